This design comes from an exercise in tuning for small area, a short achievable clock period and few clock cycles on the open sky130 flow, not from production work. At most, simulation tests tie the RTL to the original design; equivalence was not proved. Runs are listed by start time; runs that overlapped did not see each other's results, and the first one shown may already differ from the original design. The series may have gaps, and a smaller design here may also do less where the tests do not look. Only the layout flow was run in runs 1, 5, 6, 8, 9 and 18; the RTL was not checked for function there.

## flow/run.sh

```bash
#!/bin/bash
# synth_recipe.tcl (not shown) runs the flow's synth.tcl, then flattens the netlist and writes it again
# the make line also repeats each setting of config.mk as NAME=value (left out here)
make -C /OpenROAD-flow-scripts/flow DESIGN_CONFIG=/design/flow/config.mk WORK_HOME=/design/flow/orfs CLKGATE_MAP_FILE= SYNTH_SCRIPT=/design/flow/synth_recipe.tcl finish
```

## flow/config.mk

```make
export PLATFORM = sky130hd
export DESIGN_NAME = fha_sponge
export DESIGN_NICKNAME = fha_sponge
export VERILOG_FILES = /design/flow/design.v
export SDC_FILE = /design/flow/constraint.sdc
export NUM_CORES = 8
export LEC_CHECK = 0
export ABC_CLOCK_PERIOD_IN_PS = 9000
export CAP_MARGIN = 30
export CORE_MARGIN = 2
export CORE_UTILIZATION = 40
export SLEW_MARGIN = 30
```

## flow/constraint.sdc

```tcl
create_clock -name core_clock -period 20.0 [get_ports {clk}]
set_input_delay 4.0000 -clock core_clock [delete_from_list [all_inputs] [get_ports {clk}]]
set_output_delay 4.0000 -clock core_clock [all_outputs]
set_load 0.01 [all_outputs]
```

## flow/design.v

```verilog
module fha_rc_rom (
    input  wire [2:0]  round,
    input  wire [2:0]  lane,
    output reg  [63:0] rc
);
    always @* begin
        case ({round, lane})
            6'd0: rc = 64'hE220A8397B1DCDAF;
            6'd1: rc = 64'h6E789E6AA1B965F4;
            6'd2: rc = 64'h06C45D188009454F;
            6'd3: rc = 64'hF88BB8A8724C81EC;
            6'd4: rc = 64'h1B39896A51A8749B;
            6'd5: rc = 64'h53CB9F0C747EA2EA;
            6'd6: rc = 64'h2C829ABE1F4532E1;
            6'd7: rc = 64'hC584133AC916AB3C;
            6'd8: rc = 64'h3EE5789041C98AC3;
            6'd9: rc = 64'hF3B8488C368CB0A6;
            6'd10: rc = 64'h657EECDD3CB13D09;
            6'd11: rc = 64'hC2D326E0055BDEF6;
            6'd12: rc = 64'h8621A03FE0BBDB7B;
            6'd13: rc = 64'h8E1F7555983AA92F;
            6'd14: rc = 64'hB54E0F1600CC4D19;
            6'd15: rc = 64'h84BB3F97971D80AB;
            6'd16: rc = 64'h7D29825C75521255;
            6'd17: rc = 64'hC3CF17102B7F7F86;
            6'd18: rc = 64'h3466E9A083914F64;
            6'd19: rc = 64'hD81A8D2B5A4485AC;
            6'd20: rc = 64'hDB01602B100B9ED7;
            6'd21: rc = 64'hA9038A921825F10D;
            6'd22: rc = 64'hEDF5F1D90DCA2F6A;
            6'd23: rc = 64'h54496AD67BD2634C;
            6'd24: rc = 64'hDD7C01D4F5407269;
            6'd25: rc = 64'h935E82F1DB4C4F7B;
            6'd26: rc = 64'h69B82EBC92233300;
            6'd27: rc = 64'h40D29EB57DE1D510;
            6'd28: rc = 64'hA2F09DABB45C6316;
            6'd29: rc = 64'hEE521D7A0F4D3872;
            6'd30: rc = 64'hF16952EE72F3454F;
            6'd31: rc = 64'h377D35DEA8E40225;
            6'd32: rc = 64'h0C7DE8064963BAB0;
            6'd33: rc = 64'h05582D37111AC529;
            6'd34: rc = 64'hD254741F599DC6F7;
            6'd35: rc = 64'h69630F7593D108C3;
            6'd36: rc = 64'h417EF96181DAA383;
            6'd37: rc = 64'h3C3C41A3B43343A1;
            6'd38: rc = 64'h6E19905DCBE531DF;
            6'd39: rc = 64'h4FA9FA7324851729;
            6'd40: rc = 64'h84EB4454A792922A;
            6'd41: rc = 64'h134F7096918175CE;
            6'd42: rc = 64'h07DC930B302278A8;
            6'd43: rc = 64'h12C015A97019E937;
            6'd44: rc = 64'hCC06C31652EBF438;
            6'd45: rc = 64'hECEE65630A691E37;
            6'd46: rc = 64'h3E84ECB1763E79AD;
            6'd47: rc = 64'h690ED476743AAE49;
            6'd48: rc = 64'h774615D7B1A1F2E1;
            6'd49: rc = 64'h22B353F04F4F52DA;
            6'd50: rc = 64'hE3DDD86BA71A5EB1;
            6'd51: rc = 64'hDF268ADEB6513356;
            6'd52: rc = 64'h2098EB73D4367D77;
            6'd53: rc = 64'h03D6845323CE3C71;
            6'd54: rc = 64'hC952C5620043C714;
            6'd55: rc = 64'h9B196BCA844F1705;
            6'd56: rc = 64'h30260345DD9E0EC1;
            6'd57: rc = 64'hCF448A5882BB9698;
            6'd58: rc = 64'hF4A578DCCBC87656;
            6'd59: rc = 64'hBFDEAED9A17B3C8F;
            6'd60: rc = 64'hED79402D1D5C5D7B;
            6'd61: rc = 64'h55F070AB1CBBF170;
            6'd62: rc = 64'h3E00A34929A88F1D;
            6'd63: rc = 64'hE255B237B8BB18FB;
            default: rc = 64'd0;
        endcase
    end
endmodule
module fha_round (
    input  wire [2:0]  step,
    input  wire [63:0] w0,
    input  wire [63:0] w1,
    input  wire [63:0] w2,
    input  wire [63:0] w3,
    input  wire [63:0] a0,
    input  wire [63:0] b0,
    input  wire [63:0] b1,
    input  wire [63:0] rc,
    output wire [63:0] a_out,
    output wire [63:0] b_out,
    output wire [63:0] c_out
);
    function [63:0] rotl;
        input [63:0] v;
        input integer n;
        rotl = (v << n) | (v >> (64 - n));
    endfunction
    reg [63:0] p;
    always @* begin
        case (step)
            3'd0: p = rotl(w1, 63);
            3'd1: p = rotl(w1, 19);
            3'd2: p = rotl(w1, 39);
            3'd3: p = rotl(w1, 15);
            3'd4: p = rotl(w1, 23);
            3'd5: p = rotl(w1, 31);
            3'd6: p = rotl(w1, 11);
            default: p = rotl(a0, 5);
        endcase
    end
    wire [63:0] a_j = w0 + p;
    reg [63:0] q;
    always @* begin
        case (step)
            3'd0: q = rotl(w3, 39);
            3'd1: q = rotl(w3, 15);
            3'd2: q = rotl(w3, 23);
            3'd3: q = rotl(w3, 31);
            3'd4: q = rotl(w3, 11);
            default: q = rotl(a0, 5);
        endcase
    end
    wire [63:0] a_j2 = w2 + q;
    reg [63:0] r;
    always @* begin
        case (step)
            3'd0: r = rotl(a_j2, 64 - 21);
            3'd1: r = rotl(a_j2, 64 - 3);
            3'd2: r = rotl(a_j2, 64 - 31);
            3'd3: r = rotl(a_j2, 64 - 33);
            3'd4: r = rotl(a_j2, 64 - 45);
            3'd5: r = rotl(a_j2, 64 - 5);
            3'd6: r = rotl(b0, 64 - 17);
            default: r = rotl(b1, 64 - 7);
        endcase
    end
    wire [63:0] b_j = a_j ^ r;
    assign a_out = a_j;
    assign b_out = b_j;
    assign c_out = b_j + rc;
endmodule
module fha_sponge (
    input  wire        clk,
    input  wire        rst,         
    input  wire        bus_we,
    input  wire [1:0]  bus_addr,
    input  wire [31:0] bus_wdata,
    output reg  [31:0] bus_rdata
);
    localparam [3:0] ERR_NONE     = 4'h0;
    localparam [3:0] ERR_BUSY     = 4'h1;
    localparam [3:0] ERR_ILLEGAL  = 4'h2;
    localparam [3:0] ERR_CONFIG   = 4'h3;
    localparam [3:0] ERR_SEQUENCE = 4'h4;
    localparam [1:0] S_IDLE = 2'd0;    
    localparam [1:0] S_CMD  = 2'd1;    
    localparam [1:0] S_PERM = 2'd2;    
    localparam [1:0] S_INIT = 2'd3;    
    reg [1:0]    fsm;
    reg [31:0]   pend;
    reg [2:0]    rnd;
    reg [2:0]    stp;
    reg [511:0]  ra;      
    reg [511:0]  rb;      
    reg [2:0]    aoff;
    reg [2:0]    boff;
    reg [63:0]   tacc;
    reg [63:0]   a0r;
    reg [63:0]   b0r;
    reg [63:0]   b1r;
    reg [6:0]    fill;
    reg [6:0]    outpos;
    reg          rsel;
    reg          v;
    reg          sqz;
    reg [3:0]    err;
    reg [7:0]    dout;
    wire busy = (fsm != S_IDLE);
    wire [6:0] rate = rsel ? 7'd96 : 7'd64;
    wire cmd_write = bus_we && (bus_addr == 2'd0);
    wire [31:0] w = busy ? pend : bus_wdata;
    wire exec = (fsm == S_IDLE) ? cmd_write : (fsm == S_CMD);
    wire [7:0] arg   = w[15:8];
    wire [7:0] ratef = w[23:16];
    wire is_init   = (w[7:0] == 8'h01) && (w[31:24] == 8'h00);
    wire is_absorb = (w[7:0] == 8'h02) && (w[31:16] == 16'h0000);
    wire is_final  = (w == 32'h0000_0003);
    wire is_sqbyte = (w == 32'h0000_0004);
    wire is_clrerr = (w == 32'h0000_0005);
    wire is_legal  = is_init | is_absorb | is_final | is_sqbyte | is_clrerr;
    wire ratef_ok  = (ratef == 8'h40) || (ratef == 8'h60);
    wire e_illegal = !is_legal;
    wire e_config  = is_init && !ratef_ok;
    wire e_seq     = ((is_absorb || is_final || is_sqbyte) && !v) || (is_sqbyte && !sqz);
    wire ok_abs    = is_absorb && v;
    wire ok_fin    = is_final && v;
    wire ok_sq     = is_sqbyte && v && sqz;
    wire sq_perm   = ok_sq && (outpos == rate);
    wire [3:0] lk  = is_sqbyte ? outpos[6:3] : fill[6:3];
    wire [2:0] bi  = is_sqbyte ? outpos[2:0] : fill[2:0];
    wire acc = lk[3] ? (boff == lk[2:0]) : (aoff == lk[2:0]);
    wire do_abs  = ok_abs && acc;
    wire do_fin  = ok_fin && acc;
    wire do_sq   = ok_sq && !sq_perm && acc;
    wire seek    = (ok_abs || ok_fin || (ok_sq && !sq_perm)) && !acc;
    wire abs_end = do_abs && (fill + 7'd1 == rate);
    wire lane_end = (do_abs || do_sq) && (bi == 3'd7);
    wire exec_done = e_illegal || is_clrerr || e_config || e_seq ||
                     (do_abs && !abs_end) || do_sq;
    wire exec_perm = abs_end || do_fin || sq_perm;
    wire perm_step = (fsm == S_PERM) && (aoff == 3'd0) && (boff == 3'd0);
    wire init_step = (fsm == S_INIT);
    wire [63:0] rc;
    wire [63:0] f_a, f_b, f_c;
    fha_rc_rom u_rom (.round(rnd), .lane(stp), .rc(rc));
    fha_round  u_f (
        .step(stp),
        .w0(rb[63:0]), .w1(rb[127:64]), .w2(rb[191:128]), .w3(rb[255:192]),
        .a0(a0r), .b0(b0r), .b1(b1r), .rc(rc),
        .a_out(f_a), .b_out(f_b), .c_out(f_c)
    );
    wire [63:0] t_all = tacc ^ f_c;
    wire [63:0] tg = (perm_step && (stp == 3'd7)) ? t_all : 64'd0;
    function [63:0] rotl;
        input [63:0] x;
        input integer n;
        rotl = (x << n) | (x >> (64 - n));
    endfunction
    wire [511:0] tcor = {rotl(tg, 1), rotl(tg, 7), rotl(tg, 47), rotl(tg, 63),
                         rotl(tg, 5), rotl(tg, 51), rotl(tg, 45), rotl(tg, 25)};
    wire head_b = lk[3];
    wire [7:0] xbyte = do_abs ? arg : 8'h01;
    wire [63:0] xlane = (exec && (do_abs || do_fin)) ? ({56'd0, xbyte} << {bi, 3'b000}) : 64'd0;
    wire pad2 = exec && do_fin;
    wire [2:0] p2pos_a = 3'd7 - aoff;
    wire [2:0] p2pos_b = 3'd3 - boff;
    wire [7:0] p2a = (pad2 && !rsel) ? (8'd1 << p2pos_a) : 8'd0;
    wire [7:0] p2b = (pad2 &&  rsel) ? (8'd1 << p2pos_b) : 8'd0;
    wire [63:0] xa = head_b ? 64'd0 : xlane;
    wire [63:0] xb = head_b ? xlane : 64'd0;
    wire ex_rot = exec && (seek || lane_end);
    wire sh_a = perm_step || init_step || (ex_rot && !head_b) ||
                ((fsm == S_PERM) && (aoff != 3'd0));
    wire sh_b = perm_step || init_step || (ex_rot && head_b) ||
                ((fsm == S_PERM) && (boff != 3'd0));
    reg [63:0] init_lane;
    always @* begin
        case (stp)
            3'd0: init_lane = 64'h0000004141414141;
            3'd1: init_lane = 64'h0000424242424242;
            3'd2: init_lane = 64'h0000434343434343;
            3'd3: init_lane = {56'd0, pend[15:8]};
            default: init_lane = 64'd0;
        endcase
    end
    wire [63:0] a_head = ra[63:0] ^ xa;
    wire [63:0] b_head = rb[63:0] ^ xb;
    wire [63:0] a_in = perm_step ? rb[63:0] : init_step ? init_lane : a_head;
    wire [63:0] b_in = perm_step ? (ra[63:0] ^ f_c ^ tcor[511:448]) :
                       init_step ? 64'd0 : b_head;
    reg [511:0] ra_n, rb_n;
    integer k;
    always @* begin
        ra_n = ra;
        rb_n = rb;
        if (sh_a) begin
            ra_n = {a_in, ra[511:64]};
        end else begin
            ra_n[63:0] = a_head;
            for (k = 0; k < 8; k = k + 1)
                ra_n[64*k + 63] = ra_n[64*k + 63] ^ p2a[k];
        end
        if (sh_b) begin
            rb_n = {b_in, rb[511:64] ^ tcor[447:0]};
        end else begin
            rb_n[63:0] = b_head;
            for (k = 0; k < 8; k = k + 1)
                rb_n[64*k + 63] = rb_n[64*k + 63] ^ p2b[k];
        end
    end
    wire perm_last = perm_step && (rnd == 3'd7) && (stp == 3'd7);
    wire init_last = init_step && (stp == 3'd7);
    wire completing = (exec && exec_done) || perm_last || init_last;
    wire accept = cmd_write && (!busy || completing);
    always @(posedge clk) begin
        ra <= ra_n;
        rb <= rb_n;
        if (sh_a && !perm_step && !init_step) aoff <= aoff + 3'd1;
        if (sh_b && !perm_step && !init_step) boff <= boff + 3'd1;
        if (perm_step) begin
            stp  <= stp + 3'd1;
            if (stp == 3'd7) rnd <= rnd + 3'd1;
            tacc <= (stp == 3'd0) ? f_c : t_all;
            if (stp == 3'd0) begin
                a0r <= f_a;
                b0r <= f_b;
            end
            if (stp == 3'd1) b1r <= f_b;
        end
        if (init_step) stp <= stp + 3'd1;
        if (rst) begin
            fsm    <= S_IDLE;
            fill   <= 7'd0;
            outpos <= 7'd0;
            rsel   <= 1'b0;
            v      <= 1'b0;
            sqz    <= 1'b0;
            err    <= ERR_NONE;
            dout   <= 8'h00;
            aoff   <= 3'd0;
            boff   <= 3'd0;
        end else begin
            if (exec && is_clrerr)
                err <= ERR_NONE;
            else if (err == ERR_NONE) begin
                if (exec && e_illegal)      err <= ERR_ILLEGAL;
                else if (exec && e_config)  err <= ERR_CONFIG;
                else if (exec && e_seq)     err <= ERR_SEQUENCE;
                else if (cmd_write && busy && !completing) err <= ERR_BUSY;
            end
            if (exec && do_abs && !abs_end) begin
                fill <= fill + 7'd1;
                sqz  <= 1'b0;
            end
            if (exec && do_sq) begin
                dout   <= bi[2] ? (bi[1] ? (bi[0] ? (head_b ? rb[63:56] : ra[63:56]) : (head_b ? rb[55:48] : ra[55:48]))
                                         : (bi[0] ? (head_b ? rb[47:40] : ra[47:40]) : (head_b ? rb[39:32] : ra[39:32])))
                                : (bi[1] ? (bi[0] ? (head_b ? rb[31:24] : ra[31:24]) : (head_b ? rb[23:16] : ra[23:16]))
                                         : (bi[0] ? (head_b ? rb[15:8]  : ra[15:8])  : (head_b ? rb[7:0]   : ra[7:0])));
                outpos <= outpos + 7'd1;
            end
            if (exec && exec_perm) begin
                rnd <= 3'd0;
                stp <= 3'd0;
            end
            if (exec && is_init && ratef_ok)
                stp <= 3'd0;
            if (perm_last) begin
                if (pend[2:0] == 3'd2) begin           
                    fill <= 7'd0;
                    sqz  <= 1'b0;
                end else if (pend[2:0] == 3'd3) begin  
                    fill   <= 7'd0;
                    outpos <= 7'd0;
                    sqz    <= 1'b1;
                end else begin                         
                    dout   <= ra[71:64];
                    outpos <= 7'd1;
                end
            end
            if (init_last) begin
                fill   <= 7'd0;
                outpos <= 7'd0;
                sqz    <= 1'b0;
                v      <= 1'b1;
                rsel   <= (pend[23:16] == 8'h60);
                aoff   <= 3'd0;
                boff   <= 3'd0;
            end
            if (accept) pend <= bus_wdata;
            if (accept && busy) begin
                fsm <= S_CMD;
            end else if (exec) begin
                if (exec_done)              fsm <= S_IDLE;
                else if (exec_perm)         fsm <= S_PERM;
                else if (is_init)           fsm <= S_INIT;
                else                        fsm <= S_CMD;
            end else if (completing) begin
                fsm <= S_IDLE;
            end
        end
    end
    wire [31:0] status = {9'd0, outpos, 1'b0, fill, err, rsel, sqz, v, busy};
    always @* begin
        case (bus_addr)
            2'd1:    bus_rdata = status;
            2'd2:    bus_rdata = {24'd0, dout};
            default: bus_rdata = 32'd0;
        endcase
    end
endmodule
```

==> out/qor.yml, run 1 <==
run_status:
  status: "complete, no violations"
synth:
  synth_cells: 8155
  synthSimpleGateAreaFrac_pct: 12.24
  yosysTopAreaCellShare_pct: 42.49
  yosys_register_bits: 1418
  synth.most_common_cell: "edfxtp_1"
  synth_edf_count: 1170
  synth_comb_area_leader: "compound AO/OA/AOI/OAI gates"
  yosys-top-cells-count: "edfxtp_1, nand2_1, xnor2_1, a21oi_1, nor2_1"
  synthXorXnorAreaFrac_pct: 11.26
  synth-compound-area-share_pct: 19.38
  yosys.area_share.adder_pct: 3.825
  muxShareOfSynthArea_pct: 1.551
  synth.yosys.seq_area_share_pct: 48.49
  syn_area_per_cell_um2: 10.14
  yosys-top-cells-area: "edfxtp_1, xnor2_1, dfxtp_1"
  ys_async_sr_fraction_pct: 0
  yosysWarnings: 3
  yosysUniqueCellTypes: 99
  yosys_most_used_dff: "edfxtp_1"
  syn_area_um2: 82700
  yosys.area.top_type: "edfxtp_1"
drt:
  viasPerCell: 6.780
  wl_met3_um: 55360
  wl_per_cell_um: 38.73
  wl_met2_um: 166200
  vias: 73410
  first_pass_iters: 14
  top_layer_used: "met5"
  m1WireLength_um: 156600
  remaining_drc_errors: 0
  drt_iter0_drc: 14460
  ant_nets: 0
  wl_um: 419400
clock_tree:
  numCtsBuffers: 154
  clk_latency_ns: 0.86
  cts_tree: "done"
  postCtsSetupBuffers: 0
  htreeDepth: 4
  hold_buffers: 0
  cts_resized: 0
  clock-sinks: 1418
  clk_pin_slew_worst_paths_ns: 0.07
  clk_path_buf_depth: 3
  root_buffer: "clkbuf_16"
floorplanning:
  die_area_um2: 210400
  ios: 69
  start_util_pct: 40.34
  die_h_um: 458.7
  rows: 166
  core_um2: 205000
  die_w_um: 458.7
timing:
  min_period_ns: 13.48
  min_period_over_period_pct: 67.38
  finalSetupViolCount: 0
  finalHoldViolations: 0
  timing.final.max_slew_violations: 0
  tightestPinTransition_ns: 1.193
  finalSetupTns_ns: 0
  clock_skew_ns: 0.08603
  rsz0062_at_grt: "false"
  max_freq_mhz: 74.20
  relSlewSlack_pct: 20.39
setup_path:
  cp.arrival_ns: 14.08
  critPathCaptureType: "register"
  path_max_fanout: 119
  critPathMaxStageDelay_ns: 0.85
  critPathKind: "reg -> reg"
  rr_worst_depth: 32
  reg2reg_slack_ns: 6.52
  required_ns: 20.60
  crit_path_start_kind: "register"
  slowest_stage: "xor2_1"
  cp_common_cell: "nor2_1"
global_route:
  grt_pass1_wl_um: 564100
  antenna_found_initial: 28
  overflow: 0
  grtUsageTotal_pct: 38.63
  grt_pass1_vias: 66770
  grt_max_degree: 201
placed_design:
  gp_congestion: 1.108
  dp_hpwl_um: 315200
  port_buffers: 58
cells_and_area:
  layout-drive-gt1-share_pct: 7.802
  final_util_pct: 44.88
  fin_nets: 8270
  area.growth.synth_to_final_pct: 11.25
flow_run:
  drv_cap: 0
worst_hold_path:
  holdPathStages: 0
  min_path_type: "reg -> reg"
[metrics by stage]
stage | setup WS (ns) | hold slack [ns] | instances | area (µm²)
finish | 6.523 | 0.3821 | 10830 | 92000
global placement | 7.201 | 0.4001 | 10510 | 86320
CTS | 7.184 | 0.3876 | 10800 | 91840
global route | 6.305 | 0.3807 | 10800 | 91930
floorplan | 0.1956 | 0.4003 | 8164 | 82730
detailed placement | 7.193 | 0.4045 | 10510 | 86590
[routing by layer]
metal  global-route usage, %  vias up
met1                   49.47    35860
met3                   12.73     1430
met5                  0.5511        -
met2                   53.50     5879
li1                        -    30230
met4                   29.65       18
[kinds of logic (layout without fill, tap and decap cells)]
logic type / Yosys count / after routing
compound gates: 2376 / 2376
xor+xnor: 1038 / 1038
fa+ha+maj: 251 / 251
buf+inv: 689 / 638
flops: 1418 / 1418
mux: 124 / 124
other cells: 1 / 37
simple gates: 2258 / 2258
[flip-flops by register name, summed over array words and instances (netlist names)]
name,count
b0r,64
fsm,2
ra,512
boff,3
v,1
b1r,64
pend,32
rnd,3
dout,8
err,3
aoff,3
a0r,64
rsel,1
tacc,64
fill,7
outpos,7
rb,512
stp,3
sqz,1
u_f.rc,64
[path summary, 6_finish.rpt]
path | end | from
min reg2reg | ra[72] | ra[136]
max | rb[366] | stp[0]
min | ra[72] | ra[136]
max reg2reg | rb[366] | stp[0]
[cell usage in the layout, fill, tap and decap left out, types with 74 or more instances in the layout]
master,n
dfxtp_1,247
a221oi_1,207
inv_1,84
a31oi_1,113
edfxtp_1,1170
nor3_1,112
ha_1,243
xor2_1,284
nand2_1,858
a22oi_1,76
nand3_1,274
o21ai_0,423
a21o_1,139
buf_4,187
nand4_1,74
xnor2_1,700
a221o_1,78
nor2_1,583
mux2i_1,82
clkbuf_16,157
a21oi_1,605
[critical path: cells and delay by family, from the launching register on]
kind	cells	cell delay, ns
compound gates	12	3.78
xor+xnor	5	2.70
fa+ha+maj	3	1.55
buf+inv	5	1.82
flops	1	0.40
simple gates	7	2.66
[area by class of cell]
class	instances	area, µm²
sequential	1418	40100
fill	19100	113000
timing repair buffer	259	2238
multi-input combinational	6057	40620
clock inverter	87	1109
tap	2688	3363
antenna	27	67.56
inverter	92	359.1
clock buffer	200	4140
Power of run 1 is not shown: the default activity estimate is doubtful for this run.
==> run 2: changes to the inputs <==
--- a/flow/design.v
+++ b/flow/design.v
@@ -75,5 +75,5 @@
 endmodule
 module fha_round (
-    input  wire [2:0]  step,
+    input  wire [7:0]  sel,      
     input  wire [63:0] w0,
     input  wire [63:0] w1,
@@ -93,47 +93,47 @@
         rotl = (v << n) | (v >> (64 - n));
     endfunction
-    reg [63:0] p;
-    always @* begin
-        case (step)
-            3'd0: p = rotl(w1, 63);
-            3'd1: p = rotl(w1, 19);
-            3'd2: p = rotl(w1, 39);
-            3'd3: p = rotl(w1, 15);
-            3'd4: p = rotl(w1, 23);
-            3'd5: p = rotl(w1, 31);
-            3'd6: p = rotl(w1, 11);
-            default: p = rotl(a0, 5);
-        endcase
-    end
-    wire [63:0] a_j = w0 + p;
-    reg [63:0] q;
-    always @* begin
-        case (step)
-            3'd0: q = rotl(w3, 39);
-            3'd1: q = rotl(w3, 15);
-            3'd2: q = rotl(w3, 23);
-            3'd3: q = rotl(w3, 31);
-            3'd4: q = rotl(w3, 11);
-            default: q = rotl(a0, 5);
-        endcase
-    end
-    wire [63:0] a_j2 = w2 + q;
-    reg [63:0] r;
-    always @* begin
-        case (step)
-            3'd0: r = rotl(a_j2, 64 - 21);
-            3'd1: r = rotl(a_j2, 64 - 3);
-            3'd2: r = rotl(a_j2, 64 - 31);
-            3'd3: r = rotl(a_j2, 64 - 33);
-            3'd4: r = rotl(a_j2, 64 - 45);
-            3'd5: r = rotl(a_j2, 64 - 5);
-            3'd6: r = rotl(b0, 64 - 17);
-            default: r = rotl(b1, 64 - 7);
-        endcase
-    end
+    wire [63:0] p = ({64{sel[0]}} & rotl(w1, 63)) | ({64{sel[1]}} & rotl(w1, 19)) |
+                    ({64{sel[2]}} & rotl(w1, 39)) | ({64{sel[3]}} & rotl(w1, 15)) |
+                    ({64{sel[4]}} & rotl(w1, 23)) | ({64{sel[5]}} & rotl(w1, 31)) |
+                    ({64{sel[6]}} & rotl(w1, 11)) | ({64{sel[7]}} & rotl(a0, 5));
+    wire [63:0] a_j;
+    fha_add64 u_add1 (.a(w0), .b(p), .s(a_j));
+    wire [63:0] q = ({64{sel[0]}} & rotl(w3, 39)) | ({64{sel[1]}} & rotl(w3, 15)) |
+                    ({64{sel[2]}} & rotl(w3, 23)) | ({64{sel[3]}} & rotl(w3, 31)) |
+                    ({64{sel[4]}} & rotl(w3, 11)) | ({64{sel[5]}} & rotl(a0, 5));
+    wire [63:0] a_j2;
+    fha_add64 u_add2 (.a(w2), .b(q), .s(a_j2));
+    wire [63:0] r = ({64{sel[0]}} & rotl(a_j2, 64 - 21)) | ({64{sel[1]}} & rotl(a_j2, 64 - 3)) |
+                    ({64{sel[2]}} & rotl(a_j2, 64 - 31)) | ({64{sel[3]}} & rotl(a_j2, 64 - 33)) |
+                    ({64{sel[4]}} & rotl(a_j2, 64 - 45)) | ({64{sel[5]}} & rotl(a_j2, 64 - 5)) |
+                    ({64{sel[6]}} & rotl(b0, 64 - 17)) | ({64{sel[7]}} & rotl(b1, 64 - 7));
     wire [63:0] b_j = a_j ^ r;
     assign a_out = a_j;
     assign b_out = b_j;
-    assign c_out = b_j + rc;
+    fha_add64 u_add3 (.a(b_j), .b(rc), .s(c_out));
+endmodule
+module fha_add64 (
+    input  wire [63:0] a,
+    input  wire [63:0] b,
+    output wire [63:0] s
+);
+    reg [63:0] g, p;
+    integer l, i;
+    always @* begin
+        g = a & b;
+        p = a ^ b;
+        for (l = 0; l < 6; l = l + 1)
+            for (i = 0; i < 64; i = i + 1)
+                if (((i + 1) % (2 << l)) == 0) begin
+                    g[i] = g[i] | (p[i] & g[i - (1 << l)]);
+                    p[i] = p[i] & p[i - (1 << l)];
+                end
+        for (l = 4; l >= 0; l = l - 1)
+            for (i = 3 * (1 << l) - 1; i < 64; i = i + (2 << l)) begin
+                g[i] = g[i] | (p[i] & g[i - (1 << l)]);
+                p[i] = p[i] & p[i - (1 << l)];
+            end
+    end
+    assign s = a ^ b ^ {g[62:0], 1'b0};
 endmodule
 module fha_sponge (
@@ -158,4 +158,5 @@
     reg [2:0]    rnd;
     reg [2:0]    stp;
+    reg [7:0]    soh;     
     reg [511:0]  ra;      
     reg [511:0]  rb;      
@@ -212,5 +213,5 @@
     fha_rc_rom u_rom (.round(rnd), .lane(stp), .rc(rc));
     fha_round  u_f (
-        .step(stp),
+        .sel(soh),
         .w0(rb[63:0]), .w1(rb[127:64]), .w2(rb[191:128]), .w3(rb[255:192]),
         .a0(a0r), .b0(b0r), .b1(b1r), .rc(rc),
@@ -218,5 +219,5 @@
     );
     wire [63:0] t_all = tacc ^ f_c;
-    wire [63:0] tg = (perm_step && (stp == 3'd7)) ? t_all : 64'd0;
+    wire [63:0] tg = (perm_step && soh[7]) ? t_all : 64'd0;
     function [63:0] rotl;
         input [63:0] x;
@@ -287,4 +288,5 @@
         if (perm_step) begin
             stp  <= stp + 3'd1;
+            soh  <= {soh[6:0], soh[7]};
             if (stp == 3'd7) rnd <= rnd + 3'd1;
             tacc <= (stp == 3'd0) ? f_c : t_all;
@@ -330,4 +332,5 @@
                 rnd <= 3'd0;
                 stp <= 3'd0;
+                soh <= 8'd1;
             end
             if (exec && is_init && ratef_ok)
==> run 2 against run 1 <==
Compared with the run above:
- maximum frequency rose by 8.9%
- die area down 7.6%
- non-clock buffer count increased by 28
- via count shrank 13%
- core utilization rose by 0.55 points
- sequential share of layout area rose by 3.1 points
==> out/qor.yml, run 2 <==
run_status:
  status: "complete, no violations"
synth:
  synth_edf_count: 1170
  yosysUniqueCellTypes: 82
  yosys-top-cells-count: "edfxtp_1, a22oi_1, nand2_1, xnor2_1, nor2_1"
  yosys_register_bits: 1426
  syn_area_per_cell_um2: 11.18
  yosysWarnings: 4
  yosys.area.top_type: "edfxtp_1"
  synth.most_common_cell: "edfxtp_1"
  ys_async_sr_fraction_pct: 0
  yosys_most_used_dff: "edfxtp_1"
  synth.yosys.seq_area_share_pct: 52.71
  synth_cells: 6832
  syn_area_um2: 76380
  yosysTopAreaCellShare_pct: 46.00
  yosys-top-cells-area: "edfxtp_1, xnor2_1, dfxtp_1"
setup_path:
  required_ns: 20.59
  path_max_fanout: 61
  critPathMaxStageDelay_ns: 0.92
  reg2reg_slack_ns: 7.62
  slowest_stage: "dfxtp_4"
  critPathCaptureType: "register"
  crit_path_start_kind: "register"
  cp.arrival_ns: 12.97
  timing.rr.end: "rb[388]"
  critPathKind: "reg -> reg"
  regToRegStartpoint: "soh[5]"
  rr_worst_depth: 37
timing:
  relSlewSlack_pct: 22.68
  tightestPinTransition_ns: 1.156
  timing.final.max_slew_violations: 0
  clock_skew_ns: 0.1043
  max_freq_mhz: 80.79
  min_period_ns: 12.38
  finalSetupTns_ns: 0
  rsz0062_at_grt: "false"
  min_period_over_period_pct: 61.89
  finalHoldViolations: 0
  finalSetupViolCount: 0
worst_hold_path:
  holdPathStages: 0
  min_path_type: "reg -> reg"
  hold_start: "ra[476]"
  hold_path_end: "ra[412]"
floorplanning:
  die_w_um: 441.0
  ios: 69
  core_um2: 190000
  start_util_pct: 40.21
  die_area_um2: 194500
  rows: 160
  die_h_um: 441.0
drt:
  drt_iter0_drc: 12070
  ant_nets: 0
  first_pass_iters: 8
  viasPerCell: 6.702
  wl_um: 390500
  wl_per_cell_um: 41.19
  remaining_drc_errors: 0
  vias: 63540
cells_and_area:
  design_area_um2: 86300
  fin_nets: 7184
  area.growth.synth_to_final_pct: 12.98
  layout-drive-gt1-share_pct: 8.640
  final_common_cell: "edfxtp_1"
  top_regs: "ra x512, rb x512"
  layout_common_cells: "edfxtp_1, a22oi_1, xnor2_1"
  final_util_pct: 45.42
global_route:
  grt_max_degree: 187
  grtUsageTotal_pct: 39.40
  grt_pass1_vias: 58660
  grt_pass1_wl_um: 519900
  overflow: 0
  antenna_found_initial: 33
clock_tree:
  cts_resized: 0
  postCtsSetupBuffers: 0
  cts_tree: "done"
  hold_buffers: 0
  root_buffer: "clkbuf_16"
  clk_path_buf_depth: 3
  htreeDepth: 4
  clk_latency_ns: 0.87
  numCtsBuffers: 159
  clk_pin_slew_worst_paths_ns: 0.07
  clock-sinks: 1426
placed_design:
  dpl_cell_area_um2: 80550
  dp_hpwl_um: 287000
  port_buffers: 58
  gp_congestion: 1.042
flow_run:
  drv_cap: 0
[run 2: changes by cell type after synthesis, moves of 62 or more]
cell      change
a22oi_1     +555
nand2_1     -262
a21oi_1     -250
a221oi_1    -201
nor2_1      -201
o21ai_0     -187
xnor2_1     -120
clkbuf_1     -94
fa_1         +93
a31oi_1      -72
xor2_1       +72
mux2i_1      -68
a221o_1      -66
nand4_1      +62
[run 2: cells by family after synthesis]
kind of cell / count (synthesis) / synth area share, %
fa+ha+maj: 329 / 6.333
flops: 1426 / 52.71
other cells: 1 / 0.004909
compound gates: 1843 / 16.56
simple gates: 1678 / 10.02
xor+xnor: 973 / 11.16
mux: 33 / 0.4488
buf+inv: 549 / 2.772
[run 2: layout make-up]
type / count / area (µm²)
repair buffers: 287 / 2514
multi-input cells: 4866 / 34380
clock buffers: 181 / 4113
flip-flops and latches: 1426 / 40290
well taps: 2511 / 3142
inverters: 78 / 322.8
clock inverters: 118 / 1506
fillers: 17460 / 103700
diodes: 14 / 35.03
[run 2: worst max path at each step]
| stage | startpoint | to | slack [ns] | depth (start not counted) |
|---|---|---|---|---|
| after floorplan | bus_wdata[16] | aoff[0] | 3.20 | 15 |
| after detailed placement | soh[5] | rb[448] | 7.68 | 40 |
| after CTS | soh[5] | rb[448] | 7.61 | 40 |
| after global placement | soh[5] | rb[448] | 7.72 | 40 |
| after global routing | soh[5] | rb[448] | 7.09 | 40 |
| final | soh[5] | rb[388] | 7.62 | 37 |
[run 2: metrics by stage]
step / worst slack (ns) / std cells / hold slack (ns)
final: 7.622 / 9481 / 0.3948
after global routing: 7.090 / 9467 / 0.4082
after detailed placement: 7.684 / 9164 / 0.4045
after CTS: 7.612 / 9463 / 0.3953
after floorplan: 3.204 / 6841 / 0.4003
after global placement: 7.723 / 9159 / 0.4000
[run 2: worst max-delay path, delay by kind of cell (launching register included)]
kind / cells / cell delay (ns)
AO/OA/AOI/OAI: 20 / 4.98
XOR/XNOR: 5 / 2.59
AND/OR/NAND/NOR: 7 / 1.46
adder cells (fa/ha/maj): 4 / 1.40
flip-flops: 1 / 0.92
buffers and inverters: 1 / 0.70
[run 2: routing by layer]
layer	GRT usage [%]	part of all wire, %	vias up	routed length [µm]
met2	55.44	41	4995	159600
li1	-	-	25650	-
met4	28.95	9.2	22	35760
met5	0	0.036	-	140
met1	51.18	38	31670	148000
met3	11.70	12	1210	46990
Testbench counts for the RTL of run 2, summed over its fixed seeds: cycles 35,470.
Power of run 2 is not shown: the default activity estimate is doubtful for this run.
==> run 3: changes to the inputs <==
==> flow/flow/run.sh (new file) <==
#!/bin/bash
# Standard layout, with timing repair aiming for a setup slack of 8 ns
# (a tighter target than the 20 ns clock) so the achieved period improves.
set -euo pipefail
bash standard.sh SETUP_SLACK_MARGIN=8 finish > layout.log 2>&1
==> flow/standard.sh (new file) <==
#!/bin/bash
# synth_recipe.tcl (not shown) runs the flow's synth.tcl, then flattens the netlist and writes it again
# the make line also repeats each setting of config.mk as NAME=value (left out here)
make -C /OpenROAD-flow-scripts/flow DESIGN_CONFIG=/design/flow/config.mk WORK_HOME=/design/flow/orfs CLKGATE_MAP_FILE= SYNTH_SCRIPT=/design/flow/synth_recipe.tcl "${@:-finish}"
removed: flow/run.sh
==> run 3 against run 2 <==
Compared with the run above:
- still clean on timing, DRC and antenna
- synthesized cell count unchanged
- non-clock buffer count up 24
- worst hold slack better by 0.00083 ns
- global-route usage up 0.42 points
- final area down 0.29%
- sequential cell count unchanged
- wire length up 1.1%
- highest routed layer unchanged
==> out/qor.yml, run 3 <==
drt:
  ant_nets: 0
  wl_per_cell_um: 41.59
  drt_iter0_drc: 12330
  vias: 63080
  remaining_drc_errors: 0
  first_pass_iters: 12
  wl_um: 394900
  viasPerCell: 6.643
floorplanning:
  die_w_um: 441.0
  die_h_um: 441.0
  core_um2: 190000
  start_util_pct: 40.21
  rows: 160
  die_area_um2: 194500
  ios: 69
setup_path:
  crit_path_start_kind: "register"
  slowest_stage: "buf_4"
  critPathCaptureType: "register"
  critPathMaxStageDelay_ns: 0.74
  path_max_fanout: 113
  required_ns: 20.74
  cp.arrival_ns: 12.19
  critPathKind: "reg -> reg"
  cp_common_cell: "a21o_1"
cells_and_area:
  layout-drive-gt1-share_pct: 8.831
  nFillCells: 17450
  area.growth.synth_to_final_pct: 12.66
  fin_nets: 7203
  layout_common_cells: "edfxtp_1, a22oi_1, xnor2_1"
  final_common_cell: "edfxtp_1"
  top_regs: "ra x512, rb x512"
placed_design:
  gp_congestion: 1.037
  dp_hpwl_um: 291900
  port_buffers: 58
synth:
  yosys_register_bits: 1426
  yosys.area.top_type: "edfxtp_1"
  synth.most_common_cell: "edfxtp_1"
  synth_cells: 6832
  yosys-top-cells-area: "edfxtp_1, xnor2_1, dfxtp_1"
  yosysUniqueCellTypes: 82
  yosys_most_used_dff: "edfxtp_1"
  synth.yosys.seq_area_share_pct: 52.71
  yosysTopAreaCellShare_pct: 46.00
  syn_area_per_cell_um2: 11.18
  yosys-top-cells-count: "edfxtp_1, a22oi_1, nand2_1, xnor2_1, nor2_1"
  synth_edf_count: 1170
  yosysWarnings: 4
  syn_area_um2: 76380
  ys_async_sr_fraction_pct: 0
global_route:
  overflow: 0
  grtUsageTotal_pct: 39.82
  grt_max_degree: 189
  grt_pass1_vias: 57980
  grt_pass1_wl_um: 523600
  antenna_found_initial: 32
run_status:
  status: "complete, no violations"
timing:
  finalSetupTns_ns: 0
  timing.final.max_slew_violations: 0
  tightestPinTransition_ns: 1.185
  clock_skew_ns: 0.05543
  rsz0062_at_grt: "false"
  max_freq_mhz: 87.39
  finalSetupViolCount: 0
  min_period_over_period_pct: 57.22
  min_period_ns: 11.44
  relSlewSlack_pct: 20.78
  finalHoldViolations: 0
clock_tree:
  numCtsBuffers: 154
  cts_tree: "done"
  htreeDepth: 4
  clk_latency_ns: 0.84
  clk_path_buf_depth: 3
  root_buffer: "clkbuf_16"
  clock-sinks: 1426
  hold_buffers: 0
  clk_pin_slew_worst_paths_ns: 0.06
worst_hold_path:
  min_path_type: "reg -> reg"
flow_run:
  drv_cap: 0
-- run 3: path summary, 6_finish.rpt --
check / slack, ns / end / from / depth (start not counted)
worst min-delay path: 0.40 / ra[248] / ra[312] / 0
worst min register to register: 0.40 / ra[248] / ra[312] / 0
worst max-delay path: 8.56 / rb[20] / soh[2] / 35
worst max register to register: 8.56 / rb[20] / soh[2] / 35
-- run 3: layout make-up --
type	count	area, µm²	area share [%]
repair buffers	311	2633	3.059
clock inverters	93	1027	1.194
multi-input cells	4866	34530	40.13
diodes	20	50.05	0.05816
clock buffers	190	4071	4.731
well taps	2511	3142	3.651
flip-flops and latches	1426	40290	46.82
inverters	78	310.3	0.3606
-- run 3: what timing repair did --
item | 4_1_cts | 5_1_grt
setup buffers | 0 | 2
endpoints found under the setup margin | 0 | 51
gates resized for setup | 0 | 19
-- run 3: kinds of logic (layout without fill, tap and decap cells) --
kind of cell | Yosys count | count (layout) | synth area share, %
compound gates | 1843 | 1843 | 16.56
simple gates | 1678 | 1678 | 10.02
flops | 1426 | 1426 | 52.71
xor+xnor | 973 | 973 | 11.16
buf+inv | 549 | 672 | 2.772
fa+ha+maj | 329 | 329 | 6.333
mux | 33 | 33 | 0.4488
other cells | 1 | 30 | 0.004909
-- run 3: worst max-delay path, delay by kind of cell, from the launching register on --
family          cells  cell delay [ns]
compound gates     17             4.19
simple gates        8             1.90
fa+ha+maj           4             1.79
xor+xnor            4             1.48
buf+inv             2             1.21
flops               1             0.61
-- run 3: metal layers --
| layer | global-route usage (%) | wire (µm) |
|---|---|---|
| met3 | 10.30 | 45770 |
| met1 | 52.06 | 149800 |
| met2 | 56.04 | 161300 |
| met4 | 30.94 | 37980 |
| met5 | 0 | 54 |
-- run 3: through the flow --
stage                     utilization (%)  instances  hold slack, ns  instance area [µm²]  setup WS (ns)
after floorplan                         -       6841          0.4003                76610          6.612
after global placement              42.43       9185          0.4003                80610          7.695
after detailed placement            42.48       9185          0.4045                80700          8.030
after CTS                           45.16       9468          0.3969                85800          8.037
after global routing                45.27       9476          0.3969                86000          7.981
final                               45.29       9495          0.3956                86050          8.557
Power of run 3 is not shown: the default activity estimate is doubtful for this run.
==> run 4: changes to the inputs <==
==> flow/flow/run.sh (replaced) <==
#!/bin/bash
# Standard layout, with timing repair aiming for a setup slack of 11 ns
# (a tighter target than the 20 ns clock) so the achieved period improves.
set -euo pipefail
bash standard.sh SETUP_SLACK_MARGIN=11 finish > layout.log 2>&1
==> run 4 against run 3 <==
Compared with the run above:
- final area increased by 8.5%
- sequential share of layout area decreased by 3.7 points
- sequential cell count unchanged
- via count increased by 4.0%
- synthesized area unchanged
- wire length increased by 3.5%
- non-clock buffer count increased by 285
==> out/qor.yml, run 4 <==
run_status:
  status: "complete, no violations"
setup_path:
  required_ns: 20.70
  path_max_fanout: 57
  cp.arrival_ns: 10.56
  slowest_stage: "xor2_1"
  critPathMaxStageDelay_ns: 0.94
  critPathCaptureType: "register"
  crit_path_start_kind: "register"
  critPathKind: "reg -> reg"
  cp_common_cell: "xor2_1"
timing:
  timing.final.max_slew_violations: 0
  min_period_ns: 9.863
  finalSetupTns_ns: 0
  relSlewSlack_pct: 24.15
  finalSetupViolCount: 0
  rsz0062_at_grt: "true"
  min_period_over_period_pct: 49.31
  finalHoldViolations: 0
  clock_skew_ns: 0.07468
  tightestPinTransition_ns: 1.134
  max_freq_mhz: 101.4
  whs_ns: 0.4011
synth:
  synthXorXnorAreaFrac_pct: 11.16
  yosysWarnings: 4
  muxShareOfSynthArea_pct: 0.4488
  syn_area_per_cell_um2: 11.18
  yosys_most_used_dff: "edfxtp_1"
  yosys_register_bits: 1426
  yosysTopAreaCellShare_pct: 46.00
  syn_area_um2: 76380
  synthSimpleGateAreaFrac_pct: 10.02
  yosysUniqueCellTypes: 82
  ys_async_sr_fraction_pct: 0
  yosys.area.top_type: "edfxtp_1"
  synth_comb_area_leader: "compound AO/OA/AOI/OAI gates"
  synth-compound-area-share_pct: 16.56
  yosys-top-cells-count: "edfxtp_1, a22oi_1, nand2_1, xnor2_1, nor2_1"
  synth.most_common_cell: "edfxtp_1"
  synth_cells: 6832
  yosys-top-cells-area: "edfxtp_1, xnor2_1, dfxtp_1"
  synth_edf_count: 1170
  synth.yosys.seq_area_share_pct: 52.71
  yosys.area_share.adder_pct: 6.333
drt:
  wl_per_cell_um: 41.73
  vias: 65630
  drt_iter0_drc: 12110
  wl_um: 408600
  first_pass_iters: 13
  ant_nets: 0
  remaining_drc_errors: 0
  viasPerCell: 6.703
floorplanning:
  die_w_um: 441.0
  die_h_um: 441.0
  ios: 69
  core_um2: 190000
  start_util_pct: 40.21
  rows: 160
  die_area_um2: 194500
clock_tree:
  htreeDepth: 4
  hold_buffers: 0
  numCtsBuffers: 157
  clock-sinks: 1426
  cts_tree: "done"
  clk_latency_ns: 0.86
  root_buffer: "clkbuf_16"
  clk_pin_slew_worst_paths_ns: 0.07
  clk_path_buf_depth: 3
cells_and_area:
  fin_nets: 7497
  final_common_cell: "edfxtp_1"
  layout_common_cells: "edfxtp_1, a22oi_1, nand2_1"
  layout-drive-gt1-share_pct: 18.73
  area.growth.synth_to_final_pct: 22.21
  stdcell_count: 9791
  top_regs: "ra x512, rb x512"
placed_design:
  dp_hpwl_um: 290200
  gp_congestion: 1.050
  dp.cells: 9173
  port_buffers: 58
global_route:
  grt_pass1_wl_um: 538700
  grtUsageTotal_pct: 41.00
  grt_max_degree: 99
  antenna_found_initial: 26
  grt_pass1_vias: 60160
  overflow: 0
worst_hold_path:
  min_path_type: "reg -> reg"
flow_run:
  drv_cap: 0
[run 4: what timing repair did]
item,CTS,global route
endpoints found under the hold margin,0,0
pin swaps,89,103
setup buffers,166,124
endpoints found under the setup margin,1469,1070
gates cloned,17,2
gates resized for setup,515,281
[run 4: path summary, 6_finish.rpt]
| check | start | end | slack (ns) | depth (start not counted) |
|---|---|---|---|---|
| setup / recovery | soh[6] | rb[24] | 10.14 | 31 |
| hold reg to reg | ra[304] | ra[240] | 0.40 | 0 |
| setup reg to reg | soh[6] | rb[24] | 10.14 | 31 |
| hold / removal | ra[304] | ra[240] | 0.40 | 0 |
[run 4: layout make-up]
type,instances,area [µm²]
fill,16800,96640
antenna,19,47.55
inverter,78,340.3
tap,2511,3142
sequential,1426,40290
timing repair buffer,596,6077
multi-input combinational,4869,38060
clock inverter,98,1259
clock buffer,191,4118
timing repair inverter,3,20.02
[run 4: critical path, delay by kind of cell, from the launching register on]
family                   cells  cell delay [ns]
AO/OA/AOI/OAI               11             2.58
XOR/XNOR                     6             2.45
adder cells (fa/ha/maj)      4             1.57
buffers and inverters        2             0.71
flip-flops                   1             0.73
AND/OR/NAND/NOR              8             1.64
[run 4: layer usage]
metal	vias to the layer above	GRT usage, %	wire length [µm]	share of wire (%)
met5	-	0.02481	111	0.027
met4	18	31.19	39950	9.8
met3	1351	11.74	49370	12
met2	5298	57.97	166800	41
met1	32760	52.88	152400	37
li1	26210	-	-	-
[run 4: logic make-up (layout without fill, tap and decap cells)]
kind of cell | after synthesis | after routing
flops | 1426 | 1426
mux | 33 | 33
xor+xnor | 973 | 973
other cells | 1 | 29
compound gates | 1843 | 1843
simple gates | 1678 | 1681
fa+ha+maj | 329 | 329
buf+inv | 549 | 966
[run 4: through the flow]
stage	utilization [%]	area, µm²	setup slack (ns)
4_1_cts	47.62	90480	10.35
2_1_floorplan	-	76760	6.612
5_1_grt	49.12	93310	10.15
3_5_place_dp	42.50	80730	8.196
6_report	49.13	93350	10.14
3_3_place_gp	42.42	80580	7.926
Power of run 4 is not shown: the default activity estimate is doubtful for this run.
==> run 5: changes to the inputs <==
--- a/flow/design.v
+++ b/flow/design.v
@@ -2,77 +2,73 @@
     input  wire [2:0]  round,
     input  wire [2:0]  lane,
-    output reg  [63:0] rc
+    output wire [63:0] rc
 );
-    always @* begin
-        case ({round, lane})
-            6'd0: rc = 64'hE220A8397B1DCDAF;
-            6'd1: rc = 64'h6E789E6AA1B965F4;
-            6'd2: rc = 64'h06C45D188009454F;
-            6'd3: rc = 64'hF88BB8A8724C81EC;
-            6'd4: rc = 64'h1B39896A51A8749B;
-            6'd5: rc = 64'h53CB9F0C747EA2EA;
-            6'd6: rc = 64'h2C829ABE1F4532E1;
-            6'd7: rc = 64'hC584133AC916AB3C;
-            6'd8: rc = 64'h3EE5789041C98AC3;
-            6'd9: rc = 64'hF3B8488C368CB0A6;
-            6'd10: rc = 64'h657EECDD3CB13D09;
-            6'd11: rc = 64'hC2D326E0055BDEF6;
-            6'd12: rc = 64'h8621A03FE0BBDB7B;
-            6'd13: rc = 64'h8E1F7555983AA92F;
-            6'd14: rc = 64'hB54E0F1600CC4D19;
-            6'd15: rc = 64'h84BB3F97971D80AB;
-            6'd16: rc = 64'h7D29825C75521255;
-            6'd17: rc = 64'hC3CF17102B7F7F86;
-            6'd18: rc = 64'h3466E9A083914F64;
-            6'd19: rc = 64'hD81A8D2B5A4485AC;
-            6'd20: rc = 64'hDB01602B100B9ED7;
-            6'd21: rc = 64'hA9038A921825F10D;
-            6'd22: rc = 64'hEDF5F1D90DCA2F6A;
-            6'd23: rc = 64'h54496AD67BD2634C;
-            6'd24: rc = 64'hDD7C01D4F5407269;
-            6'd25: rc = 64'h935E82F1DB4C4F7B;
-            6'd26: rc = 64'h69B82EBC92233300;
-            6'd27: rc = 64'h40D29EB57DE1D510;
-            6'd28: rc = 64'hA2F09DABB45C6316;
-            6'd29: rc = 64'hEE521D7A0F4D3872;
-            6'd30: rc = 64'hF16952EE72F3454F;
-            6'd31: rc = 64'h377D35DEA8E40225;
-            6'd32: rc = 64'h0C7DE8064963BAB0;
-            6'd33: rc = 64'h05582D37111AC529;
-            6'd34: rc = 64'hD254741F599DC6F7;
-            6'd35: rc = 64'h69630F7593D108C3;
-            6'd36: rc = 64'h417EF96181DAA383;
-            6'd37: rc = 64'h3C3C41A3B43343A1;
-            6'd38: rc = 64'h6E19905DCBE531DF;
-            6'd39: rc = 64'h4FA9FA7324851729;
-            6'd40: rc = 64'h84EB4454A792922A;
-            6'd41: rc = 64'h134F7096918175CE;
-            6'd42: rc = 64'h07DC930B302278A8;
-            6'd43: rc = 64'h12C015A97019E937;
-            6'd44: rc = 64'hCC06C31652EBF438;
-            6'd45: rc = 64'hECEE65630A691E37;
-            6'd46: rc = 64'h3E84ECB1763E79AD;
-            6'd47: rc = 64'h690ED476743AAE49;
-            6'd48: rc = 64'h774615D7B1A1F2E1;
-            6'd49: rc = 64'h22B353F04F4F52DA;
-            6'd50: rc = 64'hE3DDD86BA71A5EB1;
-            6'd51: rc = 64'hDF268ADEB6513356;
-            6'd52: rc = 64'h2098EB73D4367D77;
-            6'd53: rc = 64'h03D6845323CE3C71;
-            6'd54: rc = 64'hC952C5620043C714;
-            6'd55: rc = 64'h9B196BCA844F1705;
-            6'd56: rc = 64'h30260345DD9E0EC1;
-            6'd57: rc = 64'hCF448A5882BB9698;
-            6'd58: rc = 64'hF4A578DCCBC87656;
-            6'd59: rc = 64'hBFDEAED9A17B3C8F;
-            6'd60: rc = 64'hED79402D1D5C5D7B;
-            6'd61: rc = 64'h55F070AB1CBBF170;
-            6'd62: rc = 64'h3E00A34929A88F1D;
-            6'd63: rc = 64'hE255B237B8BB18FB;
-            default: rc = 64'd0;
-        endcase
-    end
+    wire [63:0] dec = 64'd1 << {round, lane};
+    assign rc[0] = |(dec & 64'hD9B5E8FEC331F555);
+    assign rc[1] = |(dec & 64'h9C1A2B5C7252BB35);
+    assign rc[2] = |(dec & 64'h4CD86A44D0BF2A8F);
+    assign rc[3] = |(dec & 64'hDA02D7C243E8F4BD);
+    assign rc[4] = |(dec & 64'hF67E38453A115892);
+    assign rc[5] = |(dec & 64'hB0357DA7A34CBAEB);
+    assign rc[6] = |(dec & 64'hB53B824C63D5196E);
+    assign rc[7] = |(dec & 64'h8B07467D001A8B7B);
+    assign rc[8] = |(dec & 64'h70D84AF25EEE748F);
+    assign rc[9] = |(dec & 64'h47CFA1B597D719E0);
+    assign rc[10] = |(dec & 64'h5FF4B2864A5E4C17);
+    assign rc[11] = |(dec & 64'hD934EC0922567D81);
+    assign rc[12] = |(dec & 64'hBEBF77C12D331E50);
+    assign rc[13] = |(dec & 64'h2C39DE5135E226F2);
+    assign rc[14] = |(dec & 64'h34575E265BA65817);
+    assign rc[15] = |(dec & 64'h624199170838BBA9);
+    assign rc[16] = |(dec & 64'hAACB3AED6C369D47);
+    assign rc[17] = |(dec & 64'hABF6D53344D338A0);
+    assign rc[18] = |(dec & 64'h11B240C4B22AC2E9);
+    assign rc[19] = |(dec & 64'hFFA6F8163252FB3F);
+    assign rc[20] = |(dec & 64'hBB1CC93E5087BCA3);
+    assign rc[21] = |(dec & 64'hEA11F461CC223432);
+    assign rc[22] = |(dec & 64'h1CEA3059FBCB4968);
+    assign rc[23] = |(dec & 64'hE72113DCC8C45712);
+    assign rc[24] = |(dec & 64'h5D27035F2BC789D3);
+    assign rc[25] = |(dec & 64'h062E7148668E8249);
+    assign rc[26] = |(dec & 64'h319EC1A039418E60);
+    assign rc[27] = |(dec & 64'hF5022045AAEA24C1);
+    assign rc[28] = |(dec & 64'hB119DE2E5FB9A679);
+    assign rc[29] = |(dec & 64'hC82DCDA0D983162B);
+    assign rc[30] = |(dec & 64'h0512D8454B8911B9);
+    assign rc[31] = |(dec & 64'h8F9D03789704B086);
+    assign rc[32] = |(dec & 64'hF9356CFE1A58B401);
+    assign rc[33] = |(dec & 64'hA0FDB6A7F0B8D0D2);
+    assign rc[34] = |(dec & 64'h9509934FCD81F660);
+    assign rc[35] = |(dec & 64'h7E8C0C44F45916FF);
+    assign rc[36] = |(dec & 64'h8E3BD3CEAFE3F5C5);
+    assign rc[37] = |(dec & 64'hB056E8BA7E1C18DB);
+    assign rc[38] = |(dec & 64'h4FFFA1D8E3C12C12);
+    assign rc[39] = |(dec & 64'h2C8B4A20DFE48F48);
+    assign rc[40] = |(dec & 64'h41D33C3AB14EE0B4);
+    assign rc[41] = |(dec & 64'hCB9A14884EA3C8E2);
+    assign rc[42] = |(dec & 64'h0861E90EBC0AEC26);
+    assign rc[43] = |(dec & 64'h0E9C409B3CACC77F);
+    assign rc[44] = |(dec & 64'hA4078ED4F842A1EE);
+    assign rc[45] = |(dec & 64'hEC90629784D4BD09);
+    assign rc[46] = |(dec & 64'h34D6F3B540D42704);
+    assign rc[47] = |(dec & 64'hCA7CD4D11A6D147B);
+    assign rc[48] = |(dec & 64'h948603C9C0F3B938);
+    assign rc[49] = |(dec & 64'h096BB3182A2EEC68);
+    assign rc[50] = |(dec & 64'h8F2DF63583466584);
+    assign rc[51] = |(dec & 64'h1894A7F3C78BE63A);
+    assign rc[52] = |(dec & 64'hB8F60477BF48AE12);
+    assign rc[53] = |(dec & 64'h350A21B9D5459713);
+    assign rc[54] = |(dec & 64'hBA652F1FFBC64D26);
+    assign rc[55] = |(dec & 64'h2C366D801C428BEC);
+    assign rc[56] = |(dec & 64'h3AED869AC77346B0);
+    assign rc[57] = |(dec & 64'hCAAF4EC4B2123B37);
+    assign rc[58] = |(dec & 64'h7E0975E3A1C5F5C6);
+    assign rc[59] = |(dec & 64'h5AC8F0E92579215A);
+    assign rc[60] = |(dec & 64'h6D894A24C39D4338);
+    assign rc[61] = |(dec & 64'hDD17E068F465474B);
+    assign rc[62] = |(dec & 64'hB64DB0DC6DDB0EAB);
+    assign rc[63] = |(dec & 64'h9ECC3104737AFA89);
 endmodule
-module fha_round (
+module fha_round_s1 (
     input  wire [7:0]  sel,      
     input  wire [63:0] w0,
@@ -83,8 +79,6 @@
     input  wire [63:0] b0,
     input  wire [63:0] b1,
-    input  wire [63:0] rc,
     output wire [63:0] a_out,
-    output wire [63:0] b_out,
-    output wire [63:0] c_out
+    output wire [63:0] ra_out
 );
     function [63:0] rotl;
@@ -97,19 +91,24 @@
                     ({64{sel[4]}} & rotl(w1, 23)) | ({64{sel[5]}} & rotl(w1, 31)) |
                     ({64{sel[6]}} & rotl(w1, 11)) | ({64{sel[7]}} & rotl(a0, 5));
-    wire [63:0] a_j;
-    fha_add64 u_add1 (.a(w0), .b(p), .s(a_j));
+    fha_add64 u_add1 (.a(w0), .b(p), .s(a_out));
     wire [63:0] q = ({64{sel[0]}} & rotl(w3, 39)) | ({64{sel[1]}} & rotl(w3, 15)) |
                     ({64{sel[2]}} & rotl(w3, 23)) | ({64{sel[3]}} & rotl(w3, 31)) |
                     ({64{sel[4]}} & rotl(w3, 11)) | ({64{sel[5]}} & rotl(a0, 5));
-    wire [63:0] a_j2;
-    fha_add64 u_add2 (.a(w2), .b(q), .s(a_j2));
-    wire [63:0] r = ({64{sel[0]}} & rotl(a_j2, 64 - 21)) | ({64{sel[1]}} & rotl(a_j2, 64 - 3)) |
-                    ({64{sel[2]}} & rotl(a_j2, 64 - 31)) | ({64{sel[3]}} & rotl(a_j2, 64 - 33)) |
-                    ({64{sel[4]}} & rotl(a_j2, 64 - 45)) | ({64{sel[5]}} & rotl(a_j2, 64 - 5)) |
+    wire [63:0] a_k2;
+    fha_add64 u_add2 (.a(w2), .b(q), .s(a_k2));
+    assign ra_out = ({64{sel[0]}} & rotl(a_k2, 64 - 21)) | ({64{sel[1]}} & rotl(a_k2, 64 - 3)) |
+                    ({64{sel[2]}} & rotl(a_k2, 64 - 31)) | ({64{sel[3]}} & rotl(a_k2, 64 - 33)) |
+                    ({64{sel[4]}} & rotl(a_k2, 64 - 45)) | ({64{sel[5]}} & rotl(a_k2, 64 - 5)) |
                     ({64{sel[6]}} & rotl(b0, 64 - 17)) | ({64{sel[7]}} & rotl(b1, 64 - 7));
-    wire [63:0] b_j = a_j ^ r;
-    assign a_out = a_j;
-    assign b_out = b_j;
-    fha_add64 u_add3 (.a(b_j), .b(rc), .s(c_out));
+endmodule
+module fha_round_s2 (
+    input  wire [63:0] a,
+    input  wire [63:0] ra,
+    input  wire [63:0] rc,
+    output wire [63:0] b_out,
+    output wire [63:0] c_out
+);
+    assign b_out = a ^ ra;
+    fha_add64 u_add3 (.a(b_out), .b(rc), .s(c_out));
 endmodule
 module fha_add64 (
@@ -155,8 +154,13 @@
     localparam [1:0] S_INIT = 2'd3;    
     reg [1:0]    fsm;
-    reg [31:0]   pend;
+    reg [14:0]   pend;    
     reg [2:0]    rnd;
     reg [2:0]    stp;
     reg [7:0]    soh;     
+    reg [7:0]    s1oh;    
+    reg          pre;     
+    reg [63:0]   xl;      
+    reg [63:0]   f1a;     
+    reg [63:0]   f1r;     
     reg [511:0]  ra;      
     reg [511:0]  rb;      
@@ -177,15 +181,19 @@
     wire [6:0] rate = rsel ? 7'd96 : 7'd64;
     wire cmd_write = bus_we && (bus_addr == 2'd0);
-    wire [31:0] w = busy ? pend : bus_wdata;
     wire exec = (fsm == S_IDLE) ? cmd_write : (fsm == S_CMD);
-    wire [7:0] arg   = w[15:8];
-    wire [7:0] ratef = w[23:16];
-    wire is_init   = (w[7:0] == 8'h01) && (w[31:24] == 8'h00);
-    wire is_absorb = (w[7:0] == 8'h02) && (w[31:16] == 16'h0000);
-    wire is_final  = (w == 32'h0000_0003);
-    wire is_sqbyte = (w == 32'h0000_0004);
-    wire is_clrerr = (w == 32'h0000_0005);
+    wire [31:0] w = bus_wdata;
+    wire [14:0] wdec = {w[15:8], (w[23:16] == 8'h60), (w[23:16] == 8'h40) || (w[23:16] == 8'h60),
+                        (w == 32'h0000_0005), (w == 32'h0000_0004), (w == 32'h0000_0003),
+                        (w[7:0] == 8'h02) && (w[31:16] == 16'h0000),
+                        (w[7:0] == 8'h01) && (w[31:24] == 8'h00)};
+    wire [14:0] cmd = busy ? pend : wdec;
+    wire [7:0] arg = cmd[14:7];
+    wire is_init   = cmd[0];
+    wire is_absorb = cmd[1];
+    wire is_final  = cmd[2];
+    wire is_sqbyte = cmd[3];
+    wire is_clrerr = cmd[4];
+    wire ratef_ok  = cmd[5];
     wire is_legal  = is_init | is_absorb | is_final | is_sqbyte | is_clrerr;
-    wire ratef_ok  = (ratef == 8'h40) || (ratef == 8'h60);
     wire e_illegal = !is_legal;
     wire e_config  = is_init && !ratef_ok;
@@ -207,15 +215,18 @@
                      (do_abs && !abs_end) || do_sq;
     wire exec_perm = abs_end || do_fin || sq_perm;
-    wire perm_step = (fsm == S_PERM) && (aoff == 3'd0) && (boff == 3'd0);
+    wire perm_go   = (fsm == S_PERM) && (aoff == 3'd0) && (boff == 3'd0);
+    wire pre_step  = perm_go && pre;
+    wire perm_step = perm_go && !pre;
     wire init_step = (fsm == S_INIT);
     wire [63:0] rc;
-    wire [63:0] f_a, f_b, f_c;
+    wire [63:0] f_a, f_r, f_b, f_c;
     fha_rc_rom u_rom (.round(rnd), .lane(stp), .rc(rc));
-    fha_round  u_f (
-        .sel(soh),
+    fha_round_s1 u_f1 (
+        .sel(s1oh),
         .w0(rb[63:0]), .w1(rb[127:64]), .w2(rb[191:128]), .w3(rb[255:192]),
-        .a0(a0r), .b0(b0r), .b1(b1r), .rc(rc),
-        .a_out(f_a), .b_out(f_b), .c_out(f_c)
+        .a0(a0r), .b0(b0r), .b1(b1r),
+        .a_out(f_a), .ra_out(f_r)
     );
+    fha_round_s2 u_f2 (.a(f1a), .ra(f1r), .rc(rc), .b_out(f_b), .c_out(f_c));
     wire [63:0] t_all = tacc ^ f_c;
     wire [63:0] tg = (perm_step && soh[7]) ? t_all : 64'd0;
@@ -240,5 +251,5 @@
     wire sh_a = perm_step || init_step || (ex_rot && !head_b) ||
                 ((fsm == S_PERM) && (aoff != 3'd0));
-    wire sh_b = perm_step || init_step || (ex_rot && head_b) ||
+    wire sh_b = perm_go || init_step || (ex_rot && head_b) ||
                 ((fsm == S_PERM) && (boff != 3'd0));
     reg [63:0] init_lane;
@@ -248,5 +259,5 @@
             3'd1: init_lane = 64'h0000424242424242;
             3'd2: init_lane = 64'h0000434343434343;
-            3'd3: init_lane = {56'd0, pend[15:8]};
+            3'd3: init_lane = {56'd0, pend[14:7]};
             default: init_lane = 64'd0;
         endcase
@@ -254,5 +265,5 @@
     wire [63:0] a_head = ra[63:0] ^ xa;
     wire [63:0] b_head = rb[63:0] ^ xb;
-    wire [63:0] a_in = perm_step ? rb[63:0] : init_step ? init_lane : a_head;
+    wire [63:0] a_in = perm_step ? xl : init_step ? init_lane : a_head;
     wire [63:0] b_in = perm_step ? (ra[63:0] ^ f_c ^ tcor[511:448]) :
                        init_step ? 64'd0 : b_head;
@@ -284,16 +295,27 @@
         ra <= ra_n;
         rb <= rb_n;
+        xl <= rb[63:0];
+        f1a <= f_a;
+        f1r <= f_r;
+        if (pre_step) begin
+            pre  <= 1'b0;
+            s1oh <= {s1oh[6:0], s1oh[7]};
+        end
         if (sh_a && !perm_step && !init_step) aoff <= aoff + 3'd1;
-        if (sh_b && !perm_step && !init_step) boff <= boff + 3'd1;
+        if (sh_b && !perm_go && !init_step) boff <= boff + 3'd1;
         if (perm_step) begin
             stp  <= stp + 3'd1;
             soh  <= {soh[6:0], soh[7]};
-            if (stp == 3'd7) rnd <= rnd + 3'd1;
-            tacc <= (stp == 3'd0) ? f_c : t_all;
-            if (stp == 3'd0) begin
-                a0r <= f_a;
+            if (!soh[7]) s1oh <= {s1oh[6:0], s1oh[7]};
+            if (soh[7]) begin
+                rnd <= rnd + 3'd1;
+                pre <= 1'b1;
+            end
+            tacc <= soh[0] ? f_c : t_all;
+            if (soh[0]) begin
+                a0r <= f1a;
                 b0r <= f_b;
             end
-            if (stp == 3'd1) b1r <= f_b;
+            if (soh[1]) b1r <= f_b;
         end
         if (init_step) stp <= stp + 3'd1;
@@ -333,12 +355,14 @@
                 stp <= 3'd0;
                 soh <= 8'd1;
+                s1oh <= 8'd1;
+                pre <= 1'b1;
             end
             if (exec && is_init && ratef_ok)
                 stp <= 3'd0;
             if (perm_last) begin
-                if (pend[2:0] == 3'd2) begin           
+                if (pend[1]) begin                     
                     fill <= 7'd0;
                     sqz  <= 1'b0;
-                end else if (pend[2:0] == 3'd3) begin  
+                end else if (pend[2]) begin            
                     fill   <= 7'd0;
                     outpos <= 7'd0;
@@ -354,9 +378,9 @@
                 sqz    <= 1'b0;
                 v      <= 1'b1;
-                rsel   <= (pend[23:16] == 8'h60);
+                rsel   <= pend[6];
                 aoff   <= 3'd0;
                 boff   <= 3'd0;
             end
-            if (accept) pend <= bus_wdata;
+            if (accept) pend <= wdec;
             if (accept && busy) begin
                 fsm <= S_CMD;
==> run 5 against run 4 <==
Compared with the run above:
- still clean
- maximum frequency grew 9.5%
- core utilization shrank 3.7 points
- register-to-register slack gained 0.86 ns
- sequential share of layout area grew 4.7 points
- critical path type unchanged
- critical endpoint is now rb[511]
==> out/qor.yml, run 5 <==
floorplanning:
  die_h_um: 447.8
  die_area_um2: 200500
  ios: 69
  die_w_um: 447.8
  start_util_pct: 40.31
  core_um2: 195400
  rows: 162
synth:
  yosys-top-cells-area: "edfxtp_1, dfxtp_1, xnor2_1"
  synth_cells: 7056
  ys_async_sr_fraction_pct: 0
  yosys.area.top_type: "edfxtp_1"
  yosysWarnings: 3
  synth.yosys.seq_area_share_pct: 53.94
  yosys-top-cells-count: "edfxtp_1, xnor2_1, nand2_1, a22oi_1, dfxtp_1"
  yosysTopAreaCellShare_pct: 43.95
  yosysUniqueCellTypes: 86
  yosys_most_used_dff: "edfxtp_1"
  synth.most_common_cell: "edfxtp_1"
  syn_area_um2: 78770
  yosys_register_bits: 1546
  syn_area_per_cell_um2: 11.16
  synth_edf_count: 1153
global_route:
  grt_pass1_wl_um: 526900
  grtUsageTotal_pct: 38.83
  grt_pass1_vias: 58630
  overflow: 0
  antenna_found_initial: 33
  grt_max_degree: 144
cells_and_area:
  fin_nets: 7397
  final_common_cell: "edfxtp_1"
  top_regs: "ra x512, rb x512"
  design_area_um2: 88810
  final_util_pct: 45.45
  layout_common_cells: "edfxtp_1, xnor2_1, nand2_1"
  area.growth.synth_to_final_pct: 12.74
  layout-drive-gt1-share_pct: 8.800
setup_path:
  critPathCaptureType: "register"
  crit_path_start_kind: "register"
  critPathKind: "reg -> reg"
  critPathMaxStageDelay_ns: 0.87
  slowest_stage: "or4b_2"
  required_ns: 20.68
  cp_common_cell: "o21a_1"
  path_max_fanout: 32
  cp.arrival_ns: 9.68
clock_tree:
  root_buffer: "clkbuf_16"
  numCtsBuffers: 165
  clk_path_buf_depth: 3
  htreeDepth: 4
  clk_pin_slew_worst_paths_ns: 0.06
  clk_latency_ns: 0.86
  cts_tree: "done"
  clock-sinks: 1546
placed_design:
  dp_hpwl_um: 290500
  gp_congestion: 1.057
  dpl_cell_area_um2: 82900
  port_buffers: 58
run_status:
  status: "complete, no violations"
drt:
  wl_um: 396800
  vias: 63980
  viasPerCell: 6.510
  first_pass_iters: 10
  drt_iter0_drc: 11610
  wl_per_cell_um: 40.37
  remaining_drc_errors: 0
  ant_nets: 0
timing:
  finalSetupTns_ns: 0
  relSlewSlack_pct: 24.61
  rsz0062_at_grt: "true"
  tightestPinTransition_ns: 1.127
  min_period_ns: 9.003
  finalHoldViolations: 0
  max_freq_mhz: 111.1
  timing.final.max_slew_violations: 0
  min_period_over_period_pct: 45.01
  clock_skew_ns: 0.07642
  finalSetupViolCount: 0
worst_hold_path:
  min_path_type: "reg -> reg"
flow_run:
  drv_cap: 0
run 5: cell families (layout without fill, tap and decap cells):
| kind of cell | count (synthesis) | in the layout | synth area share (%) |
|---|---|---|---|
| simple gates | 1773 | 1773 | 10.70 |
| compound gates | 1707 | 1707 | 14.73 |
| flops | 1546 | 1546 | 53.94 |
| xor+xnor | 975 | 975 | 10.86 |
| buf+inv | 718 | 846 | 3.515 |
| fa+ha+maj | 306 | 306 | 5.775 |
| mux | 30 | 30 | 0.4733 |
| other cells | 1 | 21 | 0.004761 |
run 5: layout make-up:
type,instances,area [µm²]
fillers,18140,106600
flip-flops and latches,1546,42520
well taps,2624,3283
repair buffers,282,2480
multi-input cells,4801,33960
clock buffers,209,4384
repair inverters,1,16.27
diodes,11,27.53
clock inverters,97,1127
inverters,257,1003
run 5: critical path, delay by kind of cell (launching register included):
family	cells	cell delay (ns)
flops	1	0.33
compound gates	12	2.49
simple gates	8	2.53
xor+xnor	3	0.80
fa+ha+maj	2	1.01
buf+inv	4	1.68
run 5: worst paths after layout:
kind	from	endpoint	slack [ns]	cells past startpoint
setup reg to reg	rnd[1]	rb[511]	11.00	29
hold reg to reg	ra[335]	ra[271]	0.40	0
setup / recovery	rnd[1]	rb[511]	11.00	29
hold / removal	ra[335]	ra[271]	0.40	0
run 5: timing repair:
action                     in CTS  in global routing
hold buffers                    0                  0
gates cloned                    4                  1
setup buffers                   3                  3
gates resized for setup       104                 49
setup endpoints to repair     551                574
pin swaps                       1                  2
run 5: per-layer routing:
layer	global-route usage [%]	routed length, µm
met1	51.44	154100
met2	55.02	162700
met3	10.65	45860
met4	26.54	34010
met5	0	107
run 5: per-stage QoR:
step                hold WS (ns)  setup WS, ns  instances
floorplan                 0.3308         11.21       7065
global placement          0.3772         8.953       9492
detailed placement        0.3640         9.150       9498
CTS                       0.3904         10.89       9811
global route              0.3946         10.78       9821
finish                    0.3980         11.00       9828
Power of run 5 is not shown: the default activity estimate is doubtful for this run.
==> run 6: changes to the inputs <==
--- a/flow/design.v
+++ b/flow/design.v
@@ -167,4 +167,6 @@
     reg [2:0]    aoff;
     reg [2:0]    boff;
+    reg          rot_a;   
+    reg          rot_b;   
     reg [63:0]   tacc;
     reg [63:0]   a0r;
@@ -181,5 +183,6 @@
     wire [6:0] rate = rsel ? 7'd96 : 7'd64;
     wire cmd_write = bus_we && (bus_addr == 2'd0);
-    wire exec = (fsm == S_IDLE) ? cmd_write : (fsm == S_CMD);
+    wire rotp = rot_a || rot_b;
+    wire exec = !rotp && ((fsm == S_IDLE) ? cmd_write : (fsm == S_CMD));
     wire [31:0] w = bus_wdata;
     wire [14:0] wdec = {w[15:8], (w[23:16] == 8'h60), (w[23:16] == 8'h40) || (w[23:16] == 8'h60),
@@ -219,7 +222,8 @@
     wire perm_step = perm_go && !pre;
     wire init_step = (fsm == S_INIT);
-    wire [63:0] rc;
+    wire [63:0] rc_n;
+    reg  [63:0] rc;      
     wire [63:0] f_a, f_r, f_b, f_c;
-    fha_rc_rom u_rom (.round(rnd), .lane(stp), .rc(rc));
+    fha_rc_rom u_rom (.round(rnd), .lane(pre ? stp : stp + 3'd1), .rc(rc_n));
     fha_round_s1 u_f1 (
         .sel(s1oh),
@@ -248,8 +252,8 @@
     wire [63:0] xa = head_b ? 64'd0 : xlane;
     wire [63:0] xb = head_b ? xlane : 64'd0;
-    wire ex_rot = exec && (seek || lane_end);
-    wire sh_a = perm_step || init_step || (ex_rot && !head_b) ||
+    wire ex_rot = exec && (fsm == S_CMD) && seek;
+    wire sh_a = perm_step || init_step || (ex_rot && !head_b) || rot_a ||
                 ((fsm == S_PERM) && (aoff != 3'd0));
-    wire sh_b = perm_go || init_step || (ex_rot && head_b) ||
+    wire sh_b = perm_go || init_step || (ex_rot && head_b) || rot_b ||
                 ((fsm == S_PERM) && (boff != 3'd0));
     reg [63:0] init_lane;
@@ -295,4 +299,5 @@
         ra <= ra_n;
         rb <= rb_n;
+        rc <= rc_n;
         xl <= rb[63:0];
         f1a <= f_a;
@@ -320,5 +325,9 @@
         end
         if (init_step) stp <= stp + 3'd1;
+        rot_a <= exec && lane_end && !head_b;
+        rot_b <= exec && lane_end && head_b;
         if (rst) begin
+            rot_a  <= 1'b0;
+            rot_b  <= 1'b0;
             fsm    <= S_IDLE;
             fill   <= 7'd0;
@@ -390,4 +399,6 @@
                 else if (is_init)           fsm <= S_INIT;
                 else                        fsm <= S_CMD;
+            end else if (accept) begin
+                fsm <= S_CMD;        
             end else if (completing) begin
                 fsm <= S_IDLE;
@@ -396,10 +407,8 @@
     end
     wire [31:0] status = {9'd0, outpos, 1'b0, fill, err, rsel, sqz, v, busy};
+    wire rd_status = !bus_addr[1] &&  bus_addr[0];
+    wire rd_dout   =  bus_addr[1] && !bus_addr[0];
     always @* begin
-        case (bus_addr)
-            2'd1:    bus_rdata = status;
-            2'd2:    bus_rdata = {24'd0, dout};
-            default: bus_rdata = 32'd0;
-        endcase
+        bus_rdata = ({32{rd_status}} & status) | ({32{rd_dout}} & {24'd0, dout});
     end
 endmodule
==> run 6 against run 5 <==
Compared with the run above:
- die area is 1.9% higher
- maximum frequency is 1.1% higher
- via count is 0.46% lower
- non-clock buffer count is 15 lower
- count of clock-buffer cells in the layout is 22 higher
- critical path type is now in -> out
- critical endpoint is now bus_rdata[3]
==> out/qor.yml, run 6 <==
floorplanning:
  die_w_um: 452.0
  die_area_um2: 204300
  start_util_pct: 40.21
  die_h_um: 452.0
  rows: 164
  core_um2: 199700
  ios: 69
synth:
  syn_area_um2: 80290
  yosys_register_bits: 1612
  synth.yosys.seq_area_share_pct: 54.57
  synth_edf_count: 1153
  ys_async_sr_fraction_pct: 0
  yosys-top-cells-area: "edfxtp_1, dfxtp_1, a22oi_1"
  yosysWarnings: 3
  yosys.area_share.adder_pct: 5.632
  yosysTopAreaCellShare_pct: 43.12
  yosys-top-cells-count: "edfxtp_1, a22oi_1, xnor2_1, nand2_1, xor2_1"
  synthSimpleGateAreaFrac_pct: 9.453
  muxShareOfSynthArea_pct: 0.3756
  yosys_most_used_dff: "edfxtp_1"
  synth_cells: 7045
  synth_comb_area_leader: "compound AO/OA/AOI/OAI gates"
  yosysUniqueCellTypes: 89
  synth-compound-area-share_pct: 15.67
  syn_area_per_cell_um2: 11.40
  synth.most_common_cell: "edfxtp_1"
  yosys.area.top_type: "edfxtp_1"
  synthXorXnorAreaFrac_pct: 10.99
cells_and_area:
  area.growth.synth_to_final_pct: 13.00
  multiInputGateArea_um2: 34380
  design_area_um2: 90730
  fin_nets: 7338
  top_regs: "ra x512, rb x512"
  final_common_cell: "edfxtp_1"
  nFillCells: 18300
  regArea_um2: 43850
  layout_common_cells: "edfxtp_1, a22oi_1, xnor2_1"
  layout-drive-gt1-share_pct: 8.881
clock_tree:
  numCtsBuffers: 176
  clk_pin_slew_worst_paths_ns: 0.06
  clock-sinks: 1612
  clk_path_buf_depth: 3
  cts_tree: "done"
  htreeDepth: 4
  clk_latency_ns: 0.89
  root_buffer: "clkbuf_16"
placed_design:
  dp_hpwl_um: 267600
  gp_congestion: 1.042
  port_buffers: 58
  dpl_cell_area_um2: 84250
setup_path:
  timing.rr.end: "f1r[30]"
  critPathKind: "in -> out"
  reg2reg_slack_ns: 12.28
  setup.worst_path.start: "bus_addr[1]"
  cp.arrival_ns: 4.90
  rr_worst_depth: 21
  critPathCaptureType: "output port"
  required_ns: 16.00
  crit_path_start_kind: "input port"
  path_max_fanout: 6
  regToRegStartpoint: "s1oh[3]"
flow_run:
  drv_cap: 0
timing:
  max_freq_mhz: 112.3
  finalHoldViolations: 0
  rsz0062_at_grt: "false"
  clock_skew_ns: 0.08135
  finalSetupTns_ns: 0
  tightestPinTransition_ns: 1.182
  min_period_over_period_pct: 44.51
  relSlewSlack_pct: 20.23
  timing.final.max_slew_violations: 0
  whs_ns: 0.4013
  min_period_ns: 8.901
  finalSetupViolCount: 0
global_route:
  grtUsageTotal_pct: 35.84
  overflow: 0
  grt_max_degree: 163
  antenna_found_initial: 17
  grt_pass1_wl_um: 506100
  grt_pass1_vias: 59130
drt:
  vias: 63690
  remaining_drc_errors: 0
  drt_iter0_drc: 11470
  wl_per_cell_um: 38.20
  ant_nets: 0
  wl_um: 375100
  viasPerCell: 6.486
  first_pass_iters: 8
worst_hold_path:
  min_path_type: "reg -> reg"
  hold_path_end: "ra[133]"
  hold_start: "ra[197]"
  holdPathStages: 0
run_status:
  status: "complete, no violations"
## run 6: cell types whose count changed after synthesis, sizes merged, moves of 84 or more
| cell | delta |
|---|---|
| nor2b | -88 |
| nand2 | -149 |
| xor2 | +229 |
| xnor2 | -200 |
| nor2 | +84 |
| a21oi | +85 |
## run 6: worst max-delay path by stage
stage                         end  cells after the start
floorplan                 ra[100]                     13
global placement          rb[208]                     14
detailed placement        rb[208]                     14
CTS                 bus_rdata[10]                      4
global route              ra[362]                     14
finish               bus_rdata[3]                      5
## run 6: cell families (layout without fill, tap and decap cells)
family,after synthesis,in the layout
compound gates,1845,1845
flops,1612,1612
simple gates,1573,1576
xor+xnor,1004,1004
buf+inv,681,774
fa+ha+maj,304,304
mux,25,25
other cells,1,24
## run 6: final cells by class
cell class	instances	area share [%]
Sequential cell	1612	48.34
Clock inverter	99	1.466
Antenna cell	14	0.03861
Timing Repair inverter	2	0.02344
Clock buffer	231	5.249
Tap cell	2656	3.663
Multi-Input combinational cell	4764	37.89
Inverter	175	0.7654
Timing Repair Buffer	267	2.567
## run 6: layer usage
| layer | vias to the layer above | track usage (%) | routed length [µm] |
|---|---|---|---|
| met5 | - | 0 | 52 |
| met1 | 31850 | 46.84 | 143500 |
| met4 | 8 | 25.68 | 33020 |
| met2 | 4790 | 50.01 | 151800 |
| li1 | 25970 | - | - |
| met3 | 1075 | 11.23 | 46740 |
## run 6: per-stage QoR
step                setup WS [ns]  utilization, %  cells
floorplan                   6.492               -   7054
global placement            8.647           42.07   9454
detailed placement          8.570           42.20   9457
CTS                         10.93           45.34   9801
global route                11.01           45.42   9807
finish                      11.10           45.44   9820
## run 6: timing repair
action | in CTS | in global routing
setup buffers | 9 | 3
hold buffers | 0 | 0
endpoints found under the setup margin | 976 | 425
gates resized for setup | 43 | 34
cloned | 5 | 1
pin swaps | 2 | 3
## run 6: critical path, stage by stage
cell and delay (ns):
buf_4 0.16, nor2b_4 0.14, buf_4 0.14, a22o_1 0.18, dlygate4sd2_1 0.28
Power of run 6 is not shown: the default activity estimate is doubtful for this run.
==> run 7: changes to the inputs <==
--- a/flow/design.v
+++ b/flow/design.v
@@ -222,8 +222,7 @@
     wire perm_step = perm_go && !pre;
     wire init_step = (fsm == S_INIT);
-    wire [63:0] rc_n;
-    reg  [63:0] rc;      
+    wire [63:0] rc;
     wire [63:0] f_a, f_r, f_b, f_c;
-    fha_rc_rom u_rom (.round(rnd), .lane(pre ? stp : stp + 3'd1), .rc(rc_n));
+    fha_rc_rom u_rom (.round(rnd), .lane(stp), .rc(rc));
     fha_round_s1 u_f1 (
         .sel(s1oh),
@@ -299,5 +298,4 @@
         ra <= ra_n;
         rb <= rb_n;
-        rc <= rc_n;
         xl <= rb[63:0];
         f1a <= f_a;
@@ -407,8 +405,10 @@
     end
     wire [31:0] status = {9'd0, outpos, 1'b0, fill, err, rsel, sqz, v, busy};
-    wire rd_status = !bus_addr[1] &&  bus_addr[0];
-    wire rd_dout   =  bus_addr[1] && !bus_addr[0];
     always @* begin
-        bus_rdata = ({32{rd_status}} & status) | ({32{rd_dout}} & {24'd0, dout});
+        case (bus_addr)
+            2'd1:    bus_rdata = status;
+            2'd2:    bus_rdata = {24'd0, dout};
+            default: bus_rdata = 32'd0;
+        endcase
     end
 endmodule
==> run 7 against run 6 <==
Compared with the run above:
- count of clock-buffer cells in the layout decreased by 17
- die area fell by 2.1%
- non-clock buffer count fell by 11
- synthesized area is 2.1% lower
- register-to-register slack worse by 1.1 ns
- maximum frequency decreased by 0.26%
- via count is essentially flat
- synthesized cell count shrank 1.3%
- first-iteration DRC count is 3.2% higher
- highest routed layer unchanged
==> out/qor.yml, run 7 <==
flow_run:
  drv_cap: 0
synth:
  yosys-top-cells-area: "edfxtp_1, dfxtp_1, xnor2_1"
  synth.most_common_cell: "edfxtp_1"
  yosys_most_used_dff: "edfxtp_1"
  synth_cells: 6953
  yosys.area.top_type: "edfxtp_1"
  yosysWarnings: 3
  syn_area_um2: 78610
  syn_area_per_cell_um2: 11.31
  yosysUniqueCellTypes: 86
  ys_async_sr_fraction_pct: 0
  synth.yosys.seq_area_share_pct: 54.10
  yosysTopAreaCellShare_pct: 44.04
  yosys_register_bits: 1548
  synth_edf_count: 1153
  yosys-top-cells-count: "edfxtp_1, xnor2_1, nand2_1, a22oi_1, dfxtp_1"
clock_tree:
  numCtsBuffers: 166
  htreeDepth: 4
  root_buffer: "clkbuf_16"
  clock-sinks: 1548
  clk_path_buf_depth: 3
  cts_tree: "done"
  hold_buffers: 0
  clk_pin_slew_worst_paths_ns: 0.06
  clk_latency_ns: 0.87
cells_and_area:
  final_util_pct: 45.41
  fin_nets: 7296
  layout-drive-gt1-share_pct: 8.903
  design_area_um2: 88640
  top_regs: "ra x512, rb x512"
  layout_common_cells: "edfxtp_1, xnor2_1, nand2_1"
  area.growth.synth_to_final_pct: 12.76
  final_common_cell: "edfxtp_1"
floorplanning:
  rows: 162
  core_um2: 195200
  die_w_um: 447.3
  die_area_um2: 200100
  ios: 69
  start_util_pct: 40.27
  die_h_um: 447.3
placed_design:
  dp_hpwl_um: 294300
  dpl_cell_area_um2: 82570
  gp_congestion: 1.039
  port_buffers: 58
  post-place-ws_ns: 9.314
global_route:
  overflow: 0
  antenna_found_initial: 27
  grtUsageTotal_pct: 38.62
  grt_pass1_vias: 58910
  grt_pass1_wl_um: 522900
  grt_max_degree: 196
timing:
  setup_ws_ns: 11.08
  rsz0062_at_grt: "false"
  min_period_ns: 8.925
  min_period_over_period_pct: 44.62
  relSlewSlack_pct: 22.91
  tightestPinTransition_ns: 1.156
  finalSetupTns_ns: 0
  finalSetupViolCount: 0
  clock_skew_ns: 0.06066
  max_freq_mhz: 112.1
  finalHoldViolations: 0
  timing.final.max_slew_violations: 0
worst_hold_path:
  min_path_type: "reg -> reg"
drt:
  viasPerCell: 6.534
  wl_per_cell_um: 40.44
  wl_um: 394100
  vias: 63670
  drt_iter0_drc: 11830
  remaining_drc_errors: 0
  ant_nets: 0
  first_pass_iters: 10
setup_path:
  cp_top_family: "buffers and inverters"
  path_cells: "buf_2 -> inv_2 -> ha_4 -> buf_6 -> and3_1 -> buf_2"
  critPathKind: "in -> out"
  critPathMaxStageDelay_ns: 0.30
  slowest_stage: "ha_4"
  cp_num_buf_inv: 4
  cp_common_cell: "buf_2"
  crit_path_start_kind: "input port"
  cp.arrival_ns: 4.92
  reg2reg_slack_ns: 11.14
  critPathCaptureType: "output port"
  required_ns: 16.00
  path_max_fanout: 10
run_status:
  status: "complete, no violations"
==> run 7: cell types whose count changed in the layout (fill, tap and decap cells not counted), moves of 57 or more <==
| cell | delta |
|---|---|
| xor2_1 | -266 |
| xnor2_1 | +249 |
| a21oi_1 | -241 |
| nand2_1 | +119 |
| nor2_1 | -93 |
| inv_1 | +81 |
| nor2b_1 | +80 |
| nand2b_1 | -66 |
| dfxtp_1 | -62 |
| nor4_1 | +61 |
| nand3_1 | +60 |
| nand4_1 | +57 |
==> run 7: logic make-up (layout without fill, tap and decap cells) <==
group | Yosys count | in the layout | share of synthesized area, %
mux | 50 | 50 | 0.6605
simple gates | 1874 | 1874 | 11.79
fa+ha+maj | 306 | 306 | 5.787
other cells | 1 | 32 | 0.004770
buf+inv | 694 | 831 | 3.416
compound gates | 1512 | 1512 | 13.44
xor+xnor | 968 | 968 | 10.79
flops | 1548 | 1548 | 54.10
==> run 7: through the flow <==
| stage | hold slack [ns] | std cells |
|---|---|---|
| 4_1_cts | 0.3956 | 9717 |
| 2_1_floorplan | 0.3508 | 6962 |
| 6_report | 0.3913 | 9745 |
| 5_1_grt | 0.3980 | 9727 |
| 3_3_place_gp | 0.4002 | 9396 |
| 3_5_place_dp | 0.4045 | 9396 |
==> run 7: worst reg2reg max path, cell delays in order, from the launching register on <==
cell	delay [ns]
dfxtp_1	0.30
buf_4	0.36
inv_1	0.18
ha_1	0.44
and2_1	0.38
nand2_1	0.49
nand2_1	0.42
a21oi_2	0.47
nand3_1	0.25
or4_1	0.61
ha_1	0.43
a21oi_1	0.09
o21ai_0	0.42
o31ai_4	0.18
o211a_1	0.33
o21ai_0	0.27
a21oi_1	0.13
o21ai_0	0.51
nor2_1	0.15
fa_1	0.96
xnor2_1	0.19
nand2_1	0.44
xnor2_1	0.62
nand2_1	0.10
o21ai_0	0.10
==> run 7: repair_timing <==
item	4_1_cts	5_1_grt
setup endpoints to repair	524	550
resized for setup	122	21
setup buffers	6	1
gates cloned	1	3
pin swaps	1	0
==> run 7: path summary, 6_finish.rpt <==
| kind | start | end | cells past startpoint |
|---|---|---|---|
| worst min register to register | ra[196] | ra[132] | 0 |
| worst max register to register | stp[2] | rb[21] | 24 |
| worst min-delay path | ra[196] | ra[132] | 0 |
| worst max-delay path | bus_addr[0] | bus_rdata[10] | 6 |
==> run 7: layout make-up <==
cell class                      count  area (µm²)
Timing Repair Buffer              256        2136
Inverter                          258        1033
Clock buffer                      214        4539
Tap cell                         2624        3283
Timing Repair inverter              3       26.28
Multi-Input combinational cell   4720       33870
Antenna cell                       22       55.05
Sequential cell                  1548       42560
Clock inverter                    100        1140
Fill cell                       17990      106600
==> run 7: routing by layer <==
metal / wire [µm] / vias up / track usage (%) / share of wire (%)
met4: 35550 / 8 / 27.98 / 9.0
met2: 162300 / 5002 / 54.83 / 41
met3: 45320 / 1144 / 9.409 / 12
met1: 150800 / 31800 / 51.26 / 38
met5: 57 / - / 0 / 0.014
li1: - / 25720 / - / -
Testbench counts for the RTL of run 7, summed over its fixed seeds: cycles 36,595.
Power of run 7 is not shown: the default activity estimate is doubtful for this run.
==> run 8: changes to the inputs <==
--- a/flow/design.v
+++ b/flow/design.v
@@ -268,7 +268,7 @@
     wire [63:0] a_head = ra[63:0] ^ xa;
     wire [63:0] b_head = rb[63:0] ^ xb;
-    wire [63:0] a_in = perm_step ? xl : init_step ? init_lane : a_head;
+    wire [63:0] a_in = perm_step ? xl : init_step ? init_lane : ra[63:0];
     wire [63:0] b_in = perm_step ? (ra[63:0] ^ f_c ^ tcor[511:448]) :
-                       init_step ? 64'd0 : b_head;
+                       init_step ? 64'd0 : rb[63:0];
     reg [511:0] ra_n, rb_n;
     integer k;
@@ -300,4 +300,5 @@
         xl <= rb[63:0];
         f1a <= f_a;
+        tacc <= soh[0] ? f_c : t_all;    
         f1r <= f_r;
         if (pre_step) begin
@@ -315,5 +316,4 @@
                 pre <= 1'b1;
             end
-            tacc <= soh[0] ? f_c : t_all;
             if (soh[0]) begin
                 a0r <= f1a;
@@ -405,10 +405,8 @@
     end
     wire [31:0] status = {9'd0, outpos, 1'b0, fill, err, rsel, sqz, v, busy};
+    wire rd_status = !bus_addr[1] &&  bus_addr[0];
+    wire rd_dout   =  bus_addr[1] && !bus_addr[0];
     always @* begin
-        case (bus_addr)
-            2'd1:    bus_rdata = status;
-            2'd2:    bus_rdata = {24'd0, dout};
-            default: bus_rdata = 32'd0;
-        endcase
+        bus_rdata = ({32{rd_status}} & status) | ({32{rd_dout}} & {24'd0, dout});
     end
 endmodule
==> run 8 against run 7 <==
Compared with the run above:
- register-to-register slack lost 0.27 ns
- sequential share of layout area shrank 0.95 points
- die area shrank 0.11%
- critical endpoint is now rb[0]
- largest cell class unchanged
- highest routed layer unchanged
==> out/qor.yml, run 8 <==
run_status:
  status: "complete, no violations"
worst_hold_path:
  min_path_type: "reg -> reg"
floorplanning:
  core_um2: 195000
  die_area_um2: 199900
  ios: 69
  start_util_pct: 40.27
  rows: 162
  die_w_um: 447.1
  die_h_um: 447.1
placed_design:
  dp_hpwl_um: 310500
  gp_congestion: 1.052
  post-place-ws_ns: 9.388
  port_buffers: 58
  dp.cells: 9550
timing:
  min_period_ns: 9.125
  relSlewSlack_pct: 18.13
  timing.final.max_slew_violations: 0
  finalSetupViolCount: 0
  tightestPinTransition_ns: 1.219
  finalSetupTns_ns: 0
  min_period_over_period_pct: 45.63
  max_freq_mhz: 109.6
  finalHoldViolations: 0
  setup_ws_ns: 10.87
  clock_skew_ns: 0.07306
  rsz0062_at_grt: "true"
clock_tree:
  htreeDepth: 4
  clk_pin_slew_worst_paths_ns: 0.06
  cts_tree: "done"
  clk_latency_ns: 0.86
  clock-sinks: 1548
  clk_path_buf_depth: 3
  root_buffer: "clkbuf_16"
  hold_buffers: 0
  numCtsBuffers: 166
setup_path:
  cp.arrival_ns: 9.85
  critPathKind: "reg -> reg"
  crit_path_start_kind: "register"
  critPathCaptureType: "register"
  slowest_stage: "xnor2_1"
  cp_common_cell: "a21o_1"
  required_ns: 20.73
  path_max_fanout: 38
  critPathMaxStageDelay_ns: 1.02
synth:
  synthSimpleGateAreaFrac_pct: 12.08
  synth_edf_count: 1089
  ys_async_sr_fraction_pct: 0
  yosysTopAreaCellShare_pct: 41.65
  yosysWarnings: 3
  yosys.area.top_type: "edfxtp_1"
  synth.yosys.seq_area_share_pct: 53.35
  yosysUniqueCellTypes: 95
  syn_area_per_cell_um2: 11.05
  synthXorXnorAreaFrac_pct: 10.87
  yosys-top-cells-count: "edfxtp_1, xnor2_1, nand2_1, a22oi_1, dfxtp_1"
  synth-compound-area-share_pct: 13.40
  yosys-top-cells-area: "edfxtp_1, dfxtp_1, xnor2_1"
  syn_area_um2: 78520
  muxShareOfSynthArea_pct: 1.044
  synth_comb_area_leader: "compound AO/OA/AOI/OAI gates"
  yosys.area_share.adder_pct: 5.746
  synth.most_common_cell: "edfxtp_1"
  yosys_register_bits: 1548
  synth_cells: 7109
  yosys_most_used_dff: "edfxtp_1"
drt:
  remaining_drc_errors: 0
  wl_um: 415100
  drt_iter0_drc: 11700
  wl_per_cell_um: 41.95
  vias: 64610
  ant_nets: 0
  first_pass_iters: 10
  viasPerCell: 6.530
cells_and_area:
  multiInputGateArea_um2: 34580
  final_common_cell: "edfxtp_1"
  stdcell_count: 9895
  regArea_um2: 41930
  layout-drive-gt1-share_pct: 9.187
  top_regs: "ra x512, rb x512"
  layout_common_cells: "edfxtp_1, xnor2_1, nand2_1"
  fin_nets: 7456
  area.growth.synth_to_final_pct: 13.44
  nFillCells: 18080
global_route:
  grt_max_degree: 119
  antenna_found_initial: 47
  grtUsageTotal_pct: 40.69
  grt_pass1_wl_um: 546800
  overflow: 0
  grt_pass1_vias: 59260
flow_run:
  drv_cap: 0
-- run 8: changes by cell type in the layout (fill, tap and decap cells not counted), moves of 31 or more --
cell / delta
o221ai_1: -59
o21ai_1: +31
a21oi_1: +52
nor2_1: +84
dfxtp_1: +60
nand2_1: +45
edfxtp_1: -64
mux2i_1: +35
a21o_1: -34
-- run 8: kinds of logic after synthesis --
kind of cell    count (synthesis)
compound gates               1543
xor+xnor                      968
fa+ha+maj                     303
buf+inv                       713
flops                        1548
mux                            76
other cells                     1
simple gates                 1957
-- run 8: area by class of cell --
class,count,share of cell area [%]
Multi-Input combinational cell,4860,38.82
Clock inverter,99,1.320
Inverter,255,1.077
Tap cell,2624,3.686
Sequential cell,1548,47.07
Timing Repair Buffer,285,2.903
Clock buffer,213,5.089
Antenna cell,11,0.03090
-- run 8: path summary, 6_finish.rpt --
| path | startpoint | end | slack [ns] | cells after the start |
|---|---|---|---|---|
| hold / removal | ra[422] | ra[358] | 0.40 | 0 |
| setup / recovery | stp[2] | rb[0] | 10.87 | 25 |
| hold reg to reg | ra[422] | ra[358] | 0.40 | 0 |
| setup reg to reg | stp[2] | rb[0] | 10.87 | 25 |
-- run 8: critical path: cells and delay by family (launching register included) --
kind,cells,cell delay [ns]
compound gates,11,2.48
xor+xnor,3,1.80
fa+ha+maj,3,1.06
buf+inv,3,0.81
flops,1,0.31
simple gates,5,2.50
-- run 8: what timing repair did --
| action | CTS | global route |
|---|---|---|
| setup endpoints to repair | 532 | 551 |
| gates resized for setup | 42 | 28 |
| setup buffers | 6 | 7 |
| pin swaps | 0 | 2 |
| gates cloned | 6 | 0 |
-- run 8: metrics by stage --
| stage | hold slack (ns) | utilization [%] | area, µm² |
|---|---|---|---|
| 2_1_floorplan | 0.3632 | - | 78570 |
| 3_3_place_gp | 0.4004 | 42.30 | 82480 |
| 3_5_place_dp | 0.4045 | 42.45 | 82780 |
| 4_1_cts | 0.4063 | 45.51 | 88730 |
| 5_1_grt | 0.4167 | 45.67 | 89050 |
| 6_report | 0.3959 | 45.68 | 89080 |
-- run 8: metal layers --
layer	track usage [%]	vias to the layer above	routed length (µm)
met1	56.84	32530	169700
met3	14.32	1086	55540
met5	0	-	203
met2	54.55	4957	162000
met4	21.84	30	27630
li1	-	26010	-
Power of run 8 is not shown: the default activity estimate is doubtful for this run.
==> run 9: changes to the inputs <==
--- a/flow/config.mk
+++ b/flow/config.mk
@@ -10,3 +10,4 @@
 export CORE_MARGIN = 2
 export CORE_UTILIZATION = 40
+export CTS_BUF_LIST = sky130_fd_sc_hd__clkbuf_8
 export SLEW_MARGIN = 30
==> run 9 against run 8 <==
Compared with the run above:
- still clean on timing, DRC and antenna
- first-iteration DRC count grew 3.5%
- global-route usage grew 0.17 points
- synthesized area is the same
- final area shrank 0.68%
- core utilization shrank 0.31 points
- worst setup slack gained 0.028 ns
- via count grew 1.2%
- wire length grew 0.48%
- critical path depth grew 1
- synthesized cell count is the same
- sequential share of layout area grew 0.32 points
- critical endpoint is now rb[12]
==> out/qor.yml, run 9 <==
run_status:
  status: "complete, no violations"
floorplanning:
  ios: 69
  start_util_pct: 40.27
  core_um2: 195000
  rows: 162
  die_w_um: 447.1
  die_area_um2: 199900
  die_h_um: 447.1
global_route:
  antenna_found_initial: 64
  grtUsageTotal_pct: 40.86
  overflow: 0
  grt_max_degree: 179
  grt_pass1_vias: 60080
  grt_pass1_wl_um: 549400
cells_and_area:
  layout-drive-gt1-share_pct: 10.17
  layout_common_cells: "edfxtp_1, xnor2_1, nand2_1"
  final_common_cell: "edfxtp_1"
  top_regs: "ra x512, rb x512"
  design_area_um2: 88470
  area.growth.synth_to_final_pct: 12.67
  final_util_pct: 45.37
  nFillCells: 18310
  fin_nets: 7572
timing:
  relSlewSlack_pct: 24.09
  rsz0062_at_grt: "false"
  clock_skew_ns: 0.09739
  finalHoldViolations: 0
  whs_ns: 0.3947
  max_freq_mhz: 109.9
  min_period_ns: 9.098
  finalSetupTns_ns: 0
  finalSetupViolCount: 0
  min_period_over_period_pct: 45.49
  tightestPinTransition_ns: 1.139
  timing.final.max_slew_violations: 0
clock_tree:
  clk_pin_slew_worst_paths_ns: 0.07
  clk_path_buf_depth: 4
  clk_latency_ns: 1.06
  numCtsBuffers: 285
  cts_tree: "done"
  htreeDepth: 5
  hold_buffers: 0
  clock-sinks: 1548
  root_buffer: "clkbuf_8"
setup_path:
  cp_num_buf_inv: 4
  critPathCaptureType: "register"
  reg2reg_slack_ns: 10.90
  slowest_stage: "nor4_1"
  path_max_fanout: 28
  cp_top_family: "simple AND/OR/NAND/NOR gates"
  cp.arrival_ns: 10.03
  required_ns: 20.93
  crit_path_start_kind: "register"
  critPathMaxStageDelay_ns: 0.68
  critPathKind: "reg -> reg"
worst_hold_path:
  min_path_type: "reg -> reg"
drt:
  first_pass_iters: 10
  wl_um: 417100
  wl_per_cell_um: 41.38
  remaining_drc_errors: 0
  viasPerCell: 6.484
  ant_nets: 0
  drt_iter0_drc: 12100
  vias: 65370
synth:
  synth.most_common_cell: "edfxtp_1"
  synth_edf_count: 1089
  synth.yosys.seq_area_share_pct: 53.35
  ys_async_sr_fraction_pct: 0
  yosysTopAreaCellShare_pct: 41.65
  yosys_register_bits: 1548
  yosys-top-cells-area: "edfxtp_1, dfxtp_1, xnor2_1"
  yosysUniqueCellTypes: 95
  syn_area_per_cell_um2: 11.05
  yosys_most_used_dff: "edfxtp_1"
  yosys-top-cells-count: "edfxtp_1, xnor2_1, nand2_1, a22oi_1, dfxtp_1"
  yosys.area.top_type: "edfxtp_1"
  yosysWarnings: 3
  syn_area_um2: 78520
  synth_cells: 7109
placed_design:
  dp_hpwl_um: 310500
  dpl_cell_area_um2: 82780
  port_buffers: 58
  gp_congestion: 1.052
flow_run:
  drv_cap: 0
## run 9: worst paths after layout
path,startpoint,to,cells after the start
max,rnd[2],rb[12],26
min,rb[62],xl[62],0
max reg2reg,rnd[2],rb[12],26
min reg2reg,rb[62],xl[62],0
## run 9: logic make-up after synthesis
logic type | after synthesis | synth area share (%)
xor gates and xnor gates | 968 | 10.87
AOI/OAI and AO/OA | 1543 | 13.40
DFF | 1548 | 53.35
other | 1 | 0.004776
muxes | 76 | 1.044
and+or+nand+nor | 1957 | 12.08
adders and majority gates | 303 | 5.746
buffers and inverters | 713 | 3.509
## run 9: metrics by stage
| stage | cells | worst slack [ns] |
|---|---|---|
| finish | 10080 | 10.90 |
| global route | 10070 | 10.99 |
| CTS | 10060 | 10.93 |
| global placement | 9548 | 9.486 |
| detailed placement | 9550 | 9.388 |
| floorplan | 7118 | 11.23 |
## run 9: repair_timing
item                       4_1_cts  5_1_grt
pin swaps                        0        1
setup endpoints to repair      532      542
setup buffers                    8        2
cloned                           4        2
gates resized for setup         47       25
## run 9: layer usage
layer	share of wire (%)	GRT usage (%)	vias to the layer above
met1	41	56.78	32770
li1	-	-	26260
met5	0.069	0	-
met3	14	14.52	1133
met2	39	54.64	5150
met4	6.7	22.71	46
## run 9: cell type report
cell class                      count  area [µm²]  share of cell area, %
Clock inverter                    185       885.9                  1.001
Multi-Input combinational cell   4860       34550                  39.06
Clock buffer                      313        4308                  4.869
Tap cell                         2624        3283                  3.711
Sequential cell                  1548       41930                  47.39
Antenna cell                       14       35.03                0.03960
Inverter                          255       959.7                  1.085
Timing Repair Buffer              282        2519                  2.847
Power of run 9 is not shown: the default activity estimate is doubtful for this run.
==> run 10: changes to the inputs <==
--- a/flow/design.v
+++ b/flow/design.v
@@ -268,7 +268,7 @@
     wire [63:0] a_head = ra[63:0] ^ xa;
     wire [63:0] b_head = rb[63:0] ^ xb;
-    wire [63:0] a_in = perm_step ? xl : init_step ? init_lane : ra[63:0];
+    wire [63:0] a_in = perm_step ? xl : init_step ? init_lane : a_head;
     wire [63:0] b_in = perm_step ? (ra[63:0] ^ f_c ^ tcor[511:448]) :
-                       init_step ? 64'd0 : rb[63:0];
+                       init_step ? 64'd0 : b_head;
     reg [511:0] ra_n, rb_n;
     integer k;
@@ -300,5 +300,4 @@
         xl <= rb[63:0];
         f1a <= f_a;
-        tacc <= soh[0] ? f_c : t_all;    
         f1r <= f_r;
         if (pre_step) begin
@@ -316,4 +315,5 @@
                 pre <= 1'b1;
             end
+            tacc <= soh[0] ? f_c : t_all;
             if (soh[0]) begin
                 a0r <= f1a;
@@ -405,8 +405,10 @@
     end
     wire [31:0] status = {9'd0, outpos, 1'b0, fill, err, rsel, sqz, v, busy};
-    wire rd_status = !bus_addr[1] &&  bus_addr[0];
-    wire rd_dout   =  bus_addr[1] && !bus_addr[0];
     always @* begin
-        bus_rdata = ({32{rd_status}} & status) | ({32{rd_dout}} & {24'd0, dout});
+        case (bus_addr)
+            2'd1:    bus_rdata = status;
+            2'd2:    bus_rdata = {24'd0, dout};
+            default: bus_rdata = 32'd0;
+        endcase
     end
 endmodule
--- a/flow/config.mk
+++ b/flow/config.mk
@@ -9,5 +9,4 @@
 export CAP_MARGIN = 30
 export CORE_MARGIN = 2
-export CORE_UTILIZATION = 40
-export CTS_BUF_LIST = sky130_fd_sc_hd__clkbuf_8
+export CORE_UTILIZATION = 50
 export SLEW_MARGIN = 30
==> run 10 against run 9 <==
Compared with the run above:
- still clean on timing, DRC and antenna
- non-clock buffer count shrank 47
- first-iteration DRC count is 10% higher
- sequential cell count unchanged
- wire length decreased by 9.1%
- synthesized cell count down 2.2%
- cell count decreased by 9.4%
- critical path depth is 15 lower
- worst setup slack better by 0.088 ns
- critical endpoint is now ra[467]
- highest routed layer unchanged
==> out/qor.yml, run 10 <==
timing:
  tightestPinTransition_ns: 1.162
  max_freq_mhz: 111.0
  finalSetupTns_ns: 0
  timing.final.max_slew_violations: 0
  min_period_ns: 9.009
  whs_ns: 0.3983
  relSlewSlack_pct: 22.24
  clock_skew_ns: 0.06511
  rsz0062_at_grt: "true"
  min_period_over_period_pct: 45.05
  finalHoldViolations: 0
  finalSetupViolCount: 0
synth:
  synth.yosys.seq_area_share_pct: 54.10
  syn_area_um2: 78610
  syn_area_per_cell_um2: 11.31
  synth.most_common_cell: "edfxtp_1"
  yosys-top-cells-count: "edfxtp_1, xnor2_1, nand2_1, a22oi_1, dfxtp_1"
  yosysUniqueCellTypes: 86
  yosys_register_bits: 1548
  yosysWarnings: 3
  yosys.area.top_type: "edfxtp_1"
  yosys_most_used_dff: "edfxtp_1"
  ys_async_sr_fraction_pct: 0
  synth_edf_count: 1153
  synth_cells: 6953
  yosys-top-cells-area: "edfxtp_1, dfxtp_1, xnor2_1"
  yosysTopAreaCellShare_pct: 44.04
worst_hold_path:
  min_path_type: "reg -> reg"
drt:
  drt_iter0_drc: 13330
  ant_nets: 0
  remaining_drc_errors: 0
  viasPerCell: 7.074
  wl_per_cell_um: 41.52
  vias: 64610
  wl_um: 379300
  first_pass_iters: 13
clock_tree:
  numCtsBuffers: 158
  clk_pin_slew_worst_paths_ns: 0.06
  clk_latency_ns: 0.84
  cts_tree: "done"
  htreeDepth: 4
  clock-sinks: 1548
  clk_path_buf_depth: 3
  root_buffer: "clkbuf_16"
floorplanning:
  rows: 145
  core_um2: 156200
  start_util_pct: 50.32
  die_area_um2: 160400
  die_w_um: 400.5
  die_h_um: 400.5
  ios: 69
setup_path:
  cp.arrival_ns: 9.56
  critPathKind: "in -> reg"
  path_max_fanout: 21
  critPathCaptureType: "register"
  crit_path_start_kind: "input port"
  required_ns: 20.55
  reg2reg_slack_ns: 11.09
global_route:
  use_met3_pct: 17.06
  grt_pass1_vias: 59630
  grt_pass1_wl_um: 508700
  grt_max_degree: 163
  grtUsageTotal_pct: 46.19
  busiest_layer: "met2"
  use_met1_pct: 58.43
  antenna_found_initial: 24
  overflow: 0
  met2_usage_pct: 63.20
flow_run:
  drv_cap: 0
cells_and_area:
  fin_nets: 7266
  area.growth.synth_to_final_pct: 11.78
  stdcell_count: 9134
  final_common_cell: "edfxtp_1"
  layout-drive-gt1-share_pct: 8.742
  nFillCells: 13090
  top_regs: "ra x512, rb x512"
  layout_common_cells: "edfxtp_1, xnor2_1, nand2_1"
  final_util_pct: 56.25
run_status:
  status: "complete, no violations"
placed_design:
  dp.cells: 8805
  dp_hpwl_um: 277100
  gp_congestion: 1.103
  port_buffers: 58
[run 10: area by class of cell]
| class | count | area [µm²] | share of cell area [%] |
|---|---|---|---|
| antenna | 18 | 45.04 | 0.05126 |
| clock buffer | 205 | 4190 | 4.769 |
| clock inverter | 90 | 1151 | 1.310 |
| inverter | 258 | 1010 | 1.149 |
| multi-input combinational | 4720 | 34100 | 38.81 |
| sequential | 1548 | 42560 | 48.44 |
| tap | 2058 | 2575 | 2.931 |
| timing repair buffer | 235 | 2216 | 2.522 |
| timing repair inverter | 2 | 17.52 | 0.01994 |
[run 10: metal layers]
layer	up-vias	wire length [µm]
li1	25620	-
met1	31440	135500
met2	5943	149300
met3	1583	54210
met4	22	40090
met5	-	184
[run 10: worst paths after layout]
kind,from,to,depth (start not counted)
max,bus_wdata[12],ra[467],11
min reg2reg,ra[206],ra[142],0
min,ra[206],ra[142],0
max reg2reg,stp[0],rb[511],26
[run 10: repair_timing]
item | in CTS | in global routing
endpoints found under the setup margin | 828 | 452
gates cloned | 6 | 2
pin swaps | 2 | 1
hold buffers | 0 | 0
setup buffers | 5 | 0
resized for setup | 147 | 27
[run 10: metrics by stage]
| stage | area (µm²) | setup WS, ns |
|---|---|---|
| 6_report | 87870 | 10.99 |
| 3_5_place_dp | 81830 | 8.332 |
| 4_1_cts | 87530 | 10.94 |
| 5_1_grt | 87830 | 10.95 |
| 3_3_place_gp | 81470 | 8.375 |
| 2_1_floorplan | 78670 | 11.17 |
[run 10: cells by family (layout without fill, tap and decap cells)]
logic type | count (synthesis) | in the layout | share of synthesized area, %
muxes | 50 | 50 | 0.6605
adders and majority gates | 306 | 306 | 5.787
AOI/OAI and AO/OA | 1512 | 1512 | 13.44
other | 1 | 28 | 0.004770
xor gates and xnor gates | 968 | 968 | 10.79
DFF | 1548 | 1548 | 54.10
and+or+nand+nor | 1874 | 1874 | 11.79
buffers and inverters | 694 | 790 | 3.416
[run 10: worst max-delay path: stages]
cell             delay, ns
clkdlybuf4s50_1       0.47
or4_1                 0.65
or3_4                 0.45
o311ai_0              0.55
and3_2                0.76
nand2b_1              0.44
nor3_1                0.63
nand3_1               0.72
nor2_1                0.32
xnor2_1               0.11
o21ai_0               0.42
Testbench counts for the RTL of run 10, summed over its fixed seeds: cycles 36,595.
Power of run 10 is not shown: the default activity estimate is doubtful for this run.
==> run 11: changes to the inputs <==
==> flow/flow/run.sh (replaced) <==
#!/bin/bash
# Standard layout, with timing repair aiming for a setup slack of 11 ns
# (a tighter target than the 20 ns clock) so the achieved period improves.
set -euo pipefail
bash standard.sh SETUP_SLACK_MARGIN=10.5 finish > layout.log 2>&1
--- a/flow/config.mk
+++ b/flow/config.mk
@@ -9,4 +9,4 @@
 export CAP_MARGIN = 30
 export CORE_MARGIN = 2
-export CORE_UTILIZATION = 50
+export CORE_UTILIZATION = 40
 export SLEW_MARGIN = 30
==> run 11 against run 10 <==
Compared with the run above:
- still clean on timing, DRC and antenna
- die area increased by 25%
- wire length increased by 11%
- synthesized area unchanged
- worst hold slack got worse by 0.0045 ns
- maximum frequency fell by 4.5%
- worst setup slack worse by 0.42 ns
- sequential share of layout area is 0.49 points lower
- sequential cell count stayed put
- critical endpoint is now bus_rdata[17]
==> out/qor.yml, run 11 <==
timing:
  clock_skew_ns: 0.07141
  max_freq_mhz: 106.1
  tightestPinTransition_ns: 1.177
  min_period_ns: 9.429
  rsz0062_at_grt: "false"
  relSlewSlack_pct: 21.25
  timing.final.max_slew_violations: 0
  finalHoldViolations: 0
  finalSetupTns_ns: 0
  finalSetupViolCount: 0
  min_period_over_period_pct: 47.15
synth:
  yosysTopAreaCellShare_pct: 44.04
  synth_edf_count: 1153
  yosys_most_used_dff: "edfxtp_1"
  yosys-top-cells-area: "edfxtp_1, dfxtp_1, xnor2_1"
  synth.most_common_cell: "edfxtp_1"
  yosys-top-cells-count: "edfxtp_1, xnor2_1, nand2_1, a22oi_1, dfxtp_1"
  synth_cells: 6953
  yosys.area.top_type: "edfxtp_1"
  ys_async_sr_fraction_pct: 0
  yosysWarnings: 3
  yosys_register_bits: 1548
  syn_area_per_cell_um2: 11.31
  yosysUniqueCellTypes: 86
  syn_area_um2: 78610
  synth.yosys.seq_area_share_pct: 54.10
global_route:
  grt_max_degree: 190
  grt_pass1_wl_um: 551800
  grt_pass1_vias: 59290
  antenna_found_initial: 27
  grtUsageTotal_pct: 41.29
  overflow: 0
clock_tree:
  hold_buffers: 0
  root_buffer: "clkbuf_16"
  cts_tree: "done"
  clk_pin_slew_worst_paths_ns: 0.07
  htreeDepth: 4
  clk_path_buf_depth: 3
  clk_latency_ns: 0.86
  numCtsBuffers: 164
  clock-sinks: 1548
drt:
  vias: 64200
  ant_nets: 0
  remaining_drc_errors: 0
  wl_um: 419200
  drt_iter0_drc: 11980
  wl_per_cell_um: 42.94
  first_pass_iters: 22
  viasPerCell: 6.576
floorplanning:
  start_util_pct: 40.27
  die_w_um: 447.3
  ios: 69
  die_h_um: 447.3
  rows: 162
  die_area_um2: 200100
  core_um2: 195200
cells_and_area:
  area.growth.synth_to_final_pct: 12.91
  fin_nets: 7314
  layout-drive-gt1-share_pct: 8.675
  top_regs: "ra x512, rb x512"
  final_common_cell: "edfxtp_1"
  layout_common_cells: "edfxtp_1, xnor2_1, nand2_1"
setup_path:
  cp.arrival_ns: 5.43
  required_ns: 16.00
  critPathCaptureType: "output port"
  crit_path_start_kind: "input port"
  path_max_fanout: 10
  critPathKind: "in -> out"
flow_run:
  drv_cap: 0
worst_hold_path:
  min_path_type: "reg -> reg"
placed_design:
  gp_congestion: 1.032
  port_buffers: 58
  dp_hpwl_um: 312800
run_status:
  status: "complete, no violations"
==> run 11: metrics by stage <==
step | hold WS (ns) | std cells | utilization (%) | cell area (µm²) | setup WS (ns)
2_1_floorplan | 0.3508 | 6962 | - | 78660 | 10.59
3_3_place_gp | 0.4003 | 9414 | 42.32 | 82600 | 8.895
3_5_place_dp | 0.4045 | 9420 | 42.48 | 82910 | 8.665
4_1_cts | 0.3959 | 9731 | 45.34 | 88500 | 10.53
5_1_grt | 0.4106 | 9743 | 45.45 | 88710 | 10.50
6_report | 0.3939 | 9762 | 45.47 | 88760 | 10.57
==> run 11: worst max-delay path, stage by stage <==
cell	delay, ns
clkdlybuf4s15_2	0.21
inv_2	0.12
ha_4	0.22
buf_4	0.17
and3_1	0.16
clkdlybuf4s50_1	0.54
==> run 11: path summary, 6_finish.rpt <==
path	slack [ns]	to	startpoint	depth (start not counted)
hold / removal	0.39	ra[222]	ra[286]	0
hold reg to reg	0.39	ra[222]	ra[286]	0
setup reg to reg	10.96	rb[448]	stp[2]	27
setup / recovery	10.57	bus_rdata[17]	bus_addr[1]	6
==> run 11: layer usage <==
layer	part of all wire [%]	vias to the layer above	GRT usage [%]
met5	0.044	-	0
met4	9.1	22	30.16
met3	11	1193	11.38
met2	42	4958	59.72
met1	38	32280	52.91
li1	-	25740	-
==> run 11: cell families after synthesis <==
group	count (synthesis)	share of synthesized area [%]
AOI/OAI and AO/OA	1512	13.44
xor gates and xnor gates	968	10.79
adders and majority gates	306	5.787
buffers and inverters	694	3.416
DFF	1548	54.10
muxes	50	0.6605
other	1	0.004770
and+or+nand+nor	1874	11.79
==> run 11: final cells by class <==
class,count,area (µm²)
clock buffer,223,4539
tap,2624,3283
clock inverter,84,963.4
inverter,258,1028
multi-input combinational,4720,33920
timing repair buffer,279,2405
fill,17900,106400
sequential,1548,42560
antenna,26,65.06
==> run 11: timing repair <==
action                     CTS  global route
setup buffers                4             4
gates resized for setup     25            18
setup endpoints to repair  104           361
pin swaps                    1             2
Power of run 11 is not shown: the default activity estimate is doubtful for this run.
==> run 12: changes to the inputs <==
==> flow/flow/run.sh (replaced) <==
#!/bin/bash
# Standard layout, with timing repair aiming for a setup slack of 11 ns
# (a tighter target than the 20 ns clock) so the achieved period improves.
set -euo pipefail
bash standard.sh SETUP_SLACK_MARGIN=11.6 finish > layout.log 2>&1
==> run 12 against run 11 <==
Compared with the run above:
- synthesized cell count did not move
- count of clock-buffer cells in the layout decreased by 4
- first-iteration DRC count is 0.53% lower
- largest cell class unchanged
- die area unchanged
- cell count about the same
- via count is 0.28% lower
- register-to-register slack improved by 0.86 ns
- final area increased by 1.1%
- critical path type unchanged
- highest routed layer unchanged
- wire length shrank 2.7%
- worst setup slack improved by 0.50 ns
- critical path depth is 1 higher
==> out/qor.yml, run 12 <==
drt:
  viasPerCell: 6.552
  vias: 64020
  first_pass_iters: 15
  ant_nets: 0
  wl_per_cell_um: 41.74
  remaining_drc_errors: 0
  drt_iter0_drc: 11920
  wl_um: 407800
flow_run:
  drv_cap: 0
synth:
  yosys-top-cells-count: "edfxtp_1, xnor2_1, nand2_1, a22oi_1, dfxtp_1"
  yosys-top-cells-area: "edfxtp_1, dfxtp_1, xnor2_1"
  yosysTopAreaCellShare_pct: 44.04
  yosysUniqueCellTypes: 86
  yosys_register_bits: 1548
  syn_area_um2: 78610
  syn_area_per_cell_um2: 11.31
  ys_async_sr_fraction_pct: 0
  synth_edf_count: 1153
  synth.most_common_cell: "edfxtp_1"
  yosys_most_used_dff: "edfxtp_1"
  yosysWarnings: 3
  synth_cells: 6953
  synth.yosys.seq_area_share_pct: 54.10
  yosys.area.top_type: "edfxtp_1"
clock_tree:
  clock-sinks: 1548
  hold_buffers: 0
  numCtsBuffers: 164
  root_buffer: "clkbuf_16"
  clk_path_buf_depth: 3
  cts_tree: "done"
  clk_latency_ns: 0.87
  htreeDepth: 4
  clk_pin_slew_worst_paths_ns: 0.06
cells_and_area:
  final_common_cell: "edfxtp_1"
  layout_common_cells: "edfxtp_1, xnor2_1, nand2_1"
  stdcell_count: 9770
  top_regs: "ra x512, rb x512"
  area.growth.synth_to_final_pct: 14.16
  fin_nets: 7325
  layout-drive-gt1-share_pct: 10.46
timing:
  finalSetupViolCount: 0
  finalSetupTns_ns: 0
  rsz0062_at_grt: "true"
  timing.final.max_slew_violations: 0
  max_freq_mhz: 112.0
  min_period_over_period_pct: 44.64
  whs_ns: 0.3891
  relSlewSlack_pct: 16.14
  finalHoldViolations: 0
  clock_skew_ns: 0.08421
  min_period_ns: 8.927
  tightestPinTransition_ns: 1.254
floorplanning:
  die_area_um2: 200100
  ios: 69
  start_util_pct: 40.27
  rows: 162
  die_h_um: 447.3
  die_w_um: 447.3
  core_um2: 195200
setup_path:
  regToRegStartpoint: "stp[2]"
  path_cells: "buf_12 -> inv_12 -> ha_4 -> buf_12 -> buf_16 -> and3_4 -> buf_6"
  path_max_fanout: 5
  cp.depth: 7
  endpoint: "bus_rdata[8]"
  required_ns: 16.00
  cp_top_family: "buffers and inverters"
  rr_worst_depth: 28
  slowest_stage: "ha_4"
  cp_common_cell: "buf_12"
  critPathMaxStageDelay_ns: 0.31
  setup.worst_path.start: "bus_addr[1]"
  reg2reg_slack_ns: 11.82
  crit_path_start_kind: "input port"
  critPathCaptureType: "output port"
  cp_num_buf_inv: 5
  cp.arrival_ns: 4.93
  critPathKind: "in -> out"
  timing.rr.end: "rb[434]"
global_route:
  grt_max_degree: 157
  antenna_found_initial: 29
  overflow: 0
  grt_pass1_vias: 59530
  grt_pass1_wl_um: 538400
  grtUsageTotal_pct: 40.00
placed_design:
  dp_hpwl_um: 301700
  dp.cells: 9405
  gp_congestion: 1.055
  port_buffers: 58
run_status:
  status: "complete, no violations"
worst_hold_path:
  min_path_type: "reg -> reg"
run 12: per-stage QoR:
step	setup slack (ns)	utilization, %	cell area, µm²
floorplan	11.40	-	78910
finish	11.07	45.98	89740
CTS	11.08	45.81	89410
global placement	9.183	42.35	82660
global route	11.05	45.96	89710
detailed placement	9.241	42.50	82960
run 12: kinds of logic (layout without fill, tap and decap cells):
| family | after synthesis | in the layout | share of synthesized area, % |
|---|---|---|---|
| fa+ha+maj | 306 | 306 | 5.787 |
| simple gates | 1874 | 1874 | 11.79 |
| mux | 50 | 50 | 0.6605 |
| other cells | 1 | 32 | 0.004770 |
| xor+xnor | 968 | 968 | 10.79 |
| flops | 1548 | 1548 | 54.10 |
| compound gates | 1512 | 1512 | 13.44 |
| buf+inv | 694 | 856 | 3.416 |
run 12: worst min path at each step:
stage	start	to	cells after the start
2_1_floorplan	rb[62]	xl[62]	0
3_3_place_gp	ra[192]	ra[128]	0
3_5_place_dp	ra[175]	ra[111]	0
4_1_cts	ra[385]	ra[321]	0
5_1_grt	ra[297]	ra[233]	0
6_report	ra[385]	ra[321]	0
run 12: final cells by class:
cell class	count	area, µm²
Fill cell	17840	105500
Sequential cell	1548	42570
Multi-Input combinational cell	4720	34430
Clock buffer	219	4523
Tap cell	2624	3283
Timing Repair Buffer	287	2808
Inverter	258	1044
Clock inverter	89	1003
Antenna cell	22	55.05
Timing Repair inverter	3	26.28
run 12: layer usage:
| layer | vias to the layer above | part of all wire [%] | track usage (%) |
|---|---|---|---|
| met4 | 14 | 9.7 | 31.48 |
| met3 | 1188 | 12 | 11.09 |
| li1 | 25750 | - | - |
| met1 | 32070 | 38 | 51.72 |
| met2 | 4993 | 41 | 56.23 |
| met5 | - | 0.023 | 0 |
run 12: what timing repair did:
item | 4_1_cts | 5_1_grt
pin swaps | 15 | 5
cloned | 12 | 0
gates resized for setup | 213 | 52
endpoints found under the setup margin | 1328 | 929
endpoints found under the hold margin | 0 | 0
setup buffers | 19 | 4
Power of run 12 is not shown: the default activity estimate is doubtful for this run.
==> run 13: changes to the inputs <==
==> flow/flow/run.sh (replaced) <==
#!/bin/bash
# Standard layout, with timing repair aiming for a setup slack of 11 ns
# (a tighter target than the 20 ns clock) so the achieved period improves.
set -euo pipefail
bash standard.sh SETUP_SLACK_MARGIN=11 finish > layout.log 2>&1
--- a/flow/config.mk
+++ b/flow/config.mk
@@ -10,3 +10,5 @@
 export CORE_MARGIN = 2
 export CORE_UTILIZATION = 40
+export CTS_CLUSTER_DIAMETER = 70
+export CTS_CLUSTER_SIZE = 35
 export SLEW_MARGIN = 30
==> run 13 against run 12 <==
Compared with the run above:
- global-route usage fell by 1.7 points
- non-clock buffer count is 31 lower
- clock skew decreased by 0.013 ns
- core utilization is 1.5 points lower
- via count is 1.5% lower
- die area is the same
- register-to-register slack worse by 0.74 ns
- final area down 3.2%
- critical path depth unchanged
- worst hold slack gained 0.021 ns
- count of clock-buffer cells in the layout is 116 lower
- worst setup slack worse by 0.018 ns
==> out/qor.yml, run 13 <==
run_status:
  status: "complete, no violations"
floorplanning:
  die_w_um: 447.3
  die_h_um: 447.3
  start_util_pct: 40.27
  rows: 162
  core_um2: 195200
  ios: 69
  die_area_um2: 200100
cells_and_area:
  nFillCells: 18070
  top_regs: "ra x512, rb x512"
  layout_common_cells: "edfxtp_1, xnor2_1, nand2_1"
  final_common_cell: "edfxtp_1"
  regArea_um2: 42560
  layout-drive-gt1-share_pct: 7.978
  multiInputGateArea_um2: 33870
  area.growth.synth_to_final_pct: 10.49
  fin_nets: 7227
synth:
  yosys_most_used_dff: "edfxtp_1"
  yosysUniqueCellTypes: 86
  syn_area_um2: 78610
  synth.yosys.seq_area_share_pct: 54.10
  yosys-top-cells-area: "edfxtp_1, dfxtp_1, xnor2_1"
  yosysWarnings: 3
  syn_area_per_cell_um2: 11.31
  synth_edf_count: 1153
  yosys-top-cells-count: "edfxtp_1, xnor2_1, nand2_1, a22oi_1, dfxtp_1"
  yosys.area.top_type: "edfxtp_1"
  yosysTopAreaCellShare_pct: 44.04
  ys_async_sr_fraction_pct: 0
  yosys_register_bits: 1548
  synth_cells: 6953
  synth.most_common_cell: "edfxtp_1"
drt:
  drt_iter0_drc: 11990
  remaining_drc_errors: 0
  vias: 63030
  ant_nets: 0
  wl_per_cell_um: 40.70
  first_pass_iters: 9
  viasPerCell: 6.553
  wl_um: 391500
setup_path:
  slowest_stage: "a22oi_1"
  cp.arrival_ns: 4.95
  reg2reg_slack_ns: 11.08
  setup.worst_path.start: "bus_addr[1]"
  rr_worst_depth: 24
  required_ns: 16.00
  regToRegStartpoint: "stp[2]"
  endpoint: "bus_rdata[5]"
  path_cells: "buf_2 -> inv_4 -> ha_4 -> buf_2 -> a22oi_1 -> nor2b_1 -> buf_2"
  timing.rr.end: "rb[21]"
  critPathCaptureType: "output port"
  critPathKind: "in -> out"
  cp_common_cell: "buf_2"
  crit_path_start_kind: "input port"
  path_max_fanout: 6
  critPathMaxStageDelay_ns: 0.21
clock_tree:
  root_buffer: "clkbuf_16"
  clk_latency_ns: 0.82
  clk_pin_slew_worst_paths_ns: 0.11
  clock-sinks: 1548
  htreeDepth: 3
  hold_buffers: 0
  numCtsBuffers: 97
  cts_tree: "done"
  clk_path_buf_depth: 3
timing:
  relSlewSlack_pct: 24.35
  clock_skew_ns: 0.07090
  min_period_ns: 8.945
  max_freq_mhz: 111.8
  rsz0062_at_grt: "true"
  finalHoldViolations: 0
  min_period_over_period_pct: 44.73
  finalSetupTns_ns: 0
  tightestPinTransition_ns: 1.135
  timing.final.max_slew_violations: 0
  finalSetupViolCount: 0
placed_design:
  port_buffers: 58
  dp_hpwl_um: 294300
  gp_congestion: 1.039
worst_hold_path:
  hold_start: "ra[196]"
  min_path_type: "reg -> reg"
global_route:
  antenna_found_initial: 20
  grt_pass1_wl_um: 518200
  overflow: 0
  grt_max_degree: 196
  grt_pass1_vias: 57910
  grtUsageTotal_pct: 38.28
flow_run:
  drv_cap: 0
==> run 13: cell counts after synthesis <==
No cell type changed its count.
==> run 13: logic make-up after synthesis <==
kind of cell | Yosys count | share of synthesized area, %
AOI/OAI and AO/OA | 1512 | 13.44
muxes | 50 | 0.6605
adders and majority gates | 306 | 5.787
DFF | 1548 | 54.10
and+or+nand+nor | 1874 | 11.79
other | 1 | 0.004770
xor gates and xnor gates | 968 | 10.79
buffers and inverters | 694 | 3.416
==> run 13: worst min path at each step <==
stage,cells after the start,slack (ns),end
floorplan,0,0.35,xl[62]
CTS,0,0.40,ra[132]
global route,0,0.40,ra[132]
global placement,0,0.40,ra[173]
finish,0,0.41,ra[132]
detailed placement,0,0.40,ra[105]
==> run 13: layout make-up <==
type | instances | share of cell area, %
inverter | 258 | 1.190
tap | 2624 | 3.780
timing repair buffer | 256 | 2.452
timing repair inverter | 3 | 0.03025
antenna | 25 | 0.07203
multi-input combinational | 4720 | 38.99
clock buffer | 103 | 2.906
sequential | 1548 | 49.01
clock inverter | 81 | 1.572
==> run 13: repair_timing <==
item | in CTS | in global routing
endpoints found under the setup margin | 559 | 599
cloned | 1 | 3
setup buffers | 3 | 4
gates resized for setup | 121 | 22
pin swaps | 1 | 0
==> run 13: layer usage <==
layer / routed length [µm] / GRT usage, % / up-vias / part of all wire, %
met5: 32 / 0 / - / 0.0082
met4: 36310 / 28.32 / 4 / 9.3
met3: 42530 / 9.289 / 1031 / 11
met2: 160500 / 54.10 / 4715 / 41
met1: 152100 / 50.82 / 31740 / 39
li1: - / - / 25540 / -
==> run 13: metrics by stage <==
step                      instances  setup slack (ns)  utilization [%]  hold slack (ns)  area, µm²
after detailed placement       9396             9.314            42.30           0.4045      82570
after CTS                      9584             10.91            44.34           0.3963      86560
after global routing           9597             11.00            44.47           0.3961      86800
final                          9618             11.05            44.50           0.4101      86850
after floorplan                6962             11.17                -           0.3508      78670
after global placement         9396             9.160            42.22           0.4002      82410
==> run 13: worst max-delay path: cells and delay by family <==
kind	cells	cell delay, ns
fa+ha+maj	1	0.18
buf+inv	4	0.50
compound gates	1	0.21
simple gates	1	0.07
Power of run 13 is not shown: the default activity estimate is doubtful for this run.
==> run 14: changes to the inputs <==
--- a/flow/config.mk
+++ b/flow/config.mk
@@ -10,5 +10,5 @@
 export CORE_MARGIN = 2
 export CORE_UTILIZATION = 40
-export CTS_CLUSTER_DIAMETER = 70
-export CTS_CLUSTER_SIZE = 35
+export CTS_CLUSTER_DIAMETER = 60
+export CTS_CLUSTER_SIZE = 25
 export SLEW_MARGIN = 30
==> run 14 against run 13 <==
Compared with the run above:
- synthesized cell count is the same
- wire length increased by 0.22%
- clock skew decreased by 0.0054 ns
- global-route usage rose by 0.076 points
- sequential share of layout area fell by 0.31 points
- critical path depth decreased by 1
- count of clock-buffer cells in the layout increased by 30
- maximum frequency increased by 0.26%
- first-iteration DRC count increased by 1.9%
- sequential cell count unchanged
==> out/qor.yml, run 14 <==
run_status:
  status: "complete, no violations"
cells_and_area:
  layout_common_cells: "edfxtp_1, xnor2_1, nand2_1"
  area.growth.synth_to_final_pct: 11.20
  top_regs: "ra x512, rb x512"
  final_util_pct: 44.78
  multiInputGateArea_um2: 33850
  nFillCells: 18050
  fin_nets: 7246
  layout-drive-gt1-share_pct: 8.321
  final_common_cell: "edfxtp_1"
  regArea_um2: 42560
setup_path:
  crit_path_start_kind: "input port"
  path_max_fanout: 10
  critPathCaptureType: "output port"
  cp.arrival_ns: 4.92
  required_ns: 16.00
  critPathKind: "in -> out"
drt:
  vias: 63390
  ant_nets: 0
  first_pass_iters: 14
  wl_um: 392300
  wl_per_cell_um: 40.67
  drt_iter0_drc: 12220
  remaining_drc_errors: 0
  viasPerCell: 6.570
global_route:
  grt_max_degree: 196
  grtUsageTotal_pct: 38.35
  overflow: 0
  antenna_found_initial: 22
  grt_pass1_vias: 58310
  grt_pass1_wl_um: 519800
timing:
  relSlewSlack_pct: 24.46
  min_period_ns: 8.922
  max_freq_mhz: 112.1
  finalSetupTns_ns: 0
  finalSetupViolCount: 0
  timing.final.max_slew_violations: 0
  finalHoldViolations: 0
  tightestPinTransition_ns: 1.131
  min_period_over_period_pct: 44.61
  rsz0062_at_grt: "false"
  clock_skew_ns: 0.06553
clock_tree:
  numCtsBuffers: 116
  cts_tree: "done"
  clk_latency_ns: 0.86
  clk_pin_slew_worst_paths_ns: 0.09
  root_buffer: "clkbuf_16"
  htreeDepth: 3
  clk_path_buf_depth: 3
  hold_buffers: 0
  clock-sinks: 1548
synth:
  synth.most_common_cell: "edfxtp_1"
  yosysTopAreaCellShare_pct: 44.04
  synthSimpleGateAreaFrac_pct: 11.79
  yosysWarnings: 3
  synth.yosys.seq_area_share_pct: 54.10
  synth_edf_count: 1153
  syn_area_per_cell_um2: 11.31
  synth_cells: 6953
  yosys-top-cells-area: "edfxtp_1, dfxtp_1, xnor2_1"
  muxShareOfSynthArea_pct: 0.6605
  synth_comb_area_leader: "compound AO/OA/AOI/OAI gates"
  yosys_most_used_dff: "edfxtp_1"
  synthXorXnorAreaFrac_pct: 10.79
  yosys-top-cells-count: "edfxtp_1, xnor2_1, nand2_1, a22oi_1, dfxtp_1"
  yosys.area_share.adder_pct: 5.787
  yosys_register_bits: 1548
  ys_async_sr_fraction_pct: 0
  yosysUniqueCellTypes: 86
  yosys.area.top_type: "edfxtp_1"
  syn_area_um2: 78610
  synth-compound-area-share_pct: 13.44
floorplanning:
  die_h_um: 447.3
  ios: 69
  die_area_um2: 200100
  die_w_um: 447.3
  core_um2: 195200
  start_util_pct: 40.27
  rows: 162
placed_design:
  port_buffers: 58
  gp_congestion: 1.039
  dp_hpwl_um: 294300
worst_hold_path:
  min_path_type: "reg -> reg"
flow_run:
  drv_cap: 0
run 14: layout make-up:
class,instances,share of cell area (%)
sequential,1548,48.69
multi-input combinational,4720,38.73
tap,2624,3.756
clock buffer,133,3.524
timing repair buffer,256,2.435
clock inverter,88,1.606
inverter,258,1.182
antenna,18,0.05153
timing repair inverter,3,0.03006
run 14: worst paths after layout:
| kind | from | endpoint | slack [ns] | depth (start not counted) |
|---|---|---|---|---|
| hold / removal | ra[315] | ra[251] | 0.40 | 0 |
| setup reg to reg | stp[2] | rb[21] | 11.13 | 24 |
| setup / recovery | bus_addr[0] | bus_rdata[10] | 11.08 | 6 |
| hold reg to reg | ra[315] | ra[251] | 0.40 | 0 |
run 14: stage by stage:
stage | hold WS, ns | instance area [µm²] | instances | setup WS, ns
floorplan | 0.3508 | 78670 | 6962 | 11.17
global placement | 0.4002 | 82410 | 9396 | 9.160
detailed placement | 0.4045 | 82570 | 9396 | 9.314
CTS | 0.4008 | 87190 | 9625 | 10.95
global route | 0.4142 | 87380 | 9634 | 11.02
finish | 0.3986 | 87410 | 9648 | 11.08
run 14: routing by layer:
metal	vias up	track usage (%)	part of all wire [%]	routed length, µm
met5	-	0	0.015	60
met4	10	28.02	9.1	35590
met3	1094	9.412	11	44490
met2	4919	54.53	41	161800
met1	31760	50.72	38	150400
li1	25600	-	-	-
run 14: timing repair:
action	CTS	global route
cloned	1	3
gates resized for setup	129	14
endpoints found under the setup margin	538	579
setup buffers	7	0
pin swaps	1	0
run 14: cell families (layout without fill, tap and decap cells):
logic type,Yosys count,in the layout
AND/OR/NAND/NOR,1874,1874
other,1,28
multiplexers,50,50
XOR/XNOR,968,968
adder cells (fa/ha/maj),306,306
AO/OA/AOI/OAI,1512,1512
buffers and inverters,694,738
flip-flops,1548,1548
run 14: critical path: stages:
cell and delay (ns):
buf_2 0.14, inv_2 0.08, ha_4 0.29, buf_6 0.12, and3_1 0.15, buf_2 0.13
Power of run 14 is not shown: the default activity estimate is doubtful for this run.
==> run 15: changes to the inputs <==
==> flow/flow/run.sh (replaced) <==
#!/bin/bash
# Standard layout, with timing repair aiming for a setup slack of 11 ns
# (a tighter target than the 20 ns clock) so the achieved period improves.
set -euo pipefail
bash standard.sh SETUP_SLACK_MARGIN=11.3 finish > layout.log 2>&1
==> run 15 against run 14 <==
Compared with the run above:
- final area is 0.52% higher
- worst setup slack improved by 0.077 ns
- clock skew rose by 0.0053 ns
- wire length is 1.9% higher
- critical path type unchanged
- largest cell class unchanged
==> out/qor.yml, run 15 <==
timing:
  clock_skew_ns: 0.07086
  min_period_ns: 8.845
  finalSetupViolCount: 0
  tightestPinTransition_ns: 1.197
  max_freq_mhz: 113.1
  finalHoldViolations: 0
  relSlewSlack_pct: 19.95
  whs_ns: 0.3947
  timing.final.max_slew_violations: 0
  rsz0062_at_grt: "true"
  finalSetupTns_ns: 0
  min_period_over_period_pct: 44.22
synth:
  synth.most_common_cell: "edfxtp_1"
  synth.yosys.seq_area_share_pct: 54.10
  yosysTopAreaCellShare_pct: 44.04
  yosys.area.top_type: "edfxtp_1"
  yosys_register_bits: 1548
  yosysUniqueCellTypes: 86
  synth_edf_count: 1153
  syn_area_per_cell_um2: 11.31
  syn_area_um2: 78610
  yosys_most_used_dff: "edfxtp_1"
  synth_cells: 6953
  yosys-top-cells-count: "edfxtp_1, xnor2_1, nand2_1, a22oi_1, dfxtp_1"
  yosysWarnings: 3
  yosys-top-cells-area: "edfxtp_1, dfxtp_1, xnor2_1"
  ys_async_sr_fraction_pct: 0
setup_path:
  reg2reg_slack_ns: 11.47
  rr_worst_depth: 26
  path_max_fanout: 8
  slowest_stage: "ha_4"
  critPathKind: "in -> out"
  path_cells: "buf_8 -> inv_6 -> ha_4 -> buf_6 -> and3_1 -> buf_2"
  crit_path_start_kind: "input port"
  timing.rr.end: "rb[511]"
  setup.worst_path.start: "bus_addr[1]"
  cp.arrival_ns: 4.84
  regToRegStartpoint: "stp[2]"
  critPathMaxStageDelay_ns: 0.32
  required_ns: 16.00
  critPathCaptureType: "output port"
  endpoint: "bus_rdata[8]"
worst_hold_path:
  min_path_type: "reg -> reg"
global_route:
  grt_pass1_vias: 57970
  antenna_found_initial: 25
  grt_max_degree: 151
  overflow: 0
  grtUsageTotal_pct: 39.19
  grt_pass1_wl_um: 527900
floorplanning:
  rows: 162
  ios: 69
  start_util_pct: 40.27
  die_w_um: 447.3
  core_um2: 195200
  die_area_um2: 200100
  die_h_um: 447.3
clock_tree:
  numCtsBuffers: 115
  root_buffer: "clkbuf_16"
  cts_tree: "done"
  htreeDepth: 3
  clk_path_buf_depth: 3
  clk_latency_ns: 0.85
  hold_buffers: 0
  clk_pin_slew_worst_paths_ns: 0.10
  clock-sinks: 1548
cells_and_area:
  layout-drive-gt1-share_pct: 9.148
  stdcell_count: 9658
  top_regs: "ra x512, rb x512"
  final_common_cell: "edfxtp_1"
  area.growth.synth_to_final_pct: 11.77
  multiInputGateArea_um2: 34140
  layout_common_cells: "edfxtp_1, xnor2_1, nand2_1"
  regArea_um2: 42560
  nFillCells: 18010
  fin_nets: 7259
drt:
  remaining_drc_errors: 0
  viasPerCell: 6.551
  wl_um: 399700
  first_pass_iters: 13
  wl_per_cell_um: 41.38
  drt_iter0_drc: 11560
  vias: 63270
  ant_nets: 0
run_status:
  status: "complete, no violations"
placed_design:
  gp_congestion: 1.067
  dp.cells: 9404
  port_buffers: 58
  dp_hpwl_um: 298700
flow_run:
  drv_cap: 0
## run 15: final cells by class
cell class,count,share of cell area [%]
inverters,258,1.185
repair buffers,271,2.783
clock inverters,93,1.561
repair inverters,2,0.01994
multi-input cells,4720,38.86
clock buffers,126,3.369
diodes,16,0.04557
flip-flops and latches,1548,48.44
well taps,2624,3.737
## run 15: routing by layer
| layer | GRT usage (%) | share of wire [%] | vias to the layer above |
|---|---|---|---|
| met5 | 0.4396 | 0.059 | - |
| met4 | 29.11 | 9.3 | 16 |
| met3 | 9.002 | 11 | 1083 |
| met2 | 55.88 | 41 | 4784 |
| met1 | 51.86 | 38 | 31780 |
| li1 | - | - | 25610 |
## run 15: cell families (layout without fill, tap and decap cells)
family	count (synthesis)	after routing	share of synthesized area, %
adders and majority gates	306	306	5.787
other	1	26	0.004770
muxes	50	50	0.6605
DFF	1548	1548	54.10
and+or+nand+nor	1874	1874	11.79
AOI/OAI and AO/OA	1512	1512	13.44
xor gates and xnor gates	968	968	10.79
buffers and inverters	694	750	3.416
## run 15: what timing repair did
action,CTS,global route
setup buffers,8,4
setup endpoints to repair,867,764
gates cloned,2,2
pin swaps,10,6
gates resized for setup,182,37
## run 15: worst max-delay path, delay by kind of cell
family	cells	cell delay [ns]
fa+ha+maj	1	0.32
buf+inv	4	0.38
simple gates	1	0.15
## run 15: worst min-delay path by stage
stage / depth (start not counted) / to / start
global placement: 0 / ra[164] / ra[228]
global route: 0 / ra[357] / ra[421]
CTS: 0 / ra[263] / ra[327]
detailed placement: 0 / ra[144] / ra[208]
floorplan: 0 / xl[62] / rb[62]
finish: 0 / ra[160] / ra[224]
## run 15: per-stage QoR
step           cell area (µm²)  utilization (%)  worst slack, ns
6_report                 87860            45.01            11.16
5_1_grt                  87840            45.00            11.12
4_1_cts                  87470            44.81            11.17
3_5_place_dp             82780            42.41            9.293
3_3_place_gp             82450            42.24            9.255
2_1_floorplan            78680                -            11.31
Power of run 15 is not shown: the default activity estimate is doubtful for this run.
==> run 16: changes to the inputs <==
==> flow/flow/run.sh (replaced) <==
#!/bin/bash
# Standard layout, with timing repair aiming for a setup slack of 11 ns
# (a tighter target than the 20 ns clock) so the achieved period improves.
set -euo pipefail
bash standard.sh SETUP_SLACK_MARGIN=11 finish > layout.log 2>&1
--- a/flow/config.mk
+++ b/flow/config.mk
@@ -6,4 +6,5 @@
 export NUM_CORES = 8
 export LEC_CHECK = 0
+export ABC_AREA = 1
 export ABC_CLOCK_PERIOD_IN_PS = 9000
 export CAP_MARGIN = 30
==> run 16 against run 15 <==
Compared with the run above:
- still clean on timing, DRC and antenna
- maximum frequency is 1.1% lower
- worst hold slack worse by 0.020 ns
- core utilization is 0.12 points higher
- synthesized cell count is 18% higher
- critical path type unchanged
- critical endpoint is now bus_rdata[13]
==> out/qor.yml, run 16 <==
clock_tree:
  cts_tree: "done"
  clock-sinks: 1548
  hold_buffers: 0
  numCtsBuffers: 135
  clk_path_buf_depth: 3
  root_buffer: "clkbuf_16"
  htreeDepth: 4
  clk_latency_ns: 0.86
  clk_pin_slew_worst_paths_ns: 0.10
setup_path:
  reg2reg_slack_ns: 11.25
  cp.arrival_ns: 4.94
  rr_worst_depth: 31
  critPathKind: "in -> out"
  critPathCaptureType: "output port"
  setup.worst_path.start: "bus_addr[0]"
  required_ns: 16.00
  crit_path_start_kind: "input port"
  regToRegStartpoint: "stp[0]"
  path_max_fanout: 10
worst_hold_path:
  hold_start: "ra[309]"
  min_path_type: "reg -> reg"
  holdPathStages: 0
synth:
  yosys_register_bits: 1548
  synth.most_common_cell: "nand2_1"
  yosys_most_used_dff: "edfxtp_1"
  yosys-top-cells-area: "edfxtp_1, dfxtp_1, nand2_1"
  syn_area_per_cell_um2: 9.758
  yosysWarnings: 3
  synth.yosys.seq_area_share_pct: 53.11
  synth_edf_count: 1153
  syn_area_um2: 80090
  synth_cells: 8207
  ys_async_sr_fraction_pct: 0
  yosysUniqueCellTypes: 62
  yosys-top-cells-count: "nand2_1, edfxtp_1, inv_1, nor2_1, xnor2_1"
  yosysTopAreaCellShare_pct: 43.23
  yosys.area.top_type: "edfxtp_1"
drt:
  vias: 69050
  wl_per_cell_um: 39.11
  viasPerCell: 6.241
  ant_nets: 0
  first_pass_iters: 9
  drt_iter0_drc: 11700
  remaining_drc_errors: 0
  wl_um: 432700
timing:
  finalSetupViolCount: 0
  finalSetupTns_ns: 0
  tightestPinTransition_ns: 1.127
  rsz0062_at_grt: "true"
  min_period_over_period_pct: 44.70
  whs_ns: 0.3744
  min_period_ns: 8.941
  relSlewSlack_pct: 24.17
  clock_skew_ns: 0.06570
  max_freq_mhz: 111.8
  timing.final.max_slew_violations: 0
  finalHoldViolations: 0
floorplanning:
  ios: 69
  core_um2: 199500
  die_h_um: 451.5
  start_util_pct: 40.15
  die_area_um2: 203800
  rows: 164
  die_w_um: 451.5
global_route:
  antenna_found_initial: 29
  grt_pass1_vias: 63320
  grtUsageTotal_pct: 41.33
  grt_max_degree: 171
  grt_pass1_wl_um: 570900
  overflow: 0
cells_and_area:
  fin_nets: 8628
  final_common_cell: "nand2_1"
  layout_common_cells: "nand2_1, edfxtp_1, inv_1"
  area.growth.synth_to_final_pct: 12.41
  top_regs: "ra x512, rb x512"
  layout-drive-gt1-share_pct: 8.501
run_status:
  status: "complete, no violations"
placed_design:
  port_buffers: 58
  dp_hpwl_um: 332900
  gp_congestion: 1.078
flow_run:
  drv_cap: 0
==> run 16: per-layer routing <==
metal  routed length, µm  track usage [%]  vias to the layer above
met3               48010            10.47                     1119
met2              176900            58.67                     5034
li1                    -                -                    28580
met5                 350                0                        -
met1              169500            55.07                    34300
met4               38000            28.87                       22
==> run 16: through the flow <==
stage          cells  utilization [%]  worst slack [ns]  cell area, µm²
6_report       11070            45.14             11.06           90020
3_3_place_gp   10790            42.32             9.083           84410
3_5_place_dp   10790            42.43             9.056           84640
2_1_floorplan   8216                -             11.00           80140
4_1_cts        11050            44.97             10.95           89690
5_1_grt        11060            45.13             10.99           90000
==> run 16: logic make-up (layout without fill, tap and decap cells) <==
| family | Yosys count | count (layout) | share of synthesized area (%) |
|---|---|---|---|
| adders and majority gates | 306 | 306 | 5.681 |
| muxes | 11 | 11 | 0.1375 |
| and+or+nand+nor | 2905 | 2908 | 15.61 |
| xor gates and xnor gates | 740 | 740 | 8.093 |
| DFF | 1548 | 1548 | 53.11 |
| buffers and inverters | 1281 | 1461 | 6.159 |
| other | 1 | 20 | 0.004682 |
| AOI/OAI and AO/OA | 1415 | 1415 | 11.21 |
==> run 16: final timing paths <==
kind,end
hold reg to reg,ra[245]
hold / removal,ra[245]
setup reg to reg,rb[480]
setup / recovery,bus_rdata[13]
==> run 16: critical path, cell delays in order <==
cell	delay, ns
buf_4	0.10
inv_2	0.05
ha_4	0.35
nand2_8	0.09
nor2_1	0.11
clkdlybuf4s15_2	0.24
==> run 16: repair_timing <==
action	in CTS	in global routing
resized for setup	112	40
cloned	2	4
pin swaps	1	2
endpoints found under the hold margin	0	0
endpoints found under the setup margin	565	739
setup buffers	3	1
==> run 16: cell type report <==
class	count	area [µm²]
diodes	10	25.02
clock buffers	147	3517
clock inverters	104	1358
fillers	19140	109400
inverters	947	3566
multi-input cells	5390	33380
flip-flops and latches	1548	42550
well taps	2656	3323
repair buffers	263	2311
Power of run 16 is not shown: the default activity estimate is doubtful for this run.
==> run 17: changes to the inputs <==
==> flow/flow/run.sh (replaced) <==
#!/bin/bash
# Standard layout, with timing repair aiming for a setup slack of 11 ns
# (a tighter target than the 20 ns clock) so the achieved period improves.
set -euo pipefail
bash standard.sh SETUP_SLACK_MARGIN=11.6 finish > layout.log 2>&1
--- a/flow/config.mk
+++ b/flow/config.mk
@@ -6,5 +6,4 @@
 export NUM_CORES = 8
 export LEC_CHECK = 0
-export ABC_AREA = 1
 export ABC_CLOCK_PERIOD_IN_PS = 9000
 export CAP_MARGIN = 30
==> run 17 against run 16 <==
Compared with the run above:
- still clean on timing, DRC and antenna
- cell count decreased by 13%
- worst setup slack improved by 0.015 ns
- sequential cell count unchanged
- final area decreased by 1.9%
- critical path depth increased by 1
- non-clock buffer count increased by 19
- maximum frequency increased by 0.17%
- clock skew decreased by 0.0058 ns
- global-route usage decreased by 1.7 points
- first-iteration DRC count increased by 2.5%
- sequential share of layout area increased by 0.94 points
- critical endpoint is now bus_rdata[8]
==> out/qor.yml, run 17 <==
cells_and_area:
  stdcell_count: 9666
  final_util_pct: 45.24
  layout-drive-gt1-share_pct: 9.972
  top_regs: "ra x512, rb x512"
  fin_nets: 7266
  nFillCells: 17950
  area.growth.synth_to_final_pct: 12.33
  layout_common_cells: "edfxtp_1, xnor2_1, nand2_1"
  final_common_cell: "edfxtp_1"
global_route:
  grt_pass1_wl_um: 534400
  antenna_found_initial: 36
  grt_pass1_vias: 58870
  overflow: 0
  grt_max_degree: 157
  grtUsageTotal_pct: 39.66
drt:
  wl_um: 404300
  vias: 63380
  viasPerCell: 6.557
  drt_iter0_drc: 11990
  remaining_drc_errors: 0
  wl_per_cell_um: 41.83
  first_pass_iters: 13
  ant_nets: 0
clock_tree:
  clk_latency_ns: 0.82
  hold_buffers: 0
  numCtsBuffers: 110
  clock-sinks: 1548
  root_buffer: "clkbuf_16"
  htreeDepth: 3
  cts_tree: "done"
  clk_pin_slew_worst_paths_ns: 0.09
  clk_path_buf_depth: 3
synth:
  syn_area_um2: 78610
  yosysUniqueCellTypes: 86
  yosys.area_share.adder_pct: 5.787
  yosys-top-cells-area: "edfxtp_1, dfxtp_1, xnor2_1"
  yosys_register_bits: 1548
  synth_comb_area_leader: "compound AO/OA/AOI/OAI gates"
  synth.yosys.seq_area_share_pct: 54.10
  yosys.area.top_type: "edfxtp_1"
  synthXorXnorAreaFrac_pct: 10.79
  ys_async_sr_fraction_pct: 0
  yosysTopAreaCellShare_pct: 44.04
  synth_edf_count: 1153
  yosys-top-cells-count: "edfxtp_1, xnor2_1, nand2_1, a22oi_1, dfxtp_1"
  synthSimpleGateAreaFrac_pct: 11.79
  synth_cells: 6953
  synth.most_common_cell: "edfxtp_1"
  muxShareOfSynthArea_pct: 0.6605
  syn_area_per_cell_um2: 11.31
  yosysWarnings: 3
  synth-compound-area-share_pct: 13.44
  yosys_most_used_dff: "edfxtp_1"
timing:
  finalSetupTns_ns: 0
  finalHoldViolations: 0
  finalSetupViolCount: 0
  max_freq_mhz: 112.0
  tightestPinTransition_ns: 1.226
  min_period_ns: 8.926
  clock_skew_ns: 0.05990
  min_period_over_period_pct: 44.63
  rsz0062_at_grt: "true"
  timing.final.max_slew_violations: 0
  relSlewSlack_pct: 17.68
floorplanning:
  core_um2: 195200
  die_h_um: 447.3
  ios: 69
  rows: 162
  start_util_pct: 40.27
  die_w_um: 447.3
  die_area_um2: 200100
placed_design:
  port_buffers: 58
  dp_hpwl_um: 301700
  dp.cells: 9405
  gp_congestion: 1.055
setup_path:
  critPathCaptureType: "output port"
  path_max_fanout: 5
  cp_top_family: "buffers and inverters"
  required_ns: 16.00
  path_cells: "buf_12 -> inv_12 -> ha_4 -> buf_12 -> buf_16 -> and3_4 -> buf_6"
  crit_path_start_kind: "input port"
  cp_common_cell: "buf_12"
  cp_num_buf_inv: 5
  critPathKind: "in -> out"
  critPathMaxStageDelay_ns: 0.30
  slowest_stage: "ha_4"
  cp.arrival_ns: 4.93
worst_hold_path:
  min_path_type: "reg -> reg"
run_status:
  status: "complete, no violations"
flow_run:
  drv_cap: 0
==> run 17: cell types whose count changed after synthesis, moves of 135 or more <==
cell     previous run  this run
o21ai_0           395       234
inv_1             916       255
nand2_1          1542       646
xor2_1            325       190
o22ai_1           245        10
xnor2_1           415       777
nor2_1            555       279
a22oi_1            10       618
==> run 17: path summary, 6_finish.rpt <==
| check | startpoint | to | slack (ns) | cells past startpoint |
|---|---|---|---|---|
| worst max-delay path | bus_addr[1] | bus_rdata[8] | 11.07 | 7 |
| worst max register to register | stp[2] | rb[482] | 11.75 | 25 |
| worst min-delay path | ra[469] | ra[405] | 0.38 | 0 |
| worst min register to register | ra[469] | ra[405] | 0.38 | 0 |
==> run 17: cell type report <==
type / count / area, µm² / share of cell area [%]
inverters: 258 / 1044 / 1.182
multi-input cells: 4720 / 34390 / 38.94
flip-flops and latches: 1548 / 42570 / 48.21
repair inverters: 3 / 26.28 / 0.02976
clock buffers: 122 / 2890 / 3.273
repair buffers: 282 / 2739 / 3.102
diodes: 22 / 55.05 / 0.06235
well taps: 2624 / 3283 / 3.718
clock inverters: 87 / 1309 / 1.482
==> run 17: cell families (layout without fill, tap and decap cells) <==
family          Yosys count  in the layout
other cells               1             32
xor+xnor                968            968
flops                  1548           1548
compound gates         1512           1512
mux                      50             50
simple gates           1874           1874
buf+inv                 694            752
fa+ha+maj               306            306
==> run 17: per-stage QoR <==
| stage | setup WS, ns | cell area, µm² | hold slack, ns |
|---|---|---|---|
| 6_report | 11.07 | 88300 | 0.3755 |
| 4_1_cts | 11.08 | 88000 | 0.3749 |
| 5_1_grt | 11.05 | 88260 | 0.3721 |
| 2_1_floorplan | 11.40 | 78910 | 0.3508 |
| 3_5_place_dp | 9.241 | 82960 | 0.4045 |
| 3_3_place_gp | 9.183 | 82660 | 0.4004 |
==> run 17: routing by layer <==
layer	up-vias	global-route usage [%]	share of wire [%]
met5	-	0	0.062
met4	22	31.26	9.8
met3	1224	10.50	11
met2	4858	55.87	41
met1	31650	51.49	38
li1	25630	-	-
==> run 17: repair_timing <==
item / 4_1_cts / 5_1_grt
setup buffers: 18 / 1
gates resized for setup: 208 / 51
endpoints found under the setup margin: 1315 / 919
cloned: 11 / 0
pin swaps: 14 / 6
Power of run 17 is not shown: the default activity estimate is doubtful for this run.
==> run 18: changes to the inputs <==
--- a/flow/design.v
+++ b/flow/design.v
@@ -218,5 +218,6 @@
                      (do_abs && !abs_end) || do_sq;
     wire exec_perm = abs_end || do_fin || sq_perm;
-    wire perm_go   = (fsm == S_PERM) && (aoff == 3'd0) && (boff == 3'd0);
+    wire a_next0   = (aoff == 3'd0) || (aoff == 3'd7);    
+    wire perm_go   = (fsm == S_PERM) && (boff == 3'd0) && (pre ? a_next0 : (aoff == 3'd0));
     wire pre_step  = perm_go && pre;
     wire perm_step = perm_go && !pre;
@@ -307,4 +308,5 @@
         if (sh_a && !perm_step && !init_step) aoff <= aoff + 3'd1;
         if (sh_b && !perm_go && !init_step) boff <= boff + 3'd1;
+        tacc <= soh[0] ? f_c : t_all;    
         if (perm_step) begin
             stp  <= stp + 3'd1;
@@ -315,5 +317,4 @@
                 pre <= 1'b1;
             end
-            tacc <= soh[0] ? f_c : t_all;
             if (soh[0]) begin
                 a0r <= f1a;
==> flow/flow/run.sh (replaced) <==
#!/bin/bash
# Standard layout, with timing repair aiming for a setup slack of 11 ns
# (a tighter target than the 20 ns clock) so the achieved period improves.
set -euo pipefail
bash standard.sh SETUP_SLACK_MARGIN=11.3 finish > layout.log 2>&1
==> run 18 against run 17 <==
Compared with the run above:
- synthesized area fell by 0.21%
- first-iteration DRC count rose by 1.4%
- clock skew is 0.034 ns higher
- core utilization decreased by 0.068 points
==> out/qor.yml, run 18 <==
synth:
  synth_edf_count: 1089
  yosys-top-cells-area: "edfxtp_1, dfxtp_1, a22oi_1"
  yosysUniqueCellTypes: 92
  synth-compound-area-share_pct: 13.46
  synthXorXnorAreaFrac_pct: 10.86
  muxShareOfSynthArea_pct: 0.7242
  yosysTopAreaCellShare_pct: 41.69
  synth_cells: 7035
  syn_area_per_cell_um2: 11.15
  yosys-top-cells-count: "edfxtp_1, a22oi_1, nand2_1, xnor2_1, xor2_1"
  synthSimpleGateAreaFrac_pct: 12.26
  synth.yosys.seq_area_share_pct: 53.40
  yosys.area.top_type: "edfxtp_1"
  yosys_most_used_dff: "edfxtp_1"
  ys_async_sr_fraction_pct: 0
  synth_comb_area_leader: "compound AO/OA/AOI/OAI gates"
  yosysWarnings: 3
  synth.most_common_cell: "edfxtp_1"
  yosys.area_share.adder_pct: 5.800
  syn_area_um2: 78440
  yosys_register_bits: 1548
floorplanning:
  die_h_um: 446.8
  rows: 162
  core_um2: 195000
  die_area_um2: 199700
  start_util_pct: 40.23
  ios: 69
  die_w_um: 446.8
clock_tree:
  htreeDepth: 3
  clk_path_buf_depth: 3
  root_buffer: "clkbuf_16"
  clk_latency_ns: 0.85
  clock-sinks: 1548
  numCtsBuffers: 117
  cts_tree: "done"
  clk_pin_slew_worst_paths_ns: 0.09
drt:
  viasPerCell: 6.550
  wl_per_cell_um: 42.03
  remaining_drc_errors: 0
  first_pass_iters: 14
  wl_um: 411100
  ant_nets: 0
  drt_iter0_drc: 12160
  vias: 64070
global_route:
  grtUsageTotal_pct: 40.32
  grt_pass1_wl_um: 541400
  grt_pass1_vias: 59260
  overflow: 0
  antenna_found_initial: 34
  grt_max_degree: 104
timing:
  finalSetupTns_ns: 0
  min_period_ns: 8.925
  tightestPinTransition_ns: 1.220
  min_period_over_period_pct: 44.62
  clock_skew_ns: 0.09405
  rsz0062_at_grt: "true"
  max_freq_mhz: 112.1
  relSlewSlack_pct: 18.42
  finalHoldViolations: 0
  finalSetupViolCount: 0
  timing.final.max_slew_violations: 0
placed_design:
  gp_congestion: 1.051
  dp_hpwl_um: 310900
  port_buffers: 58
  dpl_cell_area_um2: 83040
setup_path:
  path_max_fanout: 7
  critPathKind: "in -> out"
  reg2reg_slack_ns: 11.43
  rr_worst_depth: 26
  critPathCaptureType: "output port"
  cp.arrival_ns: 4.92
  required_ns: 16.00
  crit_path_start_kind: "input port"
cells_and_area:
  fin_nets: 7388
  layout-drive-gt1-share_pct: 9.922
  design_area_um2: 88070
  layout_common_cells: "edfxtp_1, a22oi_1, nand2_1"
  top_regs: "ra x512, rb x512"
  final_common_cell: "edfxtp_1"
  area.growth.synth_to_final_pct: 12.28
flow_run:
  drv_cap: 0
worst_hold_path:
  holdPathStages: 0
  min_path_type: "reg -> reg"
run_status:
  status: "complete, no violations"
-- run 18: changes by cell type in the layout (fill, tap and decap cells not counted), sizes merged, moves of 47 or more --
cell / delta
o211ai: +47
xor2: +278
dfxtp: +64
edfxtp: -64
buf: +52
nand2: -68
nor2: +63
xnor2: -274
o21ai: -73
nor3: +83
-- run 18: cells by family after synthesis --
kind of cell,Yosys count
other cells,1
fa+ha+maj,306
simple gates,1960
buf+inv,701
xor+xnor,972
mux,52
flops,1548
compound gates,1495
-- run 18: final timing paths --
check	start	to
worst max register to register	stp[2]	rb[14]
worst max-delay path	bus_addr[1]	bus_rdata[21]
worst min register to register	ra[227]	ra[163]
worst min-delay path	ra[227]	ra[163]
-- run 18: what timing repair did --
item,4_1_cts,5_1_grt
endpoints found under the setup margin,444,524
gates resized for setup,187,27
hold buffers,0,0
pin swaps,20,8
gates cloned,5,2
setup buffers,11,3
-- run 18: area by class of cell --
cell class	instances	area [µm²]
inverters	246	945.9
multi-input cells	4799	34660
diodes	12	30.03
flip-flops and latches	1548	41930
clock buffers	140	3179
well taps	2624	3283
clock inverters	80	1147
repair buffers	333	2899
fillers	18080	106900
-- run 18: per-layer routing --
| metal | routed length [µm] | part of all wire [%] | global-route usage (%) |
|---|---|---|---|
| met5 | 166 | 0.040 | 0 |
| met4 | 38290 | 9.3 | 29.56 |
| met2 | 170700 | 42 | 58.33 |
| met1 | 155000 | 38 | 51.52 |
| met3 | 47020 | 11 | 11.19 |
-- run 18: critical path, stage by stage --
cell and delay (ns):
buf_8 0.09, inv_8 0.03, ha_4 0.16, buf_6 0.13, buf_4 0.13, buf_6 0.11, and3_1 0.13, buf_2 0.13
-- run 18: through the flow --
stage	setup slack [ns]	utilization, %	std cells	hold slack, ns
finish	11.08	45.17	9782	0.3980
global route	11.05	45.15	9770	0.4040
CTS	11.08	45.04	9763	0.3997
detailed placement	9.654	42.58	9527	0.4045
global placement	9.637	42.42	9522	0.4008
floorplan	6.510	-	7044	0.3682
Power of run 18 is not shown: the default activity estimate is doubtful for this run.
==> run 19: changes to the inputs <==
--- a/flow/design.v
+++ b/flow/design.v
@@ -218,6 +218,5 @@
                      (do_abs && !abs_end) || do_sq;
     wire exec_perm = abs_end || do_fin || sq_perm;
-    wire a_next0   = (aoff == 3'd0) || (aoff == 3'd7);    
-    wire perm_go   = (fsm == S_PERM) && (boff == 3'd0) && (pre ? a_next0 : (aoff == 3'd0));
+    wire perm_go   = (fsm == S_PERM) && (aoff == 3'd0) && (boff == 3'd0);
     wire pre_step  = perm_go && pre;
     wire perm_step = perm_go && !pre;
@@ -308,5 +307,4 @@
         if (sh_a && !perm_step && !init_step) aoff <= aoff + 3'd1;
         if (sh_b && !perm_go && !init_step) boff <= boff + 3'd1;
-        tacc <= soh[0] ? f_c : t_all;    
         if (perm_step) begin
             stp  <= stp + 3'd1;
@@ -317,4 +315,5 @@
                 pre <= 1'b1;
             end
+            tacc <= soh[0] ? f_c : t_all;
             if (soh[0]) begin
                 a0r <= f1a;
==> flow/flow/run.sh (replaced) <==
#!/bin/bash
# Standard layout, with timing repair aiming for a setup slack of 11.3 ns
# (a tighter target than the 20 ns clock) so the achieved period improves.
set -euo pipefail
bash standard.sh SETUP_SLACK_MARGIN=11.3 finish > layout.log 2>&1
==> run 19 against run 18 <==
Compared with the run above:
- largest cell class unchanged
- global-route usage is 1.1 points lower
- final area is 0.24% lower
- highest routed layer unchanged
- maximum frequency is 0.90% higher
- worst setup slack better by 0.080 ns
- wire length is 2.8% lower
- synthesized area is 0.21% higher
- sequential cell count stayed put
- register-to-register slack better by 0.04 ns
- still clean on timing, DRC and antenna
- count of clock-buffer cells in the layout is 14 lower
==> out/qor.yml, run 19 <==
run_status:
  status: "complete, no violations"
synth:
  yosysUniqueCellTypes: 86
  yosysTopAreaCellShare_pct: 44.04
  synth.most_common_cell: "edfxtp_1"
  synth_edf_count: 1153
  yosys_most_used_dff: "edfxtp_1"
  syn_area_per_cell_um2: 11.31
  yosys.area.top_type: "edfxtp_1"
  yosys-top-cells-area: "edfxtp_1, dfxtp_1, xnor2_1"
  synth.yosys.seq_area_share_pct: 54.10
  yosys_register_bits: 1548
  yosysWarnings: 3
  synth_cells: 6953
  syn_area_um2: 78610
  ys_async_sr_fraction_pct: 0
  yosys-top-cells-count: "edfxtp_1, xnor2_1, nand2_1, a22oi_1, dfxtp_1"
timing:
  clock_skew_ns: 0.07086
  finalSetupViolCount: 0
  rsz0062_at_grt: "true"
  tightestPinTransition_ns: 1.197
  relSlewSlack_pct: 19.95
  max_freq_mhz: 113.1
  min_period_over_period_pct: 44.22
  finalHoldViolations: 0
  finalSetupTns_ns: 0
  min_period_ns: 8.845
  whs_ns: 0.3947
  timing.final.max_slew_violations: 0
drt:
  viasPerCell: 6.551
  first_pass_iters: 13
  ant_nets: 0
  wl_um: 399700
  vias: 63270
  wl_per_cell_um: 41.38
  remaining_drc_errors: 0
  drt_iter0_drc: 11560
global_route:
  met2_usage_pct: 55.88
  grtUsageTotal_pct: 39.19
  busiest_layer: "met2"
  antenna_found_initial: 25
  use_met3_pct: 9.002
  use_met1_pct: 51.86
  overflow: 0
  grt_pass1_wl_um: 527900
  grt_max_degree: 151
  grt_pass1_vias: 57970
clock_tree:
  hold_buffers: 0
  clock-sinks: 1548
  clk_pin_slew_worst_paths_ns: 0.10
  clk_path_buf_depth: 3
  numCtsBuffers: 115
  htreeDepth: 3
  clk_latency_ns: 0.85
  cts_tree: "done"
  root_buffer: "clkbuf_16"
floorplanning:
  die_w_um: 447.3
  core_um2: 195200
  start_util_pct: 40.27
  rows: 162
  die_area_um2: 200100
  ios: 69
  die_h_um: 447.3
cells_and_area:
  area.growth.synth_to_final_pct: 11.77
  final_util_pct: 45.01
  fin_nets: 7259
  final_common_cell: "edfxtp_1"
  top_regs: "ra x512, rb x512"
  layout-drive-gt1-share_pct: 9.148
  nFillCells: 18010
  layout_common_cells: "edfxtp_1, xnor2_1, nand2_1"
setup_path:
  crit_path_start_kind: "input port"
  required_ns: 16.00
  critPathCaptureType: "output port"
  critPathKind: "in -> out"
  path_max_fanout: 8
  cp.arrival_ns: 4.84
worst_hold_path:
  min_path_type: "reg -> reg"
placed_design:
  gp_congestion: 1.067
  port_buffers: 58
  dp_hpwl_um: 298700
flow_run:
  drv_cap: 0
run 19: cell count changes in the layout (fill, tap and decap cells not counted), moves of 49 or more:
cell,change
xor2_1,-284
xnor2_1,+271
nor3_1,-82
buf_4,-71
edfxtp_1,+64
dfxtp_1,-62
nand2_1,+62
nor2_1,-49
run 19: layer usage:
metal  wire (µm)  up-vias
li1            -    25610
met1      153500    31780
met2      165200     4784
met3       43580     1083
met4       37180       16
met5         236        -
run 19: cell type report:
class	instances	area (µm²)	share of cell area [%]
clock inverters	93	1371	1.561
multi-input cells	4720	34140	38.86
well taps	2624	3283	3.737
clock buffers	126	2960	3.369
flip-flops and latches	1548	42560	48.44
inverters	258	1041	1.185
repair buffers	271	2445	2.783
diodes	16	40.04	0.04557
repair inverters	2	17.52	0.01994
run 19: path summary, 6_finish.rpt:
path | cells past startpoint | slack (ns) | endpoint | from
worst min register to register | 0 | 0.39 | ra[160] | ra[224]
worst min-delay path | 0 | 0.39 | ra[160] | ra[224]
worst max register to register | 26 | 11.47 | rb[511] | stp[2]
worst max-delay path | 6 | 11.16 | bus_rdata[8] | bus_addr[1]
run 19: kinds of logic after synthesis:
group	Yosys count	synth area share (%)
flip-flops	1548	54.10
other	1	0.004770
buffers and inverters	694	3.416
AO/OA/AOI/OAI	1512	13.44
XOR/XNOR	968	10.79
multiplexers	50	0.6605
AND/OR/NAND/NOR	1874	11.79
adder cells (fa/ha/maj)	306	5.787
run 19: worst max-delay path, cell delays in order:
cell	delay, ns
buf_8	0.09
inv_6	0.04
ha_4	0.32
buf_6	0.12
and3_1	0.15
buf_2	0.13
run 19: through the flow:
| stage | setup slack, ns | cell area, µm² | std cells |
|---|---|---|---|
| floorplan | 11.31 | 78680 | 6962 |
| global placement | 9.255 | 82450 | 9398 |
| detailed placement | 9.293 | 82780 | 9404 |
| CTS | 11.17 | 87470 | 9633 |
| global route | 11.12 | 87840 | 9650 |
| finish | 11.16 | 87860 | 9658 |
run 19: timing repair:
action	4_1_cts	5_1_grt
gates resized for setup	182	37
cloned	2	2
endpoints found under the setup margin	867	764
setup buffers	8	4
pin swaps	10	6
Testbench counts for the RTL of run 19, summed over its fixed seeds: cycles 36,595.
Power of run 19 is not shown: the default activity estimate is doubtful for this run.
==> run 20: changes to the inputs <==
--- a/flow/config.mk
+++ b/flow/config.mk
@@ -9,5 +9,5 @@
 export CAP_MARGIN = 30
 export CORE_MARGIN = 2
-export CORE_UTILIZATION = 40
+export CORE_UTILIZATION = 45
 export CTS_CLUSTER_DIAMETER = 60
 export CTS_CLUSTER_SIZE = 25
==> run 20 against run 19 <==
Compared with the run above:
- still clean on timing, DRC and antenna
- first-iteration DRC count rose by 5.1%
- worst hold slack improved by 0.018 ns
- maximum frequency fell by 0.20%
- sequential share of layout area rose by 0.28 points
- die area fell by 11%
- final area fell by 0.58%
==> out/qor.yml, run 20 <==
run_status:
  status: "complete, no violations"
timing:
  finalSetupViolCount: 0
  tightestPinTransition_ns: 1.231
  clock_skew_ns: 0.06577
  rsz0062_at_grt: "true"
  timing.final.max_slew_violations: 0
  max_freq_mhz: 112.8
  finalSetupTns_ns: 0
  whs_ns: 0.4127
  relSlewSlack_pct: 17.67
  min_period_over_period_pct: 44.31
  min_period_ns: 8.862
  finalHoldViolations: 0
drt:
  first_pass_iters: 9
  m1WireLength_um: 145100
  wl_um: 393800
  top_layer_used: "met5"
  viasPerCell: 6.819
  wl_met3_um: 48820
  remaining_drc_errors: 0
  wl_per_cell_um: 42.14
  vias: 63730
  wl_met2_um: 160700
  ant_nets: 0
  drt_iter0_drc: 12140
cells_and_area:
  layout-drive-gt1-share_pct: 8.966
  final_common_cell: "edfxtp_1"
  fin_nets: 7251
  top_regs: "ra x512, rb x512"
  layout_common_cells: "edfxtp_1, xnor2_1, nand2_1"
  stdcell_count: 9345
  nFillCells: 15380
  design_area_um2: 87350
  area.growth.synth_to_final_pct: 11.12
setup_path:
  critPathCaptureType: "output port"
  required_ns: 16.00
  critPathKind: "in -> out"
  cp.arrival_ns: 4.86
  crit_path_start_kind: "input port"
  path_max_fanout: 5
synth:
  yosys-top-cells-area: "edfxtp_1, dfxtp_1, xnor2_1"
  syn_area_per_cell_um2: 11.31
  yosysUniqueCellTypes: 86
  yosysTopAreaCellShare_pct: 44.04
  yosys_register_bits: 1548
  synth_edf_count: 1153
  yosys-top-cells-count: "edfxtp_1, xnor2_1, nand2_1, a22oi_1, dfxtp_1"
  ys_async_sr_fraction_pct: 0
  synth_cells: 6953
  yosys.area.top_type: "edfxtp_1"
  syn_area_um2: 78610
  yosys_most_used_dff: "edfxtp_1"
  synth.most_common_cell: "edfxtp_1"
  yosysWarnings: 3
  synth.yosys.seq_area_share_pct: 54.10
global_route:
  antenna_found_initial: 24
  grt_pass1_wl_um: 522000
  overflow: 0
  grt_pass1_vias: 58620
  grtUsageTotal_pct: 43.14
  grt_max_degree: 163
worst_hold_path:
  min_path_type: "reg -> reg"
floorplanning:
  core_um2: 173600
  die_area_um2: 178000
  ios: 69
  die_h_um: 422.0
  die_w_um: 422.0
  start_util_pct: 45.27
  rows: 153
clock_tree:
  root_buffer: "clkbuf_16"
  cts_tree: "done"
  hold_buffers: 0
  clk_path_buf_depth: 3
  clk_pin_slew_worst_paths_ns: 0.10
  clock-sinks: 1548
  clk_latency_ns: 0.84
  numCtsBuffers: 112
  htreeDepth: 3
placed_design:
  dpl_cell_area_um2: 82310
  gp_congestion: 1.046
  dp.cells: 9102
  port_buffers: 58
  dp_hpwl_um: 293200
flow_run:
  drv_cap: 0
run 20: area by class of cell:
cell class	count	area [µm²]	area share [%]
Clock buffer	123	2874	3.290
Inverter	258	1031	1.180
Antenna cell	16	40.04	0.04584
Tap cell	2325	2909	3.330
Sequential cell	1548	42560	48.73
Multi-Input combinational cell	4720	34190	39.14
Timing Repair Buffer	264	2459	2.815
Clock inverter	87	1254	1.435
Timing Repair inverter	4	35.03	0.04011
run 20: final timing paths:
path | startpoint | end | slack [ns] | cells past startpoint
max | bus_addr[0] | bus_rdata[20] | 11.14 | 6
max reg2reg | rnd[1] | rb[14] | 11.35 | 25
min reg2reg | ra[302] | ra[238] | 0.41 | 0
min | ra[302] | ra[238] | 0.41 | 0
run 20: cell families after synthesis:
| logic type | synth area share (%) |
|---|---|
| xor+xnor | 10.79 |
| flops | 54.10 |
| mux | 0.6605 |
| compound gates | 13.44 |
| fa+ha+maj | 5.787 |
| other cells | 0.004770 |
| simple gates | 11.79 |
| buf+inv | 3.416 |
run 20: per-layer routing:
layer  GRT usage [%]  vias to the layer above
li1                -                    25600
met2           60.80                     5177
met3           12.81                     1216
met1           55.47                    31720
met4           33.32                       14
met5               0                        -
run 20: repair_timing:
action,4_1_cts,5_1_grt
gates cloned,10,1
pin swaps,7,7
setup buffers,6,0
resized for setup,182,54
endpoints found under the setup margin,1098,593
run 20: through the flow:
stage | setup slack (ns) | utilization (%)
after floorplan | 11.31 | -
after global placement | 8.700 | 47.26
after detailed placement | 8.504 | 47.41
after CTS | 11.16 | 50.09
after global routing | 11.10 | 50.29
final | 11.14 | 50.31
run 20: critical path: stages:
cell and delay (ns):
buf_8 0.09, inv_6 0.04, ha_4 0.33, buf_6 0.13, and3_4 0.18, buf_6 0.09
Power of run 20 is not shown: the default activity estimate is doubtful for this run.
==> run 21: changes to the inputs <==
--- a/flow/config.mk
+++ b/flow/config.mk
@@ -7,8 +7,8 @@
 export LEC_CHECK = 0
 export ABC_CLOCK_PERIOD_IN_PS = 9000
-export CAP_MARGIN = 30
+export CAP_MARGIN = 10
 export CORE_MARGIN = 2
-export CORE_UTILIZATION = 45
+export CORE_UTILIZATION = 40
 export CTS_CLUSTER_DIAMETER = 60
 export CTS_CLUSTER_SIZE = 25
-export SLEW_MARGIN = 30
+export SLEW_MARGIN = 10
==> run 21 against run 20 <==
Compared with the run above:
- still clean
- clock skew increased by 0.021 ns
- via count down 0.77%
- register-to-register slack about the same
- global-route usage decreased by 3.9 points
- synthesized area unchanged
- critical path type unchanged
- critical endpoint is now bus_rdata[12]
- largest cell class unchanged
==> out/qor.yml, run 21 <==
run_status:
  status: "complete, no violations"
drt:
  drt_iter0_drc: 11640
  viasPerCell: 6.545
  wl_per_cell_um: 41.45
  wl_um: 400500
  vias: 63240
  ant_nets: 0
  first_pass_iters: 11
  remaining_drc_errors: 0
timing:
  relSlewSlack_pct: 5.488
  finalSetupViolCount: 0
  clock_skew_ns: 0.08669
  min_period_ns: 8.858
  max_freq_mhz: 112.9
  finalHoldViolations: 0
  timing.final.max_slew_violations: 0
  min_period_over_period_pct: 44.29
  rsz0062_at_grt: "true"
  setup_ws_ns: 11.14
  tightestPinTransition_ns: 1.413
  finalSetupTns_ns: 0
setup_path:
  cp_num_buf_inv: 4
  cp_top_family: "buffers and inverters"
  slowest_stage: "ha_4"
  path_max_fanout: 7
  path_cells: "buf_8 -> inv_6 -> ha_4 -> buf_6 -> and3_4 -> buf_6"
  required_ns: 16.00
  setup.worst_path.start: "bus_addr[1]"
  critPathMaxStageDelay_ns: 0.32
  regToRegStartpoint: "stp[1]"
  crit_path_start_kind: "input port"
  critPathCaptureType: "output port"
  cp.arrival_ns: 4.86
  critPathKind: "in -> out"
  cp_common_cell: "buf_6"
global_route:
  grt_pass1_vias: 57940
  antenna_found_initial: 29
  overflow: 0
  grtUsageTotal_pct: 39.23
  grt_pass1_wl_um: 528900
  grt_max_degree: 151
placed_design:
  dpl_cell_area_um2: 82450
  post-place-ws_ns: 9.140
  port_buffers: 58
  dp_hpwl_um: 298200
  gp_congestion: 1.067
synth:
  yosys-top-cells-area: "edfxtp_1, dfxtp_1, xnor2_1"
  synth.yosys.seq_area_share_pct: 54.10
  yosys_register_bits: 1548
  ys_async_sr_fraction_pct: 0
  yosys_most_used_dff: "edfxtp_1"
  yosysWarnings: 3
  yosys-top-cells-count: "edfxtp_1, xnor2_1, nand2_1, a22oi_1, dfxtp_1"
  yosysTopAreaCellShare_pct: 44.04
  yosysUniqueCellTypes: 86
  syn_area_per_cell_um2: 11.31
  synth_edf_count: 1153
  syn_area_um2: 78610
  yosys.area.top_type: "edfxtp_1"
  synth_cells: 6953
  synth.most_common_cell: "edfxtp_1"
cells_and_area:
  layout_common_cells: "edfxtp_1, xnor2_1, nand2_1"
  top_regs: "ra x512, rb x512"
  nFillCells: 18110
  design_area_um2: 87680
  regArea_um2: 42560
  area.growth.synth_to_final_pct: 11.54
  final_common_cell: "edfxtp_1"
  multiInputGateArea_um2: 33940
  fin_nets: 7253
  layout-drive-gt1-share_pct: 8.655
clock_tree:
  clk_pin_slew_worst_paths_ns: 0.09
  numCtsBuffers: 116
  cts_tree: "done"
  clk_path_buf_depth: 3
  htreeDepth: 3
  root_buffer: "clkbuf_16"
  clk_latency_ns: 0.86
  clock-sinks: 1548
floorplanning:
  die_w_um: 447.3
  rows: 162
  ios: 69
  die_area_um2: 200100
  core_um2: 195200
  die_h_um: 447.3
  start_util_pct: 40.27
worst_hold_path:
  hold_start: "ra[327]"
  min_path_type: "reg -> reg"
flow_run:
  drv_cap: 0
[run 21: cell counts after synthesis]
Identical to the previous run, type by type.
[run 21: cells by family after synthesis]
logic type | after synthesis | share of synthesized area, %
simple gates | 1874 | 11.79
flops | 1548 | 54.10
compound gates | 1512 | 13.44
xor+xnor | 968 | 10.79
buf+inv | 694 | 3.416
fa+ha+maj | 306 | 5.787
mux | 50 | 0.6605
other cells | 1 | 0.004770
[run 21: path summary, 6_finish.rpt]
kind	end	slack [ns]	depth (start not counted)
setup / recovery	bus_rdata[12]	11.14	6
hold / removal	ra[263]	0.39	0
setup reg to reg	rb[462]	11.35	23
hold reg to reg	ra[263]	0.39	0
[run 21: through the flow]
step	hold slack, ns	utilization (%)	cells
6_report	0.3861	44.92	9662
3_3_place_gp	0.4000	42.24	9398
2_1_floorplan	0.3508	-	6962
4_1_cts	0.3709	44.74	9630
3_5_place_dp	0.4045	42.24	9398
5_1_grt	0.3859	44.90	9649
[run 21: per-layer routing]
layer  vias to the layer above  GRT usage [%]  share of wire [%]
li1                      25620              -                  -
met1                     31810          52.55                 39
met2                      4734          55.86                 41
met3                      1064          8.157                 11
met4                        16          29.21                9.3
met5                         -              0              0.027
[run 21: what timing repair did]
item | 4_1_cts | 5_1_grt
pin swaps | 17 | 8
gates cloned | 4 | 1
endpoints found under the setup margin | 918 | 757
setup buffers | 7 | 6
hold buffers | 0 | 0
gates resized for setup | 198 | 40
[run 21: cell type report]
| class | instances | share of cell area (%) |
|---|---|---|
| sequential | 1548 | 48.54 |
| multi-input combinational | 4720 | 38.71 |
| tap | 2624 | 3.744 |
| clock buffer | 127 | 3.465 |
| timing repair buffer | 263 | 2.686 |
| clock inverter | 94 | 1.573 |
| inverter | 258 | 1.184 |
| antenna | 25 | 0.07135 |
| timing repair inverter | 3 | 0.02997 |
Power of run 21 is not shown: the default activity estimate is doubtful for this run.

[static timing again, ports no longer ideal]
The flow's constraints put no driver on any port. The routed layouts listed below were extracted and timed again, unchanged, in two steps.
Step 1 sets driving cells, clkbuf_16 on the clock port and buf_2 on the other inputs (assumed; they add their load-dependent delay and slew).
Step 2 moves the port delays by t, midway between the first and last clock arrival at a register: inputs arrive t later, outputs are due t later. That takes back most of the time a late clock gives input paths.
Three values: no drivers, after step 1, after step 2; two values: the first two.
run | t, ns | slack for setup (ns) | slew at the worst register clock pin (ns) | cell pins on the clock port's net
run 1 | 0.906 | 6.523 / 6.523 / 6.523 | 0.07 / 0.07 | 1
run 2 | 0.907 | 7.622 / 7.622 / 7.622 | 0.08 / 0.08 | 1
run 3 | 0.906 | 8.557 / 8.557 / 8.557 | 0.08 / 0.08 | 1
run 4 | 0.907 | 10.137 / 10.137 / 10.108 | 0.07 / 0.07 | 1
run 5 | 0.913 | 10.997 / 10.997 / 10.254 | 0.07 / 0.07 | 1
run 6 | 0.932 | 11.099 / 11.074 / 10.243 | 0.08 / 0.08 | 1
run 7 | 0.926 | 11.075 / 11.053 / 10.251 | 0.08 / 0.08 | 1
run 8 | 0.919 | 10.875 / 10.875 / 10.288 | 0.08 / 0.08 | 1
run 9 | 1.108 | 10.903 / 10.903 / 10.140 | 0.08 / 0.08 | 1
run 10 | 0.887 | 10.991 / 10.995 / 10.108 | 0.07 / 0.07 | 1
run 11 | 0.906 | 10.571 / 10.549 / 9.935 | 0.07 / 0.07 | 1
run 12 | 0.906 | 11.073 / 11.002 / 10.810 | 0.07 / 0.07 | 1
run 13 | 0.871 | 11.055 / 11.032 / 10.403 | 0.12 / 0.12 | 1
run 14 | 0.917 | 11.078 / 11.056 / 10.236 | 0.10 / 0.10 | 1
run 15 | 0.908 | 11.155 / 11.095 / 10.468 | 0.10 / 0.10 | 1
run 16 | 0.912 | 11.059 / 11.026 / 10.433 | 0.10 / 0.10 | 1
run 17 | 0.872 | 11.074 / 11.003 / 10.797 | 0.10 / 0.10 | 1
run 18 | 0.880 | 11.075 / 11.022 / 10.565 | 0.10 / 0.10 | 1
run 19 | 0.908 | 11.155 / 11.095 / 10.468 | 0.10 / 0.10 | 1
run 20 | 0.902 | 11.138 / 11.073 / 10.557 | 0.10 / 0.10 | 1
run 21 | 0.902 | 11.142 / 11.090 / 10.507 | 0.10 / 0.10 | 1
After both steps setup and hold are still met in every run listed. For run 10, which loses most, drivers alone change the setup slack by +0.004 ns; drivers and shift together by -0.883 ns.
